Source: an optimization exercise on an open RTL-to-GDS flow (aim: small area). Production flows keep margins and buffers that such runs may drop.
RTL that was checked went through simulation tests only; none was proved equivalent to the original.
Runs are listed by start time; runs that overlapped did not see each other's results, and the first one shown may already differ from the original design.
Some runs may be left out. An edit can pass the tests and still lose a function that they never use.
No functional check of the RTL was part of run 5.
Power is estimated from default activity; no workload was simulated.

==> flow/design.v <==
module gea_engine (
    input  wire        clk,
    input  wire        rst,           
    input  wire        cmd_valid,
    output wire        cmd_ready,
    input  wire [7:0]  cmd_op,
    input  wire [63:0] cmd_key,
    input  wire [31:0] cmd_iv,
    input  wire [31:0] cmd_arg,
    output wire        out_valid,
    input  wire        out_ready,
    output wire [31:0] out_data,
    output wire [1:0]  out_status,
    output wire        out_last
);
    localparam [7:0] OP_NEW1   = 8'h01;
    localparam [7:0] OP_NEW2   = 8'h02;
    localparam [7:0] OP_GEN    = 8'h03;
    localparam [7:0] OP_COMB   = 8'h04;
    localparam [7:0] OP_RDSEED = 8'h05;
    localparam [1:0] ST_OK       = 2'd0;
    localparam [1:0] ST_BADARG   = 2'd1;
    localparam [1:0] ST_BADSTATE = 2'd2;
    localparam [1:0] ST_BADCMD   = 2'd3;
    localparam [127:0] F_TABLE = 128'hfc1d2b0681aca94809e2de35f5b4dd9c;
    localparam [30:0] TM_A = 31'h1dd89b8d;
    localparam [31:0] TM_B = 32'h71c0f045;
    localparam [32:0] TM_C = 33'h50e6fa24;
    localparam [28:0] TM_D = 29'h0a59abf9;
    localparam [8:0] LAST_INIT1 = 9'd224;
    localparam [8:0] LAST_INIT2 = 9'd290;
    localparam [2:0] S_IDLE = 3'd0;
    localparam [2:0] S_INIT = 3'd1;
    localparam [2:0] S_SEED = 3'd2;
    localparam [2:0] S_FIX  = 3'd3;
    localparam [2:0] S_GEN  = 3'd4;
    localparam [2:0] S_RDS  = 3'd5;
    function f7;
        input [6:0] x;
        begin
            f7 = F_TABLE[x];
        end
    endfunction
    reg [2:0]  state;
    reg        phase;        
    reg        var2;         
    reg [96:0] ireg;         
    reg [30:0] ra;
    reg [31:0] rb;
    reg [32:0] rc;
    reg [28:0] rd;
    reg [96:0] mat;          
    reg [8:0]  cnt;          
    reg [31:0] remaining;    
    reg [4:0]  bitpos;       
    reg [31:0] acc;          
    reg [1:0]  widx;         
    reg        ov;
    reg [31:0] od;
    reg [1:0]  os;
    reg        ol;
    assign out_valid  = ov;
    assign out_data   = od;
    assign out_status = os;
    assign out_last   = ol;
    assign cmd_ready = (state == S_IDLE) && !ov;
    wire cmd_fire = cmd_valid && cmd_ready;
    wire out_free = !ov || out_ready;
    wire s_fb = f7({ireg[63], ireg[55], ireg[42], ireg[38], ireg[22], ireg[12], ireg[3]});
    wire w_fb = f7({ireg[96], ireg[83], ireg[63], ireg[57], ireg[33], ireg[18], ireg[4]});
    wire s_in = ireg[0] ^ s_fb ^ mat[0];
    wire w_in = ireg[0] ^ w_fb ^ mat[0];
    wire za = f7({ra[7],  ra[2],  ra[25], ra[21], ra[13], ra[0],  ra[22]});
    wire zb = f7({rb[5],  rb[21], rb[29], rb[1],  rb[0],  rb[27], rb[12]});
    wire zc = f7({rc[4],  rc[0],  rc[19], rc[3],  rc[32], rc[30], rc[10]});
    wire zd = f7({rd[17], rd[27], rd[10], rd[0],  rd[3],  rd[23], rd[12]});
    wire z  = za ^ zb ^ zc ^ (var2 & zd);
    wire ext_a = var2 ? ireg[16] : ireg[0];
    wire ext_b = var2 ? ireg[33] : ireg[16];
    wire ext_c = var2 ? ireg[51] : ireg[32];
    wire ext_d = ireg[0];
    wire seeding = (state == S_SEED);
    wire r0a = ra[0] ^ (seeding & ext_a);
    wire r0b = rb[0] ^ (seeding & ext_b);
    wire r0c = rc[0] ^ (seeding & ext_c);
    wire r0d = rd[0] ^ (seeding & ext_d);
    wire [30:0] ra_clk = {r0a, ra[30:1]} ^ ({31{r0a}} & TM_A);
    wire [31:0] rb_clk = {r0b, rb[31:1]} ^ ({32{r0b}} & TM_B);
    wire [32:0] rc_clk = {r0c, rc[32:1]} ^ ({33{r0c}} & TM_C);
    wire [28:0] rd_clk = {r0d, rd[28:1]} ^ ({29{r0d}} & TM_D);
    reg [127:0] seed_num;
    integer k;
    always @(*) begin
        seed_num = 128'd0;
        for (k = 0; k < 97; k = k + 1) begin
            if (var2)
                seed_num[k] = ireg[96 - k];
            else if (k < 64)
                seed_num[k] = ireg[63 - k];
        end
    end
    wire [31:0] acc_next = acc | ({31'd0, z} << bitpos);
    wire gen_step = (state == S_GEN) && out_free;
    wire [1:0] rds_last_idx = var2 ? 2'd3 : 2'd1;
    always @(posedge clk) begin
        if (rst) begin
            state <= S_IDLE;
            phase <= 1'b0;
            var2  <= 1'b0;
            ireg  <= 97'd0;
            ra    <= 31'd0;
            rb    <= 32'd0;
            rc    <= 33'd0;
            rd    <= 29'd0;
            ov    <= 1'b0;
        end else begin
            if (ov && out_ready)
                ov <= 1'b0;
            case (state)
            S_IDLE: begin
                if (cmd_fire) begin
                    case (cmd_op)
                    OP_NEW1, OP_NEW2: begin
                        if (cmd_arg[7:1] != 7'd0) begin
                            ov <= 1'b1; od <= 32'd0; os <= ST_BADARG; ol <= 1'b1;
                        end else begin
                            var2  <= (cmd_op == OP_NEW2);
                            mat   <= {cmd_key, cmd_arg[0], cmd_iv};
                            ireg  <= 97'd0;
                            cnt   <= 9'd0;
                            state <= S_INIT;
                        end
                    end
                    OP_GEN: begin
                        if (!phase) begin
                            ov <= 1'b1; od <= 32'd0; os <= ST_BADSTATE; ol <= 1'b1;
                        end else if (cmd_arg == 32'd0) begin
                            ov <= 1'b1; od <= 32'd0; os <= ST_OK; ol <= 1'b1;
                        end else begin
                            remaining <= cmd_arg;
                            bitpos    <= 5'd0;
                            acc       <= 32'd0;
                            state     <= S_GEN;
                        end
                    end
                    OP_COMB: begin
                        ov <= 1'b1; ol <= 1'b1;
                        if (cmd_arg[7]) begin
                            od <= 32'd0; os <= ST_BADARG;
                        end else begin
                            od <= {31'd0, f7(cmd_arg[6:0])}; os <= ST_OK;
                        end
                    end
                    OP_RDSEED: begin
                        if (!phase) begin
                            ov <= 1'b1; od <= 32'd0; os <= ST_BADSTATE; ol <= 1'b1;
                        end else begin
                            widx  <= 2'd0;
                            state <= S_RDS;
                        end
                    end
                    default: begin
                        ov <= 1'b1; od <= 32'd0; os <= ST_BADCMD; ol <= 1'b1;
                    end
                    endcase
                end
            end
            S_INIT: begin
                mat <= {1'b0, mat[96:1]};
                if (var2)
                    ireg <= {w_in, ireg[96:1]};
                else
                    ireg <= {33'd0, s_in, ireg[63:1]};
                cnt <= cnt + 9'd1;
                if (cnt == (var2 ? LAST_INIT2 : LAST_INIT1)) begin
                    cnt   <= 9'd0;
                    ra    <= 31'd0;
                    rb    <= 32'd0;
                    rc    <= 33'd0;
                    rd    <= 29'd0;
                    state <= S_SEED;
                end
            end
            S_SEED: begin
                if (var2)
                    ireg <= {ireg[0], ireg[96:1]};
                else
                    ireg <= {33'd0, ireg[0], ireg[63:1]};
                ra <= ra_clk;
                rb <= rb_clk;
                rc <= rc_clk;
                if (var2)
                    rd <= rd_clk;
                cnt <= cnt + 9'd1;
                if (cnt == (var2 ? 9'd96 : 9'd63))
                    state <= S_FIX;
            end
            S_FIX: begin
                if (ra == 31'd0) ra[0] <= 1'b1;
                if (rb == 32'd0) rb[0] <= 1'b1;
                if (rc == 33'd0) rc[0] <= 1'b1;
                if (var2 && rd == 29'd0) rd[0] <= 1'b1;
                phase <= 1'b1;
                ov <= 1'b1; od <= 32'd0; os <= ST_OK; ol <= 1'b1;
                state <= S_IDLE;
            end
            S_GEN: begin
                if (gen_step) begin
                    ra <= ra_clk;
                    rb <= rb_clk;
                    rc <= rc_clk;
                    if (var2)
                        rd <= rd_clk;
                    remaining <= remaining - 32'd1;
                    if (bitpos == 5'd31 || remaining == 32'd1) begin
                        ov <= 1'b1;
                        od <= acc_next;
                        os <= ST_OK;
                        ol <= (remaining == 32'd1);
                        acc <= 32'd0;
                        bitpos <= 5'd0;
                        if (remaining == 32'd1)
                            state <= S_IDLE;
                    end else begin
                        acc <= acc_next;
                        bitpos <= bitpos + 5'd1;
                    end
                end
            end
            S_RDS: begin
                if (out_free) begin
                    ov <= 1'b1;
                    od <= seed_num[widx*32 +: 32];
                    os <= ST_OK;
                    ol <= (widx == rds_last_idx);
                    widx <= widx + 2'd1;
                    if (widx == rds_last_idx)
                        state <= S_IDLE;
                end
            end
            default: state <= S_IDLE;
            endcase
        end
    end
endmodule
==> flow/run.sh <==
#!/bin/bash
# synth_recipe.tcl (not shown) runs the flow's synth.tcl, then flattens the netlist and writes it again
# the make line also repeats each setting of config.mk as NAME=value (left out here)
make -C /OpenROAD-flow-scripts/flow DESIGN_CONFIG=/design/flow/config.mk WORK_HOME=/design/flow/orfs CLKGATE_MAP_FILE= SYNTH_SCRIPT=/design/flow/synth_recipe.tcl finish
==> flow/config.mk <==
export PLATFORM = sky130hd
export DESIGN_NAME = gea_engine
export DESIGN_NICKNAME = gea_engine
export VERILOG_FILES = /design/flow/design.v
export SDC_FILE = /design/flow/constraint.sdc
export NUM_CORES = 4
export LEC_CHECK = 0
export CAP_MARGIN = 20
export CORE_MARGIN = 2
export CORE_UTILIZATION = 40
export PLACE_DENSITY = 0.6
export SLEW_MARGIN = 20
==> flow/constraint.sdc <==
create_clock -name core_clock -period 5.0 [get_ports {clk}]
set_input_delay 1.0000 -clock core_clock [delete_from_list [all_inputs] [get_ports {clk}]]
set_output_delay 1.0000 -clock core_clock [all_outputs]
set_load 0.01 [all_outputs]
==> summary.txt, run 1 <==
* Status: complete, no violations
* Library cell with the largest summed area after synthesis: sky130_fd_sc_hd__edfxtp_1
* Pin count of the biggest net entering global routing at 102
* Post-DR wirelength/cell at 17.3 um
* Via count of the routed design at 17400
* Overall routing resource usage at 0.182
* Count of TritonRoute iterations in the first routing pass at 5
* Antenna violations before repair at 1
* Number of library cell types mapped by synthesis at 72
* Vias per std cell at 5.63
* Gate power share at 0.192
* Number of ports placed on the die boundary at 177
* CP Max Fanout at 32
* Post-cts repair resize count at 0
* Number of warnings reported in the yosys synthesis log at 1
* Slew HR at 0.282
* Remaining Overflow, GRT at 0
* Layout area overhead at 17.8%
* Synth Register Bits at 440
* Proportion of layout cells with a drive suffix above 1 at 0.0808
* Net total in the final layout at 2537
* TritonCTS clock tree: done
* Fraction of registers with async set or reset after synthesis at 0
* Switching component of the power at 0.00284 W
* Achievable clock frequency at 259 MHz
* Violation count after the first detailed-route iteration at 1382
* RSZ-0062 raised after global routing: false
* Number of clock sinks at 440
* Family with the most delay on the worst path: XOR/XNOR gates
* Tot Pwr at 0.00979 W
* Final setup vio count at 0
* Critical path required time at 5.41 ns
* Worst Setup Start Kind: flip-flop
* Antenna viol nets, final at 0
* Cell seen most often among critical-path stages: sky130_fd_sc_hd__inv_1
* Root buf cell: sky130_fd_sc_hd__clkbuf_16
* Crit share post-route at 0.773
* Net Sw Frac at 0.290
* Transition at the pin with the smallest max-transition slack at 1.07 ns
* Master of the slowest instance on the critical path: sky130_fd_sc_hd__xnor3_2
* Clk pwr share at 0.377
* Ranking of synthesized cells by area: sky130_fd_sc_hd__edfxtp_1, sky130_fd_sc_hd__dfxtp_1, sky130_fd_sc_hd__a22oi_1
* Drc violations at 0
* Critical path class: flip-flop to flip-flop
* Final Non-Filler Cells at 3092
* Core region area at 0.0548 mm2
* Via count of the first global-routing pass at 16600
* Number of buffers on the longest clock path at 3
* Horiz. Die Dim at 239 um
* First-pass GRT wire length at 85700 um
* Initial cell density of the core at 0.402
* Clock buffers created by TritonCTS at 50
* Static leakage power at 9.13 nW
* Sequential fraction of design power at 0.430
* Crit path arrival time at 4.27 ns
* Final Hold Violating Endpoints at 0
* Total wirelength of the detailed-routed design at 53400 um
* Class of the worst hold path: flip-flop to flip-flop
* Crit path cell chain: inv_1, ha_1, inv_1, mux4_2, mux2_2, nand3b_1, nand4_1, xnor3_2, a31oi_1, o22ai_1
* Number of violations of the max-capacitance limit at 0
* Area fraction of the dominant cell type after synthesis at 0.289
* EDFF count, synth at 212
* Buffers inserted by post-CTS timing repair at 0
* Final Max Tran Viols at 0
* Syn nets at 2465
* Synthesized netlist cell count at 2276
* Full die area at 0.0570 mm2
* Number of hold buffers added after cts at 0
* Clock slew at the register clock pins of the worst setup and hold paths at 0.06 ns
* Peak VDD IR at 0.333 mV
* Internal power consumption at 0.00695 W
* Final critical path time including I/O delays and setup at 3.86 ns
* Final weighted congestion in routability-driven placement at 0.822
* Diodes inserted at 0
* Clock insertion delay at the later pin of the skew report at 0.60 ns
* Post-Synthesis Cell Area at 0.0220 mm2
* CP endpoint kind: flip-flop
* Die height at 239 um
* Post-placement cell count at 3000
* Post-synth top flop: sky130_fd_sc_hd__dfxtp_1
* Power per standard cell area at 377 mW/mm2
* Row cnt at 86
* Sum of buffers and inverters on the critical path at 2
* H-tree depth at 2
* Critical Path Max Stage Delay at 0.81 ns
* Clock skew after layout at 0.0356 ns
* Share of synthesized area occupied by flip-flops and latches at 0.496
* Post-Synthesis Mean Instance Area at 9.68 um2
* Half-perimeter wire length after placement at 34800 um
* Number of buffers added on ports at 176
power groups by stage:
| stage | logic [W] | registers, W | clock network (W) |
|---|---|---|---|
| 6_report | 0.00188 | 0.00421 | 0.00369 |
| 5_1_grt | 0.00207 | 0.00424 | 0.00391 |
| 4_1_cts | 0.00190 | 0.00421 | 0.00378 |
| 3_5_place_dp | 0.00189 | 0.00429 | 0 |
| 3_3_place_gp | 0.00186 | 0.00428 | 0 |
| 2_1_floorplan | 0.00124 | 0.00428 | 0 |
worst paths after layout:
check | end | cells after the start | start | slack [ns]
setup / recovery | od[12]$_DFFE_PP_ | 10 | ra[0]$_SDFFE_PP0P_ | 1.14
hold / removal | mat[33]$_DFFE_PP_ | 2 | mat[34]$_DFFE_PP_ | 0.50
setup reg to reg | od[12]$_DFFE_PP_ | 10 | ra[0]$_SDFFE_PP0P_ | 1.14
hold reg to reg | mat[33]$_DFFE_PP_ | 2 | mat[34]$_DFFE_PP_ | 0.50
worst min-delay path: cells and delay by family (launching register included):
family | cells | cell delay, ns
flip-flops | 1 | 0.32
AND/OR/NAND/NOR | 2 | 0.08
layout make-up:
class,instances,area [um2]
multi-input cells,1611,10300
repair buffers,207,2030
fillers,5066,28800
inverters,38,143
clock buffers,72,1470
flip-flops and latches,440,10900
clock inverters,20,190
well taps,704,881
flip-flops by register name (all words and copies together) (netlist names), 2 cells and up:
name / cells
rc: 33
ireg: 97
bitpos: 5
acc: 32
rd: 29
remaining: 32
state: 3
mat: 97
ra: 31
cnt: 9
widx: 2
rb: 32
od: 32
os: 2
through the flow:
step | hold slack (ns) | instance area [um2] | setup slack, ns | setup TNS, ns | util
final | 0.500 | 26000 | 1.14 | 0 | 0.474
after global placement | 0.488 | 24300 | 0.661 | 0 | 0.444
after global routing | 0.528 | 26000 | 0.900 | 0 | 0.474
after CTS | 0.500 | 26000 | 1.10 | 0 | 0.474
after detailed placement | 0.495 | 24300 | 0.562 | 0 | 0.444
after floorplan | 0.472 | 22100 | -0.724 | -70.27 | -
Yosys cell counts (all sizes together), types with 32 or more instances:
cell / number
mux4: 51
a31oi: 44
a21oi: 32
o22ai: 33
edfxtp: 212
inv: 38
buf: 40
ha: 49
dfxtp: 228
xnor2: 85
o21ai: 63
a22oi: 243
nand2: 366
nor4: 40
nor2: 333
clkbuf: 147
cell usage in the layout (no fill, tap or decap), types with 13 or more instances in the layout:
cell / count
sky130_fd_sc_hd__nor2b_1: 16
sky130_fd_sc_hd__o21ai_0: 59
sky130_fd_sc_hd__nand3_1: 18
sky130_fd_sc_hd__xnor2_1: 81
sky130_fd_sc_hd__mux4_2: 51
sky130_fd_sc_hd__nor2_1: 330
sky130_fd_sc_hd__ha_1: 49
sky130_fd_sc_hd__xor2_1: 25
sky130_fd_sc_hd__o22ai_1: 33
sky130_fd_sc_hd__edfxtp_1: 212
sky130_fd_sc_hd__a22oi_1: 243
sky130_fd_sc_hd__nand2b_1: 17
sky130_fd_sc_hd__nor3_1: 28
sky130_fd_sc_hd__mux2i_1: 16
sky130_fd_sc_hd__nor4_1: 37
sky130_fd_sc_hd__clkbuf_16: 53
sky130_fd_sc_hd__nand2_1: 363
sky130_fd_sc_hd__inv_1: 38
sky130_fd_sc_hd__clkdlybuf4s50_1: 175
sky130_fd_sc_hd__o211ai_1: 13
sky130_fd_sc_hd__or3_1: 14
sky130_fd_sc_hd__a31oi_1: 44
sky130_fd_sc_hd__buf_4: 28
sky130_fd_sc_hd__dfxtp_1: 227
sky130_fd_sc_hd__a21oi_1: 31
per-layer routing:
| metal | vias to the layer above | global-route usage | wire [um] |
|---|---|---|---|
| met5 | - | 0 | 0 |
| met4 | 0 | 0.0521 | 1040 |
| met3 | 78 | 0.0316 | 3060 |
| met2 | 485 | 0.292 | 24900 |
| met1 | 8489 | 0.251 | 24400 |
| li1 | 8354 | - | - |
kinds of logic after synthesis:
logic type | Yosys count | synth area share
simple gates | 899 | 0.178
compound gates | 480 | 0.151
flops | 440 | 0.496
buf+inv | 225 | 0.0404
xor+xnor | 111 | 0.0451
mux | 72 | 0.0619
fa+ha+maj | 49 | 0.0278
==> run 2: changes to the inputs <==
==> flow/design.v (replaced) <==
module gea_engine (
    input  wire        clk,
    input  wire        rst,           
    input  wire        cmd_valid,
    output wire        cmd_ready,
    input  wire [7:0]  cmd_op,
    input  wire [63:0] cmd_key,
    input  wire [31:0] cmd_iv,
    input  wire [31:0] cmd_arg,
    output wire        out_valid,
    input  wire        out_ready,
    output wire [31:0] out_data,
    output wire [1:0]  out_status,
    output wire        out_last
);
    localparam [7:0] OP_NEW1   = 8'h01;
    localparam [7:0] OP_NEW2   = 8'h02;
    localparam [7:0] OP_GEN    = 8'h03;
    localparam [7:0] OP_COMB   = 8'h04;
    localparam [7:0] OP_RDSEED = 8'h05;
    localparam [127:0] F_TABLE = 128'hfc1d2b0681aca94809e2de35f5b4dd9c;
    localparam [30:0] TM_A = 31'h1dd89b8d;
    localparam [31:0] TM_B = 32'h71c0f045;
    localparam [32:0] TM_C = 33'h50e6fa24;
    localparam [28:0] TM_D = 29'h0a59abf9;
    localparam [2:0] S_IDLE = 3'd0;
    localparam [2:0] S_CLR  = 3'd1;
    localparam [2:0] S_INIT = 3'd2;
    localparam [2:0] S_SEED = 3'd3;
    localparam [2:0] S_FIX  = 3'd4;
    localparam [2:0] S_FILL = 3'd5;
    localparam [2:0] S_GEN  = 3'd6;
    localparam [2:0] S_RDS  = 3'd7;
    reg [2:0]  state;
    reg        phase;        
    reg        var2;         
    reg [96:0] ir;
    reg [32:0] ra, rb, rc, rd;
    reg [6:0]  ioff;
    reg [5:0]  lb;
    reg [8:0]  cnt;
    reg [31:0] rem;
    reg        zacc, zv;
    reg [3:0]  nz;
    reg        ov;
    reg [31:0] od;
    reg [1:0]  os;
    reg        ol;
    assign out_valid  = ov;
    assign out_data   = od;
    assign out_status = os;
    assign out_last   = ol;
    wire st_idle = (state == S_IDLE);
    wire st_clr  = (state == S_CLR);
    wire st_init = (state == S_INIT);
    wire st_seed = (state == S_SEED);
    wire st_fix  = (state == S_FIX);
    wire st_fill = (state == S_FILL);
    wire st_gen  = (state == S_GEN);
    wire st_rds  = (state == S_RDS);
    wire op_new  = (cmd_op == OP_NEW1) || (cmd_op == OP_NEW2);
    wire op_gen  = (cmd_op == OP_GEN);
    wire op_comb = (cmd_op == OP_COMB);
    wire op_rds  = (cmd_op == OP_RDSEED);
    wire new_ok  = op_new && (cmd_arg[7:1] == 7'd0);
    wire gen_ok  = op_gen && phase && (cmd_arg != 32'd0);
    wire rds_ok  = op_rds && phase;
    reg [1:0] fill_st;
    always @(*) begin
        if (op_new)
            fill_st = new_ok ? 2'd0 : 2'd1;
        else if (op_gen || op_rds)
            fill_st = phase ? 2'd0 : 2'd2;
        else if (op_comb)
            fill_st = cmd_arg[7] ? 2'd1 : 2'd0;
        else
            fill_st = 2'd3;
    end
    wire lb0 = (lb == 6'd0);
    reg [6:0] fx;
    always @(*) begin
        if (st_init)
            fx = var2 ? {ir[96], ir[83], ir[63], ir[57], ir[33], ir[18], ir[4]}
                      : {ir[63], ir[55], ir[42], ir[38], ir[22], ir[12], ir[3]};
        else if (st_fill)
            fx = cmd_arg[6:0];
        else if (lb[5])           
            fx = {rb[6], rb[22], rb[30], rb[2], rb[1], rb[28], rb[13]};
        else if (lb[1:0] == 2'd3)  
            fx = {rc[6], rc[2], rc[21], rc[5], rc[1], rc[32], rc[12]};
        else if (lb[1:0] == 2'd2)  
            fx = {rd[20], rd[30], rd[13], rd[3], rd[6], rd[26], rd[15]};
        else                       
            fx = {ra[7], ra[2], ra[25], ra[21], ra[13], ra[0], ra[22]};
    end
    wire fv = F_TABLE[fx];
    wire rem_z  = (rem == 32'd0);
    wire rem_1  = (rem == 32'd1);
    wire z      = zacc ^ fv;
    wire gen_step = st_gen && !ov && !rem_z && lb0 && zv;
    wire gen_zero = st_gen && !ov && rem_z;
    wire rds_zero = var2 && (cnt[6:0] < 7'd31);
    wire rds_sh   = st_rds && !ov && (rds_zero || (ioff == cnt[6:0]));
    wire fill_sh  = st_fill && !ov;
    wire sh       = gen_step || gen_zero || rds_sh || fill_sh;
    wire first    = (cnt[4:0] == 5'd31);
    wire din      = st_gen ? (gen_step & z)
                  : st_rds ? (ir[0] & !rds_zero)
                  : (first & op_comb & !cmd_arg[7] & fv);
    wire wend     = sh && (cnt[4:0] == 5'd0);
    assign cmd_ready = (st_idle && (gen_ok || rds_ok)) || (st_fill && wend);
    wire fire = cmd_valid && cmd_ready;
    wire [127:0] mat = {31'd0, cmd_key, cmd_arg[0], cmd_iv};
    wire e_init = (cnt[8:7] == 2'd0) && mat[cnt[6:0]];
    wire init_end = st_init && (cnt == (var2 ? 9'd290 : 9'd224));
    wire stp = st_seed || gen_step;
    wire clr = st_clr;
    wire fixt = st_fix && (cnt[5:0] == 6'd33);
    wire ea = st_seed & (var2 ? ir[16] : ir[0]);
    wire eb = st_seed & (var2 ? ir[33] : ir[16]);
    wire ec = st_seed & (var2 ? ir[51] : ir[32]);
    wire ed = st_seed & ir[0];
    wire r0a = ra[0] ^ ea;
    wire r0b = rb[0] ^ eb;
    wire r0c = rc[0] ^ ec;
    wire r0d = rd[0] ^ ed;
    wire ga = stp & r0a;
    wire gb = stp & r0b;
    wire gc = stp & r0c;
    wire gd = stp & r0d;
    wire topz = clr | stp;
    wire [32:0] ra_n = {(ra[0] & !topz) | (fixt & !nz[0]), ra[32],
                        stp ? r0a : ra[31], ra[30:1] ^ ({30{ga}} & TM_A[29:0])};
    wire [32:0] rb_n = {(rb[0] & !topz) | (fixt & !nz[1]),
                        stp ? r0b : rb[32], rb[31:1] ^ ({31{gb}} & TM_B[30:0])};
    wire [32:0] rc_n = {((rc[0] & !clr) ^ (stp & ec)) | (fixt & !nz[2]),
                        rc[32:1] ^ ({32{gc}} & TM_C[31:0])};
    wire [32:0] rd_n = {(rd[0] & !topz) | (fixt & !nz[3]), rd[32:30],
                        stp ? r0d : rd[29], rd[28:1] ^ ({28{gd}} & TM_D[27:0])};
    wire din_i = st_init ? (ir[0] ^ fv ^ e_init) : (st_clr ? 1'b0 : ir[0]);
    wire [6:0] ibase = var2 ? 7'd31 : 7'd0;
    wire iwrap = (ioff == (var2 ? 7'd127 : 7'd63));
    always @(posedge clk) begin
        ir <= {din_i, ir[96:65], var2 ? ir[64] : din_i, ir[63:1]};
        ra <= ra_n;
        rb <= rb_n;
        rc <= rc_n;
        rd <= rd_n;
        ioff <= (init_end || iwrap) ? ibase : ioff + 7'd1;
        lb <= init_end ? 6'd0 : stp ? lb : (lb == 6'd32) ? 6'd0 : lb + 6'd1;
        if (lb == 6'd30)
            zacc <= fv & var2;
        else if (lb == 6'd31 || lb == 6'd32)
            zacc <= zacc ^ fv;
        zv <= st_gen && ((lb == 6'd30) || (zv && !gen_step));
        if (st_fix) begin
            if (cnt[5:0] == 6'd0)
                nz <= {rd[0], rc[0], rb[0], ra[0]};
            else
                nz <= nz | {rd[0], rc[0], rb[0], ra[0]};
        end
        if (sh)
            od <= {din, od[31:1]};
        if (gen_step)
            rem <= rem - 32'd1;
        if (rst) begin
            state <= S_IDLE;
            phase <= 1'b0;
            ov    <= 1'b0;
        end else begin
            if (ov && out_ready)
                ov <= 1'b0;
            case (state)
            S_IDLE: begin
                cnt <= 9'd0;
                if (cmd_valid) begin
                    if (new_ok) begin
                        var2  <= cmd_op[1];
                        state <= S_CLR;
                    end else if (gen_ok) begin
                        rem   <= cmd_arg;
                        cnt   <= 9'd31;
                        state <= S_GEN;
                    end else if (rds_ok) begin
                        cnt   <= var2 ? 9'd127 : 9'd63;
                        state <= S_RDS;
                    end else begin
                        cnt   <= 9'd31;
                        state <= S_FILL;
                    end
                end
            end
            S_CLR: begin
                cnt <= cnt + 9'd1;
                if (cnt == 9'd96) begin
                    cnt   <= 9'd0;
                    state <= S_INIT;
                end
            end
            S_INIT: begin
                cnt <= cnt + 9'd1;
                if (init_end) begin
                    cnt   <= 9'd0;
                    state <= S_SEED;
                end
            end
            S_SEED: begin
                cnt <= cnt + 9'd1;
                if (cnt == (var2 ? 9'd96 : 9'd63)) begin
                    cnt   <= 9'd0;
                    state <= S_FIX;
                end
            end
            S_FIX: begin
                cnt <= cnt + 9'd1;
                if (fixt) begin
                    cnt   <= 9'd31;
                    state <= S_FILL;
                end
            end
            S_FILL: begin
                if (sh)
                    cnt <= cnt - 9'd1;
                if (wend) begin
                    ov <= 1'b1;
                    os <= fill_st;
                    ol <= 1'b1;
                    if (new_ok)
                        phase <= 1'b1;
                    state <= S_IDLE;
                end
            end
            S_GEN: begin
                if (sh)
                    cnt <= cnt - 9'd1;
                if (wend) begin
                    ov <= 1'b1;
                    os <= 2'd0;
                    ol <= rem_z || rem_1;
                    if (rem_z || rem_1)
                        state <= S_IDLE;
                end
            end
            S_RDS: begin
                if (sh)
                    cnt <= cnt - 9'd1;
                if (wend) begin
                    ov <= 1'b1;
                    os <= 2'd0;
                    ol <= (cnt[6:0] == 7'd0);
                    if (cnt[6:0] == 7'd0)
                        state <= S_IDLE;
                end
            end
            default: state <= S_IDLE;
            endcase
        end
    end
endmodule
==> run 2 against run 1 <==
Net effect:
- critical path type is now flip-flop to output pin
- via count is 51% lower
- maximum frequency is 18% lower
- clock skew shrank 0.020 ns
- register-to-register slack worse by 0.17 ns
- clock power down 35%
- highest routed layer unchanged
- global-route usage is 1.4 points lower
- power decreased by 12%
- still clean
==> summary.txt, run 2 <==
* Status: complete, no violations
* Antenna violations before repair at 0 (-1)
* Layout area overhead at 26.1%
* Critical path class: flip-flop to output pin
* Via count of the first global-routing pass at 8392 (-49%)
* Static leakage power at 5.94 nW (-35%)
* First-pass GRT wire length at 44600 um (-48%)
* Violation count after the first detailed-route iteration at 520 (-62%)
* Worst reg-to-reg path cell count at 13 (+3)
* Clock skew after layout at 0.0157 ns (-0.0199 ns)
* Net total in the final layout at 1424 (-44%)
* Achievable clock frequency at 212 MHz (-18%)
* Count of TritonRoute iterations in the first routing pass at 5 (unchanged)
* Number of warnings reported in the yosys synthesis log at 1 (unchanged)
* Synth Register Bits at 330 (-25%)
* Number of hold buffers added after cts at 0 (unchanged)
* Final Max Tran Viols at 0 (unchanged)
* Core region area at 0.0306 mm2 (-44%)
* Final setup vio count at 0 (unchanged)
* Max FFs per register at 97
* Number of buffers on the longest clock path at 3 (unchanged)
* Power per standard cell area at 551 mW/mm2 (+46%)
* Final critical path time including I/O delays and setup at 4.72 ns (+0.853 ns)
* Total wirelength of the detailed-routed design at 28000 um (-47%)
* Number of violations of the max-capacitance limit at 0 (unchanged)
* Half-perimeter wire length after placement at 20600 um (-41%)
* Transition at the pin with the smallest max-transition slack at 0.913 ns (-0.158 ns)
* Setup slack at placement at 0.510 ns (-0.0518 ns)
* Post-Synthesis Cell Area at 0.0124 mm2 (-44%)
* Peak VDD IR at 0.297 mV (-11%)
* Post-DR wirelength/cell at 16.6 um (-3.6%)
* RR Startpoint: lb[0]$_SDFFE_PP0N_
* Leading post-synthesis cells by instance count: sky130_fd_sc_hd__dfxtp_1, sky130_fd_sc_hd__nor2_1, sky130_fd_sc_hd__xnor2_1
* Post-synth top flop: sky130_fd_sc_hd__dfxtp_1
* Crit share post-route at 0.943 (+0.171)
* Post-placement cell count at 1626 (-46%)
* Drc violations at 0 (unchanged)
* Final Non-Filler Cells at 1686 (-45%)
* Antenna viol nets, final at 0 (unchanged)
* Slew HR at 0.391 (+0.108)
* Reg-to-reg slack, setup at 0.97 ns (-0.17 ns)
* Worst Hold End: ir[16]$_DFF_P_
* Synthesized netlist cell count at 1088 (-52%)
* Final weighted congestion in routability-driven placement at 0.844 (+2.6%)
* CP endpoint kind: output pin
* Clock slew at the register clock pins of the worst setup and hold paths at 0.06 ns (about the same)
* Sum Neg Setup Slack at 0 ns (unchanged)
* Area fraction of the dominant cell type after synthesis at 0.452 (+0.163)
* CP Max Fanout at 5 (-84%)
* Syn nets at 1247 (-49%)
* Critical path required time at 4.00 ns (-1.41 ns)
* Remaining Overflow, GRT at 0 (unchanged)
* Pin count of the biggest net entering global routing at 65 (-36%)
* Clock insertion delay at the later pin of the skew report at 0.56 ns (-0.04 ns)
* Proportion of layout cells with a drive suffix above 1 at 0.0899 (+0.00910)
* Final Hold Violating Endpoints at 0 (unchanged)
* TritonCTS clock tree: done
* Number of ports placed on the die boundary at 177 (unchanged)
* RSZ-0062 raised after global routing: false
* Min-Delay Startpoint: ir[17]$_DFF_P_
* Post-Synthesis Mean Instance Area at 11.4 um2 (+18%)
* Library cell with the largest summed area after synthesis: sky130_fd_sc_hd__dfxtp_1
* Most common cell after layout, fill and taps aside: sky130_fd_sc_hd__dfxtp_1
* Final WS setup at 0.284 ns (-0.853 ns)
* End of the worst register-to-register path: od[31]$_DFFE_PP_
* Row cnt at 64 (-26%)
* Vias per std cell at 5.06 (-10%)
* Initial cell density of the core at 0.406 (+0.00317)
* Class of the worst hold path: flip-flop to flip-flop
* Crit path arrival time at 3.72 ns (-0.55 ns)
* Number of buffers added on ports at 176 (unchanged)
* Hold path depth at 0 (-2)
* Die height at 180 um (-25%)
* Most numerous cell in the Yosys netlist: sky130_fd_sc_hd__dfxtp_1
* Worst Setup Start Kind: flip-flop
* Number of library cell types mapped by synthesis at 82 (+14%)
* Via count of the routed design at 8526 (-51%)
* Share of synthesized area occupied by flip-flops and latches at 0.573 (+0.0769)
* Number of clock sinks at 330 (-25%)
* Fraction of registers with async set or reset after synthesis at 0 (unchanged)
* Clock buffers created by TritonCTS at 31 (-38%)
* Diodes inserted at 0 (unchanged)
* Overall routing resource usage at 0.168 (-0.0135)
* H-tree depth at 1 (-1)
* Most frequent cells in the layout: sky130_fd_sc_hd__dfxtp_1, sky130_fd_sc_hd__clkdlybuf4s50_1, sky130_fd_sc_hd__nor2_1
* Full die area at 0.0324 mm2 (-43%)
* Root buf cell: sky130_fd_sc_hd__clkbuf_16
* Ranking of synthesized cells by area: sky130_fd_sc_hd__dfxtp_1, sky130_fd_sc_hd__edfxtp_1, sky130_fd_sc_hd__xnor2_1
* Top register by number of flip-flops: ir
* EDFF count, synth at 50 (-76%)
* Horiz. Die Dim at 180 um (-25%)
-- run 2: cell count changes after synthesis, sizes merged, moves of 23 or more --
cell,before,now
mux4,51,22
dfxtp,228,280
o22ai,33,6
nor2,333,92
a22oi,243,5
ha,49,19
nand2,366,61
clkbuf,147,25
nor4,40,15
o21ai,63,31
edfxtp,212,50
a21oi,32,55
a31oi,44,5
-- run 2: worst max path at each step --
stage | to | cells after the start | startpoint
final | cmd_ready | 11 | rem[10]$_DFF_P_
after global routing | cmd_ready | 11 | rem[10]$_DFF_P_
after CTS | cmd_ready | 10 | rem[10]$_DFF_P_
after detailed placement | cmd_ready | 9 | cmd_arg[0]
after global placement | cmd_ready | 9 | cmd_arg[0]
after floorplan | cmd_ready | 9 | rem[10]$_DFF_P_
-- run 2: metrics by stage --
step	hold WS (ns)	total power, W	cell area [um2]	util
global route	0.322	0.00913	15600	0.511
global placement	0.310	0.00622	14600	0.476
CTS	0.324	0.00868	15600	0.510
finish	0.318	0.00861	15600	0.511
detailed placement	0.312	0.00627	14600	0.476
floorplan	0.310	0.00552	12400	-
-- run 2: power breakdown --
part	internal, W	switching, W
Sequential	0.00334	0.000346
Combinational	0.00117	0.00137
Clock	0.00141	0.000979
Total	0.00592	0.00269
-- run 2: final cells by class --
cell class	count	area (um2)
Inverter	29	109
Clock buffer	40	850
Timing Repair Buffer	196	1920
Sequential cell	330	7110
Fill cell	2720	14900
Tap cell	396	495
Multi-Input combinational cell	677	4960
Clock inverter	18	200
-- run 2: cells by family after synthesis --
group,count (synthesis),synth area share
flops,330,0.573
simple gates,307,0.126
buf+inv,81,0.0288
xor+xnor,116,0.0819
fa+ha+maj,19,0.0192
mux,55,0.0698
compound gates,180,0.102
-- run 2: routing by layer --
metal  GRT usage  wire, um
met3      0.0338      1870
met1       0.228     12900
met2       0.277     12800
met4      0.0403       532
met5           0         0
-- run 2: repair_timing --
action | in CTS | in global routing
gates resized for setup | 0 | 0
setup buffers | 0 | 1
endpoints found under the setup margin | 0 | 1
-- run 2: critical path, stage by stage, from the launching register on --
cell,delay (ns)
sky130_fd_sc_hd__dfxtp_1,0.35
sky130_fd_sc_hd__or4_1,0.60
sky130_fd_sc_hd__nor3_1,0.32
sky130_fd_sc_hd__nand4_1,0.15
sky130_fd_sc_hd__buf_4,0.19
sky130_fd_sc_hd__o32ai_1,0.28
sky130_fd_sc_hd__a31o_2,0.21
sky130_fd_sc_hd__nand3_2,0.13
sky130_fd_sc_hd__inv_1,0.12
sky130_fd_sc_hd__a22oi_1,0.09
sky130_fd_sc_hd__nor2_1,0.15
sky130_fd_sc_hd__clkdlybuf4s50_1,0.57
==> run 3: changes to the inputs <==
--- a/flow/config.mk
+++ b/flow/config.mk
@@ -7,6 +7,7 @@
 export LEC_CHECK = 0
 export CAP_MARGIN = 20
 export CORE_MARGIN = 2
-export CORE_UTILIZATION = 40
-export PLACE_DENSITY = 0.6
+export CORE_UTILIZATION = 60
+export CTS_BUF_LIST = sky130_fd_sc_hd__clkbuf_2
+export PLACE_DENSITY = 0.75
 export SLEW_MARGIN = 20
==> run 3 against run 2 <==
Net effect:
- still clean
- clock power shrank 24%
- sequential cell count unchanged
- utilization increased by 24 points
- via count rose by 6.5%
- power decreased by 6.6%
- sequential share of layout area grew 1.1 points
- non-clock buffer count shrank 2
- clock skew grew 0.047 ns
- hold slack lost 0.0032 ns
- maximum frequency is 3.1% higher
- first-iteration DRC count increased by 0.19%
- critical path type unchanged
==> summary.txt, run 3 <==
* Remaining Overflow, GRT at 0 (unchanged)
* Count of TritonRoute iterations in the first routing pass at 5 (unchanged)
* Final Hold Violating Endpoints at 0 (unchanged)
* Final critical path time including I/O delays and setup at 4.58 ns (-0.140 ns)
* Antenna viol nets, final at 0 (unchanged)
* RSZ-0062 raised after global routing: false
* Violation count after the first detailed-route iteration at 521 (+0.19%)
* TritonCTS clock tree: done
* Clock skew after layout at 0.0622 ns (+0.0465 ns)
* Slew HR at 0.353 (-0.0376)
* Final weighted congestion in routability-driven placement at 0.904 (+7.1%)
* Via count of the first global-routing pass at 9088 (+8.3%)
* CP Max Fanout at 10 (+5)
* Critical Path Max Stage Delay at 0.64 ns (+0.04 ns)
* Post-DR wirelength/cell at 17.7 um (+6.4%)
* Fraction of registers with async set or reset after synthesis at 0 (unchanged)
* Synth Register Bits at 330 (unchanged)
* Crit share post-route at 0.915 (-0.0279)
* Number of hold buffers added after cts at 0 (unchanged)
* Most frequent cells in the layout: sky130_fd_sc_hd__dfxtp_1, sky130_fd_sc_hd__clkdlybuf4s50_1, sky130_fd_sc_hd__clkbuf_2
* Post-synth top flop: sky130_fd_sc_hd__dfxtp_1
* Achievable clock frequency at 219 MHz (+3.1%)
* Number of warnings reported in the yosys synthesis log at 1 (unchanged)
* Number of ports placed on the die boundary at 177 (unchanged)
* Post-Synthesis Mean Instance Area at 11.4 um2 (unchanged)
* EDFF count, synth at 50 (unchanged)
* Worst hold slack after final layout at 0.315 ns (-0.00320 ns)
* Tot Pwr at 0.00804 W (-6.6%)
* Most common cell after layout, fill and taps aside: sky130_fd_sc_hd__dfxtp_1
* Max FFs per register at 97 (unchanged)
* Setup slack at placement at 0.620 ns (+0.110 ns)
* Initial cell density of the core at 0.613 (+0.208)
* Synthesized netlist cell count at 1088 (unchanged)
* Total wirelength of the detailed-routed design at 29100 um (+3.8%)
* Row cnt at 52 (-19%)
* Vias per std cell at 5.53 (+9.3%)
* Number of library cell types mapped by synthesis at 82 (unchanged)
* Net total in the final layout at 1470 (+3.2%)
* Critical path class: flip-flop to output pin
* Library cell with the largest summed area after synthesis: sky130_fd_sc_hd__dfxtp_1
* Ranking of synthesized cells by area: sky130_fd_sc_hd__dfxtp_1, sky130_fd_sc_hd__edfxtp_1, sky130_fd_sc_hd__xnor2_1
* Multi-input gate area at 0.00500 mm2 (+0.78%)
* Share of synthesized area occupied by flip-flops and latches at 0.573 (unchanged)
* Static leakage power at 6.02 nW (+1.4%)
* Leading post-synthesis cells by instance count: sky130_fd_sc_hd__dfxtp_1, sky130_fd_sc_hd__nor2_1, sky130_fd_sc_hd__xnor2_1
* Area fraction of the dominant cell type after synthesis at 0.452 (unchanged)
* First-pass GRT wire length at 45900 um (+2.8%)
* Root buf cell: sky130_fd_sc_hd__clkbuf_2
* Number of violations of the max-capacitance limit at 0 (unchanged)
* Via count of the routed design at 9084 (+6.5%)
* Layout area overhead at 23.0%
* Core region area at 0.0202 mm2 (-34%)
* Sum Neg Setup Slack at 0 ns (unchanged)
* Drc violations at 0 (unchanged)
* Master of the slowest instance on the critical path: sky130_fd_sc_hd__edfxtp_1
* CP endpoint kind: output pin
* Transition at the pin with the smallest max-transition slack at 0.969 ns (+0.0563 ns)
* Overall routing resource usage at 0.268 (+0.100)
* Post-Synthesis Cell Area at 0.0124 mm2 (unchanged)
* Number of buffers on the longest clock path at 3 (unchanged)
* Horiz. Die Dim at 148 um (-18%)
* Syn nets at 1247 (unchanged)
* Die height at 148 um (-18%)
* Final WS setup at 0.423 ns (+0.140 ns)
* Clock slew at the register clock pins of the worst setup and hold paths at 0.10 ns (+0.04 ns)
* Full die area at 0.0218 mm2 (-33%)
* Sequential cell area at 0.00711 mm2 (unchanged)
* Status: complete, no violations
* Power per standard cell area at 527 mW/mm2 (-4.3%)
* Final setup vio count at 0 (unchanged)
* Class of the worst hold path: flip-flop to flip-flop
* Number of fill cells in the layout at 1435 (-47%)
* Pin count of the biggest net entering global routing at 65 (unchanged)
* Proportion of layout cells with a drive suffix above 1 at 0.138 (+0.0485)
* Crit path cell chain: nand3_1, o211ai_1, o311a_1, o32ai_2, a31o_2, nand3_2, inv_1, a22oi_1, nor2_1, dlymetal6s2s_1
* Clock insertion delay at the later pin of the skew report at 0.87 ns (+0.31 ns)
* H-tree depth at 3 (+2)
* Peak VDD IR at 0.229 mV (-23%)
* Clock buffers created by TritonCTS at 79 (+150%)
* Final Max Tran Viols at 0 (unchanged)
* Number of clock sinks at 330 (unchanged)
* Critical path required time at 4.00 ns (about the same)
* Number of buffers added on ports at 176 (unchanged)
* Top register by number of flip-flops: ir
* Half-perimeter wire length after placement at 21100 um (+2.5%)
* Most numerous cell in the Yosys netlist: sky130_fd_sc_hd__dfxtp_1
* Crit path arrival time at 3.58 ns (-0.14 ns)
* Antenna violations before repair at 1 (+1)
* Worst Setup Start Kind: flip-flop
## run 3: cell counts after synthesis
No cell type changed its count.
## run 3: logic make-up (layout without fill, tap and decap cells)
group	count (synthesis)	after routing	share of synthesized area
DFF	330	330	0.573
and+or+nand+nor	307	307	0.126
AOI/OAI and AO/OA	180	180	0.102
xor gates and xnor gates	116	116	0.0819
buffers and inverters	81	366	0.0288
muxes	55	55	0.0698
adders and majority gates	19	19	0.0192
other	0	1	0
## run 3: final timing paths
check / start / endpoint / slack [ns] / cells after the start
max: cnt[2]$_DFFE_PP_ / cmd_ready / 0.42 / 10
max reg2reg: lb[0]$_SDFFE_PP0N_ / zacc$_DFFE_PP_ / 1.00 / 13
min: rd[25]$_DFF_P_ / rd[24]$_DFF_P_ / 0.32 / 0
min reg2reg: rd[25]$_DFF_P_ / rd[24]$_DFF_P_ / 0.32 / 0
## run 3: metal layers
metal | routed length (um) | vias to the layer above | global-route usage
li1 | - | 4366 | -
met1 | 12000 | 4241 | 0.325
met2 | 13800 | 409 | 0.449
met3 | 2250 | 68 | 0.0731
met4 | 1090 | 0 | 0.121
met5 | 0 | - | 0
## run 3: metrics by stage
stage	instance area [um2]	cells	utilization
global route	15300	1644	0.754
finish	15300	1644	0.754
CTS	15200	1641	0.751
detailed placement	14400	1497	0.711
floorplan	12400	1088	-
global placement	14400	1497	0.711
## run 3: what timing repair did
item	in CTS	in global routing
endpoints found under the setup margin	1	1
resized for setup	4	2
setup buffers	1	0
pin swaps	1	2
endpoints found under the hold margin	0	0
## run 3: cell type report
type                            instances  area share
Antenna cell                            1    0.000164
Tap cell                              270      0.0221
Inverter                               29     0.00714
Clock inverter                         30      0.0139
Timing Repair Buffer                  194       0.126
Sequential cell                       330       0.466
Clock buffer                          113      0.0371
Multi-Input combinational cell        677       0.328
## run 3: worst max-delay path: cells and delay by family, from the launching register on
kind	cells	cell delay, ns
buffers and inverters	2	0.27
DFF	1	0.64
AOI/OAI and AO/OA	5	1.38
and+or+nand+nor	3	0.45
## run 3: power breakdown
part	switching (W)	internal, W	total [W]
sequential	0.000389	0.00334	0.00373
clock	0.00105	0.000771	0.00182
combinational	0.00134	0.00116	0.00250
total	0.00278	0.00527	0.00804
==> run 4: changes to the inputs <==
--- a/flow/config.mk
+++ b/flow/config.mk
@@ -7,7 +7,7 @@
 export LEC_CHECK = 0
 export CAP_MARGIN = 20
 export CORE_MARGIN = 2
-export CORE_UTILIZATION = 60
-export CTS_BUF_LIST = sky130_fd_sc_hd__clkbuf_2
-export PLACE_DENSITY = 0.75
+export CORE_UTILIZATION = 40
+export CTS_BUF_LIST = sky130_fd_sc_hd__clkbuf_4
+export PLACE_DENSITY = 0.6
 export SLEW_MARGIN = 20
==> run 4 against run 3 <==
Net effect:
- still clean
- synthesized area did not move
- utilization decreased by 24 points
- combinational power up 2%
- clock-buffer cell count increased by 9
- wire length is 1.0% lower
- non-clock buffer count up 2
- setup slack lost 0.18 ns
==> summary.txt, run 4 <==
* Complex-gate fraction of the synthesized area at 0.102 (unchanged)
* Leading post-synthesis cells by instance count: sky130_fd_sc_hd__dfxtp_1, sky130_fd_sc_hd__nor2_1, sky130_fd_sc_hd__xnor2_1
* Max FFs per register at 97 (unchanged)
* TritonCTS clock tree: done
* Family with the most delay on the worst path: simple AND/OR/NAND/NOR gates
* Status: complete, no violations
* Via count of the routed design at 8942 (-1.6%)
* Die height at 180 um (+22%)
* Sum Neg Setup Slack at 0 ns (unchanged)
* Area fraction of the dominant cell type after synthesis at 0.452 (unchanged)
* Net total in the final layout at 1475 (+0.34%)
* RR Startpoint: lb[0]$_SDFFE_PP0N_
* Library cell with the largest summed area after synthesis: sky130_fd_sc_hd__dfxtp_1
* Worst Hold End: ir[67]$_DFF_P_
* Critical path required time at 4.00 ns (about the same)
* Reg-to-reg slack, setup at 0.95 ns (-0.05 ns)
* Row cnt at 64 (+23%)
* Min-Delay Startpoint: ir[68]$_DFF_P_
* Synthesized netlist cell count at 1088 (unchanged)
* Final weighted congestion in routability-driven placement at 0.844 (-6.6%)
* Critical Path Max Stage Delay at 0.61 ns (-0.03 ns)
* Number of clock sinks at 330 (unchanged)
* Worst hold slack after final layout at 0.313 ns (-0.00162 ns)
* Clock insertion delay at the later pin of the skew report at 0.70 ns (-0.17 ns)
* Remaining Overflow, GRT at 0 (unchanged)
* Post-Synthesis Cell Area at 0.0124 mm2 (unchanged)
* Antenna viol nets, final at 0 (unchanged)
* Vias per std cell at 5.03 (-9.0%)
* Combinational family with the most area after synthesis: simple AND/OR/NAND/NOR gates
* H-tree depth at 3 (unchanged)
* Adder-cell share of the synthesized area at 0.0192 (unchanged)
* Total wirelength of the detailed-routed design at 28800 um (-1.0%)
* Full die area at 0.0324 mm2 (+49%)
* Number of warnings reported in the yosys synthesis log at 1 (unchanged)
* Number of buffers added on ports at 176 (unchanged)
* Worst Setup Start Kind: flip-flop
* GR Util met1 at 0.224 (-0.102)
* Ranking of synthesized cells by area: sky130_fd_sc_hd__dfxtp_1, sky130_fd_sc_hd__edfxtp_1, sky130_fd_sc_hd__xnor2_1
* Number of ports placed on the die boundary at 177 (unchanged)
* Post-synth top flop: sky130_fd_sc_hd__dfxtp_1
* Crit path cell chain: or4_1, nor3_2, nand4_1, buf_4, o32ai_1, a31o_2, nand3_2, inv_1, a22oi_1, nor2_1, clkdlybuf4s50_1
* Gate power share at 0.301 (-0.010)
* EDFF count, synth at 50 (unchanged)
* Achievable clock frequency at 210 MHz (-3.9%)
* Peak VDD IR at 0.214 mV (-6.3%)
* Proportion of synthesized area in mux cells at 0.0698 (unchanged)
* Sum of buffers and inverters on the critical path at 3 (+1)
* First-pass GRT wire length at 45700 um (-0.36%)
* Drc violations at 0 (unchanged)
* GRT Max-Usage Layer: met2
* Syn nets at 1247 (unchanged)
* Via count of the first global-routing pass at 8860 (-2.5%)
* Hold path depth at 0 (unchanged)
* Net Sw Frac at 0.329 (-0.0158)
* Half-perimeter wire length after placement at 20600 um (-2.4%)
* Root buf cell: sky130_fd_sc_hd__clkbuf_4
* Crit share post-route at 0.952 (+0.0369)
* CP endpoint kind: output pin
* Tot Pwr at 0.00842 W (+4.7%)
* Power per standard cell area at 538 mW/mm2 (+2.0%)
* Worst reg-to-reg path cell count at 13 (unchanged)
* Antenna violations before repair at 1 (unchanged)
* Final Max Tran Viols at 0 (unchanged)
* RSZ-0062 raised after global routing: false
* Class of the worst hold path: flip-flop to flip-flop
* Core region area at 0.0306 mm2 (+51%)
* Pin count of the biggest net entering global routing at 65 (unchanged)
* Sequential fraction of design power at 0.438 (-0.026)
* Number of buffers on the longest clock path at 3 (unchanged)
* Initial cell density of the core at 0.406 (-0.208)
* Final Hold Violating Endpoints at 0 (unchanged)
* Share of the synthesized netlist area taken by xor and xnor gates at 0.0819 (unchanged)
* Share of synthesized area occupied by flip-flops and latches at 0.573 (unchanged)
* Cell area after layout at 0.0157 mm2 (+2.6%)
* Clock buffers created by TritonCTS at 82 (+3.8%)
* Top register by number of flip-flops: ir
* Post-DR wirelength/cell at 16.2 um (-8.5%)
* Global Route met2 Usage at 0.280 (-0.169)
* Cell area after placement at 0.0146 mm2 (+1.2%)
* Transition at the pin with the smallest max-transition slack at 0.924 ns (-0.0457 ns)
* Final critical path time including I/O delays and setup at 4.76 ns (+0.184 ns)
* Master of the slowest instance on the critical path: sky130_fd_sc_hd__or4_1
* Crit path arrival time at 3.76 ns (+0.18 ns)
* Switching component of the power at 0.00277 W (-0.13%)
* Clock skew after layout at 0.0484 ns (-0.0138 ns)
* Number of violations of the max-capacitance limit at 0 (unchanged)
* Clock slew at the register clock pins of the worst setup and hold paths at 0.07 ns (-0.03 ns)
* Number of hold buffers added after cts at 0 (unchanged)
* Met3 Usage GRT at 0.0471 (-0.0261)
* Most frequent cells in the layout: sky130_fd_sc_hd__dfxtp_1, sky130_fd_sc_hd__clkdlybuf4s50_1, sky130_fd_sc_hd__clkbuf_4
* Count of TritonRoute iterations in the first routing pass at 6 (+1)
* Final setup vio count at 0 (unchanged)
* Most numerous cell in the Yosys netlist: sky130_fd_sc_hd__dfxtp_1
* Clk pwr share at 0.260 (+0.034)
* Utilization of the core after routing at 0.512 (-0.242)
* Static leakage power at 6.04 nW (+0.28%)
* Number of library cell types mapped by synthesis at 82 (unchanged)
* Simple logic cell fraction of the synthesized area at 0.126 (unchanged)
* Critical path class: flip-flop to output pin
* CP Max Fanout at 5 (-5)
* Layout area overhead at 26.2%
* Proportion of layout cells with a drive suffix above 1 at 0.144 (+0.00561)
* Most common cell after layout, fill and taps aside: sky130_fd_sc_hd__dfxtp_1
* Internal power consumption at 0.00565 W (+7.2%)
* End of the worst register-to-register path: zacc$_DFFE_PP_
* Post-Synthesis Mean Instance Area at 11.4 um2 (unchanged)
* Violation count after the first detailed-route iteration at 540 (+3.6%)
* Horiz. Die Dim at 180 um (+22%)
* Number of fill cells in the layout at 2796 (+95%)
* Synth Register Bits at 330 (unchanged)
* Slew HR at 0.384 (+0.0305)
* Overall routing resource usage at 0.175 (-0.0938)
* Fraction of registers with async set or reset after synthesis at 0 (unchanged)
-- run 4: repair_timing --
action / in CTS / in global routing
setup endpoints to repair: 1 / 1
hold endpoints to repair: 0 / 0
gates resized for setup: 0 / 1
setup buffers: 1 / 0
pin swaps: 1 / 0
-- run 4: area by class of cell --
type	count	area, um2	area share
sequential	330	7110	0.454
multi-input combinational	677	4970	0.317
timing repair buffer	196	1920	0.122
clock buffer	122	916	0.0585
tap	396	495	0.0317
clock inverter	28	136	0.00871
inverter	29	109	0.00696
antenna	1	2.50	0.000160
-- run 4: per-stage QoR --
step,instances,worst slack [ns]
4_1_cts,1777,0.0696
6_report,1779,0.239
3_5_place_dp,1626,0.510
2_1_floorplan,1088,1.22
5_1_grt,1779,0.0232
3_3_place_gp,1626,0.516
-- run 4: worst max path at each step --
stage                     end  slack, ns             from  cells past startpoint
floorplan           cmd_ready       1.22  rem[10]$_DFF_P_                      9
global placement    cmd_ready       0.52       cmd_arg[0]                      9
detailed placement  cmd_ready       0.51       cmd_arg[0]                      9
CTS                 cmd_ready       0.07  rem[10]$_DFF_P_                     11
global route        cmd_ready       0.02  rem[10]$_DFF_P_                     11
finish              cmd_ready       0.24  rem[10]$_DFF_P_                     11
-- run 4: cells by family after synthesis --
family                   count (synthesis)
flip-flops                             330
AND/OR/NAND/NOR                        307
AO/OA/AOI/OAI                          180
XOR/XNOR                               116
buffers and inverters                   81
multiplexers                            55
adder cells (fa/ha/maj)                 19
-- run 4: worst reg2reg max path, stage by stage (launching register included) --
cell	delay, ns
sky130_fd_sc_hd__dfxtp_1	0.34
sky130_fd_sc_hd__inv_1	0.09
sky130_fd_sc_hd__ha_1	0.47
sky130_fd_sc_hd__mux2i_1	0.51
sky130_fd_sc_hd__a2111oi_4	0.16
sky130_fd_sc_hd__o21ai_2	0.40
sky130_fd_sc_hd__inv_2	0.13
sky130_fd_sc_hd__ha_1	0.25
sky130_fd_sc_hd__mux2_1	0.30
sky130_fd_sc_hd__a311o_1	0.34
sky130_fd_sc_hd__o22ai_1	0.29
sky130_fd_sc_hd__mux2i_1	0.20
sky130_fd_sc_hd__xnor2_1	0.22
sky130_fd_sc_hd__mux2i_1	0.11
-- run 4: layer usage --
| layer | vias to the layer above | wire length (um) | share of wire |
|---|---|---|---|
| met5 | - | 0 | 0 |
| met4 | 0 | 658 | 0.023 |
| met3 | 45 | 2180 | 0.076 |
| met2 | 346 | 13100 | 0.46 |
| met1 | 4160 | 12900 | 0.45 |
| li1 | 4391 | - | - |
-- run 4: power groups by stage --
stage	sequential [W]	combinational [W]	clock (W)
floorplan	0.00361	0.00191	0
global placement	0.00373	0.00248	0
detailed placement	0.00375	0.00252	0
CTS	0.00370	0.00253	0.00229
global route	0.00376	0.00279	0.00244
finish	0.00369	0.00254	0.00219
==> run 5: changes to the inputs <==
--- a/flow/design.v
+++ b/flow/design.v
@@ -99,22 +99,33 @@
     wire z      = zacc ^ fv;
     wire gen_step = st_gen && !ov && !rem_z && lb0 && zv;
     wire gen_zero = st_gen && !ov && rem_z;
-    wire rds_zero = var2 && (cnt[6:0] < 7'd31);
+    wire rds_zero = var2 && (cnt[6:0] > 7'd96);
     wire rds_sh   = st_rds && !ov && (rds_zero || (ioff == cnt[6:0]));
     wire fill_sh  = st_fill && !ov;
     wire sh       = gen_step || gen_zero || rds_sh || fill_sh;
-    wire first    = (cnt[4:0] == 5'd31);
+    wire first    = (cnt[4:0] == 5'd0);
     wire din      = st_gen ? (gen_step & z)
                   : st_rds ? (ir[0] & !rds_zero)
                   : (first & op_comb & !cmd_arg[7] & fv);
-    wire wend     = sh && (cnt[4:0] == 5'd0);
+    wire wend     = sh && (cnt[4:0] == 5'd31);
+    wire rds_last = (cnt[5:0] == 6'd63) && (cnt[6] || !var2);
     assign cmd_ready = (st_idle && (gen_ok || rds_ok)) || (st_fill && wend);
     wire fire = cmd_valid && cmd_ready;
-    wire [127:0] mat = {31'd0, cmd_key, cmd_arg[0], cmd_iv};
-    wire e_init = (cnt[8:7] == 2'd0) && mat[cnt[6:0]];
+    wire [96:0] mat = {cmd_key, cmd_arg[0], cmd_iv};
+    wire [96:0] tok;
+    genvar gi;
+    generate
+        for (gi = 0; gi < 97; gi = gi + 1) begin : g_tok
+            if (gi < 33)      assign tok[gi] = rc[32 - gi];
+            else if (gi < 66) assign tok[gi] = rb[65 - gi];
+            else              assign tok[gi] = ra[98 - gi];
+        end
+    endgenerate
+    wire e_init = |(tok & mat);
     wire init_end = st_init && (cnt == (var2 ? 9'd290 : 9'd224));
     wire stp = st_seed || gen_step;
-    wire clr = st_clr;
+    wire ch  = st_clr || st_init;      
+    wire inj = st_clr && (cnt == 9'd96);
     wire fixt = st_fix && (cnt[5:0] == 6'd33);
     wire ea = st_seed & (var2 ? ir[16] : ir[0]);
     wire eb = st_seed & (var2 ? ir[33] : ir[16]);
@@ -128,25 +139,24 @@
     wire gb = stp & r0b;
     wire gc = stp & r0c;
     wire gd = stp & r0d;
-    wire topz = clr | stp;
-    wire [32:0] ra_n = {(ra[0] & !topz) | (fixt & !nz[0]), ra[32],
+    wire [32:0] ra_n = {ch ? rb[0] : ((ra[0] & !stp) | (fixt & !nz[0])), ra[32],
                         stp ? r0a : ra[31], ra[30:1] ^ ({30{ga}} & TM_A[29:0])};
-    wire [32:0] rb_n = {(rb[0] & !topz) | (fixt & !nz[1]),
+    wire [32:0] rb_n = {ch ? rc[0] : ((rb[0] & !stp) | (fixt & !nz[1])),
                         stp ? r0b : rb[32], rb[31:1] ^ ({31{gb}} & TM_B[30:0])};
-    wire [32:0] rc_n = {((rc[0] & !clr) ^ (stp & ec)) | (fixt & !nz[2]),
+    wire [32:0] rc_n = {ch ? inj : ((rc[0] ^ (stp & ec)) | (fixt & !nz[2])),
                         rc[32:1] ^ ({32{gc}} & TM_C[31:0])};
-    wire [32:0] rd_n = {(rd[0] & !topz) | (fixt & !nz[3]), rd[32:30],
+    wire [32:0] rd_n = {(rd[0] & !(ch | stp)) | (fixt & !nz[3]), rd[32:30],
                         stp ? r0d : rd[29], rd[28:1] ^ ({28{gd}} & TM_D[27:0])};
     wire din_i = st_init ? (ir[0] ^ fv ^ e_init) : (st_clr ? 1'b0 : ir[0]);
-    wire [6:0] ibase = var2 ? 7'd31 : 7'd0;
-    wire iwrap = (ioff == (var2 ? 7'd127 : 7'd63));
+    wire [6:0] ilast = var2 ? 7'd96 : 7'd63;
+    wire iwrap = (ioff == 7'd0);
     always @(posedge clk) begin
         ir <= {din_i, ir[96:65], var2 ? ir[64] : din_i, ir[63:1]};
         ra <= ra_n;
         rb <= rb_n;
         rc <= rc_n;
         rd <= rd_n;
-        ioff <= (init_end || iwrap) ? ibase : ioff + 7'd1;
+        ioff <= (init_end || iwrap) ? ilast : ioff - 7'd1;
         lb <= init_end ? 6'd0 : stp ? lb : (lb == 6'd32) ? 6'd0 : lb + 6'd1;
         if (lb == 6'd30)
             zacc <= fv & var2;
@@ -179,13 +189,10 @@
                         state <= S_CLR;
                     end else if (gen_ok) begin
                         rem   <= cmd_arg;
-                        cnt   <= 9'd31;
                         state <= S_GEN;
                     end else if (rds_ok) begin
-                        cnt   <= var2 ? 9'd127 : 9'd63;
                         state <= S_RDS;
                     end else begin
-                        cnt   <= 9'd31;
                         state <= S_FILL;
                     end
                 end
@@ -214,13 +221,13 @@
             S_FIX: begin
                 cnt <= cnt + 9'd1;
                 if (fixt) begin
-                    cnt   <= 9'd31;
+                    cnt   <= 9'd0;
                     state <= S_FILL;
                 end
             end
             S_FILL: begin
                 if (sh)
-                    cnt <= cnt - 9'd1;
+                    cnt <= cnt + 9'd1;
                 if (wend) begin
                     ov <= 1'b1;
                     os <= fill_st;
@@ -232,7 +239,7 @@
             end
             S_GEN: begin
                 if (sh)
-                    cnt <= cnt - 9'd1;
+                    cnt <= cnt + 9'd1;
                 if (wend) begin
                     ov <= 1'b1;
                     os <= 2'd0;
@@ -243,12 +250,12 @@
             end
             S_RDS: begin
                 if (sh)
-                    cnt <= cnt - 9'd1;
+                    cnt <= cnt + 9'd1;
                 if (wend) begin
                     ov <= 1'b1;
                     os <= 2'd0;
-                    ol <= (cnt[6:0] == 7'd0);
-                    if (cnt[6:0] == 7'd0)
+                    ol <= rds_last;
+                    if (rds_last)
                         state <= S_IDLE;
                 end
             end
--- a/flow/config.mk
+++ b/flow/config.mk
@@ -7,7 +7,9 @@
 export LEC_CHECK = 0
 export CAP_MARGIN = 20
 export CORE_MARGIN = 2
-export CORE_UTILIZATION = 40
-export CTS_BUF_LIST = sky130_fd_sc_hd__clkbuf_4
-export PLACE_DENSITY = 0.6
+export CORE_UTILIZATION = 60
+export CTS_BUF_LIST = sky130_fd_sc_hd__clkbuf_8
+export CTS_CLUSTER_DIAMETER = 50
+export CTS_CLUSTER_SIZE = 20
+export PLACE_DENSITY = 0.75
 export SLEW_MARGIN = 20
==> run 5 against run 4 <==
Net effect:
- wire length fell by 6.3%
- clock-buffer cell count fell by 95
- still clean on timing, DRC and antenna
- maximum frequency barely moved
- synthesized area fell by 6.4%
- sequential share of layout area rose by 4.3 points
- utilization rose by 25 points
- sequential cell count did not move
- critical path depth fell by 2
- largest cell class unchanged
- hold slack improved by 0.010 ns
==> summary.txt, run 5 <==
* Full die area at 0.0205 mm2 (-37%)
* Status: complete, no violations
* CP endpoint kind: output pin
* Tot Pwr at 0.00716 W (-15%)
* Post-Synthesis Cell Area at 0.0116 mm2 (-6.4%)
* Crit path arrival time at 3.76 ns (about the same)
* Multi-input gate area at 0.00428 mm2 (-14%)
* Global Route met2 Usage at 0.416 (+0.137)
* Min-Delay Startpoint: ir[40]$_DFF_P_
* Critical path class: primary input to output pin
* Most frequent cells in the layout: sky130_fd_sc_hd__dfxtp_1, sky130_fd_sc_hd__clkdlybuf4s50_1, sky130_fd_sc_hd__xnor2_1
* Core region area at 0.0188 mm2 (-38%)
* H-tree depth at 1 (-2)
* Most numerous cell in the Yosys netlist: sky130_fd_sc_hd__dfxtp_1
* Final weighted congestion in routability-driven placement at 0.875 (+3.7%)
* Number of buffers on the longest clock path at 3 (unchanged)
* Half-perimeter wire length after placement at 20100 um (-2.4%)
* Clock insertion delay at the later pin of the skew report at 0.57 ns (-0.13 ns)
* Clock buffers created by TritonCTS at 27 (-67%)
* Horiz. Die Dim at 143 um (-21%)
* Class of the worst hold path: flip-flop to flip-flop
* Clock skew after layout at 0.0242 ns (-0.0241 ns)
* Library cell with the largest summed area after synthesis: sky130_fd_sc_hd__dfxtp_1
* Die height at 143 um (-21%)
* Final critical path time including I/O delays and setup at 4.76 ns (-0.000654 ns)
* Crit share post-route at 0.952 (about the same)
* Number of violations of the max-capacitance limit at 0 (unchanged)
* Count of TritonRoute iterations in the first routing pass at 4 (-2)
* Share of synthesized area occupied by flip-flops and latches at 0.612 (+0.0389)
* Top register by number of flip-flops: ir
* Number of library cell types mapped by synthesis at 68 (-17%)
* Final WS setup at 0.239 ns (+0.000654 ns)
* Proportion of layout cells with a drive suffix above 1 at 0.0619 (-0.0821)
* Number of clock sinks at 330 (unchanged)
* Critical path required time at 4.00 ns (about the same)
* Row cnt at 50 (-22%)
* Slew HR at 0.290 (-0.0935)
* Peak VDD IR at 0.414 mV (+93%)
* Ranking of synthesized cells by area: sky130_fd_sc_hd__dfxtp_1, sky130_fd_sc_hd__edfxtp_1, sky130_fd_sc_hd__xnor2_1
* Final Max Tran Viols at 0 (unchanged)
* Cell area after placement at 0.0137 mm2 (-6.2%)
* Static leakage power at 5.29 nW (-12%)
* Fraction of registers with async set or reset after synthesis at 0 (unchanged)
* Sum Neg Setup Slack at 0 ns (unchanged)
* Drc violations at 0 (unchanged)
* Reg-to-reg slack, setup at 1.06 ns (+0.11 ns)
* Area fraction of the dominant cell type after synthesis at 0.483 (+0.0307)
* Max FFs per register at 97 (unchanged)
* Remaining Overflow, GRT at 0 (unchanged)
* Layout area overhead at 23.1%
* Number of warnings reported in the yosys synthesis log at 1 (unchanged)
* Cell area after layout at 0.0143 mm2 (-8.7%)
* CP Max Fanout at 3 (-2)
* Via count of the routed design at 8292 (-7.3%)
* TritonCTS clock tree: done
* Number of hold buffers added after cts at 0 (unchanged)
* Clock slew at the register clock pins of the worst setup and hold paths at 0.11 ns (+0.04 ns)
* Number of buffers added on ports at 176 (unchanged)
* Most common cell after layout, fill and taps aside: sky130_fd_sc_hd__dfxtp_1
* Final setup vio count at 0 (unchanged)
* Vias per std cell at 5.57 (+11%)
* Final Hold Violating Endpoints at 0 (unchanged)
* Synthesized netlist cell count at 1026 (-5.7%)
* GR Util met1 at 0.363 (+0.140)
* Initial cell density of the core at 0.617 (+0.211)
* Power per standard cell area at 501 mW/mm2 (-6.9%)
* Achievable clock frequency at 210 MHz (about the same)
* Total wirelength of the detailed-routed design at 27000 um (-6.3%)
* RSZ-0062 raised after global routing: false
* Violation count after the first detailed-route iteration at 531 (-1.7%)
* Post-DR wirelength/cell at 18.1 um (+12%)
* EDFF count, synth at 50 (unchanged)
* Setup slack at placement at 0.273 ns (-0.238 ns)
* Leading post-synthesis cells by instance count: sky130_fd_sc_hd__dfxtp_1, sky130_fd_sc_hd__xnor2_1, sky130_fd_sc_hd__nand2_1
* Sequential cell area at 0.00711 mm2 (unchanged)
* Start point of the critical path: cmd_arg[4]
* Syn nets at 1186 (-4.9%)
* Antenna violations before repair at 1 (unchanged)
* Met3 Usage GRT at 0.0443 (-0.00282)
* Post-Synthesis Mean Instance Area at 11.3 um2 (-0.71%)
* Via count of the first global-routing pass at 8002 (-9.7%)
* First-pass GRT wire length at 41500 um (-9.2%)
* Number of fill cells in the layout at 1277 (-54%)
* Overall routing resource usage at 0.260 (+0.0854)
* Antenna viol nets, final at 0 (unchanged)
* GRT Max-Usage Layer: met2
* Worst Setup Start Kind: primary input
* Net total in the final layout at 1371 (-7.1%)
* Post-synth top flop: sky130_fd_sc_hd__dfxtp_1
* Transition at the pin with the smallest max-transition slack at 1.06 ns (+0.141 ns)
* Number of ports placed on the die boundary at 177 (unchanged)
* Pin count of the biggest net entering global routing at 65 (unchanged)
* Synth Register Bits at 330 (unchanged)
* Root buf cell: sky130_fd_sc_hd__clkbuf_8
* RR Startpoint: state[2]$_SDFFE_PP0P_
## run 5: kinds of logic after synthesis
| family | count (synthesis) | share of synthesized area |
|---|---|---|
| buffers and inverters | 60 | 0.0214 |
| xor gates and xnor gates | 117 | 0.0882 |
| DFF | 330 | 0.612 |
| muxes | 21 | 0.0181 |
| AOI/OAI and AO/OA | 196 | 0.116 |
| adders and majority gates | 20 | 0.0215 |
| and+or+nand+nor | 282 | 0.123 |
## run 5: where the power goes
part           switching, W  leakage (nW)  internal (W)  total, W
registers          0.000397          2.76       0.00322   0.00362
logic               0.00105          2.22      0.000873   0.00192
clock network      0.000943         0.309      0.000672   0.00162
## run 5: worst paths after layout
check,to,cells after the start
max,cmd_ready,9
min,ir[39]$_DFF_P_,0
max reg2reg,od[31]$_DFFE_PP_,12
min reg2reg,ir[39]$_DFF_P_,0
## run 5: repair_timing
action                                  CTS  global route
setup buffers                             0             2
resized for setup                         0             0
endpoints found under the setup margin    0             1
## run 5: worst max-delay path, stage by stage
cell	delay, ns
sky130_fd_sc_hd__clkdlybuf4s50_1	0.44
sky130_fd_sc_hd__or4_1	0.54
sky130_fd_sc_hd__nor4_1	0.39
sky130_fd_sc_hd__nand4_1	0.17
sky130_fd_sc_hd__o41ai_1	0.31
sky130_fd_sc_hd__buf_4	0.20
sky130_fd_sc_hd__a21o_1	0.12
sky130_fd_sc_hd__o21ai_0	0.09
sky130_fd_sc_hd__clkdlybuf4s50_1	0.50
## run 5: layer usage
| layer | up-vias | part of all wire |
|---|---|---|
| li1 | 4033 | - |
| met1 | 3915 | 0.45 |
| met2 | 285 | 0.46 |
| met3 | 59 | 0.066 |
| met4 | 0 | 0.024 |
| met5 | - | 0 |
## run 5: metrics by stage
stage | cells | utilization | hold WS (ns)
4_1_cts | 1486 | 0.758 | 0.325
3_3_place_gp | 1440 | 0.726 | 0.310
5_1_grt | 1488 | 0.759 | 0.322
3_5_place_dp | 1440 | 0.726 | 0.312
2_1_floorplan | 1026 | - | 0.310
6_report | 1489 | 0.759 | 0.323
## run 5: layout make-up
cell class	count	area share
flip-flops and latches	330	0.497
well taps	260	0.0228
diodes	1	0.000175
clock buffers	27	0.0260
multi-input cells	636	0.299
clock inverters	19	0.0170
repair buffers	191	0.131
inverters	25	0.00657
==> run 6: changes to the inputs <==
--- a/flow/design.v
+++ b/flow/design.v
@@ -63,7 +63,7 @@
     wire op_comb = (cmd_op == OP_COMB);
     wire op_rds  = (cmd_op == OP_RDSEED);
     wire new_ok  = op_new && (cmd_arg[7:1] == 7'd0);
-    wire gen_ok  = op_gen && phase && (cmd_arg != 32'd0);
+    wire gen_ok  = op_gen && phase;      
     wire rds_ok  = op_rds && phase;
     reg [1:0] fill_st;
     always @(*) begin
@@ -158,17 +158,9 @@
         rd <= rd_n;
         ioff <= (init_end || iwrap) ? ilast : ioff - 7'd1;
         lb <= init_end ? 6'd0 : stp ? lb : (lb == 6'd32) ? 6'd0 : lb + 6'd1;
-        if (lb == 6'd30)
-            zacc <= fv & var2;
-        else if (lb == 6'd31 || lb == 6'd32)
-            zacc <= zacc ^ fv;
+        zacc <= (lb == 6'd30) ? (fv & var2) : (zacc ^ fv);
         zv <= st_gen && ((lb == 6'd30) || (zv && !gen_step));
-        if (st_fix) begin
-            if (cnt[5:0] == 6'd0)
-                nz <= {rd[0], rc[0], rb[0], ra[0]};
-            else
-                nz <= nz | {rd[0], rc[0], rb[0], ra[0]};
-        end
+        nz <= (lb0 ? 4'd0 : nz) | {rd[0], rc[0], rb[0], ra[0]};
         if (sh)
             od <= {din, od[31:1]};
         if (gen_step)
==> flow/flow/run.sh (new file) <==
#!/bin/bash
# Standard ORFS layout with smaller port buffers and no CTS dummy loads.
set -uo pipefail
export BUFFER_PORTS_ARGS="-buffer_cell sky130_fd_sc_hd__buf_1"
export CTS_ARGS="-sink_clustering_enable -repair_clock_nets -buf_list sky130_fd_sc_hd__clkbuf_8 -sink_clustering_size 16 -sink_clustering_max_diameter 50 -dont_use_dummy_load"
bash standard.sh > standard.log 2>&1
==> flow/standard.sh (new file) <==
#!/bin/bash
# synth_recipe.tcl (not shown) runs the flow's synth.tcl, then flattens the netlist and writes it again
# the make line also repeats each setting of config.mk as NAME=value (left out here)
make -C /OpenROAD-flow-scripts/flow DESIGN_CONFIG=/design/flow/config.mk WORK_HOME=/design/flow/orfs CLKGATE_MAP_FILE= SYNTH_SCRIPT=/design/flow/synth_recipe.tcl "${@:-finish}"
--- a/flow/config.mk
+++ b/flow/config.mk
@@ -8,8 +8,5 @@
 export CAP_MARGIN = 20
 export CORE_MARGIN = 2
 export CORE_UTILIZATION = 60
-export CTS_BUF_LIST = sky130_fd_sc_hd__clkbuf_8
-export CTS_CLUSTER_DIAMETER = 50
-export CTS_CLUSTER_SIZE = 20
 export PLACE_DENSITY = 0.75
 export SLEW_MARGIN = 20
removed: flow/run.sh
==> run 6 against run 5 <==
Net effect:
- still clean
- non-clock buffer count down 6
- sequential cell count unchanged
- utilization down 7.4 points
- final cell count down 2.7%
- sequential power up 4%
- critical path type is now flip-flop to output pin
- largest power group unchanged
- highest routed layer unchanged
==> summary.txt, run 6 <==
* Post-synth top flop: sky130_fd_sc_hd__dfxtp_1
* Status: complete, no violations
* Final setup vio count at 0 (unchanged)
* Switching component of the power at 0.00221 W (-7.4%)
* Power per standard cell area at 530 mW/mm2 (+5.8%)
* Antenna viol nets, final at 0 (unchanged)
* Number of ports placed on the die boundary at 177 (unchanged)
* Drc violations at 0 (unchanged)
* Slew HR at 0.275 (-0.0151)
* Max FFs per register at 97 (unchanged)
* Gate power share at 0.259 (-0.010)
* Layout area overhead at 11.1%
* Post-Synthesis Mean Instance Area at 11.5 um2 (+1.5%)
* Syn nets at 1170 (-1.3%)
* Leading post-synthesis cells by instance count: sky130_fd_sc_hd__dfxtp_1, sky130_fd_sc_hd__xnor2_1, sky130_fd_sc_hd__nand2_1
* Clock buffers created by TritonCTS at 30 (+11%)
* Buffers inserted by post-CTS timing repair at 0 (unchanged)
* Achievable clock frequency at 222 MHz (+5.6%)
* Detailed route wirelength on metal3 at 1380 um (-22%)
* Remaining Overflow, GRT at 0 (unchanged)
* Number of clock sinks at 330 (unchanged)
* Diodes inserted at 0 (-1)
* Clock insertion delay at the later pin of the skew report at 0.58 ns (about the same)
* Post-placement cell count at 1419 (-1.5%)
* Worst reg-to-reg path cell count at 15 (+3)
* Fraction of registers with async set or reset after synthesis at 0 (unchanged)
* First-pass GRT wire length at 38600 um (-6.9%)
* M1 wire length at 11500 um (-5.7%)
* Overall routing resource usage at 0.241 (-0.0185)
* Net Sw Frac at 0.324 (-0.0100)
* Count of TritonRoute iterations in the first routing pass at 7 (+3)
* TritonCTS clock tree: done
* Clock skew after layout at 0.0565 ns (+0.0322 ns)
* Net total in the final layout at 1351 (-1.5%)
* Most frequent cells in the layout: sky130_fd_sc_hd__dfxtp_1, sky130_fd_sc_hd__buf_1, sky130_fd_sc_hd__xnor2_1
* Crit path arrival time at 3.51 ns (-0.25 ns)
* Synth Register Bits at 330 (unchanged)
* Half-perimeter wire length after placement at 18200 um (-9.3%)
* Transition at the pin with the smallest max-transition slack at 1.09 ns (+0.0217 ns)
* Horiz. Die Dim at 143 um (about the same)
* Post-DR wirelength/cell at 17.1 um (-5.7%)
* Post-Synthesis Cell Area at 0.0116 mm2 (-0.11%)
* Ranking of synthesized cells by area: sky130_fd_sc_hd__dfxtp_1, sky130_fd_sc_hd__edfxtp_1, sky130_fd_sc_hd__xnor2_1
* Library cell with the largest summed area after synthesis: sky130_fd_sc_hd__dfxtp_1
* Most numerous cell in the Yosys netlist: sky130_fd_sc_hd__dfxtp_1
* Static leakage power at 4.79 nW (-9.5%)
* Number of buffers added on ports at 176 (unchanged)
* CP Max Fanout at 19 (+16)
* Final critical path time including I/O delays and setup at 4.51 ns (-0.251 ns)
* Area fraction of the dominant cell type after synthesis at 0.492 (+0.00915)
* Clk pwr share at 0.193 (-0.033)
* Vias per std cell at 5.42 (-2.6%)
* Final Max Tran Viols at 0 (unchanged)
* Synthesized netlist cell count at 1010 (-1.6%)
* Pin count of the biggest net entering global routing at 65 (unchanged)
* Core region area at 0.0188 mm2 (unchanged)
* Top register by number of flip-flops: ir
* Initial cell density of the core at 0.616 (-0.000664)
* Via count of the routed design at 7859 (-5.2%)
* Sum Neg Setup Slack at 0 ns (unchanged)
* Share of synthesized area occupied by flip-flops and latches at 0.608 (-0.00365)
* Final weighted congestion in routability-driven placement at 0.919 (+5.0%)
* Top Metal Used: met4
* Final Non-Filler Cells at 1449 (-2.7%)
* Number of buffers on the longest clock path at 3 (unchanged)
* Row cnt at 50 (unchanged)
* Proportion of layout cells with a drive suffix above 1 at 0.0589 (-0.00302)
* Class of the worst hold path: flip-flop to flip-flop
* Number of hold buffers added after cts at 0 (unchanged)
* Setup slack at placement at 0.805 ns (+0.532 ns)
* Most common cell after layout, fill and taps aside: sky130_fd_sc_hd__dfxtp_1
* RSZ-0062 raised after global routing: false
* Number of warnings reported in the yosys synthesis log at 1 (unchanged)
* Root buf cell: sky130_fd_sc_hd__clkbuf_8
* Crit share post-route at 0.902 (-0.0502)
* H-tree depth at 1 (unchanged)
* Final Hold Violating Endpoints at 0 (unchanged)
* Post-cts repair resize count at 0 (unchanged)
* EDFF count, synth at 45 (-10%)
* Worst Setup Start Kind: flip-flop
* Sequential fraction of design power at 0.549 (+0.043)
* Die height at 143 um (about the same)
* Critical path required time at 4.00 ns (about the same)
* Antenna violations before repair at 0 (-1)
* Number of library cell types mapped by synthesis at 68 (unchanged)
* Internal power consumption at 0.00462 W (-3.1%)
* Total wirelength of the detailed-routed design at 24800 um (-8.2%)
* Full die area at 0.0205 mm2 (-0.10%)
* Number of violations of the max-capacitance limit at 0 (unchanged)
* Critical path class: flip-flop to output pin
* CP endpoint kind: output pin
* Met2 wire length at 11400 um (-7.9%)
* Violation count after the first detailed-route iteration at 447 (-16%)
* Via count of the first global-routing pass at 7502 (-6.2%)
* Clock slew at the register clock pins of the worst setup and hold paths at 0.09 ns (-0.02 ns)
* Hold path depth at 0 (unchanged)
* Final WS setup at 0.490 ns (+0.251 ns)
* Peak VDD IR at 0.330 mV (-20%)
[run 6: layout make-up]
type / count / area, um2
clock buffer: 30 / 413
fill: 1454 / 5940
inverter: 26 / 97.6
multi-input combinational: 618 / 4270
sequential: 330 / 7060
tap: 260 / 325
timing repair buffer: 185 / 728
[run 6: worst paths after layout]
kind                      start                to  slack, ns
max              rem[3]$_DFF_P_         cmd_ready       0.49
min              ir[23]$_DFF_P_    ir[22]$_DFF_P_       0.30
max reg2reg  lb[0]$_SDFFE_PP0N_  od[31]$_DFFE_PP_       0.83
min reg2reg      ir[23]$_DFF_P_    ir[22]$_DFF_P_       0.30
[run 6: power groups by stage]
stage	combinational, W	clock, W	sequential (W)
4_1_cts	0.00176	0.00135	0.00374
3_5_place_dp	0.00175	0	0.00379
3_3_place_gp	0.00174	0	0.00378
5_1_grt	0.00196	0.00145	0.00381
2_1_floorplan	0.00142	0	0.00359
6_report	0.00177	0.00132	0.00375
[run 6: layer usage]
layer	up-vias	GRT usage
li1	3913	-
met1	3659	0.339
met2	246	0.389
met3	41	0.0409
met4	0	0.0625
met5	-	0
[run 6: cells by family after synthesis]
group | synth area share
mux | 0.0276
fa+ha+maj | 0.0216
simple gates | 0.122
xor+xnor | 0.0868
compound gates | 0.108
buf+inv | 0.0261
flops | 0.608
[run 6: through the flow]
stage	utilization	power, W	hold WS, ns	instance area [um2]
4_1_cts	0.685	0.00686	0.295	12900
5_1_grt	0.685	0.00723	0.299	12900
2_1_floorplan	-	0.00501	0.310	11600
3_3_place_gp	0.663	0.00552	0.310	12500
6_report	0.685	0.00683	0.301	12900
3_5_place_dp	0.663	0.00554	0.312	12500
[run 6: worst max-delay path, cell delays in order, from the launching register on]
cell,delay [ns]
sky130_fd_sc_hd__dfxtp_1,0.35
sky130_fd_sc_hd__or3_4,0.42
sky130_fd_sc_hd__or4_4,0.51
sky130_fd_sc_hd__or4b_4,0.54
sky130_fd_sc_hd__o311ai_4,0.26
sky130_fd_sc_hd__buf_4,0.30
sky130_fd_sc_hd__o21ai_4,0.09
sky130_fd_sc_hd__nand2_1,0.16
sky130_fd_sc_hd__o21ai_0,0.16
sky130_fd_sc_hd__buf_1,0.16
==> run 7: changes to the inputs <==
==> flow/run.sh (new file) <==
#!/bin/bash
# synth_recipe.tcl (not shown) runs the flow's synth.tcl, then flattens the netlist and writes it again
# the make line also repeats each setting of config.mk as NAME=value (left out here)
make -C /OpenROAD-flow-scripts/flow DESIGN_CONFIG=/design/flow/config.mk WORK_HOME=/design/flow/orfs CLKGATE_MAP_FILE= SYNTH_SCRIPT=/design/flow/synth_recipe.tcl finish
--- a/flow/config.mk
+++ b/flow/config.mk
@@ -8,5 +8,8 @@
 export CAP_MARGIN = 20
 export CORE_MARGIN = 2
 export CORE_UTILIZATION = 60
+export CTS_BUF_LIST = sky130_fd_sc_hd__clkbuf_8
+export CTS_CLUSTER_DIAMETER = 50
+export CTS_CLUSTER_SIZE = 16
 export PLACE_DENSITY = 0.75
 export SLEW_MARGIN = 20
removed: flow/flow/run.sh
removed: flow/standard.sh
==> run 7 against run 6 <==
Net effect:
- critical path depth unchanged
- non-clock buffer count increased by 1
- still clean on timing, DRC and antenna
- clock skew decreased by 0.024 ns
- synthesized cell count unchanged
- maximum frequency decreased by 5.0%
- final cell count increased by 1.1%
==> summary.txt, run 7 <==
* Sum Neg Setup Slack at 0 ns (unchanged)
* Overall routing resource usage at 0.255 (+0.0133)
* Critical Path Max Stage Delay at 0.57 ns (+0.03 ns)
* Reg-to-reg slack, setup at 0.80 ns (-0.03 ns)
* Post-synth top flop: sky130_fd_sc_hd__dfxtp_1
* Number of violations of the max-capacitance limit at 0 (unchanged)
* Critical path class: flip-flop to output pin
* Min-Delay Startpoint: rd[31]$_DFF_P_
* RR Startpoint: lb[0]$_SDFFE_PP0N_
* Adder-cell share of the synthesized area at 0.0216 (unchanged)
* First-pass GRT wire length at 40500 um (+4.9%)
* Root buf cell: sky130_fd_sc_hd__clkbuf_8
* Leading post-synthesis cells by instance count: sky130_fd_sc_hd__dfxtp_1, sky130_fd_sc_hd__xnor2_1, sky130_fd_sc_hd__nand2_1
* Met2 wire length at 12300 um (+8.0%)
* Remaining Overflow, GRT at 0 (unchanged)
* Top Metal Used: met4
* Library cell with the largest summed area after synthesis: sky130_fd_sc_hd__dfxtp_1
* Number of library cell types mapped by synthesis at 68 (unchanged)
* Family with the most delay on the worst path: simple AND/OR/NAND/NOR gates
* Full die area at 0.0205 mm2 (unchanged)
* Power per standard cell area at 515 mW/mm2 (-2.8%)
* CP endpoint kind: output pin
* Diodes inserted at 0 (unchanged)
* Die height at 143 um (unchanged)
* Start point of the critical path: rem[3]$_DFF_P_
* Final weighted congestion in routability-driven placement at 0.892 (-3.0%)
* Layout area overhead at 22.7%
* Sum of buffers and inverters on the critical path at 1 (-1)
* Number of clock sinks at 330 (unchanged)
* Initial cell density of the core at 0.616 (unchanged)
* Share of the synthesized netlist area taken by xor and xnor gates at 0.0868 (unchanged)
* Number of buffers on the longest clock path at 3 (unchanged)
* Ranking of synthesized cells by area: sky130_fd_sc_hd__dfxtp_1, sky130_fd_sc_hd__edfxtp_1, sky130_fd_sc_hd__xnor2_1
* Transition at the pin with the smallest max-transition slack at 0.787 ns (-0.299 ns)
* Half-perimeter wire length after placement at 19100 um (+4.8%)
* Synth Register Bits at 330 (unchanged)
* Fraction of registers with async set or reset after synthesis at 0 (unchanged)
* Number of buffers added on ports at 176 (unchanged)
* Clock skew after layout at 0.0323 ns (-0.0241 ns)
* Via count of the routed design at 8025 (+2.1%)
* Share of synthesized area occupied by flip-flops and latches at 0.608 (unchanged)
* Final Hold Violating Endpoints at 0 (unchanged)
* Number of ports placed on the die boundary at 177 (unchanged)
* Horiz. Die Dim at 143 um (unchanged)
* Post-DR wirelength/cell at 17.8 um (+4.0%)
* Achievable clock frequency at 211 MHz (-5.0%)
* Clock buffers created by TritonCTS at 29 (-3.3%)
* RSZ-0062 raised after global routing: false
* Detailed route wirelength on metal3 at 1470 um (+6.0%)
* Drc violations at 0 (unchanged)
* Worst hold slack after final layout at 0.311 ns (+0.0102 ns)
* Master of the slowest instance on the critical path: sky130_fd_sc_hd__clkdlybuf4s50_1
* Post-Synthesis Cell Area at 0.0116 mm2 (unchanged)
* Area fraction of the dominant cell type after synthesis at 0.492 (unchanged)
* Pin count of the biggest net entering global routing at 65 (unchanged)
* Post-Synthesis Mean Instance Area at 11.5 um2 (unchanged)
* M1 wire length at 11700 um (+1.7%)
* Most common cell after layout, fill and taps aside: sky130_fd_sc_hd__dfxtp_1
* Class of the worst hold path: flip-flop to flip-flop
* Crit path arrival time at 3.75 ns (+0.24 ns)
* Vias per std cell at 5.48 (+1.0%)
* Core region area at 0.0188 mm2 (unchanged)
* Proportion of layout cells with a drive suffix above 1 at 0.0697 (+0.0108)
* TritonCTS clock tree: done
* Antenna viol nets, final at 0 (unchanged)
* Number of warnings reported in the yosys synthesis log at 1 (unchanged)
* Antenna violations before repair at 0 (unchanged)
* Net total in the final layout at 1351 (unchanged)
* Synthesized netlist cell count at 1010 (unchanged)
* Slew HR at 0.462 (+0.187)
* Total wirelength of the detailed-routed design at 26000 um (+5.1%)
* Crit share post-route at 0.949 (+0.0473)
* Status: complete, no violations
* Clock slew at the register clock pins of the worst setup and hold paths at 0.10 ns (about the same)
* Worst Setup Start Kind: flip-flop
* Proportion of synthesized area in mux cells at 0.0276 (unchanged)
* Static leakage power at 5.39 nW (+13%)
* Most frequent cells in the layout: sky130_fd_sc_hd__dfxtp_1, sky130_fd_sc_hd__clkdlybuf4s50_1, sky130_fd_sc_hd__xnor2_1
* Final critical path time including I/O delays and setup at 4.75 ns (+0.237 ns)
* Count of TritonRoute iterations in the first routing pass at 5 (-2)
* Most numerous cell in the Yosys netlist: sky130_fd_sc_hd__dfxtp_1
* CP Max Fanout at 5 (-14)
* Row cnt at 50 (unchanged)
* Complex-gate fraction of the synthesized area at 0.108 (unchanged)
* Final setup vio count at 0 (unchanged)
* Max FFs per register at 97 (unchanged)
* Combinational family with the most area after synthesis: simple AND/OR/NAND/NOR gates
* Clock insertion delay at the later pin of the skew report at 0.58 ns (about the same)
* Critical path required time at 4.00 ns (about the same)
* Syn nets at 1170 (unchanged)
* Violation count after the first detailed-route iteration at 492 (+10%)
* Simple logic cell fraction of the synthesized area at 0.122 (unchanged)
* Top register by number of flip-flops: ir
* Crit path cell chain: or3_4, or4_4, or4b_4, nor2_1, a31oi_1, o21ai_4, nand2_1, o21ai_1, clkdlybuf4s50_1
* EDFF count, synth at 45 (unchanged)
* Buffers inserted by post-CTS timing repair at 0 (unchanged)
* Via count of the first global-routing pass at 7733 (+3.1%)
* Number of fill cells in the layout at 1368 (-5.9%)
* Final Max Tran Viols at 0 (unchanged)
* Peak VDD IR at 0.313 mV (-5.2%)
* H-tree depth at 1 (unchanged)
[run 7: path summary, 6_finish.rpt]
kind / endpoint / cells past startpoint
worst min register to register: rd[30]$_DFF_P_ / 0
worst max register to register: od[31]$_DFFE_PP_ / 15
worst max-delay path: cmd_ready / 9
worst min-delay path: rd[30]$_DFF_P_ / 0
[run 7: kinds of logic after synthesis]
logic type | after synthesis
buf+inv | 62
xor+xnor | 115
simple gates | 273
mux | 31
fa+ha+maj | 20
flops | 330
compound gates | 179
[run 7: area by class of cell]
cell class,instances,area (um2),share of cell area
clock buffers,29,399,0.0280
repair buffers,186,1840,0.129
clock inverters,16,251,0.0177
inverters,26,97.6,0.00685
well taps,260,325,0.0228
multi-input cells,618,4270,0.300
flip-flops and latches,330,7060,0.496
[run 7: stage by stage]
| step | total power [W] | instance area (um2) | util | instances | setup slack (ns) |
|---|---|---|---|---|---|
| after detailed placement | 0.00563 | 13600 | 0.722 | 1420 | 0.588 |
| after floorplan | 0.00501 | 11600 | - | 1010 | 0.448 |
| after global placement | 0.00558 | 13600 | 0.722 | 1420 | 0.701 |
| final | 0.00733 | 14200 | 0.756 | 1465 | 0.254 |
| after CTS | 0.00735 | 14200 | 0.756 | 1465 | 0.142 |
| after global routing | 0.00773 | 14200 | 0.756 | 1465 | 0.0150 |
[run 7: metal layers]
metal	track usage	up-vias
li1	-	3939
met1	0.345	3815
met2	0.423	226
met3	0.0412	45
met4	0.0756	0
met5	0	-
[run 7: power by group]
group	leakage, nW	internal (W)	total (W)	switching [W]
sequential	2.75	0.00329	0.00376	0.000479
clock	0.333	0.000826	0.00172	0.000896
combinational	2.31	0.000897	0.00185	0.000949
total	5.39	0.00501	0.00733	0.00232
[run 7: repair_timing]
item / CTS / global route
hold buffers: 0 / 0
gates resized for setup: 0 / 1
hold endpoints to repair: 0 / 0
setup endpoints to repair: 0 / 1
==> run 8: changes to the inputs <==
==> flow/flow/run.sh (new file) <==
#!/bin/bash
# Standard ORFS layout with smaller port buffers and no CTS dummy loads.
set -uo pipefail
export BUFFER_PORTS_ARGS="-buffer_cell sky130_fd_sc_hd__buf_1"
export CTS_ARGS="-sink_clustering_enable -repair_clock_nets -buf_list sky130_fd_sc_hd__clkbuf_4 -sink_clustering_size 10 -sink_clustering_max_diameter 40 -dont_use_dummy_load"
bash standard.sh > standard.log 2>&1
==> flow/standard.sh (new file) <==
#!/bin/bash
# synth_recipe.tcl (not shown) runs the flow's synth.tcl, then flattens the netlist and writes it again
# the make line also repeats each setting of config.mk as NAME=value (left out here)
make -C /OpenROAD-flow-scripts/flow DESIGN_CONFIG=/design/flow/config.mk WORK_HOME=/design/flow/orfs CLKGATE_MAP_FILE= SYNTH_SCRIPT=/design/flow/synth_recipe.tcl "${@:-finish}"
--- a/flow/config.mk
+++ b/flow/config.mk
@@ -8,8 +8,5 @@
 export CAP_MARGIN = 20
 export CORE_MARGIN = 2
 export CORE_UTILIZATION = 60
-export CTS_BUF_LIST = sky130_fd_sc_hd__clkbuf_8
-export CTS_CLUSTER_DIAMETER = 50
-export CTS_CLUSTER_SIZE = 16
 export PLACE_DENSITY = 0.75
 export SLEW_MARGIN = 20
removed: flow/run.sh
==> run 8 against run 7 <==
Net effect:
- wire length shrank 5.0%
- utilization shrank 7.6 points
- sequential cell count is the same
- sequential share of layout area grew 5.5 points
==> summary.txt, run 8 <==
* CP endpoint kind: output pin
* End of the worst register-to-register path: od[31]$_DFFE_PP_
* Final Non-Filler Cells at 1464 (-0.068%)
* TritonCTS clock tree: done
* Internal power consumption at 0.00448 W (-10%)
* Buffers inserted by post-CTS timing repair at 0 (unchanged)
* Sum Neg Setup Slack at 0 ns (unchanged)
* Synth Register Bits at 330 (unchanged)
* Number of violations of the max-capacitance limit at 0 (unchanged)
* Post-DR wirelength/cell at 16.9 um (-4.9%)
* Clock buffers created by TritonCTS at 43 (+48%)
* Critical Path Stages at 9 (unchanged)
* Start point of the critical path: rem[3]$_DFF_P_
* Power per standard cell area at 522 mW/mm2 (+1.4%)
* Cell area after placement at 0.0125 mm2 (-8.2%)
* Fraction of registers with async set or reset after synthesis at 0 (unchanged)
* Number of warnings reported in the yosys synthesis log at 1 (unchanged)
* Antenna viol nets, final at 0 (unchanged)
* Slew HR at 0.298 (-0.164)
* Crit path arrival time at 3.56 ns (-0.19 ns)
* Number of fill cells in the layout at 1463 (+6.9%)
* Most common cell after layout, fill and taps aside: sky130_fd_sc_hd__dfxtp_1
* Number of hold buffers added after cts at 0 (unchanged)
* Status: complete, no violations
* Most numerous cell in the Yosys netlist: sky130_fd_sc_hd__dfxtp_1
* Drc violations at 0 (unchanged)
* Half-perimeter wire length after placement at 18200 um (-4.6%)
* Area fraction of the dominant cell type after synthesis at 0.492 (unchanged)
* Number of buffers on the longest clock path at 3 (unchanged)
* Antenna violations before repair at 1 (+1)
* Sequential fraction of design power at 0.560 (+0.047)
* Post-synth top flop: sky130_fd_sc_hd__dfxtp_1
* Number of buffers added on ports at 176 (unchanged)
* Tot Pwr at 0.00669 W (-8.8%)
* Share of synthesized area occupied by flip-flops and latches at 0.608 (unchanged)
* Cell area after layout at 0.0128 mm2 (-10%)
* Transition at the pin with the smallest max-transition slack at 1.05 ns (+0.266 ns)
* Family with the most delay on the worst path: simple AND/OR/NAND/NOR gates
* Worst reg-to-reg path cell count at 15 (unchanged)
* Proportion of layout cells with a drive suffix above 1 at 0.0691 (-0.000658)
* Layout area overhead at 10.4%
* Reg-to-reg slack, setup at 0.80 ns (about the same)
* Number of ports placed on the die boundary at 177 (unchanged)
* Remaining Overflow, GRT at 0 (unchanged)
* Critical Path Max Stage Delay at 0.54 ns (-0.03 ns)
* Final Hold Violating Endpoints at 0 (unchanged)
* EDFF count, synth at 45 (unchanged)
* Switching component of the power at 0.00220 W (-5.1%)
* Clock skew after layout at 0.0775 ns (+0.0452 ns)
* Worst hold slack after final layout at 0.274 ns (-0.0375 ns)
* Overall routing resource usage at 0.244 (-0.0111)
* Peak VDD IR at 0.304 mV (-2.9%)
* Most frequent cells in the layout: sky130_fd_sc_hd__dfxtp_1, sky130_fd_sc_hd__buf_1, sky130_fd_sc_hd__xnor2_1
* Crit share post-route at 0.911 (-0.0379)
* Number of clock sinks at 330 (unchanged)
* Count of TritonRoute iterations in the first routing pass at 6 (+1)
* Leading post-synthesis cells by instance count: sky130_fd_sc_hd__dfxtp_1, sky130_fd_sc_hd__xnor2_1, sky130_fd_sc_hd__nand2_1
* Net Sw Frac at 0.330 (+0.0128)
* Number of library cell types mapped by synthesis at 68 (unchanged)
* Top register by number of flip-flops: ir
* Full die area at 0.0205 mm2 (unchanged)
* Core region area at 0.0188 mm2 (unchanged)
* Max FFs per register at 97 (unchanged)
* Via count of the routed design at 7940 (-1.1%)
* Total wirelength of the detailed-routed design at 24800 um (-5.0%)
* Final critical path time including I/O delays and setup at 4.56 ns (-0.189 ns)
* Vias per std cell at 5.42 (-0.99%)
* First-pass GRT wire length at 38700 um (-4.6%)
* Library cell with the largest summed area after synthesis: sky130_fd_sc_hd__dfxtp_1
* Violation count after the first detailed-route iteration at 501 (+1.8%)
* Master of the slowest instance on the critical path: sky130_fd_sc_hd__or4b_4
* Die height at 143 um (unchanged)
* Root buf cell: sky130_fd_sc_hd__clkbuf_4
* Gate power share at 0.265 (+0.013)
* Critical path required time at 4.00 ns (about the same)
* CP Max Fanout at 19 (+14)
* Final weighted congestion in routability-driven placement at 0.919 (+3.0%)
* Post-Synthesis Cell Area at 0.0116 mm2 (unchanged)
* Final Max Tran Viols at 0 (unchanged)
* Clock slew at the register clock pins of the worst setup and hold paths at 0.10 ns (about the same)
* RSZ-0062 raised after global routing: false
* Syn nets at 1170 (unchanged)
* Worst Setup Start Kind: flip-flop
* Achievable clock frequency at 219 MHz (+4.2%)
* Post-placement cell count at 1419 (-0.070%)
* Class of the worst hold path: flip-flop to flip-flop
* Clk pwr share at 0.175 (-0.060)
* Clock insertion delay at the later pin of the skew report at 0.65 ns (+0.07 ns)
* Initial cell density of the core at 0.616 (unchanged)
* Post-cts repair resize count at 0 (unchanged)
* Static leakage power at 4.77 nW (-11%)
* Sum of buffers and inverters on the critical path at 2 (+1)
* Crit path cell chain: or3_4, or4_4, or4b_4, o311ai_4, buf_4, o21ai_4, nand2_1, o21ai_0, buf_1
* Via count of the first global-routing pass at 7534 (-2.6%)
* Post-Synthesis Mean Instance Area at 11.5 um2 (unchanged)
* Synthesized netlist cell count at 1010 (unchanged)
* Pin count of the biggest net entering global routing at 65 (unchanged)
* Critical path class: flip-flop to output pin
* Net total in the final layout at 1364 (+0.96%)
* Row cnt at 50 (unchanged)
* Ranking of synthesized cells by area: sky130_fd_sc_hd__dfxtp_1, sky130_fd_sc_hd__edfxtp_1, sky130_fd_sc_hd__xnor2_1
* Worst setup path end: cmd_ready
* Final setup vio count at 0 (unchanged)
* RR Startpoint: lb[0]$_SDFFE_PP0N_
* Horiz. Die Dim at 143 um (unchanged)
* H-tree depth at 2 (+1)
==> run 8: layout make-up <==
cell class	instances	area, um2	area share
antenna	2	5.00	0.000391
clock buffer	43	323	0.0252
inverter	26	97.6	0.00762
multi-input combinational	618	4270	0.333
sequential	330	7060	0.551
tap	260	325	0.0254
timing repair buffer	185	728	0.0569
==> run 8: how the worst min path moves through the flow <==
stage	startpoint	slack (ns)	endpoint	cells past startpoint
floorplan	ir[1]$_DFF_P_	0.31	ir[0]$_DFF_P_	0
global placement	ir[78]$_DFF_P_	0.31	ir[77]$_DFF_P_	0
detailed placement	ir[31]$_DFF_P_	0.31	ir[30]$_DFF_P_	0
CTS	ir[95]$_DFF_P_	0.25	ir[94]$_DFF_P_	0
global route	ir[95]$_DFF_P_	0.28	ir[94]$_DFF_P_	0
finish	ir[95]$_DFF_P_	0.27	ir[94]$_DFF_P_	0
==> run 8: logic make-up (layout without fill, tap and decap cells) <==
family,after synthesis,count (layout),share of synthesized area
DFF,330,330,0.608
and+or+nand+nor,273,273,0.122
AOI/OAI and AO/OA,179,179,0.108
xor gates and xnor gates,115,115,0.0868
buffers and inverters,62,254,0.0261
muxes,31,31,0.0276
adders and majority gates,20,20,0.0216
other,0,2,0
==> run 8: power by group through the flow <==
stage / sequential, W / combinational (W) / clock (W)
after floorplan: 0.00359 / 0.00142 / 0
after global placement: 0.00378 / 0.00174 / 0
after detailed placement: 0.00379 / 0.00175 / 0
after CTS: 0.00374 / 0.00176 / 0.00121
after global routing: 0.00381 / 0.00196 / 0.00132
final: 0.00375 / 0.00177 / 0.00117
==> run 8: stage by stage <==
step | utilization | setup WS [ns]
2_1_floorplan | - | 0.448
3_3_place_gp | 0.663 | 0.896
3_5_place_dp | 0.663 | 0.805
4_1_cts | 0.680 | 0.425
5_1_grt | 0.680 | 0.316
6_report | 0.680 | 0.443
==> run 8: worst reg2reg max path, stage by stage (launching register included) <==
cell                       delay [ns]
sky130_fd_sc_hd__dfxtp_1         0.41
sky130_fd_sc_hd__inv_1           0.08
sky130_fd_sc_hd__ha_1            0.36
sky130_fd_sc_hd__mux2_2          0.29
sky130_fd_sc_hd__o221ai_1        0.16
sky130_fd_sc_hd__o21ai_1         0.52
sky130_fd_sc_hd__inv_1           0.22
sky130_fd_sc_hd__ha_1            0.28
sky130_fd_sc_hd__mux2i_1         0.14
sky130_fd_sc_hd__o221ai_1        0.14
sky130_fd_sc_hd__a211oi_1        0.25
sky130_fd_sc_hd__a211oi_1        0.09
sky130_fd_sc_hd__o311ai_2        0.46
sky130_fd_sc_hd__xnor2_1         0.20
sky130_fd_sc_hd__nor2_1          0.05
sky130_fd_sc_hd__or3_1           0.30
==> run 8: metal layers <==
| metal | GRT usage | share of wire |
|---|---|---|
| met5 | 0 | 0 |
| met4 | 0.0740 | 0.021 |
| met3 | 0.0463 | 0.061 |
| met2 | 0.387 | 0.46 |
| met1 | 0.339 | 0.46 |
==> run 9: changes to the inputs <==
==> flow/flow/run.sh (replaced) <==
#!/bin/bash
# The standard ORFS layout (standard.sh) with three changes:
#  * synthesis maps the logic with an area-oriented ABC script (abc_area.script
#    here, used in place of ORFS's abc_speed.script); everything else in
#    synthesis, including register mapping and naming, is ORFS's own;
#  * port buffers are buf_1 instead of the default choice;
#  * CTS uses clkbuf_4 clusters of up to 10 sinks and no dummy loads.
set -uo pipefail
HERE=$(pwd)
rm -rf "$HERE/scripts_area"
cp -r "$FLOW_HOME/scripts" "$HERE/scripts_area"
cp "$HERE/flow/abc_area.script" "$HERE/scripts_area/abc_speed.script"
export SCRIPTS_DIR="$HERE/scripts_area"
export BUFFER_PORTS_ARGS="-buffer_cell sky130_fd_sc_hd__buf_1"
export CTS_ARGS="-sink_clustering_enable -repair_clock_nets -buf_list sky130_fd_sc_hd__clkbuf_4 -sink_clustering_size 10 -sink_clustering_max_diameter 40 -dont_use_dummy_load"
bash standard.sh > standard.log 2>&1
==> flow/flow/abc_area.script (new file) <==
&get -n
&st
&dch
&nf -R 1000 -p -F 8 -A 4
&st
&dch
&nf -R 1000 -p -F 8 -A 4
&st
&dch
&nf -R 1000 -p -F 8 -A 4
&st
&dch
&nf -R 1000 -p -F 8 -A 4
&st
&dch
&nf -R 1000 -p -F 8 -A 4
&st
&dch
&nf -R 1000 -p -F 8 -A 4
&st
&dch
&nf -R 1000 -p -F 8 -A 4
&st
&dch
&nf -R 1000 -p -F 8 -A 4
&st
&dch
&nf -R 1000 -p -F 8 -A 4
&put
==> run 9 against run 8 <==
Net effect:
- synthesized area is 4.5% lower
- critical endpoint is now rem[31]$_DFF_P_
- die area is 4.4% lower
- sequential share of layout area is 1.7 points higher
- global-route usage is 0.51 points higher
- maximum frequency is 3.0% higher
- highest routed layer unchanged
- hold slack better by 0.021 ns
- register-to-register slack worse by 0.22 ns
- utilization is 0.96 points higher
- critical path depth is 5 higher
- largest power group unchanged
==> summary.txt, run 9 <==
* Buffers inserted by post-CTS timing repair at 0 (unchanged)
* Crit path cell chain: clkinv_1, ha_1, nor4b_1, nand2b_1, nor2_1, nand3_1, nor4_1, nand2_1, or3_1, or4_1, nor4_1, nand2_1, a221oi_1, nor2_1
* Half-perimeter wire length after placement at 18400 um (+1.1%)
* Static leakage power at 4.84 nW (+1.5%)
* First-pass GRT wire length at 38600 um (-0.23%)
* Number of buffers added on ports at 176 (unchanged)
* Full die area at 0.0196 mm2 (-4.4%)
* Family with the most delay on the worst path: simple AND/OR/NAND/NOR gates
* Drc violations at 0 (unchanged)
* Share of synthesized area occupied by flip-flops and latches at 0.637 (+0.0288)
* Overall routing resource usage at 0.249 (+0.00514)
* Syn nets at 1119 (-4.4%)
* Antenna violations before repair at 1 (unchanged)
* Via count of the routed design at 7944 (+0.050%)
* Horiz. Die Dim at 140 um (-2.2%)
* Class of the worst hold path: flip-flop to flip-flop
* Leading post-synthesis cells by instance count: sky130_fd_sc_hd__dfxtp_1, sky130_fd_sc_hd__nor2_1, sky130_fd_sc_hd__xor2_1
* Pin count of the biggest net entering global routing at 53 (-18%)
* Critical Path Stages at 14 (+5)
* Clock slew at the register clock pins of the worst setup and hold paths at 0.09 ns (about the same)
* Final setup vio count at 0 (unchanged)
* Initial cell density of the core at 0.615 (-0.00154)
* Switching component of the power at 0.00234 W (+6.3%)
* Achievable clock frequency at 226 MHz (+3.0%)
* Master of the slowest instance on the critical path: sky130_fd_sc_hd__nor4_1
* Vias per std cell at 5.61 (+3.4%)
* Root buf cell: sky130_fd_sc_hd__clkbuf_4
* Number of ports placed on the die boundary at 177 (unchanged)
* Status: complete, no violations
* Count of TritonRoute iterations in the first routing pass at 8 (+2)
* Hold path depth at 0 (unchanged)
* Internal power consumption at 0.00460 W (+2.7%)
* Final Hold Violating Endpoints at 0 (unchanged)
* Most frequent cells in the layout: sky130_fd_sc_hd__dfxtp_1, sky130_fd_sc_hd__buf_1, sky130_fd_sc_hd__nor2_1
* Crit path arrival time at 4.94 ns (+1.38 ns)
* Gate power share at 0.258 (-0.007)
* H-tree depth at 2 (unchanged)
* Net Sw Frac at 0.337 (+0.00772)
* RSZ-0062 raised after global routing: false
* Remaining Overflow, GRT at 0 (unchanged)
* Number of warnings reported in the yosys synthesis log at 1 (unchanged)
* Sequential fraction of design power at 0.576 (+0.016)
* Post-Synthesis Cell Area at 0.0111 mm2 (-4.5%)
* Critical path required time at 5.52 ns (+1.52 ns)
* Final critical path time including I/O delays and setup at 4.42 ns (-0.132 ns)
* Top register by number of flip-flops: ir
* Proportion of layout cells with a drive suffix above 1 at 0.0455 (-0.0236)
* Clk pwr share at 0.166 (-0.009)
* Fraction of registers with async set or reset after synthesis at 0 (unchanged)
* TritonCTS clock tree: done
* Clock insertion delay at the later pin of the skew report at 0.63 ns (-0.02 ns)
* Worst hold slack after final layout at 0.295 ns (+0.0208 ns)
* Layout area overhead at 12.2%
* Synth Register Bits at 330 (unchanged)
* Number of hold buffers added after cts at 0 (unchanged)
* Number of clock sinks at 330 (unchanged)
* Transition at the pin with the smallest max-transition slack at 0.872 ns (-0.181 ns)
* Sum of buffers and inverters on the critical path at 1 (-1)
* Clock buffers created by TritonCTS at 42 (-2.3%)
* CP endpoint kind: flip-flop
* Most numerous cell in the Yosys netlist: sky130_fd_sc_hd__dfxtp_1
* Worst reg-to-reg path cell count at 14 (-1)
* Max FFs per register at 97 (unchanged)
* Post-cts repair resize count at 0 (unchanged)
* Crit share post-route at 0.885 (-0.0265)
* Sum Neg Setup Slack at 0 ns (unchanged)
* Ranking of synthesized cells by area: sky130_fd_sc_hd__dfxtp_1, sky130_fd_sc_hd__edfxtp_1, sky130_fd_sc_hd__xor2_1
* Post-synth top flop: sky130_fd_sc_hd__dfxtp_1
* Post-Synthesis Mean Instance Area at 11.6 um2 (+0.56%)
* Antenna viol nets, final at 0 (unchanged)
* Final Max Tran Viols at 0 (unchanged)
* Violation count after the first detailed-route iteration at 711 (+42%)
* Worst Setup Start Kind: flip-flop
* Synthesized netlist cell count at 959 (-5.0%)
* Row cnt at 49 (-2.0%)
* EDFF count, synth at 45 (unchanged)
* Number of buffers on the longest clock path at 3 (unchanged)
* Core region area at 0.0180 mm2 (-4.3%)
* Number of violations of the max-capacitance limit at 0 (unchanged)
* Number of fill cells in the layout at 1441 (-1.5%)
* Area fraction of the dominant cell type after synthesis at 0.515 (+0.0233)
* Peak VDD IR at 0.413 mV (+36%)
* Final weighted congestion in routability-driven placement at 0.881 (-4.1%)
* CP Max Fanout at 8 (-11)
* Net total in the final layout at 1349 (-1.1%)
* Number of library cell types mapped by synthesis at 54 (-21%)
* Slew HR at 0.417 (+0.119)
* Critical path class: flip-flop to flip-flop
* Clock skew after layout at 0.0330 ns (-0.0445 ns)
* Power per standard cell area at 559 mW/mm2 (+7.0%)
* Total wirelength of the detailed-routed design at 24700 um (-0.30%)
* Most common cell after layout, fill and taps aside: sky130_fd_sc_hd__dfxtp_1
* Library cell with the largest summed area after synthesis: sky130_fd_sc_hd__dfxtp_1
* Post-DR wirelength/cell at 17.4 um (+3.0%)
* Via count of the first global-routing pass at 7512 (-0.29%)
* Critical Path Max Stage Delay at 0.60 ns (+0.06 ns)
* Die height at 140 um (-2.2%)
[run 9: layout make-up]
type | instances | area, um2 | area share
clock buffers | 42 | 315 | 0.0254
well taps | 229 | 287 | 0.0230
flip-flops and latches | 330 | 7060 | 0.568
repair buffers | 186 | 736 | 0.0592
inverters | 23 | 86.3 | 0.00695
diodes | 1 | 2.50 | 0.000201
multi-input cells | 606 | 3950 | 0.318
[run 9: path summary, 6_finish.rpt]
check                startpoint               to  slack [ns]
max          lb[1]$_SDFFE_PP0N_  rem[31]$_DFF_P_        0.58
max reg2reg  lb[1]$_SDFFE_PP0N_  rem[31]$_DFF_P_        0.58
min               ir[9]$_DFF_P_    ir[8]$_DFF_P_        0.29
min reg2reg       ir[9]$_DFF_P_    ir[8]$_DFF_P_        0.29
[run 9: per-layer routing]
metal / routed length [um] / GRT usage
met5: 0 / 0
met4: 507 / 0.0747
met3: 1560 / 0.0441
met2: 11200 / 0.394
met1: 11400 / 0.353
[run 9: logic make-up after synthesis]
| group | count (synthesis) | share of synthesized area |
|---|---|---|
| buffers and inverters | 23 | 0.00779 |
| multiplexers | 18 | 0.0164 |
| AO/OA/AOI/OAI | 217 | 0.126 |
| AND/OR/NAND/NOR | 253 | 0.112 |
| XOR/XNOR | 98 | 0.0775 |
| adder cells (fa/ha/maj) | 20 | 0.0226 |
| flip-flops | 330 | 0.637 |
[run 9: per-stage QoR]
stage          setup slack, ns  power (W)  std cells  area, um2  utilization
2_1_floorplan            0.132    0.00516        959      11100            -
3_3_place_gp             0.744    0.00574       1374      12100        0.672
3_5_place_dp             0.603    0.00580       1374      12100        0.672
4_1_cts                  0.610    0.00695       1416      12400        0.689
5_1_grt                  0.147    0.00737       1417      12400        0.690
6_report                 0.575    0.00695       1417      12400        0.690
[run 9: power groups by stage]
stage                     clock network, W  registers (W)  logic [W]
after global routing               0.00130        0.00408    0.00200
after floorplan                          0        0.00384    0.00132
after detailed placement                 0        0.00405    0.00175
final                              0.00115        0.00400    0.00179
after global placement                   0        0.00403    0.00171
after CTS                          0.00119        0.00399    0.00177
==> run 10: changes to the inputs <==
--- a/flow/design.v
+++ b/flow/design.v
@@ -23,23 +23,26 @@
     localparam [31:0] TM_B = 32'h71c0f045;
     localparam [32:0] TM_C = 33'h50e6fa24;
     localparam [28:0] TM_D = 29'h0a59abf9;
-    localparam [2:0] S_IDLE = 3'd0;
-    localparam [2:0] S_CLR  = 3'd1;
-    localparam [2:0] S_INIT = 3'd2;
-    localparam [2:0] S_SEED = 3'd3;
-    localparam [2:0] S_FIX  = 3'd4;
-    localparam [2:0] S_FILL = 3'd5;
-    localparam [2:0] S_GEN  = 3'd6;
-    localparam [2:0] S_RDS  = 3'd7;
-    reg [2:0]  state;
+    localparam [3:0] S_IDLE = 4'd0;
+    localparam [3:0] S_CLR  = 4'd1;
+    localparam [3:0] S_INIT = 4'd2;
+    localparam [3:0] S_SEED = 4'd3;
+    localparam [3:0] S_FIX  = 4'd4;
+    localparam [3:0] S_FILL = 4'd5;
+    localparam [3:0] S_GEN  = 4'd6;
+    localparam [3:0] S_RDS  = 4'd7;
+    localparam [3:0] S_LOAD = 4'd8;
+    reg [3:0]  state;
     reg        phase;        
     reg        var2;         
     reg [96:0] ir;
-    reg [32:0] ra, rb, rc, rd;
+    reg [31:0] ra, rb, rc, rd;
+    reg        c32;
     reg [6:0]  ioff;
-    reg [5:0]  lb;
+    reg [4:0]  lb;
     reg [8:0]  cnt;
-    reg [31:0] rem;
+    reg [31:0] rr;           
+    reg        bor, rz, dreq, dact;
     reg        zacc, zv;
     reg [3:0]  nz;
     reg        ov;
@@ -58,6 +61,7 @@
     wire st_fill = (state == S_FILL);
     wire st_gen  = (state == S_GEN);
     wire st_rds  = (state == S_RDS);
+    wire st_load = (state == S_LOAD);
     wire op_new  = (cmd_op == OP_NEW1) || (cmd_op == OP_NEW2);
     wire op_gen  = (cmd_op == OP_GEN);
     wire op_comb = (cmd_op == OP_COMB);
@@ -76,7 +80,7 @@
         else
             fill_st = 2'd3;
     end
-    wire lb0 = (lb == 6'd0);
+    wire lb0 = (lb == 5'd0);
     reg [6:0] fx;
     always @(*) begin
         if (st_init)
@@ -84,21 +88,21 @@
                       : {ir[63], ir[55], ir[42], ir[38], ir[22], ir[12], ir[3]};
         else if (st_fill)
             fx = cmd_arg[6:0];
-        else if (lb[5])           
+        else if (lb == 5'd31)      
             fx = {rb[6], rb[22], rb[30], rb[2], rb[1], rb[28], rb[13]};
-        else if (lb[1:0] == 2'd3)  
-            fx = {rc[6], rc[2], rc[21], rc[5], rc[1], rc[32], rc[12]};
-        else if (lb[1:0] == 2'd2)  
+        else if (lb == 5'd30)      
+            fx = {rc[6], rc[2], rc[21], rc[5], c32, rc[0], rc[12]};
+        else if (lb == 5'd29)      
             fx = {rd[20], rd[30], rd[13], rd[3], rd[6], rd[26], rd[15]};
         else                       
             fx = {ra[7], ra[2], ra[25], ra[21], ra[13], ra[0], ra[22]};
     end
     wire fv = F_TABLE[fx];
-    wire rem_z  = (rem == 32'd0);
-    wire rem_1  = (rem == 32'd1);
     wire z      = zacc ^ fv;
-    wire gen_step = st_gen && !ov && !rem_z && lb0 && zv;
-    wire gen_zero = st_gen && !ov && rem_z;
+    wire rfree  = st_gen && !ov && !cnt[5] && !dreq && !dact;
+    wire gen_step = rfree && !rz && lb0 && zv;
+    wire gen_zero = rfree && rz;
+    wire gen_put  = st_gen && !ov && cnt[5] && !dreq && !dact;
     wire rds_zero = var2 && (cnt[6:0] > 7'd96);
     wire rds_sh   = st_rds && !ov && (rds_zero || (ioff == cnt[6:0]));
     wire fill_sh  = st_fill && !ov;
@@ -109,16 +113,17 @@
                   : (first & op_comb & !cmd_arg[7] & fv);
     wire wend     = sh && (cnt[4:0] == 5'd31);
     wire rds_last = (cnt[5:0] == 6'd63) && (cnt[6] || !var2);
-    assign cmd_ready = (st_idle && (gen_ok || rds_ok)) || (st_fill && wend);
+    assign cmd_ready = (st_idle && rds_ok) || (st_load && (rp == 5'd31)) || (st_fill && wend);
     wire fire = cmd_valid && cmd_ready;
     wire [96:0] mat = {cmd_key, cmd_arg[0], cmd_iv};
     wire [96:0] tok;
     genvar gi;
     generate
         for (gi = 0; gi < 97; gi = gi + 1) begin : g_tok
-            if (gi < 33)      assign tok[gi] = rc[32 - gi];
-            else if (gi < 66) assign tok[gi] = rb[65 - gi];
-            else              assign tok[gi] = ra[98 - gi];
+            if (gi == 0)      assign tok[gi] = c32;
+            else if (gi < 33) assign tok[gi] = rc[32 - gi];
+            else if (gi < 65) assign tok[gi] = rb[64 - gi];
+            else              assign tok[gi] = ra[96 - gi];
         end
     endgenerate
     wire e_init = |(tok & mat);
@@ -126,7 +131,7 @@
     wire stp = st_seed || gen_step;
     wire ch  = st_clr || st_init;      
     wire inj = st_clr && (cnt == 9'd96);
-    wire fixt = st_fix && (cnt[5:0] == 6'd33);
+    wire fixt = st_fix && cnt[5];
     wire ea = st_seed & (var2 ? ir[16] : ir[0]);
     wire eb = st_seed & (var2 ? ir[33] : ir[16]);
     wire ec = st_seed & (var2 ? ir[51] : ir[32]);
@@ -139,14 +144,19 @@
     wire gb = stp & r0b;
     wire gc = stp & r0c;
     wire gd = stp & r0d;
-    wire [32:0] ra_n = {ch ? rb[0] : ((ra[0] & !stp) | (fixt & !nz[0])), ra[32],
+    wire [31:0] ra_n = {ch ? rb[0] : ((ra[0] & !stp) | (fixt & !nz[0])),
                         stp ? r0a : ra[31], ra[30:1] ^ ({30{ga}} & TM_A[29:0])};
-    wire [32:0] rb_n = {ch ? rc[0] : ((rb[0] & !stp) | (fixt & !nz[1])),
-                        stp ? r0b : rb[32], rb[31:1] ^ ({31{gb}} & TM_B[30:0])};
-    wire [32:0] rc_n = {ch ? inj : ((rc[0] ^ (stp & ec)) | (fixt & !nz[2])),
-                        rc[32:1] ^ ({32{gc}} & TM_C[31:0])};
-    wire [32:0] rd_n = {(rd[0] & !(ch | stp)) | (fixt & !nz[3]), rd[32:30],
+    wire [31:0] rb_n = {ch ? rc[0] : stp ? r0b : ((rb[0] | (fixt & !nz[1]))),
+                        rb[31:1] ^ ({31{gb}} & TM_B[30:0])};
+    wire [31:0] rc_n = {ch ? c32 : stp ? c32 : (rc[0] | (fixt & !nz[2])),
+                        rc[31:1] ^ ({31{gc}} & TM_C[30:0])};
+    wire        c32_n = ch ? inj : stp ? r0c : c32;
+    wire [31:0] rd_n = {(rd[0] & !(ch | stp)) | (fixt & !nz[3]), rd[31:30],
                         stp ? r0d : rd[29], rd[28:1] ^ ({28{gd}} & TM_D[27:0])};
+    wire [4:0] rp = lb + cnt[4:0];
+    wire bcur = (rp == 5'd0) ? (dreq || st_load) : bor;
+    wire rx   = st_load ? cmd_arg[rp] : rr[0];
+    wire rin  = rx ^ bcur;
     wire din_i = st_init ? (ir[0] ^ fv ^ e_init) : (st_clr ? 1'b0 : ir[0]);
     wire [6:0] ilast = var2 ? 7'd96 : 7'd63;
     wire iwrap = (ioff == 7'd0);
@@ -155,16 +165,21 @@
         ra <= ra_n;
         rb <= rb_n;
         rc <= rc_n;
+        c32 <= c32_n;
         rd <= rd_n;
         ioff <= (init_end || iwrap) ? ilast : ioff - 7'd1;
-        lb <= init_end ? 6'd0 : stp ? lb : (lb == 6'd32) ? 6'd0 : lb + 6'd1;
-        zacc <= (lb == 6'd30) ? (fv & var2) : (zacc ^ fv);
-        zv <= st_gen && ((lb == 6'd30) || (zv && !gen_step));
-        nz <= (lb0 ? 4'd0 : nz) | {rd[0], rc[0], rb[0], ra[0]};
+        lb <= init_end ? 5'd0 : stp ? lb : lb + 5'd1;
+        zacc <= (lb == 5'd29) ? (fv & var2) : (zacc ^ fv);
+        zv <= st_gen && ((lb == 5'd29) || (zv && !gen_step));
+        nz <= (lb0 ? 4'd0 : nz) | {rd[0], rc[0] | c32, rb[0], ra[0]};
         if (sh)
             od <= {din, od[31:1]};
-        if (gen_step)
-            rem <= rem - 32'd1;
+        rr <= {rin, rr[31:1]};
+        bor <= bcur & !rx;
+        if ((rp == 5'd31) && (st_load || dact))
+            rz <= bcur & !rx;
+        dreq <= gen_step || (dreq && (rp != 5'd0));
+        dact <= (rp == 5'd0) ? dreq : (dact && (rp != 5'd31));
         if (rst) begin
             state <= S_IDLE;
             phase <= 1'b0;
@@ -180,8 +195,8 @@
                         var2  <= cmd_op[1];
                         state <= S_CLR;
                     end else if (gen_ok) begin
-                        rem   <= cmd_arg;
-                        state <= S_GEN;
+                        if (lb == 5'd31)
+                            state <= S_LOAD;
                     end else if (rds_ok) begin
                         state <= S_RDS;
                     end else begin
@@ -229,14 +244,19 @@
                     state <= S_IDLE;
                 end
             end
+            S_LOAD: begin
+                if (rp == 5'd31)
+                    state <= S_GEN;
+            end
             S_GEN: begin
                 if (sh)
                     cnt <= cnt + 9'd1;
-                if (wend) begin
+                if (gen_put) begin
+                    cnt <= 9'd0;
                     ov <= 1'b1;
                     os <= 2'd0;
-                    ol <= rem_z || rem_1;
-                    if (rem_z || rem_1)
+                    ol <= rz;
+                    if (rz)
                         state <= S_IDLE;
                 end
             end
==> run 10 against run 9 <==
Net effect:
- clock-buffer cell count grew 2
- largest cell class unchanged
- via count shrank 3.7%
- largest power group unchanged
- first-iteration DRC count shrank 10%
- clock skew grew 0.041 ns
- hold slack lost 0.023 ns
- sequential share of layout area grew 1.4 points
==> summary.txt, run 10 <==
* Slew HR at 0.314 (-0.103)
* Critical path class: flip-flop to output pin
* Half-perimeter wire length after placement at 18500 um (+0.73%)
* Library cell with the largest summed area after synthesis: sky130_fd_sc_hd__dfxtp_1
* Final Hold Violating Endpoints at 0 (unchanged)
* Horiz. Die Dim at 138 um (-1.1%)
* Post-Synthesis Mean Instance Area at 12.5 um2 (+8.4%)
* Remaining Overflow, GRT at 0 (unchanged)
* Top register by number of flip-flops: ir
* End of the worst register-to-register path: ir[63]$_DFF_P_
* Reg-to-reg slack, setup at 0.63 ns (+0.05 ns)
* Final setup vio count at 0 (unchanged)
* Achievable clock frequency at 212 MHz (-6.4%)
* Tot Pwr at 0.00803 W (+16%)
* Post-synth top flop: sky130_fd_sc_hd__dfxtp_1
* Critical path required time at 4.00 ns (-1.52 ns)
* Proportion of layout cells with a drive suffix above 1 at 0.0586 (+0.0131)
* Number of library cell types mapped by synthesis at 55 (+1.9%)
* Via count of the routed design at 7647 (-3.7%)
* Crit path arrival time at 3.73 ns (-1.21 ns)
* Synth Register Bits at 331 (+0.30%)
* Final WS setup at 0.275 ns (-0.301 ns)
* Power per standard cell area at 658 mW/mm2 (+18%)
* Synthesized netlist cell count at 865 (-9.8%)
* Via count of the first global-routing pass at 7257 (-3.4%)
* Net total in the final layout at 1259 (-6.7%)
* Post-placement cell count at 1277 (-7.1%)
* Initial cell density of the core at 0.607 (-0.00769)
* Status: complete, no violations
* Final weighted congestion in routability-driven placement at 0.981 (+11%)
* Proportion of synthesized area in mux cells at 0.0330 (+0.0167)
* Area fraction of the dominant cell type after synthesis at 0.525 (+0.0101)
* Antenna viol nets, final at 0 (unchanged)
* Total wirelength of the detailed-routed design at 25600 um (+3.7%)
* Clock skew after layout at 0.0736 ns (+0.0406 ns)
* Gate power share at 0.305 (+0.047)
* Worst Hold End: ir[14]$_DFF_P_
* RR Startpoint: lb[1]$_SDFFE_PP0N_
* Worst reg-to-reg path cell count at 15 (+1)
* Internal power consumption at 0.00517 W (+12%)
* First-pass GRT wire length at 39300 um (+1.8%)
* Ranking of synthesized cells by area: sky130_fd_sc_hd__dfxtp_1, sky130_fd_sc_hd__edfxtp_1, sky130_fd_sc_hd__xor2_1
* Crit path cell chain: nor4_2, and3b_1, and2_0, a311o_2, nand2_1, o221ai_1, buf_1
* Pin count of the biggest net entering global routing at 37 (-30%)
* Layout area overhead at 12.6%
* Setup slack at placement at 0.687 ns (+0.0840 ns)
* Overall routing resource usage at 0.259 (+0.0107)
* Count of TritonRoute iterations in the first routing pass at 6 (-2)
* Clock buffers created by TritonCTS at 44 (+4.8%)
* Post-cts repair resize count at 0 (unchanged)
* Clk pwr share at 0.147 (-0.019)
* Worst Setup Start Kind: flip-flop
* Full die area at 0.0191 mm2 (-2.2%)
* TritonCTS clock tree: done
* Family with the most delay on the worst path: simple AND/OR/NAND/NOR gates
* Core region area at 0.0178 mm2 (-1.0%)
* Sum Neg Setup Slack at 0 ns (unchanged)
* Post-Synthesis Cell Area at 0.0108 mm2 (-2.3%)
* Clock insertion delay at the later pin of the skew report at 0.65 ns (+0.02 ns)
* Vias per std cell at 5.78 (+3.1%)
* Most frequent cells in the layout: sky130_fd_sc_hd__dfxtp_1, sky130_fd_sc_hd__buf_1, sky130_fd_sc_hd__xor2_1
* Peak VDD IR at 0.336 mV (-19%)
* Root buf cell: sky130_fd_sc_hd__clkbuf_4
* Combinational family with the most area after synthesis: compound AO/OA/AOI/OAI gates
* Share of synthesized area occupied by flip-flops and latches at 0.655 (+0.0184)
* Number of violations of the max-capacitance limit at 0 (unchanged)
* Final Max Tran Viols at 0 (unchanged)
* CP endpoint kind: output pin
* Sequential fraction of design power at 0.547 (-0.029)
* Adder-cell share of the synthesized area at 0.0284 (+0.00584)
* Clock slew at the register clock pins of the worst setup and hold paths at 0.10 ns (about the same)
* Number of clock sinks at 331 (+0.30%)
* Class of the worst hold path: flip-flop to flip-flop
* Number of buffers added on ports at 176 (unchanged)
* Net Sw Frac at 0.356 (+0.0183)
* Leading post-synthesis cells by instance count: sky130_fd_sc_hd__dfxtp_1, sky130_fd_sc_hd__xor2_1, sky130_fd_sc_hd__nor2_1
* Most numerous cell in the Yosys netlist: sky130_fd_sc_hd__dfxtp_1
* Number of hold buffers added after cts at 0 (unchanged)
* Switching component of the power at 0.00286 W (+22%)
* Hold path depth at 0 (unchanged)
* Master of the slowest instance on the critical path: sky130_fd_sc_hd__nor4_2
* Crit share post-route at 0.945 (+0.0601)
* Number of buffers on the longest clock path at 3 (unchanged)
* Number of ports placed on the die boundary at 177 (unchanged)
* Transition at the pin with the smallest max-transition slack at 1.03 ns (+0.153 ns)
* Antenna violations before repair at 1 (unchanged)
* Buffers inserted by post-CTS timing repair at 0 (unchanged)
* Sum of buffers and inverters on the critical path at 1 (unchanged)
* Static leakage power at 4.84 nW (-0.11%)
* CP Max Fanout at 18 (+10)
* Simple logic cell fraction of the synthesized area at 0.0952 (-0.0173)
* Drc violations at 0 (unchanged)
* Violation count after the first detailed-route iteration at 639 (-10%)
* Die height at 138 um (-1.1%)
* EDFF count, synth at 47 (+4.4%)
* Post-DR wirelength/cell at 19.3 um (+11%)
* Min-Delay Startpoint: ir[15]$_DFF_P_
* Share of the synthesized netlist area taken by xor and xnor gates at 0.0712 (-0.00630)
* Row cnt at 49 (unchanged)
* Final critical path time including I/O delays and setup at 4.73 ns (+0.301 ns)
* Max FFs per register at 97 (unchanged)
* Complex-gate fraction of the synthesized area at 0.111 (-0.0158)
* H-tree depth at 2 (unchanged)
* Number of warnings reported in the yosys synthesis log at 1 (unchanged)
* Fraction of registers with async set or reset after synthesis at 0 (unchanged)
* Final Non-Filler Cells at 1323 (-6.6%)
* Critical Path Max Stage Delay at 0.63 ns (+0.03 ns)
* Most common cell after layout, fill and taps aside: sky130_fd_sc_hd__dfxtp_1
* Syn nets at 1029 (-8.0%)
## run 10: layout make-up
cell class / count / area, um2
well taps: 229 / 287
flip-flops and latches: 331 / 7100
diodes: 1 / 2.50
inverters: 18 / 67.6
multi-input cells: 517 / 3700
fillers: 1399 / 5650
repair buffers: 183 / 713
clock buffers: 44 / 330
## run 10: stage by stage
step           area [um2]   util  hold slack [ns]
5_1_grt             12200  0.684            0.272
2_1_floorplan       10800      -            0.310
4_1_cts             12200  0.682            0.273
3_3_place_gp        11800  0.663            0.310
6_report            12200  0.684            0.272
3_5_place_dp        11800  0.663            0.312
## run 10: cells by family after synthesis
family / after synthesis
compound gates: 168
xor+xnor: 88
fa+ha+maj: 24
buf+inv: 18
flops: 331
mux: 25
simple gates: 211
## run 10: how the worst max path moves through the flow
stage | from | to | slack (ns) | cells past startpoint
floorplan | lb[1]$_SDFFE_PP0N_ | state[1]$_SDFFE_PP0P_ | 0.91 | 11
global placement | lb[1]$_SDFFE_PP0N_ | ir[63]$_DFF_P_ | 0.90 | 18
detailed placement | lb[1]$_SDFFE_PP0N_ | ir[63]$_DFF_P_ | 0.69 | 18
CTS | lb[1]$_SDFFE_PP0N_ | cmd_ready | 0.17 | 9
global route | cnt[5]$_DFFE_PP_ | cmd_ready | -0.03 | 7
finish | cnt[5]$_DFFE_PP_ | cmd_ready | 0.27 | 7
## run 10: power by group through the flow
stage / sequential (W) / clock, W / combinational [W]
3_3_place_gp: 0.00441 / 0 / 0.00236
4_1_cts: 0.00438 / 0.00122 / 0.00241
6_report: 0.00439 / 0.00118 / 0.00245
2_1_floorplan: 0.00413 / 0 / 0.00184
3_5_place_dp: 0.00442 / 0 / 0.00239
5_1_grt: 0.00447 / 0.00132 / 0.00274
## run 10: worst register-to-register path, stage by stage (launching register included)
cell,delay (ns)
sky130_fd_sc_hd__dfxtp_1,0.48
sky130_fd_sc_hd__ha_1,0.20
sky130_fd_sc_hd__nand4_1,0.44
sky130_fd_sc_hd__a311oi_1,0.43
sky130_fd_sc_hd__a211oi_1,0.10
sky130_fd_sc_hd__o22ai_1,0.47
sky130_fd_sc_hd__clkinv_1,0.30
sky130_fd_sc_hd__ha_1,0.38
sky130_fd_sc_hd__nor2_1,0.14
sky130_fd_sc_hd__o21ai_0,0.12
sky130_fd_sc_hd__a21oi_1,0.14
sky130_fd_sc_hd__a21oi_1,0.08
sky130_fd_sc_hd__a32o_1,0.27
sky130_fd_sc_hd__or2_0,0.23
sky130_fd_sc_hd__a22o_1,0.18
sky130_fd_sc_hd__mux2_1,0.28
## run 10: layer usage
metal,part of all wire,track usage
met1,0.43,0.359
met5,0,0
met2,0.45,0.403
met3,0.088,0.0481
met4,0.036,0.114
==> run 11: changes to the inputs <==
--- a/flow/flow/run.sh
+++ b/flow/flow/run.sh
@@ -12,5 +12,5 @@
 cp "$HERE/flow/abc_area.script" "$HERE/scripts_area/abc_speed.script"
 export SCRIPTS_DIR="$HERE/scripts_area"
 export BUFFER_PORTS_ARGS="-buffer_cell sky130_fd_sc_hd__buf_1"
-export CTS_ARGS="-sink_clustering_enable -repair_clock_nets -buf_list sky130_fd_sc_hd__clkbuf_4 -sink_clustering_size 10 -sink_clustering_max_diameter 40 -dont_use_dummy_load"
+export CTS_ARGS="-sink_clustering_enable -repair_clock_nets -buf_list {sky130_fd_sc_hd__clkbuf_2 sky130_fd_sc_hd__clkbuf_4} -sink_clustering_size 8 -sink_clustering_max_diameter 40 -dont_use_dummy_load"
 bash standard.sh > standard.log 2>&1
==> run 11 against run 10 <==
Net effect:
- power up 0.83%
- synthesized cell count unchanged
- final area up 0.31%
- non-clock buffer count unchanged
- first-iteration DRC count up 5.9%
- setup slack worse by 0.11 ns
- maximum frequency down 2.3%
- sequential share of layout area down 0.18 points
- sequential cell count unchanged
- synthesized area unchanged
- largest power group unchanged
==> summary.txt, run 11 <==
* Clock slew at the register clock pins of the worst setup and hold paths at 0.09 ns (about the same)
* Fraction of registers with async set or reset after synthesis at 0 (unchanged)
* Share of synthesized area occupied by flip-flops and latches at 0.655 (unchanged)
* Slew HR at 0.297 (-0.0168)
* Overall routing resource usage at 0.260 (+0.00103)
* Static leakage power at 4.86 nW (+0.48%)
* Net total in the final layout at 1264 (+0.40%)
* Via count of the first global-routing pass at 7313 (+0.77%)
* Crit path arrival time at 3.84 ns (+0.11 ns)
* Clock buffers created by TritonCTS at 49 (+11%)
* Master of the slowest instance on the critical path: sky130_fd_sc_hd__nor4_2
* EDFF count, synth at 47 (unchanged)
* Achievable clock frequency at 207 MHz (-2.3%)
* Pin count of the biggest net entering global routing at 37 (unchanged)
* Final Non-Filler Cells at 1328 (+0.38%)
* Number of buffers on the longest clock path at 3 (unchanged)
* Total wirelength of the detailed-routed design at 25800 um (+1.0%)
* Layout area overhead at 13.0%
* Post-placement cell count at 1277 (unchanged)
* Antenna viol nets, final at 0 (unchanged)
* Number of clock sinks at 331 (unchanged)
* Synthesized netlist cell count at 865 (unchanged)
* Via count of the routed design at 7711 (+0.84%)
* Synth Register Bits at 331 (unchanged)
* Antenna violations before repair at 1 (unchanged)
* Horiz. Die Dim at 138 um (unchanged)
* Area fraction of the dominant cell type after synthesis at 0.525 (unchanged)
* Leading post-synthesis cells by instance count: sky130_fd_sc_hd__dfxtp_1, sky130_fd_sc_hd__xor2_1, sky130_fd_sc_hd__nor2_1
* Ranking of synthesized cells by area: sky130_fd_sc_hd__dfxtp_1, sky130_fd_sc_hd__edfxtp_1, sky130_fd_sc_hd__xor2_1
* Core region area at 0.0178 mm2 (unchanged)
* Count of TritonRoute iterations in the first routing pass at 6 (unchanged)
* Library cell with the largest summed area after synthesis: sky130_fd_sc_hd__dfxtp_1
* Buffers inserted by post-CTS timing repair at 0 (unchanged)
* Final Max Tran Viols at 0 (unchanged)
* Net Sw Frac at 0.355 (-0.000505)
* Most numerous cell in the Yosys netlist: sky130_fd_sc_hd__dfxtp_1
* Clk pwr share at 0.153 (+0.006)
* Gate power share at 0.304 (about the same)
* Full die area at 0.0191 mm2 (unchanged)
* Clock skew after layout at 0.0470 ns (-0.0266 ns)
* Number of fill cells in the layout at 1383 (-1.1%)
* Half-perimeter wire length after placement at 18500 um (unchanged)
* H-tree depth at 2 (unchanged)
* Row cnt at 49 (unchanged)
* TritonCTS clock tree: done
* Violation count after the first detailed-route iteration at 677 (+5.9%)
* Post-synth top flop: sky130_fd_sc_hd__dfxtp_1
* Final WS setup at 0.161 ns (-0.113 ns)
* Number of ports placed on the die boundary at 177 (unchanged)
* Cell area after placement at 0.0118 mm2 (unchanged)
* Final Hold Violating Endpoints at 0 (unchanged)
* Number of warnings reported in the yosys synthesis log at 1 (unchanged)
* Internal power consumption at 0.00522 W (+0.91%)
* Setup slack at placement at 0.687 ns (unchanged)
* Post-Synthesis Cell Area at 0.0108 mm2 (unchanged)
* Most frequent cells in the layout: sky130_fd_sc_hd__dfxtp_1, sky130_fd_sc_hd__buf_1, sky130_fd_sc_hd__xor2_1
* Proportion of layout cells with a drive suffix above 1 at 0.0628 (+0.00429)
* CP endpoint kind: output pin
* Number of violations of the max-capacitance limit at 0 (unchanged)
* Final critical path time including I/O delays and setup at 4.84 ns (+0.113 ns)
* Clock insertion delay at the later pin of the skew report at 0.66 ns (about the same)
* Critical path class: flip-flop to output pin
* Top register by number of flip-flops: ir
* Crit path cell chain: nor4_2, and3b_1, and2_0, a311o_2, nand2_1, o221ai_1, buf_1
* Post-Synthesis Mean Instance Area at 12.5 um2 (unchanged)
* Max FFs per register at 97 (unchanged)
* Vias per std cell at 5.81 (+0.46%)
* Power per standard cell area at 662 mW/mm2 (+0.52%)
* Remaining Overflow, GRT at 0 (unchanged)
* Root buf cell: sky130_fd_sc_hd__clkbuf_4
* Critical Path Max Stage Delay at 0.67 ns (+0.04 ns)
* Class of the worst hold path: flip-flop to flip-flop
* Initial cell density of the core at 0.607 (unchanged)
* Crit share post-route at 0.968 (+0.0227)
* Critical path required time at 4.00 ns (about the same)
* Die height at 138 um (unchanged)
* Final weighted congestion in routability-driven placement at 0.981 (unchanged)
* Cell area after layout at 0.0122 mm2 (+0.31%)
* Syn nets at 1029 (unchanged)
* Most common cell after layout, fill and taps aside: sky130_fd_sc_hd__dfxtp_1
* Sequential fraction of design power at 0.543 (-0.004)
* Transition at the pin with the smallest max-transition slack at 1.05 ns (+0.0250 ns)
* Status: complete, no violations
* Worst Setup Start Kind: flip-flop
* Drc violations at 0 (unchanged)
* First-pass GRT wire length at 39500 um (+0.51%)
* CP Max Fanout at 18 (unchanged)
* Peak VDD IR at 0.374 mV (+11%)
* Final setup vio count at 0 (unchanged)
* Switching component of the power at 0.00287 W (+0.69%)
* Post-DR wirelength/cell at 19.5 um (+0.66%)
* Number of library cell types mapped by synthesis at 55 (unchanged)
* Number of buffers added on ports at 176 (unchanged)
## run 11: cell types whose count changed in the layout (fill, tap and decap cells not counted), sizes merged
cell,delta
clkbuf,+5
## run 11: kinds of logic (layout without fill, tap and decap cells)
kind of cell | Yosys count | after routing | share of synthesized area
mux | 25 | 25 | 0.0330
buf+inv | 18 | 250 | 0.00624
other cells | 0 | 1 | 0
xor+xnor | 88 | 88 | 0.0712
fa+ha+maj | 24 | 24 | 0.0284
flops | 331 | 331 | 0.655
compound gates | 168 | 169 | 0.111
simple gates | 211 | 211 | 0.0952
## run 11: cell type report
class                      instances  area [um2]  area share
tap                              229         287      0.0234
clock buffer                      49         368      0.0301
timing repair buffer             183         713      0.0583
inverter                          18        67.6     0.00552
sequential                       331        7100       0.580
multi-input combinational        517        3700       0.302
antenna                            1        2.50    0.000205
## run 11: worst paths after layout
check                          start              to  slack [ns]  cells after the start
setup / recovery    cnt[5]$_DFFE_PP_       cmd_ready        0.16                      7
hold / removal         ir[1]$_DFF_P_   ir[0]$_DFF_P_        0.30                      0
setup reg to reg  lb[1]$_SDFFE_PP0N_  ir[63]$_DFF_P_        0.58                     15
hold reg to reg        ir[1]$_DFF_P_   ir[0]$_DFF_P_        0.30                      0
## run 11: stage by stage
stage	setup TNS [ns]	hold slack [ns]	util	power, W
CTS	0	0.305	0.684	0.00806
global placement	0	0.310	0.663	0.00676
finish	0	0.299	0.686	0.00809
floorplan	0	0.310	-	0.00597
global route	-0.0820	0.311	0.686	0.00860
detailed placement	0	0.312	0.663	0.00681
## run 11: critical path: cells and delay by family, from the launching register on
family | cells | cell delay (ns)
AND/OR/NAND/NOR | 4 | 1.60
AO/OA/AOI/OAI | 2 | 0.79
flip-flops | 1 | 0.60
buffers and inverters | 1 | 0.19
## run 11: timing repair
item	in CTS	in global routing
hold endpoints to repair	0	0
setup endpoints to repair	0	1
hold buffers	0	0
resized for setup	0	2
## run 11: power by group through the flow
stage / registers [W] / clock network (W) / logic, W
floorplan: 0.00413 / 0 / 0.00184
global placement: 0.00441 / 0 / 0.00236
detailed placement: 0.00442 / 0 / 0.00239
CTS: 0.00438 / 0.00127 / 0.00241
global route: 0.00447 / 0.00139 / 0.00274
finish: 0.00439 / 0.00124 / 0.00246
## run 11: per-layer routing
metal / global-route usage / share of wire / wire (um) / up-vias
li1: - / - / - / 3623
met1: 0.361 / 0.43 / 11100 / 3621
met2: 0.409 / 0.45 / 11600 / 405
met3: 0.0495 / 0.088 / 2260 / 62
met4: 0.104 / 0.034 / 882 / 0
met5: 0 / 0 / 0 / -
==> run 12: changes to the inputs <==
--- a/flow/design.v
+++ b/flow/design.v
@@ -32,6 +32,7 @@
     localparam [3:0] S_GEN  = 4'd6;
     localparam [3:0] S_RDS  = 4'd7;
     localparam [3:0] S_LOAD = 4'd8;
+    localparam [3:0] S_LCLR = 4'd9;
     reg [3:0]  state;
     reg        phase;        
     reg        var2;         
@@ -62,6 +63,7 @@
     wire st_gen  = (state == S_GEN);
     wire st_rds  = (state == S_RDS);
     wire st_load = (state == S_LOAD);
+    wire st_lclr = (state == S_LCLR);
     wire op_new  = (cmd_op == OP_NEW1) || (cmd_op == OP_NEW2);
     wire op_gen  = (cmd_op == OP_GEN);
     wire op_comb = (cmd_op == OP_COMB);
@@ -106,11 +108,14 @@
     wire rds_zero = var2 && (cnt[6:0] > 7'd96);
     wire rds_sh   = st_rds && !ov && (rds_zero || (ioff == cnt[6:0]));
     wire fill_sh  = st_fill && !ov;
-    wire sh       = gen_step || gen_zero || rds_sh || fill_sh;
+    wire lclr_sh  = st_lclr && !ov;
+    wire inject   = cnt[5] && (lb == 5'd31);
+    wire sh       = gen_step || gen_zero || rds_sh || fill_sh || lclr_sh || st_load;
     wire first    = (cnt[4:0] == 5'd0);
     wire din      = st_gen ? (gen_step & z)
                   : st_rds ? (ir[0] & !rds_zero)
-                  : (first & op_comb & !cmd_arg[7] & fv);
+                  : st_fill ? (first & op_comb & !cmd_arg[7] & fv)
+                  : (st_lclr & inject);
     wire wend     = sh && (cnt[4:0] == 5'd31);
     wire rds_last = (cnt[5:0] == 6'd63) && (cnt[6] || !var2);
     assign cmd_ready = (st_idle && rds_ok) || (st_load && (rp == 5'd31)) || (st_fill && wend);
@@ -155,7 +160,14 @@
                         stp ? r0d : rd[29], rd[28:1] ^ ({28{gd}} & TM_D[27:0])};
     wire [4:0] rp = lb + cnt[4:0];
     wire bcur = (rp == 5'd0) ? (dreq || st_load) : bor;
-    wire rx   = st_load ? cmd_arg[rp] : rr[0];
+    wire [31:0] arg_rev;
+    genvar ai;
+    generate
+        for (ai = 0; ai < 32; ai = ai + 1) begin : g_rev
+            assign arg_rev[ai] = cmd_arg[31 - ai];
+        end
+    endgenerate
+    wire rx   = st_load ? |(od & arg_rev) : rr[0];
     wire rin  = rx ^ bcur;
     wire din_i = st_init ? (ir[0] ^ fv ^ e_init) : (st_clr ? 1'b0 : ir[0]);
     wire [6:0] ilast = var2 ? 7'd96 : 7'd63;
@@ -195,8 +207,7 @@
                         var2  <= cmd_op[1];
                         state <= S_CLR;
                     end else if (gen_ok) begin
-                        if (lb == 5'd31)
-                            state <= S_LOAD;
+                        state <= S_LCLR;
                     end else if (rds_ok) begin
                         state <= S_RDS;
                     end else begin
@@ -244,6 +255,15 @@
                     state <= S_IDLE;
                 end
             end
+            S_LCLR: begin
+                if (lclr_sh) begin
+                    cnt <= cnt + 9'd1;
+                    if (inject) begin
+                        cnt   <= 9'd0;
+                        state <= S_LOAD;
+                    end
+                end
+            end
             S_LOAD: begin
                 if (rp == 5'd31)
                     state <= S_GEN;
--- a/flow/flow/run.sh
+++ b/flow/flow/run.sh
@@ -12,5 +12,5 @@
 cp "$HERE/flow/abc_area.script" "$HERE/scripts_area/abc_speed.script"
 export SCRIPTS_DIR="$HERE/scripts_area"
 export BUFFER_PORTS_ARGS="-buffer_cell sky130_fd_sc_hd__buf_1"
-export CTS_ARGS="-sink_clustering_enable -repair_clock_nets -buf_list {sky130_fd_sc_hd__clkbuf_2 sky130_fd_sc_hd__clkbuf_4} -sink_clustering_size 8 -sink_clustering_max_diameter 40 -dont_use_dummy_load"
+export CTS_ARGS="-sink_clustering_enable -repair_clock_nets -buf_list sky130_fd_sc_hd__clkbuf_4 -sink_clustering_size 10 -sink_clustering_max_diameter 40 -dont_use_dummy_load"
 bash standard.sh > standard.log 2>&1
==> run 12 against run 11 <==
Net effect:
- setup slack better by 0.40 ns
- hold slack better by 0.014 ns
- non-clock buffer count up 6
- first-iteration DRC count up 12%
- die area down 1.1%
- critical path depth up 10
- synthesized cell count up 1.3%
- combinational power down 16%
- synthesized area down 1.2%
- sequential power up 1%
- via count down 1.7%
- global-route usage up 0.87 points
- critical path type is now flip-flop to flip-flop
- highest routed layer unchanged
==> summary.txt, run 12 <==
* Switching component of the power at 0.00267 W (-7.1%)
* Achievable clock frequency at 225 MHz (+9.1%)
* TritonCTS clock tree: done
* Vias per std cell at 5.69 (-2.0%)
* Most frequent cells in the layout: sky130_fd_sc_hd__dfxtp_1, sky130_fd_sc_hd__buf_1, sky130_fd_sc_hd__xor2_1
* Antenna violations before repair at 1 (unchanged)
* Die height at 138 um (-0.57%)
* Initial cell density of the core at 0.617 (+0.00958)
* Overall routing resource usage at 0.269 (+0.00872)
* Internal power consumption at 0.00499 W (-4.5%)
* Horiz. Die Dim at 138 um (-0.57%)
* Post-Synthesis Cell Area at 0.0107 mm2 (-1.2%)
* Net total in the final layout at 1270 (+0.47%)
* Via count of the routed design at 7583 (-1.7%)
* Sequential fraction of design power at 0.581 (+0.038)
* Final critical path time including I/O delays and setup at 4.44 ns (-0.402 ns)
* Top register by number of flip-flops: ir
* Post-DR wirelength/cell at 18.8 um (-3.5%)
* Post-Synthesis Mean Instance Area at 12.2 um2 (-2.4%)
* Antenna viol nets, final at 0 (unchanged)
* Clock insertion delay at the later pin of the skew report at 0.64 ns (-0.02 ns)
* Number of buffers on the longest clock path at 3 (unchanged)
* Class of the worst hold path: flip-flop to flip-flop
* Via count of the first global-routing pass at 7120 (-2.6%)
* Power per standard cell area at 634 mW/mm2 (-4.2%)
* Family with the most delay on the worst path: compound AO/OA/AOI/OAI gates
* Clock buffers created by TritonCTS at 41 (-16%)
* Most common cell after layout, fill and taps aside: sky130_fd_sc_hd__dfxtp_1
* Number of ports placed on the die boundary at 177 (unchanged)
* Status: complete, no violations
* Tot Pwr at 0.00765 W (-5.4%)
* RSZ-0062 raised after global routing: false
* Ranking of synthesized cells by area: sky130_fd_sc_hd__dfxtp_1, sky130_fd_sc_hd__edfxtp_1, sky130_fd_sc_hd__xor2_1
* Number of violations of the max-capacitance limit at 0 (unchanged)
* Syn nets at 1038 (+0.87%)
* H-tree depth at 2 (unchanged)
* Cell seen most often among critical-path stages: sky130_fd_sc_hd__a211oi_1
* Transition at the pin with the smallest max-transition slack at 0.854 ns (-0.196 ns)
* Layout area overhead at 12.8%
* Half-perimeter wire length after placement at 18800 um (+1.7%)
* Buffers inserted by post-CTS timing repair at 0 (unchanged)
* First-pass GRT wire length at 38000 um (-3.9%)
* Critical Path Max Stage Delay at 0.49 ns (-0.18 ns)
* Crit share post-route at 0.887 (-0.0804)
* Library cell with the largest summed area after synthesis: sky130_fd_sc_hd__dfxtp_1
* Violation count after the first detailed-route iteration at 759 (+12%)
* Leading post-synthesis cells by instance count: sky130_fd_sc_hd__dfxtp_1, sky130_fd_sc_hd__xor2_1, sky130_fd_sc_hd__nor2_1
* Count of TritonRoute iterations in the first routing pass at 8 (+2)
* Final weighted congestion in routability-driven placement at 0.953 (-2.8%)
* Synthesized netlist cell count at 876 (+1.3%)
* Worst Setup Start Kind: flip-flop
* Static leakage power at 4.82 nW (-0.79%)
* Remaining Overflow, GRT at 0 (unchanged)
* Final Max Tran Viols at 0 (unchanged)
* Number of clock sinks at 331 (unchanged)
* Clock slew at the register clock pins of the worst setup and hold paths at 0.10 ns (about the same)
* Crit path cell chain: clkinv_1, ha_1, nand4_1, nand2_1, a311oi_1, a211oi_1, o22ai_1, clkinv_1, ha_1, o21ai_0, a21oi_1, a211oi_1, a211oi_1, o31ai_2, a21oi_1, a22o_1, mux2_1
* Root buf cell: sky130_fd_sc_hd__clkbuf_4
* Row cnt at 48 (-2.0%)
* Area fraction of the dominant cell type after synthesis at 0.531 (+0.00626)
* Pin count of the biggest net entering global routing at 35 (-5.4%)
* Gate power share at 0.270 (-0.034)
* Slew HR at 0.431 (+0.134)
* Number of warnings reported in the yosys synthesis log at 1 (unchanged)
* Proportion of layout cells with a drive suffix above 1 at 0.0524 (-0.0104)
* Max FFs per register at 97 (unchanged)
* Peak VDD IR at 0.297 mV (-21%)
* CP Max Fanout at 8 (-10)
* Fraction of registers with async set or reset after synthesis at 0 (unchanged)
* Full die area at 0.0189 mm2 (-1.1%)
* Sum Neg Setup Slack at 0 ns (unchanged)
* Most numerous cell in the Yosys netlist: sky130_fd_sc_hd__dfxtp_1
* Total wirelength of the detailed-routed design at 25000 um (-3.1%)
* Clock skew after layout at 0.0491 ns (+0.00209 ns)
* Number of library cell types mapped by synthesis at 46 (-16%)
* Synth Register Bits at 331 (unchanged)
* Share of synthesized area occupied by flip-flops and latches at 0.663 (+0.00782)
* Core region area at 0.0174 mm2 (-2.7%)
* Number of buffers added on ports at 176 (unchanged)
* Clk pwr share at 0.149 (-0.004)
* Crit path arrival time at 4.95 ns (+1.11 ns)
* Final setup vio count at 0 (unchanged)
* Critical path required time at 5.51 ns (+1.51 ns)
* Sum of buffers and inverters on the critical path at 2 (+1)
* EDFF count, synth at 47 (unchanged)
* Critical path class: flip-flop to flip-flop
* Final Hold Violating Endpoints at 0 (unchanged)
* Drc violations at 0 (unchanged)
* Post-synth top flop: sky130_fd_sc_hd__dfxtp_1
* CP endpoint kind: flip-flop
* Master of the slowest instance on the critical path: sky130_fd_sc_hd__dfxtp_1
* Net Sw Frac at 0.349 (-0.00647)
run 12: changes by cell type after synthesis, sizes merged, moves of 5 or more:
| cell | before | now |
|---|---|---|
| nand2 | 47 | 56 |
| o22a | 5 | 0 |
| nor3 | 21 | 13 |
| nor2 | 68 | 57 |
| a31oi | 2 | 8 |
| a22oi | 21 | 30 |
| nand3 | 12 | 19 |
| o21ai | 29 | 38 |
| a221oi | 7 | 15 |
| mux4 | 8 | 0 |
run 12: through the flow:
stage / util / area [um2] / instances / setup WS, ns / hold WS (ns)
final: 0.696 / 12100 / 1333 / 0.563 / 0.313
after global routing: 0.696 / 12100 / 1333 / 0.147 / 0.311
after CTS: 0.694 / 12100 / 1331 / 0.285 / 0.312
after detailed placement: 0.677 / 11700 / 1290 / 0.356 / 0.312
after global placement: 0.677 / 11700 / 1290 / 0.563 / 0.310
after floorplan: - / 10700 / 876 / 0.928 / 0.310
run 12: layer usage:
layer,vias up,wire (um),track usage
met4,0,524,0.0819
met3,34,2310,0.0567
met5,-,0,0
met1,3515,10900,0.369
li1,3644,-,-
met2,390,11300,0.431
run 12: area by class of cell:
cell class	instances	area, um2
tap	225	282
antenna	2	5.00
sequential	331	7100
inverter	21	78.8
multi-input combinational	524	3540
timing repair buffer	189	758
fill	1298	5290
clock buffer	41	308
run 12: repair_timing:
item / 4_1_cts / 5_1_grt
endpoints found under the setup margin: 0 / 1
hold buffers: 0 / 0
gates resized for setup: 0 / 3
run 12: cells by family (layout without fill, tap and decap cells):
group | count (synthesis) | after routing | share of synthesized area
DFF | 331 | 331 | 0.663
AOI/OAI and AO/OA | 189 | 189 | 0.122
adders and majority gates | 22 | 22 | 0.0264
other | 0 | 2 | 0
xor gates and xnor gates | 90 | 90 | 0.0737
and+or+nand+nor | 210 | 210 | 0.0952
muxes | 13 | 13 | 0.0124
buffers and inverters | 21 | 251 | 0.00737
run 12: power groups by stage:
stage,combinational (W),clock (W),sequential [W]
finish,0.00206,0.00114,0.00445
global placement,0.00196,0,0.00448
global route,0.00231,0.00128,0.00454
CTS,0.00202,0.00118,0.00444
detailed placement,0.00201,0,0.00449
floorplan,0.00146,0,0.00422
run 12: final timing paths:
path | endpoint | depth (start not counted) | start | slack (ns)
worst max-delay path | ir[63]$_DFF_P_ | 17 | lb[1]$_SDFFE_PP0N_ | 0.56
worst min-delay path | ir[8]$_DFF_P_ | 0 | ir[9]$_DFF_P_ | 0.31
worst max register to register | ir[63]$_DFF_P_ | 17 | lb[1]$_SDFFE_PP0N_ | 0.56
worst min register to register | ir[8]$_DFF_P_ | 0 | ir[9]$_DFF_P_ | 0.31
==> run 13: changes to the inputs <==
--- a/flow/design.v
+++ b/flow/design.v
@@ -33,6 +33,8 @@
     localparam [3:0] S_RDS  = 4'd7;
     localparam [3:0] S_LOAD = 4'd8;
     localparam [3:0] S_LCLR = 4'd9;
+    localparam [3:0] S_INB1 = 4'd10;    
+    localparam [3:0] S_INB2 = 4'd11;    
     reg [3:0]  state;
     reg        phase;        
     reg        var2;         
@@ -41,7 +43,7 @@
     reg        c32;
     reg [6:0]  ioff;
     reg [4:0]  lb;
-    reg [8:0]  cnt;
+    reg [6:0]  cnt;
     reg [31:0] rr;           
     reg        bor, rz, dreq, dact;
     reg        zacc, zv;
@@ -56,7 +58,10 @@
     assign out_last   = ol;
     wire st_idle = (state == S_IDLE);
     wire st_clr  = (state == S_CLR);
-    wire st_init = (state == S_INIT);
+    wire st_inita = (state == S_INIT);
+    wire st_inb1 = (state == S_INB1);
+    wire st_inb2 = (state == S_INB2);
+    wire st_init = st_inita || st_inb1 || st_inb2;
     wire st_seed = (state == S_SEED);
     wire st_fix  = (state == S_FIX);
     wire st_fill = (state == S_FILL);
@@ -132,10 +137,12 @@
         end
     endgenerate
     wire e_init = |(tok & mat);
-    wire init_end = st_init && (cnt == (var2 ? 9'd290 : 9'd224));
+    wire c96  = (cnt == 7'd96);
+    wire clm1 = (cnt == (var2 ? 7'd96 : 7'd63));
+    wire init_end = st_inb2 && clm1;
     wire stp = st_seed || gen_step;
     wire ch  = st_clr || st_init;      
-    wire inj = st_clr && (cnt == 9'd96);
+    wire inj = st_clr && c96;
     wire fixt = st_fix && cnt[5];
     wire ea = st_seed & (var2 ? ir[16] : ir[0]);
     wire eb = st_seed & (var2 ? ir[33] : ir[16]);
@@ -201,7 +208,7 @@
                 ov <= 1'b0;
             case (state)
             S_IDLE: begin
-                cnt <= 9'd0;
+                cnt <= 7'd0;
                 if (cmd_valid) begin
                     if (new_ok) begin
                         var2  <= cmd_op[1];
@@ -216,36 +223,50 @@
                 end
             end
             S_CLR: begin
-                cnt <= cnt + 9'd1;
-                if (cnt == 9'd96) begin
-                    cnt   <= 9'd0;
+                cnt <= cnt + 7'd1;
+                if (c96) begin
+                    cnt   <= 7'd0;
                     state <= S_INIT;
                 end
             end
             S_INIT: begin
-                cnt <= cnt + 9'd1;
-                if (init_end) begin
-                    cnt   <= 9'd0;
+                cnt <= cnt + 7'd1;
+                if (c96) begin
+                    cnt   <= 7'd0;
+                    state <= S_INB1;
+                end
+            end
+            S_INB1: begin
+                cnt <= cnt + 7'd1;
+                if (clm1) begin
+                    cnt   <= 7'd0;
+                    state <= S_INB2;
+                end
+            end
+            S_INB2: begin
+                cnt <= cnt + 7'd1;
+                if (clm1) begin
+                    cnt   <= 7'd0;
                     state <= S_SEED;
                 end
             end
             S_SEED: begin
-                cnt <= cnt + 9'd1;
-                if (cnt == (var2 ? 9'd96 : 9'd63)) begin
-                    cnt   <= 9'd0;
+                cnt <= cnt + 7'd1;
+                if (clm1) begin
+                    cnt   <= 7'd0;
                     state <= S_FIX;
                 end
             end
             S_FIX: begin
-                cnt <= cnt + 9'd1;
+                cnt <= cnt + 7'd1;
                 if (fixt) begin
-                    cnt   <= 9'd0;
+                    cnt   <= 7'd0;
                     state <= S_FILL;
                 end
             end
             S_FILL: begin
                 if (sh)
-                    cnt <= cnt + 9'd1;
+                    cnt <= cnt + 7'd1;
                 if (wend) begin
                     ov <= 1'b1;
                     os <= fill_st;
@@ -257,9 +278,9 @@
             end
             S_LCLR: begin
                 if (lclr_sh) begin
-                    cnt <= cnt + 9'd1;
+                    cnt <= cnt + 7'd1;
                     if (inject) begin
-                        cnt   <= 9'd0;
+                        cnt   <= 7'd0;
                         state <= S_LOAD;
                     end
                 end
@@ -270,9 +291,9 @@
             end
             S_GEN: begin
                 if (sh)
-                    cnt <= cnt + 9'd1;
+                    cnt <= cnt + 7'd1;
                 if (gen_put) begin
-                    cnt <= 9'd0;
+                    cnt <= 7'd0;
                     ov <= 1'b1;
                     os <= 2'd0;
                     ol <= rz;
@@ -282,7 +303,7 @@
             end
             S_RDS: begin
                 if (sh)
-                    cnt <= cnt + 9'd1;
+                    cnt <= cnt + 7'd1;
                 if (wend) begin
                     ov <= 1'b1;
                     os <= 2'd0;
--- a/flow/flow/run.sh
+++ b/flow/flow/run.sh
@@ -12,5 +12,5 @@
 cp "$HERE/flow/abc_area.script" "$HERE/scripts_area/abc_speed.script"
 export SCRIPTS_DIR="$HERE/scripts_area"
 export BUFFER_PORTS_ARGS="-buffer_cell sky130_fd_sc_hd__buf_1"
-export CTS_ARGS="-sink_clustering_enable -repair_clock_nets -buf_list sky130_fd_sc_hd__clkbuf_4 -sink_clustering_size 10 -sink_clustering_max_diameter 40 -dont_use_dummy_load"
+export CTS_ARGS="-sink_clustering_enable -repair_clock_nets -buf_list sky130_fd_sc_hd__clkbuf_4 -sink_clustering_size 12 -sink_clustering_max_diameter 30 -dont_use_dummy_load"
 bash standard.sh > standard.log 2>&1
==> run 13 against run 12 <==
Net effect:
- clock power grew 4%
- final cell count shrank 0.83%
- critical endpoint is now od[31]$_DFFE_PN_
- critical path depth is the same
- sequential power shrank 1%
- maximum frequency shrank 0.59%
- via count shrank 0.44%
- utilization shrank 0.13 points
- register-to-register slack lost 0.03 ns
- combinational power grew 2%
- clock skew grew 0.030 ns
- sequential share of layout area is essentially flat
- largest power group unchanged
- largest cell class unchanged
==> summary.txt, run 13 <==
* Clock buffers created by TritonCTS at 46 (+12%)
* Worst Setup Start Kind: flip-flop
* Number of warnings reported in the yosys synthesis log at 1 (unchanged)
* Number of fill cells in the layout at 1304 (+0.46%)
* Switching component of the power at 0.00266 W (-0.34%)
* Layout area overhead at 13.2%
* Share of synthesized area occupied by flip-flops and latches at 0.666 (+0.00240)
* Share of the synthesized netlist area taken by xor and xnor gates at 0.0737 (about the same)
* Overall routing resource usage at 0.268 (-0.00159)
* Via count of the routed design at 7550 (-0.44%)
* Critical Path Stages at 17 (unchanged)
* Family with the most delay on the worst path: compound AO/OA/AOI/OAI gates
* Peak VDD IR at 0.342 mV (+15%)
* Worst reg-to-reg path cell count at 17 (unchanged)
* Final Hold Violating Endpoints at 0 (unchanged)
* Clock skew after layout at 0.0791 ns (+0.0300 ns)
* Total wirelength of the detailed-routed design at 24900 um (-0.73%)
* Number of ports placed on the die boundary at 177 (unchanged)
* Hold path depth at 0 (unchanged)
* Achievable clock frequency at 224 MHz (-0.59%)
* Leading post-synthesis cells by instance count: sky130_fd_sc_hd__dfxtp_1, sky130_fd_sc_hd__xor2_1, sky130_fd_sc_hd__nor2_1
* Vias per std cell at 5.71 (+0.39%)
* EDFF count, synth at 45 (-4.3%)
* Drc violations at 0 (unchanged)
* Violation count after the first detailed-route iteration at 561 (-26%)
* Final setup vio count at 0 (unchanged)
* Proportion of layout cells with a drive suffix above 1 at 0.0557 (+0.00327)
* Static leakage power at 4.86 nW (+0.75%)
* Most numerous cell in the Yosys netlist: sky130_fd_sc_hd__dfxtp_1
* TritonCTS clock tree: done
* Net Sw Frac at 0.346 (-0.00234)
* Antenna violations before repair at 1 (unchanged)
* Slew HR at 0.461 (+0.0304)
* Library cell with the largest summed area after synthesis: sky130_fd_sc_hd__dfxtp_1
* Worst hold slack after final layout at 0.291 ns (-0.0216 ns)
* End of the worst register-to-register path: od[31]$_DFFE_PN_
* Critical Path Max Stage Delay at 0.48 ns (about the same)
* Sum of buffers and inverters on the critical path at 1 (-1)
* Final weighted congestion in routability-driven placement at 0.919 (-3.6%)
* Number of buffers added on ports at 176 (unchanged)
* Syn nets at 1023 (-1.4%)
* Crit path arrival time at 4.85 ns (-0.10 ns)
* Net total in the final layout at 1259 (-0.87%)
* Critical path class: flip-flop to flip-flop
* Status: complete, no violations
* Number of violations of the max-capacitance limit at 0 (unchanged)
* Die height at 137 um (-0.59%)
* Max FFs per register at 97 (unchanged)
* Most frequent cells in the layout: sky130_fd_sc_hd__dfxtp_1, sky130_fd_sc_hd__buf_1, sky130_fd_sc_hd__xor2_1
* Post-DR wirelength/cell at 18.8 um (about the same)
* Post-cts repair resize count at 0 (unchanged)
* First-pass GRT wire length at 37900 um (-0.23%)
* Buffers inserted by post-CTS timing repair at 0 (unchanged)
* RR Startpoint: lb[1]$_SDFFE_PP0N_
* Simple logic cell fraction of the synthesized area at 0.0863 (-0.00890)
* Clock insertion delay at the later pin of the skew report at 0.67 ns (+0.03 ns)
* Combinational family with the most area after synthesis: compound AO/OA/AOI/OAI gates
* H-tree depth at 2 (unchanged)
* Initial cell density of the core at 0.613 (-0.00318)
* Internal power consumption at 0.00502 W (+0.69%)
* CP Max Fanout at 16 (+8)
* Most common cell after layout, fill and taps aside: sky130_fd_sc_hd__dfxtp_1
* Clock slew at the register clock pins of the worst setup and hold paths at 0.10 ns (about the same)
* Class of the worst hold path: flip-flop to flip-flop
* Ranking of synthesized cells by area: sky130_fd_sc_hd__dfxtp_1, sky130_fd_sc_hd__edfxtp_1, sky130_fd_sc_hd__xor2_1
* Post-synth top flop: sky130_fd_sc_hd__dfxtp_1
* Number of library cell types mapped by synthesis at 52 (+13%)
* Sequential fraction of design power at 0.573 (-0.008)
* Root buf cell: sky130_fd_sc_hd__clkbuf_4
* Final Max Tran Viols at 0 (unchanged)
* Proportion of synthesized area in mux cells at 0.00864 (-0.00375)
* Master of the slowest instance on the critical path: sky130_fd_sc_hd__dfxtp_1
* Critical path required time at 5.39 ns (-0.12 ns)
* Synthesized netlist cell count at 861 (-1.7%)
* Clk pwr share at 0.153 (+0.004)
* Synth Register Bits at 329 (-0.60%)
* Crit share post-route at 0.893 (+0.00527)
* Fraction of registers with async set or reset after synthesis at 0 (unchanged)
* Complex-gate fraction of the synthesized area at 0.131 (+0.00941)
* Sum Neg Setup Slack at 0 ns (unchanged)
* Via count of the first global-routing pass at 7070 (-0.70%)
* Number of buffers on the longest clock path at 3 (unchanged)
* Adder-cell share of the synthesized area at 0.0267 (+0.000322)
* Antenna viol nets, final at 0 (unchanged)
* Remaining Overflow, GRT at 0 (unchanged)
* Area fraction of the dominant cell type after synthesis at 0.538 (+0.00648)
* Power per standard cell area at 642 mW/mm2 (+1.2%)
* Number of hold buffers added after cts at 0 (unchanged)
* Row cnt at 48 (unchanged)
* Number of clock sinks at 329 (-0.60%)
* Post-Synthesis Cell Area at 0.0106 mm2 (-1.2%)
* Full die area at 0.0187 mm2 (-1.2%)
* Core region area at 0.0172 mm2 (-0.69%)
* Gate power share at 0.274 (+0.004)
* Half-perimeter wire length after placement at 18400 um (-2.2%)
* Reg-to-reg slack, setup at 0.54 ns (-0.03 ns)
* Post-Synthesis Mean Instance Area at 12.3 um2 (+0.52%)
* Final critical path time including I/O delays and setup at 4.46 ns (+0.0264 ns)
* Worst setup path end: od[31]$_DFFE_PN_
* RSZ-0062 raised after global routing: false
* Horiz. Die Dim at 137 um (-0.59%)
* Transition at the pin with the smallest max-transition slack at 0.809 ns (-0.0451 ns)
* Crit path cell chain: ha_1, and3_1, ha_1, a21oi_1, o21ai_0, o211ai_1, o21ai_0, clkinv_1, ha_1, nor2b_1, a221oi_1, a31o_1, a221oi_1, a31oi_1, o21ai_0, a31oi_1, o22ai_1
* Start point of the critical path: lb[1]$_SDFFE_PP0N_
* Top register by number of flip-flops: ir
* Count of TritonRoute iterations in the first routing pass at 5 (-3)
* CP endpoint kind: flip-flop
* Pin count of the biggest net entering global routing at 36 (+2.9%)
## run 13: layout make-up
type                       count  area, um2  share of cell area
sequential                   329       7040               0.588
multi-input combinational    510       3460               0.290
timing repair buffer         188        751              0.0627
clock buffer                  46        345              0.0289
tap                          225        282              0.0235
inverter                      22       82.6             0.00690
antenna                        2       5.00            0.000418
## run 13: cells by family (layout without fill, tap and decap cells)
group                    Yosys count  count (layout)
AO/OA/AOI/OAI                    202             202
XOR/XNOR                          89              89
adder cells (fa/ha/maj)           22              22
buffers and inverters             22             256
flip-flops                       329             329
multiplexers                       9               9
other                              0               2
AND/OR/NAND/NOR                  188             188
## run 13: metal layers
| layer | global-route usage | vias to the layer above | share of wire |
|---|---|---|---|
| met1 | 0.368 | 3548 | 0.44 |
| met4 | 0.0978 | 0 | 0.023 |
| li1 | - | 3606 | - |
| met3 | 0.0526 | 49 | 0.074 |
| met2 | 0.423 | 347 | 0.46 |
| met5 | 0 | - | 0 |
## run 13: power by group through the flow
stage / clock network (W) / logic (W) / registers (W)
2_1_floorplan: 0 / 0.00149 / 0.00419
3_3_place_gp: 0 / 0.00200 / 0.00443
3_5_place_dp: 0 / 0.00206 / 0.00444
4_1_cts: 0.00121 / 0.00207 / 0.00440
5_1_grt: 0.00132 / 0.00235 / 0.00449
6_report: 0.00118 / 0.00210 / 0.00440
## run 13: how the worst min path moves through the flow
stage                        start        endpoint  slack [ns]
floorplan            ir[1]$_DFF_P_   ir[0]$_DFF_P_        0.31
global placement    rd[27]$_DFF_P_  rd[26]$_DFF_P_        0.31
detailed placement  ir[20]$_DFF_P_  ir[19]$_DFF_P_        0.31
CTS                 rr[24]$_DFF_P_  rr[23]$_DFF_P_        0.29
global route        rr[24]$_DFF_P_  rr[23]$_DFF_P_        0.29
finish              rr[26]$_DFF_P_  rr[25]$_DFF_P_        0.29
## run 13: per-stage QoR
step | utilization | instance area [um2] | setup slack [ns] | total power (W) | std cells
CTS | 0.694 | 12000 | 0.607 | 0.00768 | 1320
detailed placement | 0.674 | 11600 | 0.594 | 0.00650 | 1274
floorplan | - | 10600 | 0.151 | 0.00568 | 861
global placement | 0.674 | 11600 | 0.772 | 0.00643 | 1274
finish | 0.694 | 12000 | 0.537 | 0.00768 | 1322
global route | 0.694 | 12000 | 0.227 | 0.00816 | 1321
## run 13: worst reg2reg max path, cell delays in order, from the launching register on
cell and delay (ns):
sky130_fd_sc_hd__dfxtp_1 0.48, sky130_fd_sc_hd__ha_1 0.25, sky130_fd_sc_hd__and3_1 0.16, sky130_fd_sc_hd__ha_1 0.48, sky130_fd_sc_hd__a21oi_1 0.11, sky130_fd_sc_hd__o21ai_0 0.11, sky130_fd_sc_hd__o211ai_1 0.11, sky130_fd_sc_hd__o21ai_0 0.33
sky130_fd_sc_hd__clkinv_1 0.30, sky130_fd_sc_hd__ha_1 0.38, sky130_fd_sc_hd__nor2b_1 0.14, sky130_fd_sc_hd__a221oi_1 0.29, sky130_fd_sc_hd__a31o_1 0.14, sky130_fd_sc_hd__a221oi_1 0.07, sky130_fd_sc_hd__a31oi_1 0.44, sky130_fd_sc_hd__o21ai_0 0.20
sky130_fd_sc_hd__a31oi_1 0.17, sky130_fd_sc_hd__o22ai_1 0.10
==> run 14: changes to the inputs <==
--- a/flow/flow/run.sh
+++ b/flow/flow/run.sh
@@ -12,5 +12,5 @@
 cp "$HERE/flow/abc_area.script" "$HERE/scripts_area/abc_speed.script"
 export SCRIPTS_DIR="$HERE/scripts_area"
 export BUFFER_PORTS_ARGS="-buffer_cell sky130_fd_sc_hd__buf_1"
-export CTS_ARGS="-sink_clustering_enable -repair_clock_nets -buf_list sky130_fd_sc_hd__clkbuf_4 -sink_clustering_size 12 -sink_clustering_max_diameter 30 -dont_use_dummy_load"
+export CTS_ARGS="-sink_clustering_enable -repair_clock_nets -buf_list sky130_fd_sc_hd__clkbuf_4 -sink_clustering_size 10 -sink_clustering_max_diameter 40 -dont_use_dummy_load"
 bash standard.sh > standard.log 2>&1
==> run 14 against run 13 <==
Net effect:
- still clean on timing, DRC and antenna
- clock power down 4%
- non-clock buffer count unchanged
- utilization shrank 0.22 points
- wire length is 0.11% lower
- sequential power about the same
- power shrank 0.72%
- clock-buffer cell count down 5
- clock skew decreased by 0.029 ns
- global-route usage about the same
- combinational power barely moved
- sequential share of layout area rose by 0.19 points
- critical path type unchanged
- largest cell class unchanged
- highest routed layer unchanged
==> summary.txt, run 14 <==
* Syn nets at 1023 (unchanged)
* Clock slew at the register clock pins of the worst setup and hold paths at 0.11 ns (about the same)
* Transition at the pin with the smallest max-transition slack at 0.815 ns (+0.00596 ns)
* Library cell with the largest summed area after synthesis: sky130_fd_sc_hd__dfxtp_1
* Horiz. Die Dim at 137 um (unchanged)
* Layout area overhead at 12.8%
* Peak VDD IR at 0.343 mV (+0.46%)
* Number of library cell types mapped by synthesis at 52 (unchanged)
* Sequential cell area at 0.00704 mm2 (unchanged)
* Number of hold buffers added after cts at 0 (unchanged)
* Pin count of the biggest net entering global routing at 36 (unchanged)
* Achievable clock frequency at 223 MHz (-0.35%)
* Final setup vio count at 0 (unchanged)
* Met3 Usage GRT at 0.0519 (-0.000741)
* Post-Synthesis Cell Area at 0.0106 mm2 (unchanged)
* Post-Synthesis Mean Instance Area at 12.3 um2 (unchanged)
* Critical path required time at 5.37 ns (-0.02 ns)
* Post-cts repair resize count at 0 (unchanged)
* Clock insertion delay at the later pin of the skew report at 0.63 ns (-0.04 ns)
* Power per standard cell area at 639 mW/mm2 (-0.41%)
* EDFF count, synth at 45 (unchanged)
* Sum Neg Setup Slack at 0 ns (unchanged)
* First-pass GRT wire length at 38000 um (+0.25%)
* Max FFs per register at 97 (unchanged)
* Number of fill cells in the layout at 1300 (-0.31%)
* Final critical path time including I/O delays and setup at 4.48 ns (+0.0156 ns)
* Fraction of registers with async set or reset after synthesis at 0 (unchanged)
* Crit path arrival time at 4.84 ns (about the same)
* Worst Setup Start Kind: flip-flop
* Number of ports placed on the die boundary at 177 (unchanged)
* Slew HR at 0.457 (-0.00398)
* Buffers inserted by post-CTS timing repair at 0 (unchanged)
* Class of the worst hold path: flip-flop to flip-flop
* Final weighted congestion in routability-driven placement at 0.919 (unchanged)
* Tot Pwr at 0.00762 W (-0.72%)
* Final Hold Violating Endpoints at 0 (unchanged)
* Clock skew after layout at 0.0506 ns (-0.0285 ns)
* Number of buffers added on ports at 176 (unchanged)
* Final Max Tran Viols at 0 (unchanged)
* Cell area after placement at 0.0116 mm2 (unchanged)
* Top register by number of flip-flops: ir
* Overall routing resource usage at 0.268 (+0.000459)
* Violation count after the first detailed-route iteration at 566 (+0.89%)
* Multi-input gate area at 0.00346 mm2 (unchanged)
* H-tree depth at 2 (unchanged)
* Critical Path Max Stage Delay at 0.49 ns (about the same)
* Post-synth top flop: sky130_fd_sc_hd__dfxtp_1
* Post-DR wirelength/cell at 18.9 um (+0.27%)
* Critical path class: flip-flop to flip-flop
* Count of TritonRoute iterations in the first routing pass at 5 (unchanged)
* Row cnt at 48 (unchanged)
* Ranking of synthesized cells by area: sky130_fd_sc_hd__dfxtp_1, sky130_fd_sc_hd__edfxtp_1, sky130_fd_sc_hd__xor2_1
* Vias per std cell at 5.67 (-0.74%)
* Clock buffers created by TritonCTS at 41 (-11%)
* TritonCTS clock tree: done
* Synthesized netlist cell count at 861 (unchanged)
* GR Util met1 at 0.369 (+0.000883)
* Full die area at 0.0187 mm2 (unchanged)
* Static leakage power at 4.84 nW (-0.47%)
* Number of warnings reported in the yosys synthesis log at 1 (unchanged)
* Via count of the first global-routing pass at 7070 (unchanged)
* Antenna violations before repair at 1 (unchanged)
* Most numerous cell in the Yosys netlist: sky130_fd_sc_hd__dfxtp_1
* Global Route met2 Usage at 0.422 (about the same)
* Number of violations of the max-capacitance limit at 0 (unchanged)
* Drc violations at 0 (unchanged)
* Crit share post-route at 0.896 (+0.00312)
* Half-perimeter wire length after placement at 18400 um (unchanged)
* Most common cell after layout, fill and taps aside: sky130_fd_sc_hd__dfxtp_1
* Root buf cell: sky130_fd_sc_hd__clkbuf_4
* Total wirelength of the detailed-routed design at 24800 um (-0.11%)
* Via count of the routed design at 7466 (-1.1%)
* Cell area after layout at 0.0119 mm2 (-0.31%)
* CP Max Fanout at 16 (unchanged)
* Master of the slowest instance on the critical path: sky130_fd_sc_hd__dfxtp_1
* Synth Register Bits at 329 (unchanged)
* Leading post-synthesis cells by instance count: sky130_fd_sc_hd__dfxtp_1, sky130_fd_sc_hd__xor2_1, sky130_fd_sc_hd__nor2_1
* RSZ-0062 raised after global routing: false
* Most frequent cells in the layout: sky130_fd_sc_hd__dfxtp_1, sky130_fd_sc_hd__buf_1, sky130_fd_sc_hd__xor2_1
* CP endpoint kind: flip-flop
* Crit path cell chain: ha_1, and3_1, ha_1, a21oi_1, o21ai_0, o211ai_1, o21ai_0, clkinv_1, ha_1, nor2b_1, a221oi_1, a31o_1, a221oi_1, a31oi_1, o21ai_0, a31oi_1, o22ai_1
* Initial cell density of the core at 0.613 (unchanged)
* Share of synthesized area occupied by flip-flops and latches at 0.666 (unchanged)
* Remaining Overflow, GRT at 0 (unchanged)
* Status: complete, no violations
* Proportion of layout cells with a drive suffix above 1 at 0.0514 (-0.00433)
* Number of buffers on the longest clock path at 3 (unchanged)
* Area fraction of the dominant cell type after synthesis at 0.538 (unchanged)
* Final Non-Filler Cells at 1317 (-0.38%)
* Die height at 137 um (unchanged)
* Post-placement cell count at 1274 (unchanged)
* Number of clock sinks at 329 (unchanged)
* Net total in the final layout at 1254 (-0.40%)
* GRT Max-Usage Layer: met2
* Worst hold slack after final layout at 0.295 ns (+0.00379 ns)
* Antenna viol nets, final at 0 (unchanged)
* Core region area at 0.0172 mm2 (unchanged)
-- run 14: cell counts after synthesis --
Identical to the previous run, type by type.
-- run 14: final cells by class --
cell class                 count  share of cell area
clock buffer                  41              0.0258
sequential                   329               0.590
multi-input combinational    510               0.290
timing repair buffer         188              0.0629
antenna                        2            0.000420
inverter                      22             0.00692
tap                          225              0.0236
-- run 14: report_power, final --
group          leakage (nW)  switching (W)  internal [W]  total, W
registers              2.77       0.000712       0.00369   0.00440
clock network         0.189       0.000750      0.000380   0.00113
logic                  1.88        0.00119      0.000909   0.00210
-- run 14: final timing paths --
path                      startpoint  slack (ns)  depth (start not counted)                to
hold / removal        ir[15]$_DFF_P_        0.30                          0    ir[14]$_DFF_P_
hold reg to reg       ir[15]$_DFF_P_        0.30                          0    ir[14]$_DFF_P_
setup reg to reg  lb[1]$_SDFFE_PP0N_        0.52                         17  od[31]$_DFFE_PN_
setup / recovery  lb[1]$_SDFFE_PP0N_        0.52                         17  od[31]$_DFFE_PN_
-- run 14: cells by family after synthesis --
logic type	count (synthesis)	share of synthesized area
compound gates	202	0.131
simple gates	188	0.0863
buf+inv	22	0.00781
fa+ha+maj	22	0.0267
mux	9	0.00864
flops	329	0.666
xor+xnor	89	0.0737
-- run 14: through the flow --
step                 util  worst slack [ns]
floorplan               -             0.151
global placement    0.674             0.772
detailed placement  0.674             0.594
CTS                 0.691             0.577
global route        0.692             0.175
finish              0.692             0.521
-- run 14: critical path: cells and delay by family, from the launching register on --
kind,cells,cell delay (ns)
AO/OA/AOI/OAI,11,2.02
adder cells (fa/ha/maj),3,1.10
flip-flops,1,0.49
AND/OR/NAND/NOR,2,0.30
buffers and inverters,1,0.30
-- run 14: metal layers --
| layer | part of all wire | vias to the layer above |
|---|---|---|
| met5 | 0 | - |
| met4 | 0.022 | 0 |
| met3 | 0.067 | 48 |
| met2 | 0.46 | 305 |
| met1 | 0.45 | 3513 |
| li1 | - | 3600 |
==> run 15: changes to the inputs <==
--- a/flow/config.mk
+++ b/flow/config.mk
@@ -5,8 +5,8 @@
 export SDC_FILE = /design/flow/constraint.sdc
 export NUM_CORES = 4
 export LEC_CHECK = 0
-export CAP_MARGIN = 20
+export CAP_MARGIN = 5
 export CORE_MARGIN = 2
 export CORE_UTILIZATION = 60
 export PLACE_DENSITY = 0.75
-export SLEW_MARGIN = 20
+export SLEW_MARGIN = 5
==> run 15 against run 14 <==
Net effect:
- still clean on timing, DRC and antenna
- power about the same
- synthesized area unchanged
- final area about the same
- wire length up 0.19%
- final cell count unchanged
- highest routed layer unchanged
==> summary.txt, run 15 <==
* Status: complete, no violations
* Crit path cell chain: ha_1, and3_1, ha_1, a21oi_1, o21ai_0, o211ai_1, o21ai_0, clkinv_1, ha_1, o21ai_0, nand2_1, a221o_1, a31oi_1, o21ai_0, a31oi_1, o22ai_1
* Number of hold buffers added after cts at 0 (unchanged)
* Internal power consumption at 0.00497 W (about the same)
* Die height at 137 um (unchanged)
* Overall routing resource usage at 0.268 (unchanged)
* Hold path depth at 0 (unchanged)
* Final weighted congestion in routability-driven placement at 0.919 (unchanged)
* Sum of buffers and inverters on the critical path at 1 (unchanged)
* Net Sw Frac at 0.348 (+0.000420)
* Post-cts repair resize count at 0 (unchanged)
* Max FFs per register at 97 (unchanged)
* Root buf cell: sky130_fd_sc_hd__clkbuf_4
* Crit share post-route at 0.895 (-0.000981)
* Antenna viol nets, final at 0 (unchanged)
* H-tree depth at 2 (unchanged)
* Antenna violations before repair at 1 (unchanged)
* Row cnt at 48 (unchanged)
* Full die area at 0.0187 mm2 (unchanged)
* Clock skew after layout at 0.0497 ns (-0.000914 ns)
* Critical path required time at 5.37 ns (about the same)
* Master of the slowest instance on the critical path: sky130_fd_sc_hd__dfxtp_1
* Class of the worst hold path: flip-flop to flip-flop
* Via count of the routed design at 7471 (+0.067%)
* Static leakage power at 4.84 nW (about the same)
* Syn nets at 1023 (unchanged)
* Number of warnings reported in the yosys synthesis log at 1 (unchanged)
* Core region area at 0.0172 mm2 (unchanged)
* Final Max Tran Viols at 0 (unchanged)
* Post-Synthesis Cell Area at 0.0106 mm2 (unchanged)
* Clock buffers created by TritonCTS at 41 (unchanged)
* Vias per std cell at 5.67 (about the same)
* Final setup vio count at 0 (unchanged)
* First-pass GRT wire length at 38000 um (unchanged)
* Switching component of the power at 0.00265 W (+0.18%)
* Initial cell density of the core at 0.613 (unchanged)
* Synth Register Bits at 329 (unchanged)
* Final critical path time including I/O delays and setup at 4.47 ns (-0.00491 ns)
* CP endpoint kind: flip-flop
* Reg-to-reg slack, setup at 0.53 ns (about the same)
* Gate power share at 0.275 (about the same)
* Critical Path Max Stage Delay at 0.49 ns (about the same)
* Total wirelength of the detailed-routed design at 24900 um (+0.19%)
* Most common cell after layout, fill and taps aside: sky130_fd_sc_hd__dfxtp_1
* Layout area overhead at 12.8% (about the same)
* Library cell with the largest summed area after synthesis: sky130_fd_sc_hd__dfxtp_1
* Clock slew at the register clock pins of the worst setup and hold paths at 0.11 ns (about the same)
* Final Hold Violating Endpoints at 0 (unchanged)
* Top register by number of flip-flops: ir
* Worst Setup Start Kind: flip-flop
* Fraction of registers with async set or reset after synthesis at 0 (unchanged)
* Leading post-synthesis cells by instance count: sky130_fd_sc_hd__dfxtp_1, sky130_fd_sc_hd__xor2_1, sky130_fd_sc_hd__nor2_1
* Number of clock sinks at 329 (unchanged)
* Most numerous cell in the Yosys netlist: sky130_fd_sc_hd__dfxtp_1
* Sum Neg Setup Slack at 0 ns (unchanged)
* RSZ-0062 raised after global routing: false
* End of the worst register-to-register path: od[31]$_DFFE_PN_
* Pin count of the biggest net entering global routing at 36 (unchanged)
* Transition at the pin with the smallest max-transition slack at 1.13 ns (+0.311 ns)
* Post-DR wirelength/cell at 18.9 um (+0.19%)
* Power per standard cell area at 640 mW/mm2 (about the same)
* CP Max Fanout at 16 (unchanged)
* Post-Synthesis Mean Instance Area at 12.3 um2 (unchanged)
* Crit path arrival time at 4.85 ns (about the same)
* RR Startpoint: lb[1]$_SDFFE_PP0N_
* Horiz. Die Dim at 137 um (unchanged)
* Achievable clock frequency at 224 MHz (+0.11%)
* Number of buffers on the longest clock path at 3 (unchanged)
* Via count of the first global-routing pass at 7070 (unchanged)
* Remaining Overflow, GRT at 0 (unchanged)
* EDFF count, synth at 45 (unchanged)
* Worst Hold End: ir[14]$_DFF_P_
* Drc violations at 0 (unchanged)
* Synthesized netlist cell count at 861 (unchanged)
* Utilization of the core after routing at 0.692 (about the same)
* Sequential fraction of design power at 0.576 (about the same)
* Share of synthesized area occupied by flip-flops and latches at 0.666 (unchanged)
* Number of library cell types mapped by synthesis at 52 (unchanged)
* Number of buffers added on ports at 176 (unchanged)
* Buffers inserted by post-CTS timing repair at 0 (unchanged)
* Most frequent cells in the layout: sky130_fd_sc_hd__dfxtp_1, sky130_fd_sc_hd__buf_1, sky130_fd_sc_hd__xor2_1
* Critical path class: flip-flop to flip-flop
* Number of ports placed on the die boundary at 177 (unchanged)
* Worst reg-to-reg path cell count at 16 (-1)
* Proportion of layout cells with a drive suffix above 1 at 0.0505 (-0.000917)
* Slew HR at 0.245 (-0.212)
* Half-perimeter wire length after placement at 18400 um (unchanged)
* Number of violations of the max-capacitance limit at 0 (unchanged)
* Ranking of synthesized cells by area: sky130_fd_sc_hd__dfxtp_1, sky130_fd_sc_hd__edfxtp_1, sky130_fd_sc_hd__xor2_1
* Count of TritonRoute iterations in the first routing pass at 6 (+1)
* Min-Delay Startpoint: ir[15]$_DFF_P_
* Clk pwr share at 0.148 (about the same)
* Area fraction of the dominant cell type after synthesis at 0.538 (unchanged)
* Violation count after the first detailed-route iteration at 541 (-4.4%)
* Post-synth top flop: sky130_fd_sc_hd__dfxtp_1
* TritonCTS clock tree: done
* Family with the most delay on the worst path: compound AO/OA/AOI/OAI gates
* Cell seen most often among critical-path stages: sky130_fd_sc_hd__o21ai_0
* Peak VDD IR at 0.344 mV (about the same)
* Clock insertion delay at the later pin of the skew report at 0.63 ns (about the same)
* Net total in the final layout at 1254 (unchanged)
-- run 15: cell counts after synthesis --
No cell type changed its count.
-- run 15: worst max-delay path by stage --
stage                     startpoint               endpoint  slack (ns)  cells after the start
2_1_floorplan  state[2]$_SDFFE_PP0P_  state[2]$_SDFFE_PP0P_        0.15                     10
3_3_place_gp      lb[1]$_SDFFE_PP0N_       od[31]$_DFFE_PN_        0.77                     17
3_5_place_dp      lb[1]$_SDFFE_PP0N_       od[31]$_DFFE_PN_        0.59                     17
4_1_cts           lb[1]$_SDFFE_PP0N_       od[31]$_DFFE_PN_        0.58                     17
5_1_grt           lb[1]$_SDFFE_PP0N_       od[31]$_DFFE_PN_        0.17                     16
6_report          lb[1]$_SDFFE_PP0N_       od[31]$_DFFE_PN_        0.53                     16
-- run 15: worst register-to-register path, cell delays in order, from the launching register on --
cell and delay, ns:
sky130_fd_sc_hd__dfxtp_1 0.49, sky130_fd_sc_hd__ha_1 0.25, sky130_fd_sc_hd__and3_1 0.16, sky130_fd_sc_hd__ha_1 0.47, sky130_fd_sc_hd__a21oi_1 0.11, sky130_fd_sc_hd__o21ai_0 0.11
sky130_fd_sc_hd__o211ai_1 0.11, sky130_fd_sc_hd__o21ai_0 0.32, sky130_fd_sc_hd__clkinv_1 0.30, sky130_fd_sc_hd__ha_1 0.31, sky130_fd_sc_hd__o21ai_0 0.27, sky130_fd_sc_hd__nand2_1 0.10
sky130_fd_sc_hd__a221o_1 0.35, sky130_fd_sc_hd__a31oi_1 0.43, sky130_fd_sc_hd__o21ai_0 0.19, sky130_fd_sc_hd__a31oi_1 0.17, sky130_fd_sc_hd__o22ai_1 0.10
-- run 15: cell type report --
class,instances,area [um2]
timing repair buffer,188,751
clock buffer,41,308
inverter,22,82.6
tap,225,282
fill,1298,5310
sequential,329,7040
multi-input combinational,510,3460
antenna,2,5.00
-- run 15: through the flow --
step / std cells / hold slack, ns / cell area [um2] / setup slack [ns] / power [W]
2_1_floorplan: 861 / 0.310 / 10600 / 0.151 / 0.00568
3_3_place_gp: 1274 / 0.310 / 11600 / 0.772 / 0.00643
3_5_place_dp: 1274 / 0.312 / 11600 / 0.594 / 0.00650
4_1_cts: 1315 / 0.292 / 11900 / 0.577 / 0.00763
5_1_grt: 1316 / 0.280 / 11900 / 0.175 / 0.00811
6_report: 1317 / 0.293 / 11900 / 0.526 / 0.00763
-- run 15: power by group through the flow --
stage / Combinational [W] / Clock (W) / Sequential [W]
6_report: 0.00210 / 0.00113 / 0.00440
5_1_grt: 0.00235 / 0.00127 / 0.00449
4_1_cts: 0.00207 / 0.00117 / 0.00439
3_5_place_dp: 0.00206 / 0 / 0.00444
3_3_place_gp: 0.00200 / 0 / 0.00443
2_1_floorplan: 0.00149 / 0 / 0.00419
-- run 15: routing by layer --
| layer | vias to the layer above | track usage | wire length, um |
|---|---|---|---|
| li1 | 3595 | - | - |
| met1 | 3498 | 0.369 | 11200 |
| met2 | 330 | 0.422 | 11400 |
| met3 | 48 | 0.0519 | 1770 |
| met4 | 0 | 0.101 | 573 |
| met5 | - | 0 | 0 |
-- run 15: cell families (layout without fill, tap and decap cells) --
kind of cell	count (synthesis)	after routing	synth area share
compound gates	202	202	0.131
xor+xnor	89	89	0.0737
other cells	0	2	0
simple gates	188	188	0.0863
flops	329	329	0.666
buf+inv	22	251	0.00781
mux	9	9	0.00864
fa+ha+maj	22	22	0.0267
==> run 16: changes to the inputs <==
--- a/flow/design.v
+++ b/flow/design.v
@@ -105,13 +105,15 @@
             fx = {ra[7], ra[2], ra[25], ra[21], ra[13], ra[0], ra[22]};
     end
     wire fv = F_TABLE[fx];
+    wire iwrap = (ioff == (var2 ? 7'h4b : 7'h09));
     wire z      = zacc ^ fv;
     wire rfree  = st_gen && !ov && !cnt[5] && !dreq && !dact;
     wire gen_step = rfree && !rz && lb0 && zv;
     wire gen_zero = rfree && rz;
     wire gen_put  = st_gen && !ov && cnt[5] && !dreq && !dact;
     wire rds_zero = var2 && (cnt[6:0] > 7'd96);
-    wire rds_sh   = st_rds && !ov && (rds_zero || (ioff == cnt[6:0]));
+    wire rds_sh   = st_rds && !ov && (rds_zero || iwrap);
+    wire rds_m    = st_rds && !ov && !rds_zero && iwrap;
     wire fill_sh  = st_fill && !ov;
     wire lclr_sh  = st_lclr && !ov;
     wire inject   = cnt[5] && (lb == 5'd31);
@@ -177,8 +179,6 @@
     wire rx   = st_load ? |(od & arg_rev) : rr[0];
     wire rin  = rx ^ bcur;
     wire din_i = st_init ? (ir[0] ^ fv ^ e_init) : (st_clr ? 1'b0 : ir[0]);
-    wire [6:0] ilast = var2 ? 7'd96 : 7'd63;
-    wire iwrap = (ioff == 7'd0);
     always @(posedge clk) begin
         ir <= {din_i, ir[96:65], var2 ? ir[64] : din_i, ir[63:1]};
         ra <= ra_n;
@@ -186,7 +186,8 @@
         rc <= rc_n;
         c32 <= c32_n;
         rd <= rd_n;
-        ioff <= (init_end || iwrap) ? ilast : ioff - 7'd1;
+        ioff <= (init_end || (iwrap && !rds_m)) ? 7'h01
+              : iwrap ? 7'h02 : {ioff[5:0], ioff[6] ^ ioff[5]};
         lb <= init_end ? 5'd0 : stp ? lb : lb + 5'd1;
         zacc <= (lb == 5'd29) ? (fv & var2) : (zacc ^ fv);
         zv <= st_gen && ((lb == 5'd29) || (zv && !gen_step));
--- a/flow/config.mk
+++ b/flow/config.mk
@@ -5,8 +5,8 @@
 export SDC_FILE = /design/flow/constraint.sdc
 export NUM_CORES = 4
 export LEC_CHECK = 0
-export CAP_MARGIN = 5
+export CAP_MARGIN = 20
 export CORE_MARGIN = 2
 export CORE_UTILIZATION = 60
 export PLACE_DENSITY = 0.75
-export SLEW_MARGIN = 5
+export SLEW_MARGIN = 20
==> run 16 against run 15 <==
Net effect:
- wire length shrank 0.44%
- clock-buffer cell count grew 1
- via count is 0.12% higher
- setup slack gained 0.031 ns
- combinational power fell by 4%
- non-clock buffer count decreased by 2
- largest cell class unchanged
- highest routed layer unchanged
==> summary.txt, run 16 <==
* Class of the worst hold path: flip-flop to flip-flop
* Crit path arrival time at 4.76 ns (-0.09 ns)
* Final WS setup at 0.557 ns (+0.0312 ns)
* Final critical path time including I/O delays and setup at 4.44 ns (-0.0312 ns)
* Worst Setup Start Kind: flip-flop
* Overall routing resource usage at 0.270 (+0.00208)
* Violation count after the first detailed-route iteration at 619 (+14%)
* Final setup vio count at 0 (unchanged)
* Most frequent cells in the layout: sky130_fd_sc_hd__dfxtp_1, sky130_fd_sc_hd__buf_1, sky130_fd_sc_hd__xor2_1
* Via count of the first global-routing pass at 6945 (-1.8%)
* Final Hold Violating Endpoints at 0 (unchanged)
* GRT Max-Usage Layer: met2
* Area fraction of the dominant cell type after synthesis at 0.544 (+0.00631)
* Worst reg-to-reg path cell count at 17 (+1)
* Drc violations at 0 (unchanged)
* First-pass GRT wire length at 37600 um (-0.85%)
* Post-synth top flop: sky130_fd_sc_hd__dfxtp_1
* Worst Hold End: ir[1]$_DFF_P_
* Library cell with the largest summed area after synthesis: sky130_fd_sc_hd__dfxtp_1
* Static leakage power at 4.76 nW (-1.6%)
* Synth Register Bits at 329 (unchanged)
* Post-Synthesis Cell Area at 0.0105 mm2 (-1.2%)
* Number of buffers added on ports at 176 (unchanged)
* Power per standard cell area at 640 mW/mm2 (about the same)
* Number of warnings reported in the yosys synthesis log at 1 (unchanged)
* Root buf cell: sky130_fd_sc_hd__clkbuf_4
* Share of synthesized area occupied by flip-flops and latches at 0.673 (+0.00781)
* Initial cell density of the core at 0.608 (-0.00499)
* Row cnt at 48 (unchanged)
* Clock slew at the register clock pins of the worst setup and hold paths at 0.11 ns (about the same)
* Number of clock sinks at 329 (unchanged)
* H-tree depth at 2 (unchanged)
* Ranking of synthesized cells by area: sky130_fd_sc_hd__dfxtp_1, sky130_fd_sc_hd__edfxtp_1, sky130_fd_sc_hd__xor2_1
* Post-placement cell count at 1251 (-1.8%)
* Number of violations of the max-capacitance limit at 0 (unchanged)
* Sum Neg Setup Slack at 0 ns (unchanged)
* Synthesized netlist cell count at 840 (-2.4%)
* Clock buffers created by TritonCTS at 42 (+2.4%)
* Clock skew after layout at 0.101 ns (+0.0511 ns)
* Final Non-Filler Cells at 1294 (-1.7%)
* Antenna viol nets, final at 0 (unchanged)
* Remaining Overflow, GRT at 0 (unchanged)
* Final Max Tran Viols at 0 (unchanged)
* Number of ports placed on the die boundary at 177 (unchanged)
* Slew HR at 0.393 (+0.148)
* CP Max Fanout at 16 (unchanged)
* Post-DR wirelength/cell at 19.1 um (+1.3%)
* Net total in the final layout at 1230 (-1.9%)
* Proportion of layout cells with a drive suffix above 1 at 0.0506 (+0.000103)
* RSZ-0062 raised after global routing: false
* Core region area at 0.0172 mm2 (-0.35%)
* Met3 Usage GRT at 0.0544 (+0.00259)
* RR Startpoint: lb[1]$_SDFFE_PP0N_
* Number of buffers on the longest clock path at 3 (unchanged)
* Horiz. Die Dim at 136 um (-0.57%)
* Min-Delay Startpoint: ir[2]$_DFF_P_
* Transition at the pin with the smallest max-transition slack at 0.910 ns (-0.216 ns)
* Fraction of registers with async set or reset after synthesis at 0 (unchanged)
* Final weighted congestion in routability-driven placement at 0.990 (+7.7%)
* Count of TritonRoute iterations in the first routing pass at 6 (unchanged)
* Syn nets at 1000 (-2.2%)
* TritonCTS clock tree: done
* Max FFs per register at 97 (unchanged)
* Number of library cell types mapped by synthesis at 55 (+5.8%)
* Post-cts repair resize count at 0 (unchanged)
* Buffers inserted by post-CTS timing repair at 0 (unchanged)
* Worst hold slack after final layout at 0.294 ns (+0.000855 ns)
* CP endpoint kind: flip-flop
* Clock insertion delay at the later pin of the skew report at 0.65 ns (+0.02 ns)
* Full die area at 0.0185 mm2 (-1.1%)
* Top register by number of flip-flops: ir
* Setup slack at placement at 0.621 ns (+0.0279 ns)
* Vias per std cell at 5.78 (+1.9%)
* Leading post-synthesis cells by instance count: sky130_fd_sc_hd__dfxtp_1, sky130_fd_sc_hd__xor2_1, sky130_fd_sc_hd__nor2_1
* Most common cell after layout, fill and taps aside: sky130_fd_sc_hd__dfxtp_1
* Most numerous cell in the Yosys netlist: sky130_fd_sc_hd__dfxtp_1
* Pin count of the biggest net entering global routing at 32 (-11%)
* Hold path depth at 0 (unchanged)
* Via count of the routed design at 7480 (+0.12%)
* Half-perimeter wire length after placement at 18400 um (-0.30%)
* Post-Synthesis Mean Instance Area at 12.4 um2 (+1.3%)
* Peak VDD IR at 0.373 mV (+8.4%)
* EDFF count, synth at 45 (unchanged)
* Total wirelength of the detailed-routed design at 24800 um (-0.44%)
* Critical path class: flip-flop to flip-flop
* Global Route met2 Usage at 0.442 (+0.0203)
* Antenna violations before repair at 1 (unchanged)
* Die height at 136 um (-0.57%)
* Crit share post-route at 0.889 (-0.00624)
* Achievable clock frequency at 225 MHz (+0.70%)
* Number of hold buffers added after cts at 0 (unchanged)
* Critical path required time at 5.32 ns (-0.05 ns)
* Status: complete, no violations
* Reg-to-reg slack, setup at 0.56 ns (+0.03 ns)
* GR Util met1 at 0.359 (-0.00960)
* Layout area overhead at 12.8% (about the same)
* End of the worst register-to-register path: od[31]$_DFFE_PN_
[run 16: cell type report]
cell class | instances | area, um2
flip-flops and latches | 329 | 7040
fillers | 1316 | 5390
multi-input cells | 492 | 3350
repair buffers | 186 | 736
clock buffers | 42 | 315
well taps | 225 | 282
inverters | 19 | 71.3
diodes | 1 | 2.50
[run 16: how the worst max path moves through the flow]
stage / end / slack (ns) / start / depth (start not counted)
6_report: od[31]$_DFFE_PN_ / 0.56 / lb[1]$_SDFFE_PP0N_ / 17
5_1_grt: od[31]$_DFFE_PN_ / 0.07 / lb[1]$_SDFFE_PP0N_ / 19
4_1_cts: cmd_ready / 0.59 / cnt[0]$_DFFE_PP_ / 11
3_5_place_dp: ir[63]$_DFF_P_ / 0.62 / state[2]$_SDFFE_PP0P_ / 17
3_3_place_gp: ir[63]$_DFF_P_ / 0.76 / state[2]$_SDFFE_PP0P_ / 17
2_1_floorplan: ir[63]$_DFF_P_ / 0.71 / state[2]$_SDFFE_PP0P_ / 15
[run 16: worst max-delay path, cell delays in order (launching register included)]
cell	delay (ns)
sky130_fd_sc_hd__dfxtp_1	0.48
sky130_fd_sc_hd__ha_1	0.24
sky130_fd_sc_hd__and3_1	0.16
sky130_fd_sc_hd__ha_1	0.49
sky130_fd_sc_hd__a21oi_1	0.11
sky130_fd_sc_hd__o21ai_0	0.11
sky130_fd_sc_hd__o211ai_1	0.12
sky130_fd_sc_hd__o21ai_0	0.28
sky130_fd_sc_hd__clkinv_1	0.27
sky130_fd_sc_hd__ha_1	0.38
sky130_fd_sc_hd__nor2b_1	0.14
sky130_fd_sc_hd__a221oi_1	0.26
sky130_fd_sc_hd__a31o_1	0.15
sky130_fd_sc_hd__a221oi_1	0.07
sky130_fd_sc_hd__a31oi_1	0.43
sky130_fd_sc_hd__o21ai_0	0.17
sky130_fd_sc_hd__a31oi_1	0.16
sky130_fd_sc_hd__o22ai_1	0.10
[run 16: metal layers]
layer  share of wire  vias to the layer above  wire length (um)
li1                -                     3531                 -
met1            0.43                     3477             10700
met2            0.46                      421             11300
met3           0.085                       51              2100
met4           0.027                        0               665
met5               0                        -                 0
[run 16: through the flow]
stage / power, W / area (um2) / util
2_1_floorplan: 0.00561 / 10500 / -
3_3_place_gp: 0.00634 / 11500 / 0.668
3_5_place_dp: 0.00640 / 11500 / 0.668
4_1_cts: 0.00756 / 11800 / 0.686
5_1_grt: 0.00801 / 11800 / 0.686
6_report: 0.00754 / 11800 / 0.686
[run 16: logic make-up (layout without fill, tap and decap cells)]
kind of cell | count (synthesis) | count (layout) | share of synthesized area
fa+ha+maj | 20 | 20 | 0.0247
xor+xnor | 76 | 76 | 0.0637
other cells | 0 | 1 | 0
simple gates | 187 | 187 | 0.0884
mux | 12 | 12 | 0.0119
buf+inv | 19 | 247 | 0.00682
compound gates | 197 | 197 | 0.131
flops | 329 | 329 | 0.673
[run 16: power by group]
| part | switching (W) | leakage, nW | total, W | internal, W |
|---|---|---|---|---|
| Combinational | 0.00115 | 1.80 | 0.00202 | 0.000871 |
| Sequential | 0.000676 | 2.77 | 0.00437 | 0.00369 |
| Clock | 0.000763 | 0.193 | 0.00115 | 0.000388 |

afterwards: timing with drivers on the ports:
The flow's constraints put no driver on any port. The routed layouts listed below were extracted and timed again, unchanged, in two steps. Step 1 (the two cells are an assumption about what drives the block):
set clk [get_ports {clk}]
set_driving_cell -lib_cell sky130_fd_sc_hd__clkbuf_16 $clk
set_driving_cell -lib_cell sky130_fd_sc_hd__buf_2 [delete_from_list [all_inputs] $clk]
Step 2 also shifts input and output timing later by t, the mid clock arrival at the registers, as if the neighbouring blocks saw the same clock. a / b / c = ideal / step 1 / step 2; a / b = the first two.
run | t, ns | setup slack, ns | worst setup path at the end | worst slew at a driven data input, ns | cell pins on the clock port's net
run 1 | 0.643 | 1.137 / 1.137 / 0.530 | input to register | 0.08 | 1
run 2 | 0.598 | 0.284 / 0.236 / 0.545 | input to output | 0.08 | 1
run 3 | 0.879 | 0.423 / 0.379 / 0.808 | input to register | 0.07 | 1
run 4 | 0.714 | 0.239 / 0.195 / 0.503 | input to output | 0.08 | 1
run 5 | 0.595 | 0.239 / 0.209 / 0.209 | input to output | 0.07 | 1
run 6 | 0.595 | 0.490 / 0.447 / 0.828 | register to register | 0.05 | 1
run 7 | 0.613 | 0.254 / 0.208 / 0.572 | input to register | 0.05 | 1
run 8 | 0.653 | 0.443 / 0.400 / 0.799 | register to register | 0.05 | 1
run 9 | 0.647 | 0.575 / 0.575 / 0.575 | register to register | 0.05 | 1
run 10 | 0.652 | 0.275 / 0.237 / 0.630 | register to register | 0.04 | 1
run 11 | 0.678 | 0.161 / 0.120 / 0.575 | register to register | 0.04 | 1
run 12 | 0.657 | 0.563 / 0.563 / 0.563 | register to register | 0.06 | 1
run 13 | 0.668 | 0.537 / 0.537 / 0.537 | register to register | 0.07 | 1
run 14 | 0.643 | 0.521 / 0.521 / 0.521 | register to register | 0.07 | 1
run 15 | 0.647 | 0.526 / 0.526 / 0.526 | register to register | 0.07 | 1
run 16 | 0.633 | 0.557 / 0.557 / 0.557 | register to register | 0.04 | 1
After both steps setup and hold are still met in every run listed. The setup slack of run 1, which loses most, moves by 0.000 ns with the drivers and by -0.607 ns with both steps.
